Background: an optimization exercise with open tools, aiming at small area, a short achievable clock period and few clock cycles per item. Do not read the settings as production practice.
The RTL was checked by simulation tests, not by an equivalence proof against the original design.
Order is by start time. A run may have started before the one above it ended, and the first run may already hold edits.
The series may have gaps, and a smaller design here may also do less where the tests do not look.
No activity file was given, so power comes from the tool's default toggle rates.

**flow/design.v**
```verilog
module paula_interp (
    input  wire        clk,
    input  wire        rst,
    input  wire        start,
    output wire        ready,
    output reg         done,
    input  wire [1:0]  mode,
    input  wire [31:0] cur,
    input  wire [31:0] last0,
    input  wire [27:0] vol,
    input  wire [63:0] per,
    input  wire [63:0] evt,
    input  wire [27:0] sevt,
    input  wire [7:0]  adk,
    output reg  [15:0] left,
    output reg  [15:0] right
);
    localparam M_NEAREST = 2'd0;
    localparam M_LINEAR  = 2'd1;
    localparam M_CRUX    = 2'd2;
    localparam M_ANTI    = 2'd3;
    localparam S_IDLE = 2'd0;
    localparam S_PREP = 2'd1;
    localparam S_DIV  = 2'd2;
    localparam S_POST = 2'd3;
    reg [1:0]  r_mode;
    reg [31:0] r_cur, r_last0;
    reg [27:0] r_vol;
    reg [63:0] r_per, r_evt;
    reg [27:0] r_sevt;
    reg [7:0]  r_adk;
    reg [1:0]  state;
    reg [1:0]  ch;
    reg signed [15:0] acc_l, acc_r;
    reg [41:0] dvd;
    reg [29:0] dvs;
    reg [29:0] rem;
    reg [5:0]  cnt;
    reg        neg;           
    reg        fixed;         
    reg [12:0] fixed_ratio;
    assign ready = (state == S_IDLE);
    wire signed [7:0]  s_c   = r_cur[ch*8 +: 8];
    wire signed [7:0]  p_c   = r_last0[ch*8 +: 8];
    wire        [6:0]  vol_c = r_vol[ch*7 +: 7];
    wire        [15:0] per_c = r_per[ch*16 +: 16];
    wire        [15:0] ev_c  = r_evt[ch*16 +: 16];
    wire               mute_c = r_adk[ch] | r_adk[ch + 4];
    wire signed [14:0] sv = s_c * $signed({1'b0, vol_c});
    wire signed [14:0] pv = p_c * $signed({1'b0, vol_c});
    wire signed [17:0] r1 = $signed({2'b00, per_c}) - $signed({2'b00, ev_c});
    wire        [29:0] win = {2'b00, r_sevt} + {1'b0, r_sevt, 1'b0};
    wire signed [30:0] s_minus_e = $signed({3'b000, r_sevt}) - r1;
    wire        [27:0] anti_a = (s_minus_e <= 0) ? 28'd0 :
                                (r1 <= 0)        ? r_sevt :
                                                   s_minus_e[27:0];
    reg  [28:0] wa, wb;
    always @(*) begin
        case (r_mode)
            M_LINEAR: begin
                wb = {21'd0, dvd[7:0]};
                wa = 29'd256 - wb;
            end
            M_CRUX: begin
                wb = fixed ? {16'd0, fixed_ratio} : {17'd0, dvd[11:0]};
                wa = 29'd4096 - wb;
            end
            M_ANTI: begin
                wa = {1'b0, anti_a};
                wb = {1'b0, r_sevt} - {1'b0, anti_a};
            end
            default: begin
                wa = 29'd0;
                wb = 29'd0;
            end
        endcase
    end
    wire signed [44:0] blend = pv * $signed({1'b0, wa}) + sv * $signed({1'b0, wb});
    wire        [44:0] blend_abs = blend[44] ? -blend : blend;
    reg signed [15:0] v_c;
    always @(*) begin
        case (r_mode)
            M_NEAREST: v_c = sv;
            M_LINEAR:  v_c = blend >>> 8;
            M_CRUX:    v_c = blend >>> 12;
            default:   v_c = neg ? -$signed({1'b0, dvd[14:0]}) : $signed({1'b0, dvd[14:0]});
        endcase
        if (mute_c)
            v_c = 16'sd0;
    end
    wire [30:0] trial = {rem, dvd[41]};
    wire        fits  = trial >= {1'b0, dvs};
    wire [30:0] diff  = trial - {1'b0, dvs};
    always @(posedge clk) begin
        if (rst) begin
            state <= S_IDLE;
            done  <= 1'b0;
        end else begin
            done <= 1'b0;
            case (state)
                S_IDLE: begin
                    if (start) begin
                        r_mode  <= mode;
                        r_cur   <= cur;
                        r_last0 <= last0;
                        r_vol   <= vol;
                        r_per   <= per;
                        r_evt   <= evt;
                        r_sevt  <= sevt;
                        r_adk   <= adk;
                        ch      <= 2'd0;
                        acc_l   <= 16'sd0;
                        acc_r   <= 16'sd0;
                        state   <= S_PREP;
                    end
                end
                S_PREP: begin
                    rem   <= 30'd0;
                    fixed <= 1'b0;
                    state <= S_DIV;
                    case (r_mode)
                        M_LINEAR: begin
                            dvd <= {ev_c, 8'd0, 18'd0};
                            dvs <= {14'd0, per_c};
                            cnt <= 6'd24;
                        end
                        M_CRUX: begin
                            if (ev_c < r_sevt || r1 >= $signed({1'b0, win})) begin
                                fixed       <= 1'b1;
                                fixed_ratio <= 13'd4096;
                                state       <= S_POST;
                            end else if (r1 <= 0) begin
                                fixed       <= 1'b1;
                                fixed_ratio <= 13'd0;
                                state       <= S_POST;
                            end else begin
                                dvd <= {r1[15:0], 12'd0, 14'd0};
                                dvs <= win;
                                cnt <= 6'd28;
                            end
                        end
                        M_ANTI: begin
                            neg <= blend[44];
                            dvd <= blend_abs[41:0];
                            dvs <= {2'b00, r_sevt};
                            cnt <= 6'd42;
                        end
                        default: state <= S_POST;
                    endcase
                end
                S_DIV: begin
                    if (fits) begin
                        rem <= diff[29:0];
                        dvd <= {dvd[40:0], 1'b1};
                    end else begin
                        rem <= trial[29:0];
                        dvd <= {dvd[40:0], 1'b0};
                    end
                    cnt <= cnt - 6'd1;
                    if (cnt == 6'd1)
                        state <= S_POST;
                end
                S_POST: begin
                    if (ch == 2'd0 || ch == 2'd3)
                        acc_l <= acc_l + v_c;
                    else
                        acc_r <= acc_r + v_c;
                    if (ch == 2'd3) begin
                        left  <= acc_l + v_c;
                        right <= acc_r;
                        done  <= 1'b1;
                        state <= S_IDLE;
                    end else begin
                        ch    <= ch + 2'd1;
                        state <= S_PREP;
                    end
                end
            endcase
        end
    end
endmodule
```
**flow/run.sh**
```bash
#!/bin/bash
# synth_recipe.tcl (not shown) runs the flow's synth.tcl, then flattens the netlist and writes it again
# the make line also repeats each setting of config.mk as NAME=value (left out here)
make -C /OpenROAD-flow-scripts/flow DESIGN_CONFIG=/design/flow/config.mk WORK_HOME=/design/flow/orfs CLKGATE_MAP_FILE= SYNTH_SCRIPT=/design/flow/synth_recipe.tcl finish
```
**flow/config.mk**
```make
export PLATFORM = sky130hd
export DESIGN_NAME = paula_interp
export DESIGN_NICKNAME = paula_interp
export VERILOG_FILES = /design/flow/design.v
export SDC_FILE = /design/flow/constraint.sdc
export NUM_CORES = 4
export LEC_CHECK = 0
export CAP_MARGIN = 20
export CORE_MARGIN = 2
export CORE_UTILIZATION = 40
export SLEW_MARGIN = 20
```
**flow/constraint.sdc**
```tcl
create_clock -name core_clock -period 22.0 [get_ports {clk}]
set_input_delay 4.4000 -clock core_clock [delete_from_list [all_inputs] [get_ports {clk}]]
set_output_delay 4.4000 -clock core_clock [all_outputs]
set_load 0.01 [all_outputs]
```
==> results by group, run 1 <==
Outcome
  • Status: finished clean

Cells and area
  • Combined area of the multi-input logic cells: 43300 sq um
  • Area Overhead vs Synth: 11.8%
  • Layout cell share with drive strength beyond 1: 5.55%
  • Fin nets: 8272
  • FF/Latch Area: 13100 sq um
  • Non-Filler Instances: 8712
  • Fill cells: 14657

Floorplanning
  • Die area: 157000 sq um
  • Die height: 397 um
  • Initial Util: 40.1%
  • Core area: 154000 sq um
  • Ports: 295
  • Chip width: 397 um
  • Row Count: 144

Clock tree
  • CTS tree: done
  • Worst-path clk slew: 0.07 ns
  • Clock sinks: 438
  • CTS HTree Levels: 2
  • Clock latency (worst-skew pair): 0.61 ns
  • CTS Buf Count: 44
  • Clock Tree Root: clkbuf_16
  • CTS max path bufs: 3

STA
  • Post-route minimum period: 20.58 ns
  • Max-slew violations: 0
  • Clk_skew: 0.0330 ns
  • Tcrit/Tclk final: 93.6%
  • Worst-margin pin slew: 1.19 ns
  • FMAX: 48.6 MHz
  • Setup Viol. Count Final: 0
  • Final TNS setup: 0 ns
  • Final hold viol count: 0
  • RSZ-0062 raised after global routing: false
  • Worst slew margin: 20.6%
  • Hold WS: 0.486 ns

Synth
  • Yosys warning total: 1
  • Synth area leader: fa_1
  • Synth unique cells: 93
  • Mapped cell area: 61700 sq um
  • Post-synth EDFFs: 435
  • XOR/XNOR share of the synthesized area: 4.14%
  • Primary FF master, synth: edfxtp_1
  • Async SR Flop Fraction: 0%
  • Commonest cells in the netlist: inv_1 (1207), fa_1 (877), nand2_1 (747)
  • Fraction of the yosys area taken by sequential cells: 21.3%
  • Cells after Synth: 6428
  • Post-synthesis compound-gate area fraction: 9.43%
  • Yosys top cell area share: 28.5%
  • Yosys reg bits: 438
  • Syn avg cell area: 9.60 sq um
  • Post-synthesis adder-cell area fraction: 38.8%
  • Mux cell area share after synthesis: 3.05%
  • Simple-gate share of the synthesized area: 14.2%
  • Area contributors post-synth: fa_1 (28%), edfxtp_1 (21%), ha_1 (10%), inv_1 (7.3%), nand2_1 (4.5%)
  • Most common cell in the netlist: inv_1
  • Main combinational cell family by area after synthesis: adder cells

Global route
  • Initial antenna violation count: 18
  • GRT Util Overall: 24.8%
  • Largest net degree at the start of global routing: 84
  • Vias in the first global route: 48319
  • Congestion Overflow GR: 0
  • First-pass GRT wire length: 296000 um

Detailed routing
  • Residual DRC: 0
  • Final ANT Viol Nets: 0
  • Avg Vias per Cell: 5.42
  • Vias: 47213
  • Drt pass-1 iters: 6
  • WL final: 194000 um
  • Initial DRC Count: 4373
  • Drt wl/cell: 22.2 um

Critical path
  • Register-to-Register Path Depth: 68
  • Worst setup SP type: register
  • CP arrival: 20.94 ns
  • CP peak stage delay: 0.67 ns
  • Setup CP Type: reg -> reg
  • Most frequent CP cell: fa_1
  • Crit end category: register
  • CP max FO: 15
  • CP max-delay cell: nor4_1
  • Required time worst endpoint: 22.36 ns

Worst hold path
  • Min-Delay Path Depth: 0
  • HP Class: reg -> reg

Place
  • RePlAce Congestion: 0.951
  • Cell Count Post-Placement: 8621
  • Number of port buffers: 294
  • Post-DP HPWL: 157000 um

Flow run
  • Max-Cap Viols: 0
## repair_timing
item,CTS,global route
gates resized for setup,0,3
hold buffers,0,0
endpoints found under the setup margin,0,8
setup buffers,0,4
## state kept, by name, summed over array words and instances, names as in the netlist, 28 cells and up
signal and flops:
r_evt 64, r_cur 32, dvs 30, r_last0 32, r_sevt 28, dvd 42, rem 30, r_per 64
r_vol 28
## final cells by class
type                       instances  share of cell area (%)
multi-input combinational       4508                    62.8
sequential                       438                    19.0
clock inverter                    34                   0.551
tap                             2044                    3.71
antenna                            6                  0.0218
timing repair buffer             427                    5.74
clock buffer                      46                    1.61
inverter                        1209                    6.58
## routing by layer
layer  up-vias  GRT usage (%)  wire (um)
li1      21328              -          -
met1     23851           34.1      81100
met2      1734           40.1      89900
met3       290           4.38      15900
met4        10           7.20       6660
met5         -              0         69
## through the flow
step | area (sq um) | util, % | setup WS [ns]
2_1_floorplan | 61700 | - | 2.43
3_3_place_gp | 67400 | 43.8 | 1.38
3_5_place_dp | 67400 | 43.9 | 1.12
4_1_cts | 68900 | 44.8 | 1.07
5_1_grt | 69000 | 44.9 | 0.0691
6_report | 69000 | 44.9 | 1.42
## kinds of logic (layout without fill, tap and decap cells)
group	Yosys count	count (layout)
DFF	438	438
and+or+nand+nor	1821	1821
other	2	20
adders and majority gates	1387	1387
xor gates and xnor gates	286	286
buffers and inverters	1494	1716
AOI/OAI and AO/OA	891	891
muxes	109	109
## critical path, delay by kind of cell (launching register included)
kind	cells	cell delay, ns
flip-flops	1	0.55
buffers and inverters	6	1.20
multiplexers	1	0.65
XOR/XNOR	2	0.81
adder cells (fa/ha/maj)	12	5.51
AO/OA/AOI/OAI	27	6.16
AND/OR/NAND/NOR	20	5.36
## worst paths after layout
path                                            end  slack, ns                     from
worst max-delay path              dvd[36]$_DFFE_PP_       1.42      ch[0]$_SDFFCE_PN0P_
worst min-delay path            right[10]$_DFFE_PP_       0.49  acc_r[10]$_SDFFCE_PN0P_
worst min register to register  right[10]$_DFFE_PP_       0.49  acc_r[10]$_SDFFCE_PN0P_
worst max register to register    dvd[36]$_DFFE_PP_       1.42      ch[0]$_SDFFCE_PN0P_
## cell usage in the layout (no fill, tap or decap), types with 109 or more instances in the layout
cell type and count:
buf_4 131, xor2_1 109, clkdlybuf4s50_1 294, a21oi_1 249
o21ai_0 174, edfxtp_1 435, ha_1 505, xnor2_1 153
and2_1 239, inv_1 1206, nand2_1 746, nor2_1 272
fa_1 877
Testbench counts, summed over its fixed seeds: cycles 201,692, items 2,400.
Power of run 1 is left out: the tool's default activity adds up to more than one toggle a clock period on the data nets, which glitch-free logic cannot reach.
==> run 2, diff against run 1 <==
==> flow/design.v (replaced) <==
module paula_interp (
    input  wire        clk,
    input  wire        rst,
    input  wire        start,
    output wire        ready,
    output reg         done,
    input  wire [1:0]  mode,
    input  wire [31:0] cur,
    input  wire [31:0] last0,
    input  wire [27:0] vol,
    input  wire [63:0] per,
    input  wire [63:0] evt,
    input  wire [27:0] sevt,
    input  wire [7:0]  adk,
    output reg  [15:0] left,
    output reg  [15:0] right
);
    localparam K = 2;                    
    localparam RA = (K == 2) ? 14 : 16;  
    localparam M_NEAREST = 2'd0;
    localparam M_LINEAR  = 2'd1;
    localparam M_CRUX    = 2'd2;
    localparam M_ANTI    = 2'd3;
    localparam V_ZERO = 2'd0;
    localparam V_PV   = 2'd1;
    localparam V_SV   = 2'd2;
    localparam V_DIV  = 2'd3;
    localparam P_IDLE  = 3'd0;
    localparam P_MUL   = 3'd1;
    localparam P_ROWS  = 3'd2;
    localparam P_CATCH = 3'd3;
    localparam P_TAIL  = 3'd4;
    reg        cv;
    reg [1:0]  c_mode;
    reg [31:0] c_cur, c_last;
    reg [27:0] c_vol;
    reg [63:0] c_per, c_evt;
    reg [27:0] c_sevt;
    reg [7:0]  c_adk;
    reg        ready_r;
    assign ready = ready_r;
    always @(posedge clk) begin
        c_mode <= mode;
        c_cur  <= cur;
        c_last <= last0;
        c_vol  <= vol;
        c_per  <= per;
        c_evt  <= evt;
        c_sevt <= sevt;
        c_adk  <= adk;
    end
    reg [2:0]  phase;
    reg [4:0]  cnt;         
    reg [2:0]  mc;          
    reg [3:0]  rc;          
    reg [1:0]  w_mode;
    reg [28:0] dsh;         
    reg        qf;          
    wire [29:0] s3 = {2'b00, c_sevt} + {1'b0, c_sevt, 1'b0};
    wire [3:0] div_c, lt1_c, lt2_c, e16_c, e12_c;
    wire [15:0] v_c [0:3];
    wire frac_now = (w_mode == M_CRUX) || (rc <= (8 / K));
    wire zero_in  = (w_mode != M_ANTI) && frac_now;
    wire any_div = |div_c;
    wire need24  = |(div_c & ~lt2_c);
    wire need16  = |(div_c & ~lt1_c);
    wire big16   = |(div_c & e16_c);
    wire big12   = |(div_c & e12_c);
    wire [3:0] lin_rc = need24 ? (24 / K) : need16 ? (16 / K) : (8 / K);
    wire [3:0] mul_m  = (K == 2) ? (big16 ? 4'd8 : big12 ? 4'd6 : 4'd4)
                                 : (big16 ? 4'd4 : big12 ? 4'd3 : 4'd2);
    reg  [4:0] n_occ;
    always @(*) begin
        if (!any_div || c_mode == M_NEAREST)
            n_occ = 5'd1;
        else case (c_mode)
            M_LINEAR: n_occ = {1'b0, lin_rc} + 5'd2;
            M_CRUX:   n_occ = (12 / K) + 2;
            default:  n_occ = {1'b0, mul_m} + (RA / K) + 1;
        endcase
    end
    genvar c;
    generate
        for (c = 0; c < 4; c = c + 1) begin : ch
            wire signed [7:0] s  = c_cur[8*c +: 8];
            wire signed [7:0] p  = c_last[8*c +: 8];
            wire        [6:0] vl = c_vol[7*c +: 7];
            wire       [15:0] pr = c_per[16*c +: 16];
            wire       [15:0] ev = c_evt[16*c +: 16];
            wire            mute = c_adk[c] | c_adk[c + 4];
            wire signed [14:0] pv_n = p * $signed({1'b0, vl});
            wire signed [8:0]  sp   = s - p;
            wire               dn_n = sp[8];
            wire        [7:0]  asp  = dn_n ? -sp[7:0] : sp[7:0];
            wire        [14:0] md_n = asp * vl;
            wire               zmd  = (vl == 7'd0) || (s == p);
            wire signed [16:0] e = {1'b0, pr} - {1'b0, ev};    
            wire e_le0 = e[16] || (e == 17'd0);
            wire e_geS = !e[16] && ({12'd0, e[15:0]} >= c_sevt);
            wire ev_ltS = {12'd0, ev} < c_sevt;
            wire r1_geI = !e[16] && ({14'd0, e[15:0]} >= s3);
            reg [1:0] vs_n;
            always @(*) begin
                case (c_mode)
                    M_NEAREST: vs_n = V_SV;
                    M_LINEAR:  vs_n = V_DIV;
                    M_CRUX:    vs_n = (ev_ltS || r1_geI) ? V_SV : e_le0 ? V_PV : V_DIV;
                    default:   vs_n = e_le0 ? V_PV : e_geS ? V_SV : V_DIV;
                endcase
                if (vs_n == V_DIV && zmd)
                    vs_n = V_PV;
                if (mute)
                    vs_n = V_ZERO;
            end
            assign div_c[c] = (vs_n == V_DIV);
            assign lt1_c[c] = ev < pr;
            assign lt2_c[c] = {8'd0, ev[15:8]} < pr;
            assign e16_c[c] = |e[15:12];
            assign e12_c[c] = |e[11:8];
            reg [44:0] p_n;
            always @(*) begin
                case (c_mode)
                    M_LINEAR: p_n = need24 ? {29'd0, ev} :
                                    need16 ? {21'd0, ev, 8'd0} :
                                             {13'd0, ev, 16'd0};
                    M_CRUX:   p_n = {12'd0, e, 16'd0};
                    default:  p_n = {29'd0, e[15:0]};
                endcase
            end
            reg signed [14:0] pv;
            reg        [14:0] md;
            reg               dneg;
            reg        [1:0]  vsel;
            reg        [15:0] pw;
            reg        [44:0] P;
            reg        [30:0] acc;
            reg        [K-1:0] qprev;
            wire [28:0] dv = (w_mode == M_LINEAR) ? {13'd0, pw} : dsh;
            wire [44:0] prow [0:K];
            wire [K-1:0] qrow;
            assign prow[0] = P;
            genvar j;
            for (j = 0; j < K; j = j + 1) begin : row
                wire [28:0] t    = {prow[j][43:16], prow[j][15] & ~zero_in};
                wire [29:0] diff = {1'b0, t} - {1'b0, dv};
                wire        fits = !diff[29];
                assign prow[j+1] = {fits ? diff[28:0] : t, prow[j][14:0], fits};
                assign qrow[K-1-j] = fits;
            end
            wire [K-1:0] echunk = P[K*mc +: K];
            wire [K-1:0] chunk  = (phase == P_MUL) ? echunk : (qf ? qprev : {K{1'b0}});
            wire [30:0]  acc_n  = {acc[30-K:0], {K{1'b0}}} + md * chunk;
            always @(posedge clk) begin
                if (cv) begin
                    pv    <= pv_n;
                    md    <= md_n;
                    dneg  <= dn_n;
                    vsel  <= vs_n;
                    pw    <= pr;
                    P     <= p_n;
                    acc   <= 31'd0;
                end else begin
                    acc   <= acc_n;
                    qprev <= qrow;
                    if (phase == P_MUL && mc == 3'd0)
                        P <= (K == 2) ? {12'd0, acc_n, 2'b00} : {14'd0, acc_n};
                    else if (phase == P_ROWS)
                        P <= prow[K];
                end
            end
            reg [15:0] X;
            reg        nz;
            always @(*) begin
                X  = 16'd0;
                nz = 1'b0;
                case (vsel)
                    V_SV:  X = {1'b0, md};
                    V_DIV: case (w_mode)
                        M_LINEAR: begin X = acc[23:8];  nz = |acc[7:0];  end
                        M_CRUX:   begin X = acc[27:12]; nz = |acc[11:0]; end
                        default:  begin
                            X  = (K == 2) ? {2'b00, P[13:0]} : P[15:0];
                            nz = |P[44:16];
                        end
                    endcase
                    default: ;
                endcase
            end
            wire [15:0] v0  = {pv[14], pv} + (dneg ? ~X : X) + {15'd0, dneg & ~nz};
            wire        fix = (w_mode == M_ANTI) && nz && v0[15];
            assign v_c[c] = (vsel == V_ZERO) ? 16'd0 : v0 + {15'd0, fix};
        end
    endgenerate
    always @(posedge clk) begin
        if (cv)
            qf <= 1'b0;
        else
            qf <= (phase == P_ROWS) && (w_mode != M_ANTI) && frac_now;
    end
    always @(posedge clk) begin
        left  <= v_c[0] + v_c[3];
        right <= v_c[1] + v_c[2];
        if (rst) begin
            cv      <= 1'b0;
            ready_r <= 1'b1;
            done    <= 1'b0;
            phase   <= P_IDLE;
            cnt     <= 5'd0;
        end else begin
            cv      <= start & ready_r;
            done    <= (phase == P_TAIL);
            if (start & ready_r)
                ready_r <= (mode == M_NEAREST);
            else
                ready_r <= cv ? (n_occ <= 5'd2) : (phase == P_IDLE || cnt <= 5'd3);
            if (cnt != 5'd0)
                cnt <= cnt - 5'd1;
            if (cv) begin
                w_mode <= c_mode;
                dsh    <= (c_mode == M_CRUX) ? s3[28:0] : {1'b0, c_sevt};
                cnt    <= n_occ;
                mc     <= mul_m[2:0] - 3'd1;
                rc     <= lin_rc;
                if (!any_div || c_mode == M_NEAREST)
                    phase <= P_TAIL;
                else if (c_mode == M_ANTI)
                    phase <= P_MUL;
                else begin
                    phase <= P_ROWS;
                    if (c_mode == M_CRUX)
                        rc <= 12 / K;
                end
            end else begin
                case (phase)
                    P_MUL: begin
                        mc <= mc - 3'd1;
                        if (mc == 3'd0) begin
                            phase <= P_ROWS;
                            rc    <= RA / K;
                        end
                    end
                    P_ROWS: begin
                        rc <= rc - 4'd1;
                        if (rc == 4'd1)
                            phase <= (w_mode == M_ANTI) ? P_TAIL : P_CATCH;
                    end
                    P_CATCH: phase <= P_TAIL;
                    P_TAIL:  phase <= P_IDLE;
                    default: phase <= P_IDLE;
                endcase
            end
        end
    end
endmodule
==> results by group, run 2 <==
Detailed routing
  • Residual DRC: 0 (unchanged)
  • Vias: 70283 (+49%)
  • WL final: 298000 um (+54%)
  • Drt pass-1 iters: 6 (unchanged)
  • Drt wl/cell: 24.3 um (+9.2%)
  • DR WL met2: 131000 um (+46%)
  • Avg Vias per Cell: 5.72 (+5.5%)
  • Final ANT Viol Nets: 0 (unchanged)
  • Top sig layer: met5
  • Initial DRC Count: 6285 (+44%)
  • Metal3 WL: 21200 um (+33%)
  • DRT met1 WL: 125000 um (+55%)

STA
  • Setup Viol. Count Final: 0 (unchanged)
  • Worst-margin pin slew: 1.25 ns (+0.0602 ns)
  • Post-route minimum period: 12.31 ns (-8.27 ns)
  • Tcrit/Tclk final: 56.0% (-38 points)
  • RSZ-0062 raised after global routing: false
  • Final TNS setup: 0 ns (unchanged)
  • FMAX: 81.2 MHz (+67%)
  • Fin worst setup slack: 9.69 ns (+8.27 ns)
  • Max-slew violations: 0 (unchanged)
  • Clk_skew: 0.0541 ns (+0.0211 ns)
  • Final hold viol count: 0 (unchanged)
  • Worst slew margin: 16.6% (-4.0 points)

Clock tree
  • Clock Tree Root: clkbuf_16
  • # resized after CTS: 0 (unchanged)
  • CTS tree: done
  • Worst-path clk slew: 0.06 ns (about the same)
  • CTS max path bufs: 3 (unchanged)
  • CTS Buf Count: 105 (+140%)
  • Cts hold-fix bufs: 0 (unchanged)
  • Clock latency (worst-skew pair): 0.80 ns (+0.19 ns)
  • Post-CTS Setup Repair Bufs: 0 (unchanged)
  • CTS HTree Levels: 3 (+1)
  • Clock sinks: 840 (+92%)

Place
  • Pre-CTS setup slack: 10.27 ns (+9.15 ns)
  • Number of port buffers: 294 (unchanged)
  • Post-DP HPWL: 237000 um (+52%)
  • RePlAce Congestion: 1.02 (+6.9%)
  • Placed cell area: 87700 sq um (+30%)

Critical path
  • Worst setup SP type: register
  • Buf+Inv Stages, Crit Path: 6 (unchanged)
  • CP arrival: 12.82 ns (-8.12 ns)
  • Cell family with the largest share of critical-path delay: compound AO/OA/AOI/OAI gates
  • Reg2reg start: w_mode[1]$_DFFE_PP_
  • CP max FO: 85 (+70)
  • Setup CP Type: reg -> reg
  • Required time worst endpoint: 22.51 ns (+0.15 ns)
  • CP max-delay cell: clkinv_1
  • Crit end category: register
  • Launch point of the worst path: w_mode[1]$_DFFE_PP_
  • CP peak stage delay: 0.96 ns (+0.29 ns)

Synth
  • Yosys reg bits: 840 (+92%)
  • Mapped cell area: 81500 sq um (+32%)
  • Yosys warning total: 1 (unchanged)
  • Yosys top cell area share: 15.6% (-13 points)
  • Commonest cells in the netlist: ha_1 (1003), inv_1 (977), nand2_1 (862)
  • Syn avg cell area: 8.77 sq um (-8.6%)
  • Fraction of the yosys area taken by sequential cells: 25.8% (+4.6 points)
  • Area contributors post-synth: edfxtp_1 (16%), ha_1 (15%), dfxtp_1 (10%), fa_1 (9.2%), xnor2_1 (4.8%)
  • Synth unique cells: 101 (+8.6%)
  • Async SR Flop Fraction: 0% (unchanged)
  • Post-synth EDFFs: 422 (-3.0%)
  • Synth area leader: edfxtp_1
  • Cells after Synth: 9286 (+44%)
  • Most common cell in the netlist: ha_1
  • Primary FF master, synth: edfxtp_1

Global route
  • Congestion Overflow GR: 0 (unchanged)
  • GRT Util Overall: 28.5% (+3.7 points)
  • Vias in the first global route: 69209 (+43%)
  • Initial antenna violation count: 11 (-7)
  • Largest net degree at the start of global routing: 135 (+61%)
  • First-pass GRT wire length: 443000 um (+49%)

Worst hold path
  • Min-delay src: c_per[31]$_DFF_P_
  • HP Class: reg -> reg

Outcome
  • Status: finished clean

Cells and area
  • Commonest non-fill, non-tap cell in the layout: ha_1
  • Fill cells: 19683 (+34%)
  • Fin util: 45.2% (+0.29 points)
  • Fin nets: 11163 (+35%)
  • Max FFs per register: 180
  • Layout cell share with drive strength beyond 1: 5.52% (-0.031 points)
  • Largest regs: ch.P: 180 flops, ch.acc: 116 flops
  • Area Overhead vs Synth: 12.2%
  • Final Cell Area: 91400 sq um (+32%)
  • Largest register by flop count: ch.P
  • Most frequent cells in the layout: ha_1 (1000), inv_1 (976), nand2_1 (860)

Floorplanning
  • Row Count: 165 (+15%)
  • Ports: 295 (unchanged)
  • Chip width: 455 um (+15%)
  • Core area: 202000 sq um (+32%)
  • Die area: 207000 sq um (+32%)
  • Die height: 455 um (+15%)
  • Initial Util: 40.3% (+0.12 points)

Power and ir drop
  • Max VDD drop: 0.114 mV
  • Cell area power density: 152 nW/um^2
  • Pwr Total: 13900 uW
  • Leak: 0.0399 uW

Flow run
  • Max-Cap Viols: 0 (unchanged)
-- run 2: power by group --
part | internal, uW | total (uW) | switching (uW) | leakage [uW]
sequential | 2390 | 2840 | 453 | 0.00747
combinational | 3920 | 9200 | 5280 | 0.0306
clock | 1050 | 1850 | 799 | 0.00180
-- run 2: worst paths after layout --
kind	to	slack, ns	cells after the start
setup / recovery	ch[0].P[29]$_DFFE_PP_	9.69	37
hold / removal	ch[1].pw[15]$_DFFE_PP_	0.48	0
setup reg to reg	ch[0].P[29]$_DFFE_PP_	9.69	37
hold reg to reg	ch[1].pw[15]$_DFFE_PP_	0.48	0
-- run 2: cell families after synthesis --
kind of cell | synth area share, %
multiplexers | 2.59
flip-flops | 25.8
adder cells (fa/ha/maj) | 24.6
XOR/XNOR | 7.23
AND/OR/NAND/NOR | 16.2
buffers and inverters | 5.91
AO/OA/AOI/OAI | 17.6
-- run 2: cell type report --
| cell class | instances | area, sq um | share of cell area [%] |
|---|---|---|---|
| multi-input cells | 7174 | 55800 | 61.0 |
| flip-flops and latches | 840 | 21000 | 23.0 |
| clock inverters | 58 | 534 | 0.584 |
| inverters | 980 | 3680 | 4.03 |
| diodes | 5 | 12.5 | 0.0137 |
| clock buffers | 140 | 3100 | 3.39 |
| repair buffers | 423 | 3940 | 4.31 |
| well taps | 2672 | 3340 | 3.66 |
-- run 2: metal layers --
layer / vias up / global-route usage, %
met5: - / 0
met4: 14 / 16.9
met3: 653 / 4.49
met2: 2607 / 44.5
met1: 33953 / 37.1
li1: 33056 / -
-- run 2: stage by stage --
step	cells	hold WS (ns)
6_report	12292	0.477
5_1_grt	12289	0.502
4_1_cts	12284	0.478
3_5_place_dp	12086	0.480
3_3_place_gp	12083	0.486
2_1_floorplan	9286	0.425
Testbench counts for the RTL of run 2, summed over its fixed seeds: cycles 11,963, items 2,400.
==> run 3, diff against run 2 <==
--- a/flow/config.mk
+++ b/flow/config.mk
@@ -5,6 +5,7 @@
 export SDC_FILE = /design/flow/constraint.sdc
 export NUM_CORES = 4
 export LEC_CHECK = 0
+export ABC_CLOCK_PERIOD_IN_PS = 5000
 export CAP_MARGIN = 20
 export CORE_MARGIN = 2
 export CORE_UTILIZATION = 40
==> results by group, run 3 <==
Synth
  • Synth unique cells: 101 (unchanged)
  • Syn avg cell area: 8.77 sq um (unchanged)
  • Synth area leader: edfxtp_1
  • Primary FF master, synth: edfxtp_1
  • Yosys warning total: 1 (unchanged)
  • Most common cell in the netlist: ha_1
  • Async SR Flop Fraction: 0% (unchanged)
  • Fraction of the yosys area taken by sequential cells: 25.8% (unchanged)
  • Yosys top cell area share: 15.6% (unchanged)
  • Post-synth EDFFs: 422 (unchanged)
  • Area contributors post-synth: edfxtp_1 (16%), ha_1 (15%), dfxtp_1 (10%), fa_1 (9.2%), xnor2_1 (4.8%)
  • Mapped cell area: 81500 sq um (unchanged)
  • Yosys reg bits: 840 (unchanged)
  • Cells after Synth: 9286 (unchanged)
  • Commonest cells in the netlist: ha_1 (1003), inv_1 (977), nand2_1 (862)

Clock tree
  • CTS max path bufs: 3 (unchanged)
  • CTS tree: done
  • Clock sinks: 840 (unchanged)
  • Clock latency (worst-skew pair): 0.80 ns (about the same)
  • # resized after CTS: 0 (unchanged)
  • CTS Buf Count: 105 (unchanged)
  • CTS HTree Levels: 3 (unchanged)
  • Post-CTS Setup Repair Bufs: 0 (unchanged)
  • Cts hold-fix bufs: 0 (unchanged)
  • Worst-path clk slew: 0.06 ns (about the same)
  • Clock Tree Root: clkbuf_16

STA
  • FMAX: 81.2 MHz (unchanged)
  • Max-slew violations: 0 (unchanged)
  • Tcrit/Tclk final: 56.0% (unchanged)
  • Setup Viol. Count Final: 0 (unchanged)
  • Worst slew margin: 16.6% (unchanged)
  • Final hold viol count: 0 (unchanged)
  • Clk_skew: 0.0541 ns (unchanged)
  • RSZ-0062 raised after global routing: false
  • Fin worst setup slack: 9.69 ns (unchanged)
  • Final TNS setup: 0 ns (unchanged)
  • Worst-margin pin slew: 1.25 ns (unchanged)
  • Post-route minimum period: 12.31 ns (unchanged)

Global route
  • Vias in the first global route: 69209 (unchanged)
  • Largest net degree at the start of global routing: 135 (unchanged)
  • GRT Util Overall: 28.5% (unchanged)
  • First-pass GRT wire length: 443000 um (unchanged)
  • Initial antenna violation count: 11 (unchanged)
  • Grt peak-use layer: met2
  • Met1 Usage GRT: 37.1% (unchanged)
  • Met3 GRT Util: 4.49% (unchanged)
  • Congestion Overflow GR: 0 (unchanged)
  • M2 GR Usage: 44.5% (unchanged)

Flow run
  • Max-Cap Viols: 0 (unchanged)

Power and ir drop
  • Leak: 0.0399 uW (unchanged)
  • Max VDD drop: 0.114 mV (unchanged)
  • Cell area power density: 152 nW/um^2 (unchanged)

Critical path
  • CP peak stage delay: 0.96 ns (about the same)
  • CP arrival: 12.82 ns (about the same)
  • Worst setup SP type: register
  • Setup CP Type: reg -> reg
  • CP max FO: 85 (unchanged)
  • Crit end category: register
  • Required time worst endpoint: 22.51 ns (about the same)
  • CP max-delay cell: clkinv_1

Cells and area
  • Commonest non-fill, non-tap cell in the layout: ha_1
  • Fill cells: 19683 (unchanged)
  • Largest register by flop count: ch.P
  • Area Overhead vs Synth: 12.2% (unchanged)
  • Combined area of the multi-input logic cells: 55800 sq um (unchanged)
  • Fin nets: 11163 (unchanged)
  • Max FFs per register: 180 (unchanged)
  • Most frequent cells in the layout: ha_1 (1000), inv_1 (976), nand2_1 (860)
  • Layout cell share with drive strength beyond 1: 5.52% (unchanged)
  • FF/Latch Area: 21000 sq um (unchanged)
  • Largest regs: ch.P: 180 flops, ch.acc: 116 flops

Floorplanning
  • Row Count: 165 (unchanged)
  • Chip width: 455 um (unchanged)
  • Die height: 455 um (unchanged)
  • Initial Util: 40.3% (unchanged)
  • Die area: 207000 sq um (unchanged)
  • Core area: 202000 sq um (unchanged)
  • Ports: 295 (unchanged)

Outcome
  • Status: finished clean

Detailed routing
  • Vias: 70283 (unchanged)
  • Final ANT Viol Nets: 0 (unchanged)
  • Residual DRC: 0 (unchanged)
  • Drt pass-1 iters: 6 (unchanged)
  • Initial DRC Count: 6285 (unchanged)
  • WL final: 298000 um (unchanged)
  • Drt wl/cell: 24.3 um (unchanged)
  • Avg Vias per Cell: 5.72 (unchanged)

Place
  • Post-DP HPWL: 237000 um (unchanged)
  • Pre-CTS setup slack: 10.27 ns (unchanged)
  • RePlAce Congestion: 1.02 (unchanged)
  • Number of port buffers: 294 (unchanged)

Worst hold path
  • HP Class: reg -> reg
## run 3: cell counts after synthesis
Identical to the previous run, type by type.
## run 3: area by class of cell
class | instances | area share (%)
Inverter | 980 | 4.03
Antenna cell | 5 | 0.0137
Sequential cell | 840 | 23.0
Tap cell | 2672 | 3.66
Multi-Input combinational cell | 7174 | 61.0
Clock buffer | 140 | 3.39
Timing Repair Buffer | 423 | 4.31
Clock inverter | 58 | 0.584
## run 3: worst paths after layout
check	from	endpoint	slack, ns	cells past startpoint
max	w_mode[1]$_DFFE_PP_	ch[0].P[29]$_DFFE_PP_	9.69	37
min	c_per[31]$_DFF_P_	ch[1].pw[15]$_DFFE_PP_	0.48	0
max reg2reg	w_mode[1]$_DFFE_PP_	ch[0].P[29]$_DFFE_PP_	9.69	37
min reg2reg	c_per[31]$_DFF_P_	ch[1].pw[15]$_DFFE_PP_	0.48	0
## run 3: kinds of logic (layout without fill, tap and decap cells)
family                     count (synthesis)  count (layout)  synth area share (%)
buffers and inverters                   1272            1601                  5.91
xor gates and xnor gates                 669             669                  7.23
DFF                                      840             840                  25.8
adders and majority gates               1380            1380                  24.6
and+or+nand+nor                         2754            2754                  16.2
muxes                                    178             178                  2.59
AOI/OAI and AO/OA                       2193            2193                  17.6
other                                      0               5                     0
## run 3: critical path: cells and delay by family (launching register included)
family / cells / cell delay, ns
AOI/OAI and AO/OA: 22 / 6.08
adders and majority gates: 3 / 1.05
buffers and inverters: 6 / 2.68
DFF: 1 / 0.45
muxes: 1 / 0.37
and+or+nand+nor: 5 / 1.27
## run 3: stage by stage
stage	std cells	cell area, sq um	power, uW	util, %	hold WS, ns
2_1_floorplan	9286	81500	9530	-	0.425
3_3_place_gp	12083	87700	11800	43.4	0.486
3_5_place_dp	12086	87700	11900	43.4	0.480
4_1_cts	12284	91400	13900	45.2	0.478
5_1_grt	12289	91400	15100	45.2	0.502
6_report	12292	91400	13900	45.2	0.477
## run 3: routing by layer
| metal | wire length, um | vias up |
|---|---|---|
| li1 | - | 33056 |
| met3 | 21200 | 653 |
| met4 | 20400 | 14 |
| met1 | 125000 | 33953 |
| met5 | 88 | - |
| met2 | 131000 | 2607 |
## run 3: power breakdown
| part | switching (uW) | total [uW] | internal (uW) |
|---|---|---|---|
| registers | 453 | 2840 | 2390 |
| logic | 5280 | 9200 | 3920 |
| clock network | 799 | 1850 | 1050 |
==> run 4, diff against run 3 <==
==> flow/design.v (replaced) <==
module pi_ksadd #(parameter W = 16, parameter L = 5) (
    input  wire [W-1:0] a,
    input  wire [W-1:0] b,
    input  wire         ci,
    output wire [W-1:0] s,
    output wire         co
);
    wire [W-1:0] p0 = a ^ b;
    wire [W-1:0] g0 = a & b;
    wire [W-1:0] gg [0:L];
    wire [W-1:0] pp [0:L];
    assign gg[0] = {g0[W-1:1], g0[0] | (p0[0] & ci)};
    assign pp[0] = p0;
    genvar l, i;
    generate
        for (l = 0; l < L; l = l + 1) begin : lev
            for (i = 0; i < W; i = i + 1) begin : bit_
                if (i >= (1 << l)) begin : op
                    assign gg[l+1][i] = gg[l][i] | (pp[l][i] & gg[l][i - (1 << l)]);
                    assign pp[l+1][i] = pp[l][i] & pp[l][i - (1 << l)];
                end else begin : pass
                    assign gg[l+1][i] = gg[l][i];
                    assign pp[l+1][i] = pp[l][i];
                end
            end
        end
    endgenerate
    wire [W-1:0] c = {gg[L][W-2:0], ci};
    assign s  = p0 ^ c;
    assign co = gg[L][W-1];
endmodule
module paula_interp (
    input  wire        clk,
    input  wire        rst,
    input  wire        start,
    output wire        ready,
    output reg         done,
    input  wire [1:0]  mode,
    input  wire [31:0] cur,
    input  wire [31:0] last0,
    input  wire [27:0] vol,
    input  wire [63:0] per,
    input  wire [63:0] evt,
    input  wire [27:0] sevt,
    input  wire [7:0]  adk,
    output reg  [15:0] left,
    output reg  [15:0] right
);
    localparam M_NEAREST = 2'd0;
    localparam M_LINEAR  = 2'd1;
    localparam M_CRUX    = 2'd2;
    localparam M_ANTI    = 2'd3;
    localparam V_ZERO = 2'd0;
    localparam V_PV   = 2'd1;
    localparam V_SV   = 2'd2;
    localparam V_DIV  = 2'd3;
    localparam P_IDLE  = 3'd0;
    localparam P_MUL   = 3'd1;
    localparam P_XFER  = 3'd2;
    localparam P_ROWS  = 3'd3;
    localparam P_CATCH = 3'd4;
    localparam P_TAIL  = 3'd5;
    reg        cv;
    reg [1:0]  c_mode;
    reg [31:0] c_cur, c_last;
    reg [27:0] c_vol;
    reg [63:0] c_per, c_evt;
    reg [27:0] c_sevt;
    reg [7:0]  c_adk;
    reg        ready_r;
    assign ready = ready_r;
    always @(posedge clk) begin
        c_mode <= mode;
        c_cur  <= cur;
        c_last <= last0;
        c_vol  <= vol;
        c_per  <= per;
        c_evt  <= evt;
        c_sevt <= sevt;
        c_adk  <= adk;
    end
    reg [2:0]  phase;
    reg [4:0]  cnt;         
    reg [2:0]  mc;          
    reg [3:0]  rc;          
    reg [1:0]  w_mode;
    reg        qf;          
    reg        done1;
    wire [29:0] s3 = {2'b00, c_sevt} + {1'b0, c_sevt, 1'b0};
    wire        s_big = |c_sevt[27:16];      
    wire frac_now = (w_mode == M_CRUX) || (rc <= 4'd4);
    wire zero_in  = (w_mode != M_ANTI) && frac_now;
    wire [3:0] div_c, lt1_c, lt2_c, e16_c, e12_c;
    wire [15:0] v_c [0:3];
    wire any_div = |div_c;
    wire need24  = |(div_c & ~lt2_c);
    wire need16  = |(div_c & ~lt1_c);
    wire big16   = |(div_c & e16_c);
    wire big12   = |(div_c & e12_c);
    wire [3:0] lin_rc = need24 ? 4'd12 : need16 ? 4'd8 : 4'd4;
    wire [3:0] mul_m  = big16 ? 4'd8 : big12 ? 4'd6 : 4'd4;
    reg  [4:0] n_occ;
    always @(*) begin
        if (!any_div || c_mode == M_NEAREST)
            n_occ = 5'd1;
        else case (c_mode)
            M_LINEAR: n_occ = {1'b0, lin_rc} + 5'd2;
            M_CRUX:   n_occ = 5'd8;
            default:  n_occ = {1'b0, mul_m} + 5'd9;
        endcase
    end
    genvar c;
    generate
        for (c = 0; c < 4; c = c + 1) begin : ch
            wire signed [7:0] s  = c_cur[8*c +: 8];
            wire signed [7:0] p  = c_last[8*c +: 8];
            wire        [6:0] vl = c_vol[7*c +: 7];
            wire       [15:0] pr = c_per[16*c +: 16];
            wire       [15:0] ev = c_evt[16*c +: 16];
            wire            mute = c_adk[c] | c_adk[c + 4];
            wire signed [14:0] pv_n = p * $signed({1'b0, vl});
            wire signed [8:0]  sp   = s - p;
            wire signed [15:0] d_n  = sp * $signed({1'b0, vl});
            wire               zmd  = (vl == 7'd0) || (s == p);
            wire [16:0] e;
            wire        e_co;
            pi_ksadd #(17, 5) u_e (.a({1'b0, pr}), .b({1'b1, ~ev}), .ci(1'b1), .s(e), .co(e_co));
            wire lt1 = !e[16] && (e[15:0] != 16'd0);           
            wire e_le0 = !lt1;
            wire [18:0] a1 = {3'b000, pr};
            wire [18:0] b1 = {3'b111, ~ev};
            wire [18:0] c1 = {3'b111, ~c_sevt[15:0]};
            wire [18:0] x1 = a1 ^ b1 ^ c1;
            wire [18:0] y1 = {(a1[17:0] & b1[17:0]) | (a1[17:0] & c1[17:0]) | (b1[17:0] & c1[17:0]), 1'b0};
            wire [18:0] t1;
            wire        t1c;
            pi_ksadd #(19, 5) u_t1 (.a(x1), .b(y1 | 19'd1), .ci(1'b1), .s(t1), .co(t1c));
            wire e_geS = !s_big && !t1[18];
            wire [19:0] a2 = {4'b0000, pr};
            wire [19:0] b2 = {4'b1111, ~ev};
            wire [19:0] c2 = {4'b1111, ~c_sevt[15:0]};
            wire [19:0] f2 = {3'b111, ~c_sevt[15:0], 1'b1};
            wire [19:0] x2 = a2 ^ b2 ^ c2;
            wire [19:0] y2 = {(a2[18:0] & b2[18:0]) | (a2[18:0] & c2[18:0]) | (b2[18:0] & c2[18:0]), 1'b1};
            wire [19:0] x3 = x2 ^ y2 ^ f2;
            wire [19:0] y3 = {(x2[18:0] & y2[18:0]) | (x2[18:0] & f2[18:0]) | (y2[18:0] & f2[18:0]), 1'b0};
            wire [19:0] t2;
            wire        t2c;
            pi_ksadd #(20, 5) u_t2 (.a(x3), .b(y3 | 20'd1), .ci(1'b1), .s(t2), .co(t2c));
            wire r1_geI = !s_big && !t2[19];
            wire ev_ltS = s_big || (ev < c_sevt[15:0]);
            reg [1:0] vs_n;
            always @(*) begin
                case (c_mode)
                    M_NEAREST: vs_n = V_SV;
                    M_LINEAR:  vs_n = V_DIV;
                    M_CRUX:    vs_n = (ev_ltS || r1_geI) ? V_SV : e_le0 ? V_PV : V_DIV;
                    default:   vs_n = e_le0 ? V_PV : e_geS ? V_SV : V_DIV;
                endcase
                if (vs_n == V_DIV && zmd)
                    vs_n = V_PV;
                if (mute)
                    vs_n = V_ZERO;
            end
            assign div_c[c] = (vs_n == V_DIV);
            assign lt1_c[c] = lt1;
            assign lt2_c[c] = (pr[15:8] != 8'd0) || (ev[15:8] < pr[7:0]);
            assign e16_c[c] = |e[15:12];
            assign e12_c[c] = |e[11:8];
            reg [44:0] p_n;
            always @(*) begin
                case (c_mode)
                    M_LINEAR: p_n = need24 ? {29'd0, ev} :
                                    need16 ? {21'd0, ev, 8'd0} :
                                             {13'd0, ev, 16'd0};
                    M_CRUX:   p_n = {12'd0, e, 16'd0};
                    default:  p_n = {29'd0, e[15:0]};
                endcase
            end
            wire [28:0] dv_n = (c_mode == M_LINEAR) ? {13'd0, pr} :
                               (c_mode == M_CRUX)   ? s3[28:0] : {1'b0, c_sevt};
            reg signed [14:0] pv;
            reg signed [15:0] d;
            reg        [1:0]  vsel;
            reg        [28:0] dv;
            reg        [44:0] P;
            reg        [31:0] acc;
            reg        [1:0]  qprev;
            wire [44:0] prow [0:2];
            wire [1:0]  qrow;
            assign prow[0] = P;
            genvar j;
            for (j = 0; j < 2; j = j + 1) begin : row
                wire [28:0] t = {prow[j][43:16], prow[j][15] & ~zero_in};
                wire [28:0] diff;
                wire        fits;
                pi_ksadd #(29, 5) u_sub (.a(t), .b(~dv), .ci(1'b1), .s(diff), .co(fits));
                assign prow[j+1] = {fits ? diff : t, prow[j][14:0], fits};
                assign qrow[1-j] = fits;
            end
            wire [1:0]  echunk = P[2*mc +: 2];
            wire [1:0]  chunk  = (phase == P_MUL) ? echunk : (qf ? qprev : 2'b00);
            wire [31:0] dx  = {{16{d[15]}}, d};
            wire [31:0] o0  = {acc[29:0], 2'b00};
            wire [31:0] o1  = chunk[1] ? {dx[30:0], 1'b0} : 32'd0;
            wire [31:0] o2  = chunk[0] ? dx : 32'd0;
            wire [31:0] sx  = o0 ^ o1 ^ o2;
            wire [31:0] cy  = {(o0[30:0] & o1[30:0]) | (o0[30:0] & o2[30:0]) | (o1[30:0] & o2[30:0]), 1'b0};
            wire [31:0] acc_n;
            wire        acc_co;
            pi_ksadd #(32, 5) u_acc (.a(sx), .b(cy), .ci(1'b0), .s(acc_n), .co(acc_co));
            wire [31:0] nacc;
            wire        nacc_co;
            pi_ksadd #(32, 5) u_neg (.a(~acc), .b(32'd0), .ci(1'b1), .s(nacc), .co(nacc_co));
            wire [31:0] aacc = acc[31] ? nacc : acc;
            always @(posedge clk) begin
                if (cv) begin
                    pv    <= pv_n;
                    d     <= d_n;
                    vsel  <= vs_n;
                    dv    <= dv_n;
                    P     <= p_n;
                    acc   <= 32'd0;
                end else begin
                    acc   <= acc_n;
                    qprev <= qrow;
                    if (phase == P_XFER)
                        P <= {12'd0, aacc[30:0], 2'b00};
                    else if (phase == P_ROWS)
                        P <= prow[2];
                end
            end
            reg [15:0] Y;
            reg        cin;
            reg        anz;
            wire       nz = |P[44:16];
            always @(*) begin
                Y   = 16'd0;
                cin = 1'b0;
                anz = 1'b0;
                case (vsel)
                    V_SV:  Y = d;
                    V_DIV: case (w_mode)
                        M_LINEAR: Y = acc[23:8];
                        M_CRUX:   Y = acc[27:12];
                        default: begin
                            Y   = d[15] ? ~{2'b00, P[13:0]} : {2'b00, P[13:0]};
                            cin = d[15] & ~nz;
                            anz = nz;
                        end
                    endcase
                    default: ;
                endcase
            end
            wire [15:0] pvx = {pv[14], pv};
            wire [15:0] va, vb;
            wire        vac, vbc;
            pi_ksadd #(16, 4) u_va (.a(pvx), .b(Y), .ci(cin),  .s(va), .co(vac));
            pi_ksadd #(16, 4) u_vb (.a(pvx), .b(Y), .ci(1'b1), .s(vb), .co(vbc));
            wire [15:0] v_n = (vsel == V_ZERO) ? 16'd0 : (anz && va[15]) ? vb : va;
            reg  [15:0] vr;
            always @(posedge clk)
                vr <= v_n;
            assign v_c[c] = vr;
        end
    endgenerate
    always @(posedge clk) begin
        if (cv)
            qf <= 1'b0;
        else
            qf <= (phase == P_ROWS) && (w_mode != M_ANTI) && frac_now;
    end
    wire [15:0] l_n, r_n;
    wire        l_co, r_co;
    pi_ksadd #(16, 4) u_l (.a(v_c[0]), .b(v_c[3]), .ci(1'b0), .s(l_n), .co(l_co));
    pi_ksadd #(16, 4) u_r (.a(v_c[1]), .b(v_c[2]), .ci(1'b0), .s(r_n), .co(r_co));
    always @(posedge clk) begin
        left  <= l_n;
        right <= r_n;
        if (rst) begin
            cv      <= 1'b0;
            ready_r <= 1'b1;
            done1   <= 1'b0;
            done    <= 1'b0;
            phase   <= P_IDLE;
            cnt     <= 5'd0;
        end else begin
            cv      <= start & ready_r;
            done1   <= (phase == P_TAIL);
            done    <= done1;
            if (start & ready_r)
                ready_r <= (mode == M_NEAREST);
            else
                ready_r <= cv ? (n_occ <= 5'd2) : (phase == P_IDLE || cnt <= 5'd3);
            if (cnt != 5'd0)
                cnt <= cnt - 5'd1;
            if (cv) begin
                w_mode <= c_mode;
                cnt    <= n_occ;
                mc     <= mul_m[2:0] - 3'd1;
                rc     <= (c_mode == M_CRUX) ? 4'd6 : lin_rc;
                if (!any_div || c_mode == M_NEAREST)
                    phase <= P_TAIL;
                else if (c_mode == M_ANTI)
                    phase <= P_MUL;
                else
                    phase <= P_ROWS;
            end else begin
                case (phase)
                    P_MUL: begin
                        mc <= mc - 3'd1;
                        if (mc == 3'd0)
                            phase <= P_XFER;
                    end
                    P_XFER: begin
                        phase <= P_ROWS;
                        rc    <= 4'd7;
                    end
                    P_ROWS: begin
                        rc <= rc - 4'd1;
                        if (rc == 4'd1)
                            phase <= (w_mode == M_ANTI) ? P_TAIL : P_CATCH;
                    end
                    P_CATCH: phase <= P_TAIL;
                    default: phase <= P_IDLE;
                endcase
            end
        end
    end
endmodule
--- a/flow/config.mk
+++ b/flow/config.mk
@@ -5,7 +5,6 @@
 export SDC_FILE = /design/flow/constraint.sdc
 export NUM_CORES = 4
 export LEC_CHECK = 0
-export ABC_CLOCK_PERIOD_IN_PS = 5000
 export CAP_MARGIN = 20
 export CORE_MARGIN = 2
 export CORE_UTILIZATION = 40
==> results by group, run 4 <==
Outcome
  • Status: finished clean

Cells and area
  • Most frequent cells in the layout: inv_1 (1298), ha_1 (1102), nand2_1 (732)
  • FF/Latch Area: 22100 sq um (+5.0%)
  • Largest register by flop count: ch.P
  • Area Overhead vs Synth: 11.3%
  • Combined area of the multi-input logic cells: 64800 sq um (+16%)
  • Fin util: 44.8% (-0.34 points)
  • Largest regs: ch.P: 180 flops, ch.acc: 128 flops, ch.dv: 77 flops
  • Fill cells: 22143 (+12%)
  • Layout cell share with drive strength beyond 1: 4.60% (-0.92 points)
  • Fin nets: 12561 (+13%)
  • Max FFs per register: 180 (unchanged)
  • Commonest non-fill, non-tap cell in the layout: inv_1

Synth
  • Simple-gate share of the synthesized area: 14.4% (-1.9 points)
  • Commonest cells in the netlist: inv_1 (1299), ha_1 (1106), nand2_1 (735)
  • Mux cell area share after synthesis: 2.16% (-0.44 points)
  • Yosys reg bits: 901 (+7.3%)
  • Main combinational cell family by area after synthesis: adder cells
  • Primary FF master, synth: dfxtp_1
  • Area contributors post-synth: ha_1 (15%), fa_1 (14%), edfxtp_1 (13%), dfxtp_1 (11%), inv_1 (5.3%)
  • Synth area leader: ha_1
  • Post-synthesis compound-gate area fraction: 17.5% (-0.051 points)
  • Fraction of the yosys area taken by sequential cells: 23.8% (-2.0 points)
  • XOR/XNOR share of the synthesized area: 6.93% (-0.30 points)
  • Async SR Flop Fraction: 0% (unchanged)
  • Post-synth EDFFs: 406 (-3.8%)
  • Mapped cell area: 92700 sq um (+14%)
  • Yosys top cell area share: 14.9% (-0.63 points)
  • Yosys warning total: 7 (+6)
  • Post-synthesis adder-cell area fraction: 28.7% (+4.1 points)
  • Most common cell in the netlist: inv_1
  • Synth unique cells: 103 (+2.0%)
  • Syn avg cell area: 8.98 sq um (+2.4%)
  • Cells after Synth: 10321 (+11%)

Detailed routing
  • Drt pass-1 iters: 8 (+2)
  • Avg Vias per Cell: 5.68 (-0.71%)
  • Drt wl/cell: 23.3 um (-4.0%)
  • WL final: 319000 um (+6.9%)
  • Vias: 77697 (+11%)
  • Initial DRC Count: 7197 (+15%)
  • Residual DRC: 0 (unchanged)
  • Final ANT Viol Nets: 0 (unchanged)

Global route
  • Congestion Overflow GR: 0 (unchanged)
  • Initial antenna violation count: 16 (+5)
  • Largest net degree at the start of global routing: 153 (+13%)
  • First-pass GRT wire length: 480000 um (+8.4%)
  • GRT Util Overall: 26.6% (-1.8 points)
  • Vias in the first global route: 76776 (+11%)

Place
  • Post-DP HPWL: 252000 um (+6.3%)
  • RePlAce Congestion: 1.01 (-1.2%)
  • Number of port buffers: 294 (unchanged)
  • Pre-CTS setup slack: 12.02 ns (+1.75 ns)

Flow run
  • Max-Cap Viols: 0 (unchanged)

Critical path
  • Crit end category: register
  • CP max-delay cell: nor2_2
  • CP max FO: 45 (-47%)
  • Setup CP Type: reg -> reg
  • Worst setup SP type: register
  • Required time worst endpoint: 22.63 ns (+0.12 ns)
  • Buf+Inv Stages, Crit Path: 5 (-1)
  • CP arrival: 10.93 ns (-1.89 ns)
  • Cell family with the largest share of critical-path delay: compound AO/OA/AOI/OAI gates
  • CP peak stage delay: 1.04 ns (+0.08 ns)

STA
  • Post-route minimum period: 10.30 ns (-2.01 ns)
  • RSZ-0062 raised after global routing: false
  • Tcrit/Tclk final: 46.8% (-9.2 points)
  • Setup Viol. Count Final: 0 (unchanged)
  • Worst slew margin: 14.0% (-2.6 points)
  • Worst-margin pin slew: 1.29 ns (+0.0345 ns)
  • FMAX: 97.1 MHz (+20%)
  • Final hold viol count: 0 (unchanged)
  • Fin worst setup slack: 11.70 ns (+2.01 ns)
  • Clk_skew: 0.0584 ns (+0.00433 ns)
  • Final TNS setup: 0 ns (unchanged)
  • Max-slew violations: 0 (unchanged)

Clock tree
  • CTS Buf Count: 108 (+2.9%)
  • Clock Tree Root: clkbuf_16
  • # resized after CTS: 0 (unchanged)
  • Clock sinks: 901 (+7.3%)
  • Post-CTS Setup Repair Bufs: 0 (unchanged)
  • Clock latency (worst-skew pair): 0.82 ns (+0.02 ns)
  • Cts hold-fix bufs: 0 (unchanged)
  • CTS max path bufs: 3 (unchanged)
  • CTS tree: done
  • Worst-path clk slew: 0.06 ns (about the same)
  • CTS HTree Levels: 3 (unchanged)

Floorplanning
  • Initial Util: 40.3% (about the same)
  • Die height: 485 um (+6.6%)
  • Die area: 236000 sq um (+14%)
  • Core area: 230000 sq um (+14%)
  • Ports: 295 (unchanged)
  • Row Count: 176 (+6.7%)
  • Chip width: 485 um (+6.6%)

Worst hold path
  • HP Class: reg -> reg

Power and ir drop
  • Cell area power density: 134 nW/um^2 (-12%)
  • Max VDD drop: 0.0901 mV (-21%)
  • Leak: 0.0464 uW (+16%)
run 4: cell count changes after synthesis, moves of 51 or more:
cell,delta
inv_1,+322
fa_1,+264
nand2_1,-127
a21oi_1,+103
ha_1,+103
a21o_1,+84
dfxtp_1,+77
a22oi_1,-68
nor2b_1,+68
and2_1,+64
a211oi_1,+58
a221oi_1,+54
mux2_2,-51
run 4: cell families after synthesis:
| logic type | Yosys count |
|---|---|
| and+or+nand+nor | 2716 |
| AOI/OAI and AO/OA | 2468 |
| adders and majority gates | 1745 |
| buffers and inverters | 1585 |
| DFF | 901 |
| xor gates and xnor gates | 733 |
| muxes | 173 |
run 4: path summary, 6_finish.rpt:
check / from / to / slack (ns) / cells past startpoint
max reg2reg: w_mode[0]$_DFFE_PP_ / ch[1].P[17]$_DFFE_PN_ / 11.70 / 33
min: done1$_SDFF_PP0_ / done$_SDFF_PP0_ / 0.48 / 1
min reg2reg: done1$_SDFF_PP0_ / done$_SDFF_PP0_ / 0.48 / 1
max: w_mode[0]$_DFFE_PP_ / ch[1].P[17]$_DFFE_PN_ / 11.70 / 33
run 4: stage by stage:
step	hold WS, ns	power [uW]	instance area [sq um]	instances
floorplan	0.414	9560	92700	10321
global placement	0.438	11700	99300	13470
detailed placement	0.449	11800	99400	13470
CTS	0.474	13800	103000	13675
global route	0.501	15100	103000	13680
finish	0.475	13800	103000	13686
run 4: per-layer routing:
metal,wire length (um),GRT usage (%),part of all wire (%)
met3,25800,4.62,8.1
met4,16900,12.6,5.3
met2,140000,41.8,44
met5,30,0,0.0094
met1,136000,35.6,43
run 4: where the power goes:
group	total, uW	internal [uW]	switching, uW
logic	8830	3790	5050
clock network	1950	1100	847
registers	3060	2520	544
total	13800	7410	6440
run 4: area by class of cell:
class / instances / area share (%)
Multi-Input combinational cell: 7835 / 62.8
Sequential cell: 901 / 21.4
Inverter: 1303 / 4.74
Timing Repair Buffer: 406 / 3.68
Tap cell: 3026 / 3.67
Clock buffer: 135 / 2.96
Clock inverter: 70 / 0.717
Antenna cell: 10 / 0.0243
Testbench counts for the RTL of run 4, summed over its fixed seeds: cycles 12,220, items 2,400.
==> run 5, diff against run 4 <==
--- a/flow/design.v
+++ b/flow/design.v
@@ -56,10 +56,9 @@
     localparam V_DIV  = 2'd3;
     localparam P_IDLE  = 3'd0;
     localparam P_MUL   = 3'd1;
-    localparam P_XFER  = 3'd2;
-    localparam P_ROWS  = 3'd3;
-    localparam P_CATCH = 3'd4;
-    localparam P_TAIL  = 3'd5;
+    localparam P_ROWS  = 3'd2;
+    localparam P_CATCH = 3'd3;
+    localparam P_TAIL  = 3'd4;
     reg        cv;
     reg [1:0]  c_mode;
     reg [31:0] c_cur, c_last;
@@ -88,10 +87,10 @@
     reg        done1;
     wire [29:0] s3 = {2'b00, c_sevt} + {1'b0, c_sevt, 1'b0};
     wire        s_big = |c_sevt[27:16];      
-    wire frac_now = (w_mode == M_CRUX) || (rc <= 4'd4);
-    wire zero_in  = (w_mode != M_ANTI) && frac_now;
+    reg  zero_in;           
     wire [3:0] div_c, lt1_c, lt2_c, e16_c, e12_c;
     wire [15:0] v_c [0:3];
+    wire [3:0]  f_c;        
     wire any_div = |div_c;
     wire need24  = |(div_c & ~lt2_c);
     wire need16  = |(div_c & ~lt1_c);
@@ -106,7 +105,7 @@
         else case (c_mode)
             M_LINEAR: n_occ = {1'b0, lin_rc} + 5'd2;
             M_CRUX:   n_occ = 5'd8;
-            default:  n_occ = {1'b0, mul_m} + 5'd9;
+            default:  n_occ = {1'b0, mul_m} + 5'd8;
         endcase
     end
     genvar c;
@@ -120,7 +119,9 @@
             wire            mute = c_adk[c] | c_adk[c + 4];
             wire signed [14:0] pv_n = p * $signed({1'b0, vl});
             wire signed [8:0]  sp   = s - p;
-            wire signed [15:0] d_n  = sp * $signed({1'b0, vl});
+            wire               dn_n = sp[8];
+            wire        [7:0]  asp  = dn_n ? -sp[7:0] : sp[7:0];
+            wire        [13:0] md_n = asp * vl;       
             wire               zmd  = (vl == 7'd0) || (s == p);
             wire [16:0] e;
             wire        e_co;
@@ -179,101 +180,99 @@
             end
             wire [28:0] dv_n = (c_mode == M_LINEAR) ? {13'd0, pr} :
                                (c_mode == M_CRUX)   ? s3[28:0] : {1'b0, c_sevt};
+            wire [29:0] dv3_n = (c_mode == M_LINEAR) ? ({14'd0, pr} + {13'd0, pr, 1'b0}) :
+                                (c_mode == M_CRUX)   ? ({2'd0, c_sevt} + {c_sevt[26:0], 3'd0}) :
+                                                       s3;
             reg signed [14:0] pv;
-            reg signed [15:0] d;
+            reg        [13:0] md;
+            reg               dneg;
             reg        [1:0]  vsel;
             reg        [28:0] dv;
+            reg        [29:0] dv3;
             reg        [44:0] P;
-            reg        [31:0] acc;
+            reg        [29:0] acc;
             reg        [1:0]  qprev;
-            wire [44:0] prow [0:2];
-            wire [1:0]  qrow;
-            assign prow[0] = P;
-            genvar j;
-            for (j = 0; j < 2; j = j + 1) begin : row
-                wire [28:0] t = {prow[j][43:16], prow[j][15] & ~zero_in};
-                wire [28:0] diff;
-                wire        fits;
-                pi_ksadd #(29, 5) u_sub (.a(t), .b(~dv), .ci(1'b1), .s(diff), .co(fits));
-                assign prow[j+1] = {fits ? diff : t, prow[j][14:0], fits};
-                assign qrow[1-j] = fits;
-            end
+            wire [29:0] t = {P[43:16], P[15:14] & {2{~zero_in}}};
+            wire [29:0] t1s, t2s, t3s;
+            wire        g1, g2, g3;
+            pi_ksadd #(30, 5) u_s1 (.a(t), .b(~{1'b0, dv}),        .ci(1'b1), .s(t1s), .co(g1));
+            pi_ksadd #(30, 5) u_s2 (.a(t), .b(~{dv[28:0], 1'b0}),  .ci(1'b1), .s(t2s), .co(g2));
+            pi_ksadd #(30, 5) u_s3 (.a(t), .b(~dv3),               .ci(1'b1), .s(t3s), .co(g3));
+            wire [1:0]  qrow = g3 ? 2'd3 : g2 ? 2'd2 : g1 ? 2'd1 : 2'd0;
+            wire [28:0] rn   = g3 ? t3s[28:0] : g2 ? t2s[28:0] : g1 ? t1s[28:0] : t[28:0];
+            wire [44:0] prow = {rn, P[13:0], qrow};
             wire [1:0]  echunk = P[2*mc +: 2];
             wire [1:0]  chunk  = (phase == P_MUL) ? echunk : (qf ? qprev : 2'b00);
-            wire [31:0] dx  = {{16{d[15]}}, d};
-            wire [31:0] o0  = {acc[29:0], 2'b00};
-            wire [31:0] o1  = chunk[1] ? {dx[30:0], 1'b0} : 32'd0;
-            wire [31:0] o2  = chunk[0] ? dx : 32'd0;
-            wire [31:0] sx  = o0 ^ o1 ^ o2;
-            wire [31:0] cy  = {(o0[30:0] & o1[30:0]) | (o0[30:0] & o2[30:0]) | (o1[30:0] & o2[30:0]), 1'b0};
-            wire [31:0] acc_n;
+            wire [29:0] o0  = {acc[27:0], 2'b00};
+            wire [29:0] o1  = chunk[1] ? {15'd0, md, 1'b0} : 30'd0;
+            wire [29:0] o2  = chunk[0] ? {16'd0, md} : 30'd0;
+            wire [29:0] sx  = o0 ^ o1 ^ o2;
+            wire [29:0] cy  = {(o0[28:0] & o1[28:0]) | (o0[28:0] & o2[28:0]) | (o1[28:0] & o2[28:0]), 1'b0};
+            wire [29:0] acc_n;
             wire        acc_co;
-            pi_ksadd #(32, 5) u_acc (.a(sx), .b(cy), .ci(1'b0), .s(acc_n), .co(acc_co));
-            wire [31:0] nacc;
-            wire        nacc_co;
-            pi_ksadd #(32, 5) u_neg (.a(~acc), .b(32'd0), .ci(1'b1), .s(nacc), .co(nacc_co));
-            wire [31:0] aacc = acc[31] ? nacc : acc;
+            pi_ksadd #(30, 5) u_acc (.a(sx), .b(cy), .ci(1'b0), .s(acc_n), .co(acc_co));
             always @(posedge clk) begin
                 if (cv) begin
                     pv    <= pv_n;
-                    d     <= d_n;
+                    md    <= md_n;
+                    dneg  <= dn_n;
                     vsel  <= vs_n;
                     dv    <= dv_n;
+                    dv3   <= dv3_n;
                     P     <= p_n;
-                    acc   <= 32'd0;
+                    acc   <= 30'd0;
                 end else begin
                     acc   <= acc_n;
                     qprev <= qrow;
-                    if (phase == P_XFER)
-                        P <= {12'd0, aacc[30:0], 2'b00};
+                    if (phase == P_MUL && mc == 3'd0)
+                        P <= {13'd0, acc_n, 2'b00};
                     else if (phase == P_ROWS)
-                        P <= prow[2];
+                        P <= prow;
                 end
             end
-            reg [15:0] Y;
-            reg        cin;
-            reg        anz;
-            wire       nz = |P[44:16];
+            reg [13:0] X;
+            reg        nz;
             always @(*) begin
-                Y   = 16'd0;
-                cin = 1'b0;
-                anz = 1'b0;
+                X  = 14'd0;
+                nz = 1'b0;
                 case (vsel)
-                    V_SV:  Y = d;
+                    V_SV:  X = md;
                     V_DIV: case (w_mode)
-                        M_LINEAR: Y = acc[23:8];
-                        M_CRUX:   Y = acc[27:12];
-                        default: begin
-                            Y   = d[15] ? ~{2'b00, P[13:0]} : {2'b00, P[13:0]};
-                            cin = d[15] & ~nz;
-                            anz = nz;
-                        end
+                        M_LINEAR: begin X = acc[21:8];  nz = |acc[7:0];  end
+                        M_CRUX:   begin X = acc[25:12]; nz = |acc[11:0]; end
+                        default:  begin X = P[13:0];    nz = |P[44:16];  end
                     endcase
                     default: ;
                 endcase
             end
+            wire        neg = dneg && (vsel[1] == 1'b1);
+            wire [15:0] Y   = neg ? ~{2'b00, X} : {2'b00, X};
             wire [15:0] pvx = {pv[14], pv};
-            wire [15:0] va, vb;
-            wire        vac, vbc;
-            pi_ksadd #(16, 4) u_va (.a(pvx), .b(Y), .ci(cin),  .s(va), .co(vac));
-            pi_ksadd #(16, 4) u_vb (.a(pvx), .b(Y), .ci(1'b1), .s(vb), .co(vbc));
-            wire [15:0] v_n = (vsel == V_ZERO) ? 16'd0 : (anz && va[15]) ? vb : va;
+            wire [15:0] va;
+            wire        vac;
+            pi_ksadd #(16, 4) u_va (.a(pvx), .b(Y), .ci(neg & ~nz), .s(va), .co(vac));
             reg  [15:0] vr;
-            always @(posedge clk)
-                vr <= v_n;
+            reg         fr;
+            always @(posedge clk) begin
+                vr <= (vsel == V_ZERO) ? 16'd0 : va;
+                fr <= (vsel == V_DIV) && (w_mode == M_ANTI) && nz && va[15];
+            end
             assign v_c[c] = vr;
+            assign f_c[c] = fr;
         end
     endgenerate
     always @(posedge clk) begin
-        if (cv)
-            qf <= 1'b0;
-        else
-            qf <= (phase == P_ROWS) && (w_mode != M_ANTI) && frac_now;
+        if (cv) begin
+            qf      <= 1'b0;
+            zero_in <= (c_mode == M_CRUX) || (lin_rc == 4'd4);
+        end else begin
+            qf      <= (phase == P_ROWS) && zero_in;
+            zero_in <= (w_mode == M_CRUX) ||
+                       ((w_mode == M_LINEAR) && (phase == P_ROWS) && (rc <= 4'd5));
+        end
     end
-    wire [15:0] l_n, r_n;
-    wire        l_co, r_co;
-    pi_ksadd #(16, 4) u_l (.a(v_c[0]), .b(v_c[3]), .ci(1'b0), .s(l_n), .co(l_co));
-    pi_ksadd #(16, 4) u_r (.a(v_c[1]), .b(v_c[2]), .ci(1'b0), .s(r_n), .co(r_co));
+    wire [15:0] l_n = v_c[0] + v_c[3] + {15'd0, f_c[0]} + {15'd0, f_c[3]};
+    wire [15:0] r_n = v_c[1] + v_c[2] + {15'd0, f_c[1]} + {15'd0, f_c[2]};
     always @(posedge clk) begin
         left  <= l_n;
         right <= r_n;
@@ -309,12 +308,10 @@
                 case (phase)
                     P_MUL: begin
                         mc <= mc - 3'd1;
-                        if (mc == 3'd0)
-                            phase <= P_XFER;
-                    end
-                    P_XFER: begin
-                        phase <= P_ROWS;
-                        rc    <= 4'd7;
+                        if (mc == 3'd0) begin
+                            phase <= P_ROWS;
+                            rc    <= 4'd7;
+                        end
                     end
                     P_ROWS: begin
                         rc <= rc - 4'd1;
==> results by group, run 5 <==
Critical path
  • CP max FO: 29 (-36%)
  • Crit end category: register
  • Required time worst endpoint: 22.67 ns (+0.04 ns)
  • Worst setup SP type: register
  • CP arrival: 8.04 ns (-2.89 ns)
  • Setup CP Type: reg -> reg

Power and ir drop
  • Pwr Total: 13200 uW (-5.0%)
  • Leak: 0.0486 uW (+4.8%)
  • Cell area power density: 122 nW/um^2 (-9.3%)
  • Max VDD drop: 0.107 mV (+19%)

Cells and area
  • Layout cell share with drive strength beyond 1: 3.95% (-0.65 points)
  • FF/Latch Area: 24200 sq um (+9.3%)
  • Fin nets: 13245 (+5.4%)
  • Fill cells: 23460 (+5.9%)
  • Fin util: 44.9% (about the same)
  • Combined area of the multi-input logic cells: 67400 sq um (+4.0%)
  • Area Overhead vs Synth: 11.4% (about the same)
  • Max FFs per register: 180 (unchanged)
  • Commonest non-fill, non-tap cell in the layout: ha_1
  • Final Cell Area: 108000 sq um (+4.8%)
  • Largest regs: ch.P: 180 flops, ch.acc: 112 flops, ch.dv3: 80 flops
  • Most frequent cells in the layout: ha_1 (1296), inv_1 (1227), nand2_1 (860)
  • Largest register by flop count: ch.P

Place
  • Number of port buffers: 294 (unchanged)
  • Post-DP HPWL: 299000 um (+19%)
  • RePlAce Congestion: 1.04 (+3.1%)
  • Placed cell area: 104000 sq um (+4.6%)

Detailed routing
  • Vias: 83818 (+7.9%)
  • Drt pass-1 iters: 6 (-2)
  • Avg Vias per Cell: 5.78 (+1.9%)
  • Drt wl/cell: 25.4 um (+9.1%)
  • Final ANT Viol Nets: 0 (unchanged)
  • WL final: 369000 um (+16%)
  • Initial DRC Count: 8283 (+15%)
  • Residual DRC: 0 (unchanged)

Global route
  • Grt peak-use layer: met2
  • Met1 Usage GRT: 38.6% (+3.0 points)
  • First-pass GRT wire length: 539000 um (+12%)
  • GRT Util Overall: 29.4% (+2.8 points)
  • Initial antenna violation count: 20 (+4)
  • Vias in the first global route: 82144 (+7.0%)
  • M2 GR Usage: 46.0% (+4.2 points)
  • Largest net degree at the start of global routing: 88 (-42%)
  • Congestion Overflow GR: 0 (unchanged)
  • Met3 GRT Util: 4.58% (-0.041 points)

Synth
  • Synth unique cells: 100 (-2.9%)
  • Yosys warning total: 6 (-1)
  • Synth area leader: ha_1
  • Main combinational cell family by area after synthesis: adder cells
  • Most common cell in the netlist: ha_1
  • Syn avg cell area: 8.86 sq um (-1.4%)
  • Simple-gate share of the synthesized area: 15.0% (+0.68 points)
  • Mapped cell area: 97100 sq um (+4.8%)
  • Cells after Synth: 10966 (+6.2%)
  • Commonest cells in the netlist: ha_1 (1300), inv_1 (1228), nand2_1 (862)
  • Mux cell area share after synthesis: 2.09% (-0.068 points)
  • XOR/XNOR share of the synthesized area: 7.02% (+0.097 points)
  • Post-synth EDFFs: 482 (+19%)
  • Post-synthesis compound-gate area fraction: 18.2% (+0.69 points)
  • Async SR Flop Fraction: 0% (unchanged)
  • Area contributors post-synth: ha_1 (17%), edfxtp_1 (15%), fa_1 (10%), dfxtp_1 (10%), xnor2_1 (4.9%)
  • Post-synthesis adder-cell area fraction: 26.8% (-1.9 points)
  • Primary FF master, synth: dfxtp_1
  • Yosys reg bits: 966 (+7.2%)
  • Yosys top cell area share: 16.7% (+1.8 points)
  • Fraction of the yosys area taken by sequential cells: 24.9% (+1.0 points)

STA
  • Max-slew violations: 0 (unchanged)
  • Final hold viol count: 0 (unchanged)
  • Post-route minimum period: 7.37 ns (-2.93 ns)
  • RSZ-0062 raised after global routing: false
  • Setup Viol. Count Final: 0 (unchanged)
  • FMAX: 136 MHz (+40%)
  • Clk_skew: 0.0799 ns (+0.0215 ns)
  • Tcrit/Tclk final: 33.5% (-13 points)
  • Worst slew margin: 12.6% (-1.3 points)
  • Worst-margin pin slew: 1.30 ns (+0.0112 ns)
  • Final TNS setup: 0 ns (unchanged)

Clock tree
  • Clock Tree Root: clkbuf_16
  • Worst-path clk slew: 0.07 ns (about the same)
  • CTS HTree Levels: 3 (unchanged)
  • CTS tree: done
  • # resized after CTS: 0 (unchanged)
  • Post-CTS Setup Repair Bufs: 0 (unchanged)
  • CTS max path bufs: 3 (unchanged)
  • Cts hold-fix bufs: 0 (unchanged)
  • Clock sinks: 966 (+7.2%)
  • Clock latency (worst-skew pair): 0.83 ns (about the same)
  • CTS Buf Count: 118 (+9.3%)

Floorplanning
  • Row Count: 180 (+2.3%)
  • Chip width: 497 um (+2.4%)
  • Core area: 241000 sq um (+4.7%)
  • Die area: 247000 sq um (+4.8%)
  • Initial Util: 40.3% (about the same)
  • Ports: 295 (unchanged)
  • Die height: 497 um (+2.4%)

Outcome
  • Status: finished clean

Worst hold path
  • HP Class: reg -> reg

Flow run
  • Max-Cap Viols: 0 (unchanged)
[run 5: cell count changes after synthesis, moves of 57 or more]
cell      before   now
a21o_1       252   349
a221oi_1      89    29
a22oi_1       37    94
edfxtp_1     406   482
fa_1         639   490
ha_1        1106  1300
inv_1       1299  1228
mux2i_1      103   160
nand2_1      735   862
o21ai_0      454   567
[run 5: path summary, 6_finish.rpt]
path	startpoint	endpoint	slack, ns	cells after the start
max	c_sevt[9]$_DFF_P_	ch[0].P[14]$_DFFE_PP_	14.63	17
min	phase[1]$_SDFFE_PP0P_	done1$_SDFF_PP0_	0.52	1
max reg2reg	c_sevt[9]$_DFF_P_	ch[0].P[14]$_DFFE_PP_	14.63	17
min reg2reg	phase[1]$_SDFFE_PP0P_	done1$_SDFF_PP0_	0.52	1
[run 5: layout make-up]
type,count,area share [%]
Clock inverter,78,0.885
Tap cell,3185,3.68
Clock buffer,147,3.02
Timing Repair Buffer,401,3.47
Sequential cell,966,22.3
Antenna cell,12,0.0278
Inverter,1228,4.26
Multi-Input combinational cell,8479,62.3
[run 5: layer usage]
metal | share of wire [%] | wire length [um]
met5 | 0.0073 | 27
met2 | 44 | 162000
met1 | 42 | 153000
met3 | 7.9 | 29200
met4 | 6.6 | 24200
[run 5: logic make-up (layout without fill, tap and decap cells)]
| family | after synthesis | after routing |
|---|---|---|
| buffers and inverters | 1521 | 1854 |
| and+or+nand+nor | 3000 | 3000 |
| muxes | 182 | 182 |
| AOI/OAI and AO/OA | 2728 | 2728 |
| xor gates and xnor gates | 779 | 779 |
| DFF | 966 | 966 |
| adders and majority gates | 1790 | 1790 |
| other | 0 | 12 |
[run 5: worst max-delay path: stages (launching register included)]
cell and delay (ns):
dfxtp_1 0.80, inv_1 0.65, fa_1 0.74, fa_1 0.43
ha_1 0.30, a21o_1 0.16, a21oi_1 0.19, nand2_1 0.06
o21ai_0 0.19, a21oi_1 0.09, a211oi_1 0.67, a2bb2oi_1 0.41
a2111oi_4 0.15, a22o_4 0.30, or4b_4 0.76, nor2_4 0.92
a22oi_1 0.22, nand3_1 0.14
[run 5: stage by stage]
stage	hold slack (ns)	std cells	worst slack (ns)
CTS	0.506	14484	14.84
finish	0.521	14496	14.63
global route	0.537	14485	14.24
detailed placement	0.500	14259	14.82
global placement	0.487	14259	14.91
floorplan	0.414	10966	9.96
[run 5: where the power goes]
part	internal (uW)	switching [uW]	leakage [uW]
clock	1240	911	0.00205
sequential	2570	536	0.00858
combinational	3260	4630	0.0379
Testbench counts for the RTL of run 5, summed over its fixed seeds: cycles 11,971, items 2,400.
==> run 6, diff against run 5 <==
--- a/flow/design.v
+++ b/flow/design.v
@@ -69,42 +69,50 @@
     reg        ready_r;
     assign ready = ready_r;
     always @(posedge clk) begin
-        c_mode <= mode;
-        c_cur  <= cur;
-        c_last <= last0;
-        c_vol  <= vol;
-        c_per  <= per;
-        c_evt  <= evt;
-        c_sevt <= sevt;
-        c_adk  <= adk;
+        if (ready_r) begin
+            c_mode <= mode;
+            c_cur  <= cur;
+            c_last <= last0;
+            c_vol  <= vol;
+            c_per  <= per;
+            c_evt  <= evt;
+            c_sevt <= sevt;
+            c_adk  <= adk;
+        end
     end
+    wire eng_free  = (phase == P_IDLE) || (phase == P_TAIL);
+    wire eng_free1 = (phase == P_IDLE) || (cnt <= 5'd2);
+    wire load      = cv && eng_free;
     reg [2:0]  phase;
     reg [4:0]  cnt;         
     reg [2:0]  mc;          
     reg [3:0]  rc;          
     reg [1:0]  w_mode;
-    reg        qf;          
+    reg        mlast;       
+    wire [2:0] mcm1 = mc - 3'd1;
     reg        done1;
     wire [29:0] s3 = {2'b00, c_sevt} + {1'b0, c_sevt, 1'b0};
     wire        s_big = |c_sevt[27:16];      
     reg  zero_in;           
-    wire [3:0] div_c, lt1_c, lt2_c, e16_c, e12_c;
+    wire [3:0] div_c, ldiv_c, lt1_c, lt2_c, e16_c, e12_c;
     wire [15:0] v_c [0:3];
     wire [3:0]  f_c;        
     wire any_div = |div_c;
-    wire need24  = |(div_c & ~lt2_c);
-    wire need16  = |(div_c & ~lt1_c);
+    wire need24  = |(ldiv_c & ~lt2_c);
+    wire need16  = |(ldiv_c & ~lt1_c);
     wire big16   = |(div_c & e16_c);
     wire big12   = |(div_c & e12_c);
     wire [3:0] lin_rc = need24 ? 4'd12 : need16 ? 4'd8 : 4'd4;
     wire [3:0] mul_m  = big16 ? 4'd8 : big12 ? 4'd6 : 4'd4;
     reg  [4:0] n_occ;
     always @(*) begin
-        if (!any_div || c_mode == M_NEAREST)
+        if (c_mode == M_LINEAR)
+            n_occ = (|ldiv_c) ? {1'b0, lin_rc} + 5'd1 : 5'd1;
+        else if (!any_div || c_mode == M_NEAREST)
             n_occ = 5'd1;
         else case (c_mode)
-            M_LINEAR: n_occ = {1'b0, lin_rc} + 5'd2;
-            M_CRUX:   n_occ = 5'd8;
+            M_LINEAR: n_occ = {1'b0, lin_rc} + 5'd1;
+            M_CRUX:   n_occ = 5'd7;
             default:  n_occ = {1'b0, mul_m} + 5'd8;
         endcase
     end
@@ -119,9 +127,29 @@
             wire            mute = c_adk[c] | c_adk[c + 4];
             wire signed [14:0] pv_n = p * $signed({1'b0, vl});
             wire signed [8:0]  sp   = s - p;
+            wire signed [8:0]  ps   = p - s;
             wire               dn_n = sp[8];
-            wire        [7:0]  asp  = dn_n ? -sp[7:0] : sp[7:0];
-            wire        [13:0] md_n = asp * vl;       
+            wire        [7:0]  asp  = dn_n ? ps[7:0] : sp[7:0];
+            wire [13:0] pp0 = vl[0] ? {6'd0, asp}        : 14'd0;
+            wire [13:0] pp1 = vl[1] ? {5'd0, asp, 1'd0}  : 14'd0;
+            wire [13:0] pp2 = vl[2] ? {4'd0, asp, 2'd0}  : 14'd0;
+            wire [13:0] pp3 = vl[3] ? {3'd0, asp, 3'd0}  : 14'd0;
+            wire [13:0] pp4 = vl[4] ? {2'd0, asp, 4'd0}  : 14'd0;
+            wire [13:0] pp5 = vl[5] ? {1'd0, asp, 5'd0}  : 14'd0;
+            wire [13:0] pp6 = vl[6] ? {asp, 6'd0}        : 14'd0;
+            wire [13:0] wsA = pp0 ^ pp1 ^ pp2;
+            wire [13:0] wcA = {(pp0[12:0] & pp1[12:0]) | (pp0[12:0] & pp2[12:0]) | (pp1[12:0] & pp2[12:0]), 1'b0};
+            wire [13:0] wsB = pp3 ^ pp4 ^ pp5;
+            wire [13:0] wcB = {(pp3[12:0] & pp4[12:0]) | (pp3[12:0] & pp5[12:0]) | (pp4[12:0] & pp5[12:0]), 1'b0};
+            wire [13:0] wsC = wsA ^ wcA ^ wsB;
+            wire [13:0] wcC = {(wsA[12:0] & wcA[12:0]) | (wsA[12:0] & wsB[12:0]) | (wcA[12:0] & wsB[12:0]), 1'b0};
+            wire [13:0] wsD = wcB ^ pp6 ^ wsC;
+            wire [13:0] wcD = {(wcB[12:0] & pp6[12:0]) | (wcB[12:0] & wsC[12:0]) | (pp6[12:0] & wsC[12:0]), 1'b0};
+            wire [13:0] wsE = wsD ^ wcD ^ wcC;
+            wire [13:0] wcE = {(wsD[12:0] & wcD[12:0]) | (wsD[12:0] & wcC[12:0]) | (wcD[12:0] & wcC[12:0]), 1'b0};
+            wire [13:0] md_n;
+            wire        md_co;
+            pi_ksadd #(14, 4) u_md (.a(wsE), .b(wcE), .ci(1'b0), .s(md_n), .co(md_co));
             wire               zmd  = (vl == 7'd0) || (s == p);
             wire [16:0] e;
             wire        e_co;
@@ -164,6 +192,7 @@
                     vs_n = V_ZERO;
             end
             assign div_c[c] = (vs_n == V_DIV);
+            assign ldiv_c[c] = !mute && !zmd;
             assign lt1_c[c] = lt1;
             assign lt2_c[c] = (pr[15:8] != 8'd0) || (ev[15:8] < pr[7:0]);
             assign e16_c[c] = |e[15:12];
@@ -180,93 +209,109 @@
             end
             wire [28:0] dv_n = (c_mode == M_LINEAR) ? {13'd0, pr} :
                                (c_mode == M_CRUX)   ? s3[28:0] : {1'b0, c_sevt};
-            wire [29:0] dv3_n = (c_mode == M_LINEAR) ? ({14'd0, pr} + {13'd0, pr, 1'b0}) :
-                                (c_mode == M_CRUX)   ? ({2'd0, c_sevt} + {c_sevt[26:0], 3'd0}) :
-                                                       s3;
             reg signed [14:0] pv;
             reg        [13:0] md;
-            reg               dneg;
-            reg        [1:0]  vsel;
             reg        [28:0] dv;
-            reg        [29:0] dv3;
             reg        [44:0] P;
             reg        [29:0] acc;
-            reg        [1:0]  qprev;
+            reg        [1:0]  chk;      
+            reg               t_lin, t_crux, t_anti, t_sv, t_zero, t_neg;
             wire [29:0] t = {P[43:16], P[15:14] & {2{~zero_in}}};
             wire [29:0] t1s, t2s, t3s;
-            wire        g1, g2, g3;
+            wire        g1, g2;
             pi_ksadd #(30, 5) u_s1 (.a(t), .b(~{1'b0, dv}),        .ci(1'b1), .s(t1s), .co(g1));
             pi_ksadd #(30, 5) u_s2 (.a(t), .b(~{dv[28:0], 1'b0}),  .ci(1'b1), .s(t2s), .co(g2));
-            pi_ksadd #(30, 5) u_s3 (.a(t), .b(~dv3),               .ci(1'b1), .s(t3s), .co(g3));
+            wire [29:0] m1 = ~{1'b0, dv};
+            wire [29:0] m2 = ~{dv[28:0], 1'b0};
+            wire [29:0] k3 = t ^ m1 ^ m2;
+            wire [29:0] j3 = {(t[28:0] & m1[28:0]) | (t[28:0] & m2[28:0]) | (m1[28:0] & m2[28:0]), 1'b1};
+            wire        h3;
+            pi_ksadd #(30, 5) u_s3 (.a(k3), .b(j3), .ci(1'b1), .s(t3s), .co(h3));
+            wire        g3 = h3 & ((t[29] & m1[29]) | (t[29] & m2[29]) | (m1[29] & m2[29]));
             wire [1:0]  qrow = g3 ? 2'd3 : g2 ? 2'd2 : g1 ? 2'd1 : 2'd0;
             wire [28:0] rn   = g3 ? t3s[28:0] : g2 ? t2s[28:0] : g1 ? t1s[28:0] : t[28:0];
             wire [44:0] prow = {rn, P[13:0], qrow};
-            wire [1:0]  echunk = P[2*mc +: 2];
-            wire [1:0]  chunk  = (phase == P_MUL) ? echunk : (qf ? qprev : 2'b00);
             wire [29:0] o0  = {acc[27:0], 2'b00};
-            wire [29:0] o1  = chunk[1] ? {15'd0, md, 1'b0} : 30'd0;
-            wire [29:0] o2  = chunk[0] ? {16'd0, md} : 30'd0;
+            wire [29:0] o1  = chk[1] ? {15'd0, md, 1'b0} : 30'd0;
+            wire [29:0] o2  = chk[0] ? {16'd0, md} : 30'd0;
             wire [29:0] sx  = o0 ^ o1 ^ o2;
             wire [29:0] cy  = {(o0[28:0] & o1[28:0]) | (o0[28:0] & o2[28:0]) | (o1[28:0] & o2[28:0]), 1'b0};
             wire [29:0] acc_n;
             wire        acc_co;
             pi_ksadd #(30, 5) u_acc (.a(sx), .b(cy), .ci(1'b0), .s(acc_n), .co(acc_co));
             always @(posedge clk) begin
-                if (cv) begin
+                if (load) begin
                     pv    <= pv_n;
                     md    <= md_n;
-                    dneg  <= dn_n;
-                    vsel  <= vs_n;
                     dv    <= dv_n;
-                    dv3   <= dv3_n;
                     P     <= p_n;
                     acc   <= 30'd0;
+                    chk   <= (c_mode != M_ANTI) ? 2'b00 :
+                             big16 ? e[15:14] : big12 ? e[11:10] : e[7:6];
+                    t_lin  <= (vs_n == V_DIV) && (c_mode == M_LINEAR);
+                    t_crux <= (vs_n == V_DIV) && (c_mode == M_CRUX);
+                    t_anti <= (vs_n == V_DIV) && (c_mode == M_ANTI);
+                    t_sv   <= (vs_n == V_SV);
+                    t_zero <= (vs_n == V_ZERO);
+                    t_neg  <= dn_n && vs_n[1];
                 end else begin
                     acc   <= acc_n;
-                    qprev <= qrow;
-                    if (phase == P_MUL && mc == 3'd0)
+                    if (phase == P_MUL)
+                        chk <= P[2*mcm1 +: 2];
+                    else if (phase == P_ROWS && zero_in)
+                        chk <= qrow;
+                    else
+                        chk <= 2'b00;
+                    if (mlast)
                         P <= {13'd0, acc_n, 2'b00};
                     else if (phase == P_ROWS)
                         P <= prow;
                 end
             end
-            reg [13:0] X;
-            reg        nz;
+            wire        nz = |P[44:16];
+            reg  [27:0] ta0, ta1, ta2;
             always @(*) begin
-                X  = 14'd0;
-                nz = 1'b0;
-                case (vsel)
-                    V_SV:  X = md;
-                    V_DIV: case (w_mode)
-                        M_LINEAR: begin X = acc[21:8];  nz = |acc[7:0];  end
-                        M_CRUX:   begin X = acc[25:12]; nz = |acc[11:0]; end
-                        default:  begin X = P[13:0];    nz = |P[44:16];  end
-                    endcase
-                    default: ;
-                endcase
+                ta0 = 28'd0;
+                ta1 = 28'd0;
+                ta2 = 28'd0;
+                ta0 = ({28{t_sv}}   & {md, 12'd0})
+                    | ({28{t_lin}}  & {acc[21:0], 6'd0})
+                    | ({28{t_crux}} & {acc[25:0], 2'd0})
+                    | ({28{t_anti}} & {2'd0, P[13:0], 11'd0, nz});
+                ta1 = ({28{t_lin  & chk[1]}} & {9'd0, md, 5'd0})
+                    | ({28{t_crux & chk[1]}} & {13'd0, md, 1'b0});
+                ta2 = ({28{t_lin  & chk[0]}} & {10'd0, md, 4'd0})
+                    | ({28{t_crux & chk[0]}} & {14'd0, md});
             end
-            wire        neg = dneg && (vsel[1] == 1'b1);
-            wire [15:0] Y   = neg ? ~{2'b00, X} : {2'b00, X};
-            wire [15:0] pvx = {pv[14], pv};
-            wire [15:0] va;
-            wire        vac;
-            pi_ksadd #(16, 4) u_va (.a(pvx), .b(Y), .ci(neg & ~nz), .s(va), .co(vac));
+            wire        neg = t_neg;
+            wire [27:0] mk  = {28{neg}};
+            wire [27:0] u0  = {{(28-27){pv[14]}}, pv, 12'd0};
+            wire [27:0] u1  = ta0 ^ mk;
+            wire [27:0] u2  = ta1 ^ mk;
+            wire [27:0] u3  = ta2 ^ mk;
+            wire [27:0] ts1  = u0 ^ u1 ^ u2;
+            wire [27:0] tc1  = {(u0[26:0] & u1[26:0]) | (u0[26:0] & u2[26:0]) | (u1[26:0] & u2[26:0]), neg};
+            wire [27:0] ts2  = ts1 ^ tc1 ^ u3;
+            wire [27:0] tc2  = {(ts1[26:0] & tc1[26:0]) | (ts1[26:0] & u3[26:0]) | (tc1[26:0] & u3[26:0]), neg};
+            wire [27:0] U;
+            wire        uco;
+            pi_ksadd #(28, 5) u_u (.a(ts2), .b(tc2), .ci(neg), .s(U), .co(uco));
             reg  [15:0] vr;
             reg         fr;
             always @(posedge clk) begin
-                vr <= (vsel == V_ZERO) ? 16'd0 : va;
-                fr <= (vsel == V_DIV) && (w_mode == M_ANTI) && nz && va[15];
+                vr <= t_zero ? 16'd0 : U[27:12];
+                fr <= t_anti && nz && U[27];
             end
             assign v_c[c] = vr;
             assign f_c[c] = fr;
         end
     endgenerate
     always @(posedge clk) begin
-        if (cv) begin
-            qf      <= 1'b0;
+        if (load) begin
+            mlast   <= 1'b0;
             zero_in <= (c_mode == M_CRUX) || (lin_rc == 4'd4);
         end else begin
-            qf      <= (phase == P_ROWS) && zero_in;
+            mlast   <= (phase == P_MUL) && (mc == 3'd1);
             zero_in <= (w_mode == M_CRUX) ||
                        ((w_mode == M_LINEAR) && (phase == P_ROWS) && (rc <= 4'd5));
         end
@@ -284,19 +329,21 @@
             phase   <= P_IDLE;
             cnt     <= 5'd0;
         end else begin
-            cv      <= start & ready_r;
+            cv      <= ready_r ? start : (cv && !eng_free);
             done1   <= (phase == P_TAIL);
             done    <= done1;
-            if (start & ready_r)
-                ready_r <= (mode == M_NEAREST);
+            if (load)
+                ready_r <= !(start && ready_r) || (n_occ == 5'd1);
+            else if (cv)
+                ready_r <= eng_free1;
             else
-                ready_r <= cv ? (n_occ <= 5'd2) : (phase == P_IDLE || cnt <= 5'd3);
+                ready_r <= !(start && ready_r) || eng_free1;
             if (cnt != 5'd0)
                 cnt <= cnt - 5'd1;
-            if (cv) begin
+            if (load) begin
                 w_mode <= c_mode;
                 cnt    <= n_occ;
-                mc     <= mul_m[2:0] - 3'd1;
+                mc     <= big16 ? 3'd7 : big12 ? 3'd5 : 3'd3;
                 rc     <= (c_mode == M_CRUX) ? 4'd6 : lin_rc;
                 if (!any_div || c_mode == M_NEAREST)
                     phase <= P_TAIL;
@@ -316,9 +363,8 @@
                     P_ROWS: begin
                         rc <= rc - 4'd1;
                         if (rc == 4'd1)
-                            phase <= (w_mode == M_ANTI) ? P_TAIL : P_CATCH;
+                            phase <= P_TAIL;
                     end
-                    P_CATCH: phase <= P_TAIL;
                     default: phase <= P_IDLE;
                 endcase
             end
==> results by group, run 6 <==
STA
  • Max-slew violations: 0 (unchanged)
  • Tcrit/Tclk final: 36.2% (+2.7 points)
  • Worst-margin pin slew: 1.33 ns (+0.0288 ns)
  • Final hold viol count: 0 (unchanged)
  • Final TNS setup: 0 ns (unchanged)
  • Setup Viol. Count Final: 0 (unchanged)
  • Post-route minimum period: 7.96 ns (+0.587 ns)
  • FMAX: 126 MHz (-7.4%)
  • Clk_skew: 0.0688 ns (-0.0111 ns)
  • RSZ-0062 raised after global routing: false
  • Worst slew margin: 11.6% (-1.0 points)

Place
  • Placed cell area: 111000 sq um (+6.5%)
  • Number of port buffers: 294 (unchanged)
  • Post-DP HPWL: 311000 um (+3.8%)
  • RePlAce Congestion: 1.02 (-1.6%)

Critical path
  • Required time worst endpoint: 22.54 ns (-0.13 ns)
  • CP max FO: 9 (-69%)
  • Setup CP Type: reg -> reg
  • CP max-delay cell: a21oi_1
  • CP peak stage delay: 0.74 ns (-0.18 ns)
  • Worst setup SP type: register
  • CP arrival: 8.50 ns (+0.46 ns)
  • Crit end category: register

Synth
  • Synth unique cells: 98 (-2.0%)
  • Mapped cell area: 103000 sq um (+6.3%)
  • Most common cell in the netlist: ha_1
  • Fraction of the yosys area taken by sequential cells: 23.8% (-1.0 points)
  • Yosys top cell area share: 19.3% (+2.6 points)
  • Cells after Synth: 11077 (+1.0%)
  • Commonest cells in the netlist: ha_1 (1272), inv_1 (1086), a21oi_1 (720)
  • Syn avg cell area: 9.32 sq um (+5.2%)
  • Yosys reg bits: 898 (-7.0%)
  • Synth area leader: edfxtp_1
  • Yosys warning total: 7 (+1)
  • Post-synth EDFFs: 664 (+38%)
  • Primary FF master, synth: edfxtp_1
  • Async SR Flop Fraction: 0% (unchanged)
  • Area contributors post-synth: edfxtp_1 (19%), ha_1 (15%), fa_1 (14%), xnor2_1 (5.5%), dfxtp_1 (4.5%)

Clock tree
  • Post-CTS Setup Repair Bufs: 0 (unchanged)
  • Clock Tree Root: clkbuf_16
  • Cts hold-fix bufs: 0 (unchanged)
  • Worst-path clk slew: 0.06 ns (about the same)
  • Clock sinks: 898 (-7.0%)
  • # resized after CTS: 0 (unchanged)
  • CTS HTree Levels: 3 (unchanged)
  • CTS tree: done
  • CTS Buf Count: 117 (-0.85%)
  • Clock latency (worst-skew pair): 0.83 ns (about the same)
  • CTS max path bufs: 3 (unchanged)

Detailed routing
  • Drt pass-1 iters: 7 (+1)
  • Drt wl/cell: 26.1 um (+2.7%)
  • Vias: 87496 (+4.4%)
  • Final ANT Viol Nets: 0 (unchanged)
  • Avg Vias per Cell: 5.90 (+2.0%)
  • Residual DRC: 0 (unchanged)
  • WL final: 388000 um (+5.2%)
  • Initial DRC Count: 8603 (+3.9%)

Power and ir drop
  • Max VDD drop: 0.149 mV (+39%)
  • Cell area power density: 147 nW/um^2 (+21%)
  • Leak: 0.0496 uW (+2.1%)

Floorplanning
  • Row Count: 186 (+3.3%)
  • Die area: 262000 sq um (+6.3%)
  • Ports: 295 (unchanged)
  • Initial Util: 40.2% (-0.078 points)
  • Chip width: 512 um (+3.1%)
  • Die height: 512 um (+3.1%)
  • Core area: 257000 sq um (+6.5%)

Cells and area
  • Largest register by flop count: ch.P
  • Fin nets: 13581 (+2.5%)
  • Largest regs: ch.P: 180 flops, ch.acc: 112 flops, ch.dv: 77 flops
  • Layout cell share with drive strength beyond 1: 4.81% (+0.86 points)
  • Max FFs per register: 180 (unchanged)
  • Area Overhead vs Synth: 11.1%
  • Commonest non-fill, non-tap cell in the layout: ha_1
  • Most frequent cells in the layout: ha_1 (1271), inv_1 (1081), a21oi_1 (717)
  • Final Cell Area: 115000 sq um (+6.1%)

Flow run
  • Max-Cap Viols: 0 (unchanged)

Worst hold path
  • HP Class: reg -> reg

Global route
  • GRT Util Overall: 29.0% (-0.43 points)
  • Congestion Overflow GR: 0 (unchanged)
  • First-pass GRT wire length: 571000 um (+5.9%)
  • Largest net degree at the start of global routing: 115 (+31%)
  • Vias in the first global route: 87051 (+6.0%)
  • Initial antenna violation count: 23 (+15%)

Outcome
  • Status: finished clean
[run 6: cell count changes after synthesis, moves of 62 or more]
cell / change
dfxtp_1: -250
fa_1: +215
nand2_1: -200
edfxtp_1: +182
inv_1: -142
xnor2_1: +101
a21o_1: -93
and2_1: +87
o21ai_0: -87
a22o_1: +71
a221oi_1: +63
mux2i_1: -62
[run 6: metal layers]
layer	vias up	part of all wire (%)	global-route usage, %
met5	-	0.021	0
met2	3401	45	46.5
met3	931	6.6	4.23
met1	43228	41	36.7
li1	39924	-	-
met4	12	7.0	17.8
[run 6: final cells by class]
cell class,instances,area (sq um)
fill,24644,142000
multi-input combinational,8768,73500
sequential,898,24600
timing repair buffer,467,4250
tap,3384,4230
inverter,1091,4100
clock buffer,159,3430
clock inverter,62,574
antenna,10,25.0
[run 6: cells by family (layout without fill, tap and decap cells)]
logic type                 Yosys count  count (layout)  share of synthesized area [%]
AOI/OAI and AO/OA                 2745            2745                           17.8
xor gates and xnor gates           918             918                           7.79
adders and majority gates         2005            2005                           29.4
buffers and inverters             1411            1779                           5.16
DFF                                898             898                           23.8
muxes                              172             172                           1.93
other                                0              10                              0
and+or+nand+nor                   2928            2928                           14.1
[run 6: path summary, 6_finish.rpt]
check	startpoint	to	slack [ns]	depth (start not counted)
max	c_last[8]$_DFFE_PP_	ch[1].md[13]$_DFFE_PP_	14.04	29
max reg2reg	c_last[8]$_DFFE_PP_	ch[1].md[13]$_DFFE_PP_	14.04	29
min reg2reg	done1$_SDFF_PP0_	done$_SDFF_PP0_	0.46	1
min	done1$_SDFF_PP0_	done$_SDFF_PP0_	0.46	1
[run 6: worst max-delay path: cells and delay by family, from the launching register on]
family                     cells  cell delay (ns)
AOI/OAI and AO/OA             14             2.84
adders and majority gates      7             2.71
xor gates and xnor gates       3             0.72
DFF                            1             0.49
muxes                          1             0.43
and+or+nand+nor                3             0.39
buffers and inverters          1             0.09
[run 6: where the power goes]
group	internal (uW)	switching [uW]	total (uW)
Combinational	4850	6720	11600
Sequential	2580	651	3230
Clock	1180	858	2040
Total	8610	8230	16800
[run 6: metrics by stage]
stage / power [uW] / hold WS, ns / instances / worst slack [ns] / utilization (%)
after floorplan: 11400 / 0.414 / 11077 / 11.53 / -
after global placement: 14500 / 0.431 / 14605 / 14.15 / 43.1
after detailed placement: 14700 / 0.458 / 14605 / 14.01 / 43.1
after CTS: 16800 / 0.466 / 14826 / 13.96 / 44.7
after global routing: 18300 / 0.476 / 14830 / 13.46 / 44.7
final: 16800 / 0.461 / 14839 / 14.04 / 44.7
Testbench counts for the RTL of run 6, summed over its fixed seeds: cycles 10,425, items 2,400.
==> run 7, diff against run 6 <==
--- a/flow/config.mk
+++ b/flow/config.mk
@@ -5,6 +5,7 @@
 export SDC_FILE = /design/flow/constraint.sdc
 export NUM_CORES = 4
 export LEC_CHECK = 0
+export ABC_AREA = 1
 export CAP_MARGIN = 20
 export CORE_MARGIN = 2
 export CORE_UTILIZATION = 40
==> results by group, run 7 <==
Outcome
  • Status: finished clean

STA
  • Final hold viol count: 0 (unchanged)
  • Worst-margin pin slew: 1.25 ns (-0.0750 ns)
  • FMAX: 138 MHz (+10%)
  • Setup Viol. Count Final: 0 (unchanged)
  • Clk_skew: 0.0628 ns (-0.00602 ns)
  • Max-slew violations: 0 (unchanged)
  • Tcrit/Tclk final: 32.9% (-3.3 points)
  • Fin worst setup slack: 14.76 ns (+0.721 ns)
  • Worst slew margin: 16.6% (+5.0 points)
  • RSZ-0062 raised after global routing: false
  • Post-route minimum period: 7.24 ns (-0.721 ns)
  • Final TNS setup: 0 ns (unchanged)

Clock tree
  • # resized after CTS: 0 (unchanged)
  • Post-CTS Setup Repair Bufs: 0 (unchanged)
  • Clock latency (worst-skew pair): 0.84 ns (about the same)
  • CTS HTree Levels: 3 (unchanged)
  • CTS max path bufs: 3 (unchanged)
  • Cts hold-fix bufs: 0 (unchanged)
  • Clock sinks: 898 (unchanged)
  • Clock Tree Root: clkbuf_16
  • CTS tree: done
  • CTS Buf Count: 111 (-5.1%)
  • Worst-path clk slew: 0.06 ns (about the same)

Critical path
  • Worst setup SP type: register
  • CP max FO: 9 (unchanged)
  • Crit end category: register
  • CP arrival: 7.78 ns (-0.72 ns)
  • CP peak stage delay: 0.56 ns (-0.18 ns)
  • Required time worst endpoint: 22.54 ns (about the same)
  • R2R Setup Slk: 14.76 ns (+0.72 ns)
  • CP max-delay cell: fa_1
  • Cell family with the largest share of critical-path delay: adder cells
  • Setup CP Type: reg -> reg
  • Buf+Inv Stages, Crit Path: 5 (+4)

Floorplanning
  • Core area: 262000 sq um (+2.2%)
  • Ports: 295 (unchanged)
  • Row Count: 188 (+1.1%)
  • Die area: 268000 sq um (+2.0%)
  • Chip width: 517 um (+1.0%)
  • Die height: 517 um (+1.0%)
  • Initial Util: 40.2% (-0.048 points)

Synth
  • Post-synth EDFFs: 664 (unchanged)
  • Synth unique cells: 79 (-19%)
  • Commonest cells in the netlist: nand2_1 (2269), inv_1 (2206), ha_1 (1272)
  • Yosys top cell area share: 18.9% (-0.39 points)
  • Syn avg cell area: 7.93 sq um (-15%)
  • Mux cell area share after synthesis: 0.273% (-1.7 points)
  • Most common cell in the netlist: nand2_1
  • Post-synthesis adder-cell area fraction: 28.5% (-0.86 points)
  • Post-synthesis compound-gate area fraction: 15.5% (-2.3 points)
  • Async SR Flop Fraction: 0% (unchanged)
  • Yosys reg bits: 898 (unchanged)
  • XOR/XNOR share of the synthesized area: 6.66% (-1.1 points)
  • Synth area leader: edfxtp_1
  • Primary FF master, synth: edfxtp_1
  • Area contributors post-synth: edfxtp_1 (19%), ha_1 (15%), fa_1 (13%), nand2_1 (8.1%), inv_1 (7.9%)
  • Main combinational cell family by area after synthesis: adder cells
  • Mapped cell area: 105000 sq um (+2.1%)
  • Simple-gate share of the synthesized area: 16.4% (+2.3 points)
  • Yosys warning total: 7 (unchanged)
  • Cells after Synth: 13294 (+20%)
  • Fraction of the yosys area taken by sequential cells: 23.4% (-0.48 points)

Cells and area
  • Fin nets: 15705 (+16%)
  • Fill cells: 26548 (+7.7%)
  • Largest register by flop count: ch.P
  • Area Overhead vs Synth: 10.2%
  • Max FFs per register: 180 (unchanged)
  • Layout cell share with drive strength beyond 1: 3.66% (-1.1 points)
  • Commonest non-fill, non-tap cell in the layout: nand2_1
  • Largest regs: ch.P: 180 flops, ch.acc: 112 flops, ch.dv: 77 flops
  • Final Cell Area: 116000 sq um (+1.2%)
  • Most frequent cells in the layout: nand2_1 (2268), inv_1 (2201), ha_1 (1271)

Detailed routing
  • Initial DRC Count: 9027 (+4.9%)
  • Vias: 94208 (+7.7%)
  • WL final: 394000 um (+1.7%)
  • Residual DRC: 0 (unchanged)
  • Final ANT Viol Nets: 0 (unchanged)
  • Avg Vias per Cell: 5.51 (-6.5%)
  • Drt pass-1 iters: 6 (-1)
  • Drt wl/cell: 23.1 um (-12%)

Power and ir drop
  • Cell area power density: 95.5 nW/um^2 (-35%)
  • Leak: 0.0558 uW (+13%)
  • Max VDD drop: 0.0955 mV (-36%)

Global route
  • Vias in the first global route: 91512 (+5.1%)
  • Largest net degree at the start of global routing: 136 (+18%)
  • Congestion Overflow GR: 0 (unchanged)
  • GRT Util Overall: 29.2% (+0.27 points)
  • Initial antenna violation count: 20 (-13%)
  • First-pass GRT wire length: 584000 um (+2.3%)

Place
  • Pre-CTS setup slack: 14.72 ns (+0.705 ns)
  • Number of port buffers: 294 (unchanged)
  • Post-DP HPWL: 317000 um (+2.0%)
  • RePlAce Congestion: 1.02 (+0.43%)
  • Placed cell area: 112000 sq um (+1.4%)

Flow run
  • Max-Cap Viols: 0 (unchanged)

Worst hold path
  • HP Class: reg -> reg
## run 7: cell count changes after synthesis, sizes merged, moves of 104 or more
| cell | change |
|---|---|
| nor2 | +302 |
| and2 | -427 |
| nor2b | -209 |
| xnor2 | -438 |
| xor2 | +319 |
| a21o | -208 |
| nand3 | +226 |
| inv | +1133 |
| nand2 | +1638 |
| o21ai | +371 |
| a21oi | +422 |
| nand2b | -133 |
| o22ai | +204 |
| o21a | -104 |
## run 7: cells by family after synthesis
logic type               Yosys count
AND/OR/NAND/NOR                 4161
AO/OA/AOI/OAI                   2853
buffers and inverters           2579
adder cells (fa/ha/maj)         1977
flip-flops                       898
XOR/XNOR                         799
multiplexers                      27
## run 7: worst paths after layout
check,end,cells past startpoint,startpoint
min reg2reg,done1$_SDFF_PP0_,2,phase[2]$_SDFFE_PP0P_
max,ch[2].md[13]$_DFFE_PP_,32,c_last[16]$_DFFE_PP_
min,done1$_SDFF_PP0_,2,phase[2]$_SDFFE_PP0P_
max reg2reg,ch[2].md[13]$_DFFE_PP_,32,c_last[16]$_DFFE_PP_
## run 7: layout make-up
cell class	count	area (sq um)	share of cell area [%]
Antenna cell	13	32.5	0.0280
Clock buffer	142	3060	2.64
Clock inverter	66	713	0.614
Inverter	2237	8400	7.24
Multi-Input combinational cell	9817	71100	61.2
Sequential cell	898	24600	21.2
Tap cell	3515	4400	3.79
Timing Repair Buffer	402	3780	3.25
## run 7: routing by layer
layer | part of all wire [%] | wire length [um] | GRT usage [%] | vias to the layer above
met5 | 0.045 | 179 | 0.180 | -
met4 | 7.1 | 27900 | 17.3 | 20
met3 | 8.1 | 31900 | 6.00 | 1048
met2 | 45 | 176000 | 46.5 | 3867
met1 | 40 | 159000 | 36.5 | 44669
li1 | - | - | - | 44604
## run 7: power by group
| part | switching, uW | total [uW] | internal [uW] |
|---|---|---|---|
| combinational | 4060 | 6500 | 2440 |
| sequential | 335 | 2630 | 2300 |
| clock | 851 | 1950 | 1100 |
| total | 5250 | 11100 | 5840 |
## run 7: worst register-to-register path: cells and delay by family, from the launching register on
family                   cells  cell delay (ns)
XOR/XNOR                     3             0.86
adder cells (fa/ha/maj)      7             2.97
AO/OA/AOI/OAI                8             1.41
AND/OR/NAND/NOR              9             0.93
buffers and inverters        5             0.36
flip-flops                   1             0.51
## run 7: stage by stage
stage / total power (uW) / cells / hold WS, ns / utilization, %
finish: 11100 / 17090 / 0.478 / 44.3
global route: 12100 / 17080 / 0.527 / 44.3
CTS: 11100 / 17076 / 0.495 / 44.2
detailed placement: 9090 / 16868 / 0.488 / 42.8
global placement: 9040 / 16868 / 0.466 / 42.8
floorplan: 7180 / 13294 / 0.388 / -
==> run 8, diff against run 7 <==
--- a/flow/design.v
+++ b/flow/design.v
@@ -85,11 +85,11 @@
     wire load      = cv && eng_free;
     reg [2:0]  phase;
     reg [4:0]  cnt;         
-    reg [2:0]  mc;          
+    reg [3:0]  mc;          
     reg [3:0]  rc;          
     reg [1:0]  w_mode;
     reg        mlast;       
-    wire [2:0] mcm1 = mc - 3'd1;
+    wire [3:0] mcm1 = mc - 4'd1;
     reg        done1;
     wire [29:0] s3 = {2'b00, c_sevt} + {1'b0, c_sevt, 1'b0};
     wire        s_big = |c_sevt[27:16];      
@@ -113,7 +113,7 @@
         else case (c_mode)
             M_LINEAR: n_occ = {1'b0, lin_rc} + 5'd1;
             M_CRUX:   n_occ = 5'd7;
-            default:  n_occ = {1'b0, mul_m} + 5'd8;
+            default:  n_occ = {1'b0, mul_m} + 5'd9;
         endcase
     end
     genvar c;
@@ -127,29 +127,8 @@
             wire            mute = c_adk[c] | c_adk[c + 4];
             wire signed [14:0] pv_n = p * $signed({1'b0, vl});
             wire signed [8:0]  sp   = s - p;
-            wire signed [8:0]  ps   = p - s;
-            wire               dn_n = sp[8];
-            wire        [7:0]  asp  = dn_n ? ps[7:0] : sp[7:0];
-            wire [13:0] pp0 = vl[0] ? {6'd0, asp}        : 14'd0;
-            wire [13:0] pp1 = vl[1] ? {5'd0, asp, 1'd0}  : 14'd0;
-            wire [13:0] pp2 = vl[2] ? {4'd0, asp, 2'd0}  : 14'd0;
-            wire [13:0] pp3 = vl[3] ? {3'd0, asp, 3'd0}  : 14'd0;
-            wire [13:0] pp4 = vl[4] ? {2'd0, asp, 4'd0}  : 14'd0;
-            wire [13:0] pp5 = vl[5] ? {1'd0, asp, 5'd0}  : 14'd0;
-            wire [13:0] pp6 = vl[6] ? {asp, 6'd0}        : 14'd0;
-            wire [13:0] wsA = pp0 ^ pp1 ^ pp2;
-            wire [13:0] wcA = {(pp0[12:0] & pp1[12:0]) | (pp0[12:0] & pp2[12:0]) | (pp1[12:0] & pp2[12:0]), 1'b0};
-            wire [13:0] wsB = pp3 ^ pp4 ^ pp5;
-            wire [13:0] wcB = {(pp3[12:0] & pp4[12:0]) | (pp3[12:0] & pp5[12:0]) | (pp4[12:0] & pp5[12:0]), 1'b0};
-            wire [13:0] wsC = wsA ^ wcA ^ wsB;
-            wire [13:0] wcC = {(wsA[12:0] & wcA[12:0]) | (wsA[12:0] & wsB[12:0]) | (wcA[12:0] & wsB[12:0]), 1'b0};
-            wire [13:0] wsD = wcB ^ pp6 ^ wsC;
-            wire [13:0] wcD = {(wcB[12:0] & pp6[12:0]) | (wcB[12:0] & wsC[12:0]) | (pp6[12:0] & wsC[12:0]), 1'b0};
-            wire [13:0] wsE = wsD ^ wcD ^ wcC;
-            wire [13:0] wcE = {(wsD[12:0] & wcD[12:0]) | (wsD[12:0] & wcC[12:0]) | (wcD[12:0] & wcC[12:0]), 1'b0};
-            wire [13:0] md_n;
-            wire        md_co;
-            pi_ksadd #(14, 4) u_md (.a(wsE), .b(wcE), .ci(1'b0), .s(md_n), .co(md_co));
+            wire               dn_n = sp[8];           
+            wire signed [14:0] sv_n = s * $signed({1'b0, vl});
             wire               zmd  = (vl == 7'd0) || (s == p);
             wire [16:0] e;
             wire        e_co;
@@ -216,6 +195,8 @@
             reg        [29:0] acc;
             reg        [1:0]  chk;      
             reg               t_lin, t_crux, t_anti, t_sv, t_zero, t_neg;
+            reg signed [14:0] sv;
+            reg               dneg;
             wire [29:0] t = {P[43:16], P[15:14] & {2{~zero_in}}};
             wire [29:0] t1s, t2s, t3s;
             wire        g1, g2;
@@ -231,6 +212,9 @@
             wire [1:0]  qrow = g3 ? 2'd3 : g2 ? 2'd2 : g1 ? 2'd1 : 2'd0;
             wire [28:0] rn   = g3 ? t3s[28:0] : g2 ? t2s[28:0] : g1 ? t1s[28:0] : t[28:0];
             wire [44:0] prow = {rn, P[13:0], qrow};
+            wire [14:0] mdiff = dneg ? (pv - sv) : (sv - pv);
+            always @(posedge clk)
+                md <= mdiff[13:0];
             wire [29:0] o0  = {acc[27:0], 2'b00};
             wire [29:0] o1  = chk[1] ? {15'd0, md, 1'b0} : 30'd0;
             wire [29:0] o2  = chk[0] ? {16'd0, md} : 30'd0;
@@ -242,22 +226,22 @@
             always @(posedge clk) begin
                 if (load) begin
                     pv    <= pv_n;
-                    md    <= md_n;
+                    sv    <= sv_n;
+                    dneg  <= dn_n;
                     dv    <= dv_n;
                     P     <= p_n;
                     acc   <= 30'd0;
-                    chk   <= (c_mode != M_ANTI) ? 2'b00 :
-                             big16 ? e[15:14] : big12 ? e[11:10] : e[7:6];
+                    chk   <= 2'b00;    
                     t_lin  <= (vs_n == V_DIV) && (c_mode == M_LINEAR);
                     t_crux <= (vs_n == V_DIV) && (c_mode == M_CRUX);
                     t_anti <= (vs_n == V_DIV) && (c_mode == M_ANTI);
                     t_sv   <= (vs_n == V_SV);
                     t_zero <= (vs_n == V_ZERO);
-                    t_neg  <= dn_n && vs_n[1];
+                    t_neg  <= dn_n && (vs_n == V_DIV);
                 end else begin
                     acc   <= acc_n;
                     if (phase == P_MUL)
-                        chk <= P[2*mcm1 +: 2];
+                        chk <= P[2*mcm1[2:0] +: 2];
                     else if (phase == P_ROWS && zero_in)
                         chk <= qrow;
                     else
@@ -274,18 +258,19 @@
                 ta0 = 28'd0;
                 ta1 = 28'd0;
                 ta2 = 28'd0;
-                ta0 = ({28{t_sv}}   & {md, 12'd0})
-                    | ({28{t_lin}}  & {acc[21:0], 6'd0})
+                ta0 = ({28{t_lin}}  & {acc[21:0], 6'd0})
                     | ({28{t_crux}} & {acc[25:0], 2'd0})
-                    | ({28{t_anti}} & {2'd0, P[13:0], 11'd0, nz});
+                    | ({28{t_anti}} & {2'd0, P[13:0], 12'd0});
                 ta1 = ({28{t_lin  & chk[1]}} & {9'd0, md, 5'd0})
-                    | ({28{t_crux & chk[1]}} & {13'd0, md, 1'b0});
+                    | ({28{t_crux & chk[1]}} & {13'd0, md, 1'b0})
+                    | ({28{t_anti & t_neg & nz}} & 28'h0001000);
                 ta2 = ({28{t_lin  & chk[0]}} & {10'd0, md, 4'd0})
                     | ({28{t_crux & chk[0]}} & {14'd0, md});
             end
             wire        neg = t_neg;
             wire [27:0] mk  = {28{neg}};
-            wire [27:0] u0  = {{(28-27){pv[14]}}, pv, 12'd0};
+            wire [14:0] base = t_sv ? sv : pv;
+            wire [27:0] u0  = {base[14], base, 12'd0};
             wire [27:0] u1  = ta0 ^ mk;
             wire [27:0] u2  = ta1 ^ mk;
             wire [27:0] u3  = ta2 ^ mk;
@@ -311,7 +296,7 @@
             mlast   <= 1'b0;
             zero_in <= (c_mode == M_CRUX) || (lin_rc == 4'd4);
         end else begin
-            mlast   <= (phase == P_MUL) && (mc == 3'd1);
+            mlast   <= (phase == P_MUL) && (mc == 4'd1);
             zero_in <= (w_mode == M_CRUX) ||
                        ((w_mode == M_LINEAR) && (phase == P_ROWS) && (rc <= 4'd5));
         end
@@ -343,7 +328,7 @@
             if (load) begin
                 w_mode <= c_mode;
                 cnt    <= n_occ;
-                mc     <= big16 ? 3'd7 : big12 ? 3'd5 : 3'd3;
+                mc     <= big16 ? 4'd8 : big12 ? 4'd6 : 4'd4;
                 rc     <= (c_mode == M_CRUX) ? 4'd6 : lin_rc;
                 if (!any_div || c_mode == M_NEAREST)
                     phase <= P_TAIL;
@@ -354,8 +339,8 @@
             end else begin
                 case (phase)
                     P_MUL: begin
-                        mc <= mc - 3'd1;
-                        if (mc == 3'd0) begin
+                        mc <= mcm1;
+                        if (mc == 4'd0) begin
                             phase <= P_ROWS;
                             rc    <= 4'd7;
                         end
--- a/flow/config.mk
+++ b/flow/config.mk
@@ -5,7 +5,6 @@
 export SDC_FILE = /design/flow/constraint.sdc
 export NUM_CORES = 4
 export LEC_CHECK = 0
-export ABC_AREA = 1
 export CAP_MARGIN = 20
 export CORE_MARGIN = 2
 export CORE_UTILIZATION = 40
==> results by group, run 8 <==
STA
  • Final TNS setup: 0 ns (unchanged)
  • FMAX: 155 MHz (+12%)
  • Setup Viol. Count Final: 0 (unchanged)
  • Post-route minimum period: 6.46 ns (-0.773 ns)
  • RSZ-0062 raised after global routing: false
  • Final hold viol count: 0 (unchanged)
  • Worst slew margin: 17.0% (+0.34 points)
  • Clk_skew: 0.0864 ns (+0.0236 ns)
  • Worst-margin pin slew: 1.23 ns (-0.0181 ns)
  • Max-slew violations: 0 (unchanged)
  • Tcrit/Tclk final: 29.4% (-3.5 points)

Detailed routing
  • DRT met1 WL: 168000 um (+5.9%)
  • WL final: 390000 um (-1.2%)
  • DR WL met2: 172000 um (-2.0%)
  • Residual DRC: 0 (unchanged)
  • Final ANT Viol Nets: 0 (unchanged)
  • Top sig layer: met5
  • Drt pass-1 iters: 11 (+5)
  • Initial DRC Count: 8729 (-3.3%)
  • Metal3 WL: 28400 um (-11%)
  • Vias: 89113 (-5.4%)
  • Drt wl/cell: 25.3 um (+9.5%)
  • Avg Vias per Cell: 5.78 (+4.8%)

Global route
  • Congestion Overflow GR: 0 (unchanged)
  • First-pass GRT wire length: 579000 um (-0.86%)
  • Vias in the first global route: 89210 (-2.5%)
  • Initial antenna violation count: 14 (-30%)
  • Largest net degree at the start of global routing: 85 (-38%)
  • GRT Util Overall: 28.0% (-1.2 points)

Critical path
  • Setup CP Type: reg -> out
  • CP max-delay cell: clkdlybuf4s50_1
  • Cell family with the largest share of critical-path delay: buffers and inverters
  • Required time worst endpoint: 17.60 ns (-4.94 ns)
  • CP max FO: 15 (+6)
  • CP peak stage delay: 0.62 ns (+0.06 ns)
  • Crit end category: output pin
  • Buf+Inv Stages, Crit Path: 1 (-4)
  • CP arrival: 2.06 ns (-5.72 ns)
  • Crit-path cells: clkdlybuf4s50_1
  • Worst setup SP type: register

Clock tree
  • Worst-path clk slew: 0.06 ns (about the same)
  • Clock sinks: 963 (+7.2%)
  • Clock latency (worst-skew pair): 0.87 ns (+0.03 ns)
  • CTS Buf Count: 136 (+23%)
  • CTS tree: done
  • Clock Tree Root: clkbuf_16
  • # resized after CTS: 0 (unchanged)
  • CTS HTree Levels: 4 (+1)
  • Cts hold-fix bufs: 0 (unchanged)
  • Post-CTS Setup Repair Bufs: 0 (unchanged)
  • CTS max path bufs: 4 (+1)

Synth
  • Yosys top cell area share: 18.7% (-0.22 points)
  • Mux cell area share after synthesis: 1.90% (+1.6 points)
  • Yosys warning total: 6 (-1)
  • Post-synth EDFFs: 673 (+1.4%)
  • Commonest cells in the netlist: ha_1 (1383), inv_1 (1260), fa_1 (749)
  • Synth area leader: edfxtp_1
  • Main combinational cell family by area after synthesis: adder cells
  • Syn avg cell area: 9.39 sq um (+19%)
  • Post-synthesis compound-gate area fraction: 16.9% (+1.4 points)
  • Synth unique cells: 106 (+34%)
  • Yosys reg bits: 963 (+7.2%)
  • Simple-gate share of the synthesized area: 13.3% (-3.1 points)
  • Most common cell in the netlist: ha_1
  • Post-synthesis adder-cell area fraction: 30.1% (+1.6 points)
  • Area contributors post-synth: edfxtp_1 (19%), ha_1 (16%), fa_1 (14%), xnor2_1 (5.9%), dfxtp_1 (5.4%)
  • XOR/XNOR share of the synthesized area: 8.03% (+1.4 points)
  • Async SR Flop Fraction: 0% (unchanged)
  • Mapped cell area: 108000 sq um (+2.6%)
  • Primary FF master, synth: edfxtp_1
  • Fraction of the yosys area taken by sequential cells: 24.1% (+0.70 points)
  • Cells after Synth: 11505 (-13%)

Flow run
  • Max-Cap Viols: 0 (unchanged)

Power and ir drop
  • Logic pwr share: 65.8% (+7.2 points)
  • Switching pwr: 7870 uW (+50%)
  • Leak: 0.0528 uW (-5.5%)
  • Share of power burned in registers: 20.1% (-3.7 points)
  • Cell area power density: 137 nW/um^2 (+44%)
  • Net Sw Frac: 47.8% (+0.42 points)
  • Clock Power Share: 14.1% (-3.5 points)
  • Internal Power: 8610 uW (+47%)
  • Max VDD drop: 0.0816 mV (-15%)

Cells and area
  • Commonest non-fill, non-tap cell in the layout: ha_1
  • Non-Filler Instances: 15425 (-9.7%)
  • Most frequent cells in the layout: ha_1 (1381), inv_1 (1260), fa_1 (749)
  • Area Overhead vs Synth: 11.1%
  • Layout cell share with drive strength beyond 1: 4.36% (+0.69 points)
  • Fin nets: 14155 (-9.9%)
  • Max FFs per register: 180 (unchanged)
  • Largest register by flop count: ch.P
  • Largest regs: ch.P: 180 flops, ch.acc: 112 flops, ch.dv: 77 flops

Floorplanning
  • Initial Util: 40.3% (+0.090 points)
  • Chip width: 524 um (+1.3%)
  • Row Count: 190 (+1.1%)
  • Die area: 274000 sq um (+2.5%)
  • Ports: 295 (unchanged)
  • Die height: 524 um (+1.3%)
  • Core area: 268000 sq um (+2.3%)

Worst hold path
  • HP Class: reg -> reg

Outcome
  • Status: finished clean

Place
  • Cell Count Post-Placement: 15175 (-10%)
  • RePlAce Congestion: 1.01 (-1.9%)
  • Number of port buffers: 294 (unchanged)
  • Post-DP HPWL: 308000 um (-2.7%)
## run 8: changes by cell type after synthesis, sizes merged, moves of 324 or more
cell and delta:
o21ai -331, xor2 -324, and2 +521, xnor2 +516, nand2 -1632, a21oi -467
inv -959
## run 8: per-stage QoR
stage          util (%)  setup slack, ns  hold slack, ns  instance area, sq um  power [uW]
2_1_floorplan         -            11.58           0.414                108000       10900
3_3_place_gp       43.0            15.59           0.503                115000       13900
3_5_place_dp       43.1            15.62           0.513                116000       14000
4_1_cts            44.7            15.46           0.517                120000       16400
5_1_grt            44.7            15.20           0.525                120000       17800
6_report           44.8            15.54           0.503                120000       16500
## run 8: worst reg2reg max path: cells and delay by family, from the launching register on
kind	cells	cell delay (ns)
and+or+nand+nor	3	0.94
buffers and inverters	1	0.24
AOI/OAI and AO/OA	13	3.38
DFF	1	0.48
adders and majority gates	3	1.24
## run 8: kinds of logic after synthesis
family / count (synthesis)
DFF: 963
adders and majority gates: 2160
AOI/OAI and AO/OA: 2728
and+or+nand+nor: 2892
buffers and inverters: 1589
muxes: 182
xor gates and xnor gates: 991
## run 8: per-layer routing
layer  vias to the layer above  GRT usage [%]
li1                      41067              -
met1                     44012           38.0
met2                      3347           43.9
met3                       681           4.21
met4                         6           13.1
met5                         -              0
## run 8: area by class of cell
cell class	instances	area [sq um]
Clock buffer	181	3860
Antenna cell	8	20.0
Fill cell	25565	148000
Clock inverter	60	662
Sequential cell	963	26000
Inverter	1262	4740
Multi-Input combinational cell	8953	76200
Tap cell	3552	4440
Timing Repair Buffer	446	4110
## run 8: worst paths after layout
path,from,to,slack (ns),depth (start not counted)
max reg2reg,ch[0].P[38]$_SDFFCE_PP0P_,ch[0].fr$_DFF_P_,15.70,20
max,ready_r$_SDFF_PP1_,ready,15.54,1
min,ch[3].vr[0]$_SDFF_PP0_,left[0]$_DFF_P_,0.50,1
min reg2reg,ch[3].vr[0]$_SDFF_PP0_,left[0]$_DFF_P_,0.50,1
## run 8: power by group through the flow
| stage | combinational [uW] | clock [uW] | sequential, uW |
|---|---|---|---|
| 4_1_cts | 10800 | 2360 | 3300 |
| 5_1_grt | 12000 | 2420 | 3350 |
| 3_3_place_gp | 10500 | 0 | 3330 |
| 3_5_place_dp | 10600 | 0 | 3330 |
| 6_report | 10900 | 2320 | 3320 |
| 2_1_floorplan | 7840 | 0 | 3050 |
Testbench counts for the RTL of run 8, summed over its fixed seeds: cycles 10,674, items 2,400.
==> run 9, diff against run 8 <==
--- a/flow/config.mk
+++ b/flow/config.mk
@@ -5,6 +5,7 @@
 export SDC_FILE = /design/flow/constraint.sdc
 export NUM_CORES = 4
 export LEC_CHECK = 0
+export ABC_AREA = 1
 export CAP_MARGIN = 20
 export CORE_MARGIN = 2
 export CORE_UTILIZATION = 40
==> results by group, run 9 <==
Outcome
  • Status: finished clean

Critical path
  • Crit end category: output pin
  • Register-to-Register Path Depth: 19 (-5.0%)
  • Crit-path cells: clkdlybuf4s50_1
  • Setup CP Type: reg -> out
  • CP max FO: 27 (+12)
  • Cell family with the largest share of critical-path delay: buffers and inverters
  • Required time worst endpoint: 17.60 ns (about the same)
  • Buf+Inv Stages, Crit Path: 1 (unchanged)
  • CP arrival: 2.16 ns (+0.10 ns)
  • CP max-delay cell: clkdlybuf4s50_1
  • Worst setup SP type: register
  • WP depth: 1 (unchanged)
  • CP peak stage delay: 0.79 ns (+0.17 ns)

Synth
  • Mapped cell area: 113000 sq um (+4.7%)
  • Primary FF master, synth: edfxtp_1
  • Cells after Synth: 14529 (+26%)
  • XOR/XNOR share of the synthesized area: 6.37% (-1.7 points)
  • Post-synthesis compound-gate area fraction: 14.6% (-2.3 points)
  • Main combinational cell family by area after synthesis: adder cells
  • Synth area leader: edfxtp_1
  • Mux cell area share after synthesis: 0.160% (-1.7 points)
  • Area contributors post-synth: edfxtp_1 (18%), ha_1 (15%), fa_1 (13%), nand2_1 (9.7%), inv_1 (8.6%)
  • Synth unique cells: 75 (-29%)
  • Post-synth EDFFs: 673 (unchanged)
  • Simple-gate share of the synthesized area: 17.3% (+4.0 points)
  • Most common cell in the netlist: nand2_1
  • Yosys top cell area share: 17.9% (-0.84 points)
  • Syn avg cell area: 7.79 sq um (-17%)
  • Post-synthesis adder-cell area fraction: 28.5% (-1.6 points)
  • Commonest cells in the netlist: nand2_1 (2909), inv_1 (2582), ha_1 (1383)
  • Async SR Flop Fraction: 0% (unchanged)
  • Yosys reg bits: 963 (unchanged)
  • Yosys warning total: 6 (unchanged)
  • Fraction of the yosys area taken by sequential cells: 23.0% (-1.1 points)

Clock tree
  • Worst-path clk slew: 0.06 ns (about the same)
  • CTS Buf Count: 118 (-13%)
  • Clock sinks: 963 (unchanged)
  • # resized after CTS: 0 (unchanged)
  • Cts hold-fix bufs: 0 (unchanged)
  • CTS tree: done
  • CTS max path bufs: 3 (-1)
  • Post-CTS Setup Repair Bufs: 0 (unchanged)
  • CTS HTree Levels: 3 (-1)
  • Clock Tree Root: clkbuf_16
  • Clock latency (worst-skew pair): 0.85 ns (-0.02 ns)

STA
  • Max-slew violations: 0 (unchanged)
  • Tcrit/Tclk final: 29.8% (+0.46 points)
  • Worst slew margin: 11.8% (-5.2 points)
  • Final hold viol count: 0 (unchanged)
  • RSZ-0062 raised after global routing: false
  • Final TNS setup: 0 ns (unchanged)
  • Setup Viol. Count Final: 0 (unchanged)
  • Worst-margin pin slew: 1.32 ns (+0.0909 ns)
  • Post-route minimum period: 6.56 ns (+0.101 ns)
  • FMAX: 152 MHz (-1.5%)
  • Clk_skew: 0.0798 ns (-0.00652 ns)

Global route
  • Vias in the first global route: 96696 (+8.4%)
  • GRT Util Overall: 28.5% (+0.48 points)
  • Largest net degree at the start of global routing: 135 (+59%)
  • Initial antenna violation count: 20 (+6)
  • First-pass GRT wire length: 619000 um (+6.8%)
  • Congestion Overflow GR: 0 (unchanged)

Floorplanning
  • Row Count: 195 (+2.6%)
  • Die height: 536 um (+2.3%)
  • Ports: 295 (unchanged)
  • Die area: 287000 sq um (+4.7%)
  • Initial Util: 40.2% (-0.12 points)
  • Core area: 282000 sq um (+5.0%)
  • Chip width: 536 um (+2.3%)

Detailed routing
  • Final ANT Viol Nets: 0 (unchanged)
  • Drt pass-1 iters: 9 (-2)
  • Avg Vias per Cell: 5.39 (-6.7%)
  • Drt wl/cell: 22.4 um (-11%)
  • Vias: 99943 (+12%)
  • Residual DRC: 0 (unchanged)
  • WL final: 415000 um (+6.4%)
  • Initial DRC Count: 9468 (+8.5%)

Cells and area
  • Layout cell share with drive strength beyond 1: 3.27% (-1.1 points)
  • Final Cell Area: 124000 sq um (+3.5%)
  • Area Overhead vs Synth: 9.85%
  • Most frequent cells in the layout: nand2_1 (2908), inv_1 (2575), ha_1 (1382)
  • Largest register by flop count: ch.P
  • Largest regs: ch.P: 180 flops, ch.acc: 112 flops, ch.dv: 77 flops
  • Commonest non-fill, non-tap cell in the layout: nand2_1
  • Max FFs per register: 180 (unchanged)
  • Fin nets: 17073 (+21%)
  • Fin util: 44.1% (-0.64 points)

Power and ir drop
  • Pwr Total: 16700 uW (+1.5%)
  • Max VDD drop: 0.0772 mV (-5.4%)
  • Cell area power density: 135 nW/um^2 (-2.0%)
  • Leak: 0.0612 uW (+16%)

Worst hold path
  • Min-Delay Path Depth: 2 (+1)
  • HP Class: reg -> reg

Place
  • Placed cell area: 120000 sq um (+4.0%)
  • Post-DP HPWL: 334000 um (+8.3%)
  • RePlAce Congestion: 1.05 (+4.7%)
  • Number of port buffers: 294 (unchanged)

Flow run
  • Max-Cap Viols: 0 (unchanged)
[run 9: changes by cell type in the layout (fill, tap and decap cells not counted), sizes merged, moves of 241 or more]
cell and delta:
a21o -241, nand2 +2261, nand3 +328, and2 -511, xor2 +258, inv +1336
o21ai +410, a21oi +446, xnor2 -426
[run 9: worst paths after layout]
kind	startpoint	endpoint	slack [ns]
setup / recovery	ready_r$_SDFF_PP1_	ready	15.44
hold / removal	done1$_SDFF_PP0_	done$_SDFF_PP0_	0.43
setup reg to reg	c_last[23]$_DFFE_PP_	ch[0].P[21]$_DFFE_PP_	15.46
hold reg to reg	done1$_SDFF_PP0_	done$_SDFF_PP0_	0.43
[run 9: layer usage]
| layer | up-vias | part of all wire, % | track usage, % | wire length [um] |
|---|---|---|---|---|
| met2 | 3837 | 44 | 44.8 | 183000 |
| met1 | 47120 | 42 | 37.2 | 174000 |
| met4 | 12 | 6.3 | 15.4 | 26300 |
| met5 | - | 0.022 | 0 | 90 |
| li1 | 48062 | - | - | - |
| met3 | 912 | 7.5 | 5.03 | 31100 |
[run 9: layout make-up]
class / instances / area [sq um]
Timing Repair Buffer: 411 / 3860
Sequential cell: 963 / 26000
Clock buffer: 147 / 3230
Inverter: 2605 / 9780
Clock inverter: 78 / 853
Multi-Input combinational cell: 10581 / 75900
Fill cell: 28618 / 158000
Antenna cell: 6 / 15.0
Tap cell: 3743 / 4680
[run 9: logic make-up (layout without fill, tap and decap cells)]
group                      count (synthesis)  count (layout)
muxes                                     18              18
and+or+nand+nor                         4722            4722
adders and majority gates               2132            2132
DFF                                      963             963
AOI/OAI and AO/OA                       2886            2886
xor gates and xnor gates                 823             823
other                                      0               6
buffers and inverters                   2985            3241
[run 9: per-stage QoR]
| stage | setup slack, ns | instances | hold WS [ns] |
|---|---|---|---|
| final | 15.44 | 18534 | 0.426 |
| after global routing | 15.19 | 18529 | 0.453 |
| after CTS | 15.26 | 18525 | 0.442 |
| after detailed placement | 15.68 | 18300 | 0.435 |
| after global placement | 15.65 | 18297 | 0.436 |
| after floorplan | 11.58 | 14529 | 0.388 |
[run 9: report_power, final]
part           internal [uW]  total (uW)  switching (uW)
Clock                   1190        2110             920
Sequential              2720        3360             649
Combinational           4160       11200            7090
==> run 10, diff against run 9 <==
--- a/flow/design.v
+++ b/flow/design.v
@@ -97,6 +97,7 @@
     wire [3:0] div_c, ldiv_c, lt1_c, lt2_c, e16_c, e12_c;
     wire [15:0] v_c [0:3];
     wire [3:0]  f_c;        
+    wire [3:0]  n_c;        
     wire any_div = |div_c;
     wire need24  = |(ldiv_c & ~lt2_c);
     wire need16  = |(ldiv_c & ~lt1_c);
@@ -262,8 +263,7 @@
                     | ({28{t_crux}} & {acc[25:0], 2'd0})
                     | ({28{t_anti}} & {2'd0, P[13:0], 12'd0});
                 ta1 = ({28{t_lin  & chk[1]}} & {9'd0, md, 5'd0})
-                    | ({28{t_crux & chk[1]}} & {13'd0, md, 1'b0})
-                    | ({28{t_anti & t_neg & nz}} & 28'h0001000);
+                    | ({28{t_crux & chk[1]}} & {13'd0, md, 1'b0});
                 ta2 = ({28{t_lin  & chk[0]}} & {10'd0, md, 4'd0})
                     | ({28{t_crux & chk[0]}} & {14'd0, md});
             end
@@ -282,13 +282,15 @@
             wire        uco;
             pi_ksadd #(28, 5) u_u (.a(ts2), .b(tc2), .ci(neg), .s(U), .co(uco));
             reg  [15:0] vr;
-            reg         fr;
+            reg         fr, fn;
             always @(posedge clk) begin
                 vr <= t_zero ? 16'd0 : U[27:12];
-                fr <= t_anti && nz && U[27];
+                fr <= t_anti && nz;
+                fn <= t_neg;
             end
             assign v_c[c] = vr;
             assign f_c[c] = fr;
+            assign n_c[c] = fn;
         end
     endgenerate
     always @(posedge clk) begin
@@ -301,8 +303,18 @@
                        ((w_mode == M_LINEAR) && (phase == P_ROWS) && (rc <= 4'd5));
         end
     end
-    wire [15:0] l_n = v_c[0] + v_c[3] + {15'd0, f_c[0]} + {15'd0, f_c[3]};
-    wire [15:0] r_n = v_c[1] + v_c[2] + {15'd0, f_c[1]} + {15'd0, f_c[2]};
+    wire [15:0] k_c [0:3];
+    genvar k;
+    generate
+        for (k = 0; k < 4; k = k + 1) begin : corr
+            wire pos = !v_c[k][15] && (v_c[k] != 16'd0);
+            assign k_c[k] = !f_c[k] ? 16'd0 :
+                            n_c[k] ? (pos ? 16'hFFFF : 16'd0) :
+                                     (v_c[k][15] ? 16'd1 : 16'd0);
+        end
+    endgenerate
+    wire [15:0] l_n = v_c[0] + v_c[3] + k_c[0] + k_c[3];
+    wire [15:0] r_n = v_c[1] + v_c[2] + k_c[1] + k_c[2];
     always @(posedge clk) begin
         left  <= l_n;
         right <= r_n;
--- a/flow/config.mk
+++ b/flow/config.mk
@@ -5,7 +5,6 @@
 export SDC_FILE = /design/flow/constraint.sdc
 export NUM_CORES = 4
 export LEC_CHECK = 0
-export ABC_AREA = 1
 export CAP_MARGIN = 20
 export CORE_MARGIN = 2
 export CORE_UTILIZATION = 40
==> results by group, run 10 <==
STA
  • Final TNS setup: 0 ns (unchanged)
  • Post-route minimum period: 6.78 ns (+0.214 ns)
  • Max-slew violations: 0 (unchanged)
  • Tcrit/Tclk final: 30.8% (+0.97 points)
  • Worst-margin pin slew: 1.37 ns (+0.0495 ns)
  • Worst slew margin: 8.28% (-3.5 points)
  • Clk_skew: 0.0553 ns (-0.0246 ns)
  • Final hold viol count: 0 (unchanged)
  • FMAX: 148 MHz (-3.2%)
  • Setup Viol. Count Final: 0 (unchanged)
  • RSZ-0062 raised after global routing: false
  • Fin worst setup slack: 15.22 ns (-0.214 ns)

Cells and area
  • Fill cells: 25857 (-9.6%)
  • Area Overhead vs Synth: 10.7%
  • Commonest non-fill, non-tap cell in the layout: ha_1
  • Largest regs: ch.P: 180 flops, ch.acc: 112 flops, ch.dv: 77 flops
  • Layout cell share with drive strength beyond 1: 4.37% (+1.1 points)
  • Non-Filler Instances: 15433 (-17%)
  • Max FFs per register: 180 (unchanged)
  • Fin nets: 14157 (-17%)
  • Most frequent cells in the layout: ha_1 (1352), inv_1 (1241), fa_1 (805)
  • Largest register by flop count: ch.P

Floorplanning
  • Row Count: 191 (-2.1%)
  • Initial Util: 40.2% (about the same)
  • Ports: 295 (unchanged)
  • Die area: 276000 sq um (-3.8%)
  • Core area: 271000 sq um (-3.9%)
  • Die height: 526 um (-1.9%)
  • Chip width: 526 um (-1.9%)

Synth
  • Main combinational cell family by area after synthesis: adder cells
  • Primary FF master, synth: edfxtp_1
  • Mux cell area share after synthesis: 1.94% (+1.8 points)
  • Mapped cell area: 109000 sq um (-3.8%)
  • Post-synth EDFFs: 673 (unchanged)
  • Area contributors post-synth: edfxtp_1 (19%), ha_1 (16%), fa_1 (15%), xnor2_1 (5.8%), dfxtp_1 (5.4%)
  • Async SR Flop Fraction: 0% (unchanged)
  • Synth unique cells: 92 (+23%)
  • Synth area leader: edfxtp_1
  • Simple-gate share of the synthesized area: 13.5% (-3.8 points)
  • Fraction of the yosys area taken by sequential cells: 24.0% (+0.99 points)
  • Yosys top cell area share: 18.6% (+0.71 points)
  • Yosys warning total: 6 (unchanged)
  • Post-synthesis adder-cell area fraction: 30.6% (+2.0 points)
  • Cells after Synth: 11532 (-21%)
  • XOR/XNOR share of the synthesized area: 8.01% (+1.6 points)
  • Commonest cells in the netlist: ha_1 (1355), inv_1 (1246), fa_1 (805)
  • Most common cell in the netlist: ha_1
  • Yosys reg bits: 967 (+0.42%)
  • Post-synthesis compound-gate area fraction: 16.5% (+1.9 points)
  • Syn avg cell area: 9.43 sq um (+21%)

Critical path
  • CP arrival: 2.38 ns (+0.22 ns)
  • Worst setup SP type: register
  • Cell family with the largest share of critical-path delay: flip-flops
  • R2R Setup Slk: 15.59 ns (+0.13 ns)
  • Buf+Inv Stages, Crit Path: 1 (unchanged)
  • Setup CP Type: reg -> out
  • CP peak stage delay: 0.81 ns (+0.02 ns)
  • CP max-delay cell: dfxtp_4
  • Required time worst endpoint: 17.60 ns (about the same)
  • Crit-path cells: clkdlybuf4s50_1
  • CP max FO: 30 (+11%)
  • Crit end category: output pin

Clock tree
  • CTS tree: done
  • Post-CTS Setup Repair Bufs: 0 (unchanged)
  • CTS HTree Levels: 3 (unchanged)
  • Clock Tree Root: clkbuf_16
  • Clock sinks: 967 (+0.42%)
  • # resized after CTS: 0 (unchanged)
  • Worst-path clk slew: 0.07 ns (about the same)
  • CTS Buf Count: 119 (+0.85%)
  • CTS max path bufs: 3 (unchanged)
  • Cts hold-fix bufs: 0 (unchanged)
  • Clock latency (worst-skew pair): 0.82 ns (-0.03 ns)

Global route
  • Vias in the first global route: 89499 (-7.4%)
  • GRT Util Overall: 27.1% (-1.4 points)
  • First-pass GRT wire length: 570000 um (-7.9%)
  • Initial antenna violation count: 33 (+65%)
  • Largest net degree at the start of global routing: 141 (+4.4%)
  • Congestion Overflow GR: 0 (unchanged)

Worst hold path
  • HP Class: reg -> reg

Place
  • RePlAce Congestion: 1.03 (-2.3%)
  • Number of port buffers: 294 (unchanged)
  • Pre-CTS setup slack: 15.74 ns (+0.0588 ns)
  • Post-DP HPWL: 304000 um (-8.9%)
  • Cell Count Post-Placement: 15182 (-17%)

Outcome
  • Status: finished clean

Detailed routing
  • Final ANT Viol Nets: 0 (unchanged)
  • Drt pass-1 iters: 10 (+1)
  • Initial DRC Count: 8011 (-15%)
  • Residual DRC: 0 (unchanged)
  • Avg Vias per Cell: 5.81 (+7.7%)
  • Drt wl/cell: 24.7 um (+10%)
  • Vias: 89627 (-10%)
  • WL final: 381000 um (-8.2%)

Flow run
  • Max-Cap Viols: 0 (unchanged)
-- run 10: kinds of logic after synthesis --
group / after synthesis
AOI/OAI and AO/OA: 2663
xor gates and xnor gates: 995
adders and majority gates: 2178
buffers and inverters: 1591
DFF: 967
muxes: 187
and+or+nand+nor: 2951
-- run 10: through the flow --
step           cell area [sq um]  util (%)  hold slack, ns
2_1_floorplan             109000         -           0.414
3_3_place_gp              116000      42.9           0.515
3_5_place_dp              116000      42.9           0.516
4_1_cts                   120000      44.5           0.531
5_1_grt                   120000      44.5           0.571
6_report                  120000      44.5           0.544
-- run 10: worst register-to-register path: stages, from the launching register on --
cell and delay [ns]:
edfxtp_1 0.46, inv_1 0.15, ha_1 0.19, inv_1 0.06, fa_1 0.41, a21o_1 0.23, a221o_1 0.34, a31oi_1 0.21
xor2_1 0.24, nand2_1 0.10, or4_1 0.52, o41a_1 0.51, o221a_2 0.41, nand2_1 0.83, nor3_4 0.05, buf_4 0.38
a221oi_1 0.84, o21ai_0 0.18
-- run 10: worst paths after layout --
check,start,to,cells past startpoint
setup reg to reg,c_per[32]$_DFFE_PP_,ch[3].P[21]$_DFFE_PP_,17
setup / recovery,ready_r$_SDFF_PP1_,ready,1
hold / removal,phase[1]$_SDFFE_PP0P_,done1$_SDFF_PP0_,1
hold reg to reg,phase[1]$_SDFFE_PP0P_,done1$_SDFF_PP0_,1
-- run 10: layout make-up --
cell class	count	area, sq um	area share [%]
Multi-Input combinational cell	8974	77000	63.9
Sequential cell	967	26100	21.7
Inverter	1248	4690	3.90
Tap cell	3570	4470	3.71
Timing Repair Buffer	426	3950	3.28
Clock buffer	139	3140	2.60
Clock inverter	87	1050	0.874
Antenna cell	22	55.1	0.0457
-- run 10: metal layers --
layer | wire length [um] | vias up | global-route usage, %
met2 | 172000 | 3481 | 43.3
met1 | 154000 | 44202 | 34.2
met3 | 27100 | 923 | 4.09
met4 | 27800 | 20 | 16.9
li1 | - | 41001 | -
met5 | 137 | - | 0
Testbench counts for the RTL of run 10, summed over its fixed seeds: cycles 10,674, items 2,400.
Power of run 10 is not shown: the default activity estimate is doubtful for this run.
==> run 11, diff against run 10 <==
--- a/flow/design.v
+++ b/flow/design.v
@@ -29,6 +29,34 @@
     assign s  = p0 ^ c;
     assign co = gg[L][W-1];
 endmodule
+module pi_mul87 (
+    input  wire [7:0]  a,
+    input  wire [6:0]  b,
+    output wire [14:0] y
+);
+    wire [14:0] o0 = b[0] ? {8'd0, a[6:0]}        : 15'd0;
+    wire [14:0] o1 = b[1] ? {7'd0, a[6:0], 1'd0}  : 15'd0;
+    wire [14:0] o2 = b[2] ? {6'd0, a[6:0], 2'd0}  : 15'd0;
+    wire [14:0] o3 = b[3] ? {5'd0, a[6:0], 3'd0}  : 15'd0;
+    wire [14:0] o4 = b[4] ? {4'd0, a[6:0], 4'd0}  : 15'd0;
+    wire [14:0] o5 = b[5] ? {3'd0, a[6:0], 5'd0}  : 15'd0;
+    wire [14:0] o6 = b[6] ? {2'd0, a[6:0], 6'd0}  : 15'd0;
+    wire [14:0] o7 = a[7] ? ~{1'b0, b, 7'd0}      : 15'd0;    
+    wire [14:0] s1 = o0 ^ o1 ^ o2;
+    wire [14:0] c1 = {(o0[13:0] & o1[13:0]) | (o0[13:0] & o2[13:0]) | (o1[13:0] & o2[13:0]), 1'b0};
+    wire [14:0] s2 = o3 ^ o4 ^ o5;
+    wire [14:0] c2 = {(o3[13:0] & o4[13:0]) | (o3[13:0] & o5[13:0]) | (o4[13:0] & o5[13:0]), 1'b0};
+    wire [14:0] s3 = s1 ^ c1 ^ s2;
+    wire [14:0] c3 = {(s1[13:0] & c1[13:0]) | (s1[13:0] & s2[13:0]) | (c1[13:0] & s2[13:0]), 1'b0};
+    wire [14:0] s4 = c2 ^ o6 ^ o7;
+    wire [14:0] c4 = {(c2[13:0] & o6[13:0]) | (c2[13:0] & o7[13:0]) | (o6[13:0] & o7[13:0]), 1'b0};
+    wire [14:0] s5 = s3 ^ c3 ^ s4;
+    wire [14:0] c5 = {(s3[13:0] & c3[13:0]) | (s3[13:0] & s4[13:0]) | (c3[13:0] & s4[13:0]), 1'b0};
+    wire [14:0] s6 = s5 ^ c5 ^ c4;
+    wire [14:0] c6 = {(s5[13:0] & c5[13:0]) | (s5[13:0] & c4[13:0]) | (c5[13:0] & c4[13:0]), 1'b0};
+    wire        co;
+    pi_ksadd #(15, 4) u_y (.a(s6), .b(c6), .ci(a[7]), .s(y), .co(co));
+endmodule
 module paula_interp (
     input  wire        clk,
     input  wire        rst,
@@ -126,10 +154,12 @@
             wire       [15:0] pr = c_per[16*c +: 16];
             wire       [15:0] ev = c_evt[16*c +: 16];
             wire            mute = c_adk[c] | c_adk[c + 4];
-            wire signed [14:0] pv_n = p * $signed({1'b0, vl});
+            wire signed [14:0] pv_n;
+            pi_mul87 u_pv (.a(p), .b(vl), .y(pv_n));
             wire signed [8:0]  sp   = s - p;
             wire               dn_n = sp[8];           
-            wire signed [14:0] sv_n = s * $signed({1'b0, vl});
+            wire signed [14:0] sv_n;
+            pi_mul87 u_sv (.a(s), .b(vl), .y(sv_n));
             wire               zmd  = (vl == 7'd0) || (s == p);
             wire [16:0] e;
             wire        e_co;
@@ -191,7 +221,7 @@
                                (c_mode == M_CRUX)   ? s3[28:0] : {1'b0, c_sevt};
             reg signed [14:0] pv;
             reg        [13:0] md;
-            reg        [28:0] dv;
+            reg        [28:0] dvn;      
             reg        [44:0] P;
             reg        [29:0] acc;
             reg        [1:0]  chk;      
@@ -201,10 +231,10 @@
             wire [29:0] t = {P[43:16], P[15:14] & {2{~zero_in}}};
             wire [29:0] t1s, t2s, t3s;
             wire        g1, g2;
-            pi_ksadd #(30, 5) u_s1 (.a(t), .b(~{1'b0, dv}),        .ci(1'b1), .s(t1s), .co(g1));
-            pi_ksadd #(30, 5) u_s2 (.a(t), .b(~{dv[28:0], 1'b0}),  .ci(1'b1), .s(t2s), .co(g2));
-            wire [29:0] m1 = ~{1'b0, dv};
-            wire [29:0] m2 = ~{dv[28:0], 1'b0};
+            pi_ksadd #(30, 5) u_s1 (.a(t), .b({1'b1, dvn}),        .ci(1'b1), .s(t1s), .co(g1));
+            pi_ksadd #(30, 5) u_s2 (.a(t), .b({dvn, 1'b1}),        .ci(1'b1), .s(t2s), .co(g2));
+            wire [29:0] m1 = {1'b1, dvn};
+            wire [29:0] m2 = {dvn, 1'b1};
             wire [29:0] k3 = t ^ m1 ^ m2;
             wire [29:0] j3 = {(t[28:0] & m1[28:0]) | (t[28:0] & m2[28:0]) | (m1[28:0] & m2[28:0]), 1'b1};
             wire        h3;
@@ -229,7 +259,7 @@
                     pv    <= pv_n;
                     sv    <= sv_n;
                     dneg  <= dn_n;
-                    dv    <= dv_n;
+                    dvn   <= ~dv_n;
                     P     <= p_n;
                     acc   <= 30'd0;
                     chk   <= 2'b00;    
==> results by group, run 11 <==
Cells and area
  • Commonest non-fill, non-tap cell in the layout: ha_1
  • Layout cell share with drive strength beyond 1: 4.42% (+0.049 points)
  • Max FFs per register: 180 (unchanged)
  • Largest regs: ch.P: 180 flops, ch.acc: 112 flops, ch.dvn: 77 flops
  • Largest register by flop count: ch.P
  • Non-Filler Instances: 15253 (-1.2%)
  • Fill cells: 25505 (-1.4%)
  • Area Overhead vs Synth: 10.6% (about the same)
  • Final Cell Area: 118000 sq um (-1.7%)
  • Most frequent cells in the layout: ha_1 (1361), inv_1 (1075), nor2_1 (781)
  • Fin nets: 13970 (-1.3%)

Critical path
  • Crit end category: register
  • Launch point of the worst path: c_sevt[9]$_DFFE_PP_
  • Cell family with the largest share of critical-path delay: compound AO/OA/AOI/OAI gates
  • Required time worst endpoint: 22.62 ns (+5.02 ns)
  • CP max FO: 8 (-73%)
  • Reg2reg end: mc[1]$_DFFE_PP_
  • R2R Setup Slk: 15.06 ns (-0.53 ns)
  • Setup CP Type: reg -> reg
  • CP max-delay cell: a32o_1
  • CP arrival: 7.56 ns (+5.18 ns)
  • Buf+Inv Stages, Crit Path: 3 (+2)
  • CP peak stage delay: 1.00 ns (+0.19 ns)
  • WP depth: 18 (+17)
  • Crit-path cells: inv_1, buf_4, fa_1, fa_1, ha_1, a2111oi_0, o21ai_0, a22oi_1, o31ai_1, a31oi_1, and3_1, a21oi_1, o31ai_1, a32o_1, a221oi_1, buf_2, or3_1, o21ai_0
  • Register-to-Register Path Depth: 18 (+1)
  • Reg2reg start: c_sevt[9]$_DFFE_PP_
  • Worst setup SP type: register
  • CP endpoint: mc[1]$_DFFE_PP_

Clock tree
  • Worst-path clk slew: 0.06 ns (about the same)
  • Cts hold-fix bufs: 0 (unchanged)
  • # resized after CTS: 0 (unchanged)
  • CTS tree: done
  • Post-CTS Setup Repair Bufs: 0 (unchanged)
  • CTS max path bufs: 3 (unchanged)
  • Clock sinks: 967 (unchanged)
  • CTS Buf Count: 117 (-1.7%)
  • CTS HTree Levels: 3 (unchanged)
  • Clock latency (worst-skew pair): 0.83 ns (about the same)
  • Clock Tree Root: clkbuf_16

STA
  • Post-route minimum period: 6.94 ns (+0.164 ns)
  • RSZ-0062 raised after global routing: false
  • Final hold viol count: 0 (unchanged)
  • Final TNS setup: 0 ns (unchanged)
  • Max-slew violations: 0 (unchanged)
  • Worst slew margin: 16.5% (+8.2 points)
  • Clk_skew: 0.0619 ns (+0.00664 ns)
  • Tcrit/Tclk final: 31.6% (+0.74 points)
  • Worst-margin pin slew: 1.25 ns (-0.125 ns)
  • FMAX: 144 MHz (-2.4%)
  • Setup Viol. Count Final: 0 (unchanged)
  • Hold WS: 0.463 ns (-0.0810 ns)

Synth
  • Cells after Synth: 11397 (-1.2%)
  • Most common cell in the netlist: ha_1
  • Yosys reg bits: 967 (unchanged)
  • Area contributors post-synth: edfxtp_1 (19%), ha_1 (16%), fa_1 (14%), xnor2_1 (5.8%), dfxtp_1 (5.5%)
  • Commonest cells in the netlist: ha_1 (1362), inv_1 (1078), nor2_1 (785)
  • Yosys top cell area share: 18.9% (+0.30 points)
  • Yosys warning total: 7 (+1)
  • Primary FF master, synth: edfxtp_1
  • Async SR Flop Fraction: 0% (unchanged)
  • Mapped cell area: 107000 sq um (-1.6%)
  • Fraction of the yosys area taken by sequential cells: 24.4% (+0.38 points)
  • Syn avg cell area: 9.40 sq um (-0.40%)
  • Post-synth EDFFs: 673 (unchanged)
  • Synth area leader: edfxtp_1
  • Synth unique cells: 112 (+22%)

Detailed routing
  • Vias: 89282 (-0.38%)
  • Residual DRC: 0 (unchanged)
  • Initial DRC Count: 8356 (+4.3%)
  • Drt wl/cell: 25.2 um (+2.2%)
  • Drt pass-1 iters: 10 (unchanged)
  • Avg Vias per Cell: 5.85 (+0.79%)
  • WL final: 385000 um (+1.0%)
  • Final ANT Viol Nets: 0 (unchanged)

Place
  • Placed cell area: 114000 sq um (-1.5%)
  • Number of port buffers: 294 (unchanged)
  • RePlAce Congestion: 1.01 (-1.7%)
  • Post-DP HPWL: 303000 um (-0.29%)
  • Cell Count Post-Placement: 15018 (-1.1%)

Global route
  • Largest net degree at the start of global routing: 130 (-7.8%)
  • Initial antenna violation count: 38 (+15%)
  • First-pass GRT wire length: 572000 um (+0.48%)
  • GRT Util Overall: 27.9% (+0.79 points)
  • Congestion Overflow GR: 0 (unchanged)
  • Vias in the first global route: 88686 (-0.91%)

Floorplanning
  • Die area: 272000 sq um (-1.6%)
  • Row Count: 189 (-1.0%)
  • Die height: 521 um (-0.78%)
  • Initial Util: 40.3% (+0.11 points)
  • Core area: 266000 sq um (-1.8%)
  • Chip width: 521 um (-0.78%)
  • Ports: 295 (unchanged)

Power and ir drop
  • Pwr Total: 16500 uW
  • Max VDD drop: 0.123 mV
  • Cell area power density: 139 nW/um^2
  • Leak: 0.0512 uW

Flow run
  • Max-Cap Viols: 0 (unchanged)

Outcome
  • Status: finished clean

Worst hold path
  • HP Class: reg -> reg
  • Min-delay src: done1$_SDFF_PP0_
## run 11: cell families (layout without fill, tap and decap cells)
kind of cell    Yosys count  after routing  synth area share, %
mux                     188            188                 1.99
simple gates           2986           2986                 13.7
fa+ha+maj              2130           2130                 30.0
flops                   967            967                 24.4
compound gates         2759           2759                 17.2
xor+xnor                934            934                 7.64
buf+inv                1433           1745                 5.07
other cells               0             11                    0
## run 11: power by group
group	switching (uW)	internal [uW]	leakage [uW]	total [uW]
clock network	884	1180	0.00195	2070
registers	741	2700	0.00903	3440
logic	6390	4600	0.0403	11000
total	8010	8490	0.0512	16500
## run 11: area by class of cell
cell class | count | area, sq um | share of cell area (%)
repair buffers | 443 | 4100 | 3.46
diodes | 11 | 27.5 | 0.0232
multi-input cells | 8997 | 75700 | 63.9
clock inverters | 76 | 781 | 0.659
clock buffers | 146 | 3230 | 2.72
well taps | 3533 | 4420 | 3.73
inverters | 1080 | 4060 | 3.43
flip-flops and latches | 967 | 26100 | 22.0
## run 11: per-stage QoR
step,setup slack (ns),util (%)
finish,15.06,44.6
global route,14.89,44.6
CTS,15.39,44.5
detailed placement,15.43,43.0
global placement,15.64,43.0
floorplan,11.53,-
## run 11: worst min-delay path by stage
stage                      endpoint  slack [ns]  cells past startpoint
detailed placement  done$_SDFF_PP0_        0.45                      1
global placement    done$_SDFF_PP0_        0.44                      1
finish              done$_SDFF_PP0_        0.46                      1
CTS                 done$_SDFF_PP0_        0.46                      1
floorplan           done$_SDFF_PP0_        0.41                      1
global route        done$_SDFF_PP0_        0.48                      1
## run 11: metal layers
layer | vias to the layer above | global-route usage [%] | share of wire (%)
li1 | 40909 | - | -
met1 | 43818 | 35.1 | 40
met2 | 3617 | 44.5 | 45
met3 | 912 | 4.82 | 7.5
met4 | 26 | 17.1 | 7.1
met5 | - | 0 | 0.040
## run 11: worst reg2reg max path: stages (launching register included)
cell	delay [ns]
edfxtp_1	0.86
inv_1	0.54
buf_4	0.34
fa_1	0.54
fa_1	0.46
ha_1	0.23
a2111oi_0	0.30
o21ai_0	0.14
a22oi_1	0.49
o31ai_1	0.22
a31oi_1	0.23
and3_1	0.20
a21oi_1	0.11
o31ai_1	0.14
a32o_1	1.00
a221oi_1	0.29
buf_2	0.27
or3_1	0.32
o21ai_0	0.08
Testbench counts for the RTL of run 11, summed over its fixed seeds: cycles 10,674, items 2,400.
==> run 12, diff against run 11 <==
--- a/flow/design.v
+++ b/flow/design.v
@@ -93,6 +93,8 @@
     reg [27:0] c_vol;
     reg [63:0] c_per, c_evt;
     reg [27:0] c_sevt;
+    reg [15:0] c_nsevt;     
+    reg        c_sbig;      
     reg [7:0]  c_adk;
     reg        ready_r;
     assign ready = ready_r;
@@ -105,6 +107,8 @@
             c_per  <= per;
             c_evt  <= evt;
             c_sevt <= sevt;
+            c_nsevt <= ~sevt[15:0];
+            c_sbig <= |sevt[27:16];
             c_adk  <= adk;
         end
     end
@@ -120,19 +124,23 @@
     wire [3:0] mcm1 = mc - 4'd1;
     reg        done1;
     wire [29:0] s3 = {2'b00, c_sevt} + {1'b0, c_sevt, 1'b0};
-    wire        s_big = |c_sevt[27:16];      
+    wire        s_big = c_sbig;
     reg  zero_in;           
-    wire [3:0] div_c, ldiv_c, lt1_c, lt2_c, e16_c, e12_c;
+    wire [3:0] div_c, ldiv_c, lt1_c, lt2_c;
     wire [15:0] v_c [0:3];
     wire [3:0]  f_c;        
     wire [3:0]  n_c;        
     wire any_div = |div_c;
     wire need24  = |(ldiv_c & ~lt2_c);
     wire need16  = |(ldiv_c & ~lt1_c);
-    wire big16   = |(div_c & e16_c);
-    wire big12   = |(div_c & e12_c);
     wire [3:0] lin_rc = need24 ? 4'd12 : need16 ? 4'd8 : 4'd4;
-    wire [3:0] mul_m  = big16 ? 4'd8 : big12 ? 4'd6 : 4'd4;
+    wire [3:0] an_c, e16_c2, e12_c2;
+    wire big16_r = |(an_c & e16_c2);
+    wire big12_r = |(an_c & e12_c2);
+    wire [3:0] mul_m  = big16_r ? 4'd8 : big12_r ? 4'd6 : 4'd4;
+    wire       mfirst = (mc == 4'd15);
+    wire [3:0] mfm1   = mul_m - 4'd1;
+    wire [2:0] cidx   = mfirst ? mfm1[2:0] : mcm1[2:0];    
     reg  [4:0] n_occ;
     always @(*) begin
         if (c_mode == M_LINEAR)
@@ -142,7 +150,7 @@
         else case (c_mode)
             M_LINEAR: n_occ = {1'b0, lin_rc} + 5'd1;
             M_CRUX:   n_occ = 5'd7;
-            default:  n_occ = {1'b0, mul_m} + 5'd9;
+            default:  n_occ = 5'd31;      
         endcase
     end
     genvar c;
@@ -168,7 +176,7 @@
             wire e_le0 = !lt1;
             wire [18:0] a1 = {3'b000, pr};
             wire [18:0] b1 = {3'b111, ~ev};
-            wire [18:0] c1 = {3'b111, ~c_sevt[15:0]};
+            wire [18:0] c1 = {3'b111, c_nsevt};
             wire [18:0] x1 = a1 ^ b1 ^ c1;
             wire [18:0] y1 = {(a1[17:0] & b1[17:0]) | (a1[17:0] & c1[17:0]) | (b1[17:0] & c1[17:0]), 1'b0};
             wire [18:0] t1;
@@ -177,8 +185,8 @@
             wire e_geS = !s_big && !t1[18];
             wire [19:0] a2 = {4'b0000, pr};
             wire [19:0] b2 = {4'b1111, ~ev};
-            wire [19:0] c2 = {4'b1111, ~c_sevt[15:0]};
-            wire [19:0] f2 = {3'b111, ~c_sevt[15:0], 1'b1};
+            wire [19:0] c2 = {4'b1111, c_nsevt};
+            wire [19:0] f2 = {3'b111, c_nsevt, 1'b1};
             wire [19:0] x2 = a2 ^ b2 ^ c2;
             wire [19:0] y2 = {(a2[18:0] & b2[18:0]) | (a2[18:0] & c2[18:0]) | (b2[18:0] & c2[18:0]), 1'b1};
             wire [19:0] x3 = x2 ^ y2 ^ f2;
@@ -187,7 +195,10 @@
             wire        t2c;
             pi_ksadd #(20, 5) u_t2 (.a(x3), .b(y3 | 20'd1), .ci(1'b1), .s(t2), .co(t2c));
             wire r1_geI = !s_big && !t2[19];
-            wire ev_ltS = s_big || (ev < c_sevt[15:0]);
+            wire [15:0] evs;
+            wire        ev_geS16;
+            pi_ksadd #(16, 4) u_evs (.a(ev), .b(c_nsevt), .ci(1'b1), .s(evs), .co(ev_geS16));
+            wire ev_ltS = s_big || !ev_geS16;
             reg [1:0] vs_n;
             always @(*) begin
                 case (c_mode)
@@ -205,8 +216,6 @@
             assign ldiv_c[c] = !mute && !zmd;
             assign lt1_c[c] = lt1;
             assign lt2_c[c] = (pr[15:8] != 8'd0) || (ev[15:8] < pr[7:0]);
-            assign e16_c[c] = |e[15:12];
-            assign e12_c[c] = |e[11:8];
             reg [44:0] p_n;
             always @(*) begin
                 case (c_mode)
@@ -228,6 +237,9 @@
             reg               t_lin, t_crux, t_anti, t_sv, t_zero, t_neg;
             reg signed [14:0] sv;
             reg               dneg;
+            assign an_c[c]   = t_anti;
+            assign e16_c2[c] = |P[15:12];
+            assign e12_c2[c] = |P[11:8];
             wire [29:0] t = {P[43:16], P[15:14] & {2{~zero_in}}};
             wire [29:0] t1s, t2s, t3s;
             wire        g1, g2;
@@ -272,7 +284,7 @@
                 end else begin
                     acc   <= acc_n;
                     if (phase == P_MUL)
-                        chk <= P[2*mcm1[2:0] +: 2];
+                        chk <= P[2*cidx +: 2];
                     else if (phase == P_ROWS && zero_in)
                         chk <= qrow;
                     else
@@ -370,7 +382,7 @@
             if (load) begin
                 w_mode <= c_mode;
                 cnt    <= n_occ;
-                mc     <= big16 ? 4'd8 : big12 ? 4'd6 : 4'd4;
+                mc     <= 4'd15;
                 rc     <= (c_mode == M_CRUX) ? 4'd6 : lin_rc;
                 if (!any_div || c_mode == M_NEAREST)
                     phase <= P_TAIL;
@@ -381,7 +393,9 @@
             end else begin
                 case (phase)
                     P_MUL: begin
-                        mc <= mcm1;
+                        mc <= mfirst ? mul_m - 4'd1 : mcm1;
+                        if (mfirst)
+                            cnt <= {1'b0, mul_m} + 5'd8;
                         if (mc == 4'd0) begin
                             phase <= P_ROWS;
                             rc    <= 4'd7;
==> results by group, run 12 <==
Clock tree
  • CTS HTree Levels: 4 (+1)
  • Clock Tree Root: clkbuf_16
  • CTS tree: done
  • # resized after CTS: 0 (unchanged)
  • Clock sinks: 984 (+1.8%)
  • Worst-path clk slew: 0.06 ns (about the same)
  • Post-CTS Setup Repair Bufs: 0 (unchanged)
  • CTS max path bufs: 4 (+1)
  • Clock latency (worst-skew pair): 0.87 ns (+0.04 ns)
  • CTS Buf Count: 136 (+16%)
  • Cts hold-fix bufs: 0 (unchanged)

STA
  • Worst slew margin: 16.9% (+0.39 points)
  • Tcrit/Tclk final: 30.8% (-0.78 points)
  • Setup Viol. Count Final: 0 (unchanged)
  • Worst-margin pin slew: 1.23 ns (-0.0142 ns)
  • Max-slew violations: 0 (unchanged)
  • Fin worst setup slack: 15.23 ns (+0.171 ns)
  • Final TNS setup: 0 ns (unchanged)
  • Final hold viol count: 0 (unchanged)
  • Clk_skew: 0.0583 ns (-0.00357 ns)
  • FMAX: 148 MHz (+2.5%)
  • RSZ-0062 raised after global routing: false
  • Post-route minimum period: 6.77 ns (-0.171 ns)

Synth
  • Primary FF master, synth: edfxtp_1
  • Synth unique cells: 97 (-13%)
  • Post-synth EDFFs: 690 (+2.5%)
  • Fraction of the yosys area taken by sequential cells: 24.7% (+0.32 points)
  • Async SR Flop Fraction: 0% (unchanged)
  • Yosys top cell area share: 19.2% (+0.36 points)
  • Mapped cell area: 108000 sq um (+0.62%)
  • Synth area leader: edfxtp_1
  • Syn avg cell area: 9.31 sq um (-0.91%)
  • Most common cell in the netlist: ha_1
  • Commonest cells in the netlist: ha_1 (1352), inv_1 (1192), nand2_1 (761)
  • Area contributors post-synth: edfxtp_1 (19%), ha_1 (16%), fa_1 (14%), xnor2_1 (5.5%), dfxtp_1 (5.5%)
  • Cells after Synth: 11573 (+1.5%)
  • Yosys warning total: 8 (+1)
  • Yosys reg bits: 984 (+1.8%)

Cells and area
  • Max FFs per register: 180 (unchanged)
  • Layout cell share with drive strength beyond 1: 4.43% (+0.0091 points)
  • Non-Filler Instances: 15521 (+1.8%)
  • Fin util: 44.8% (+0.20 points)
  • Largest register by flop count: ch.P
  • Area Overhead vs Synth: 11.3%
  • Most frequent cells in the layout: ha_1 (1352), inv_1 (1190), nand2_1 (759)
  • Commonest non-fill, non-tap cell in the layout: ha_1
  • Fin nets: 14180 (+1.5%)
  • Largest regs: ch.P: 180 flops, ch.acc: 112 flops, ch.dvn: 77 flops
  • Final Cell Area: 120000 sq um (+1.2%)

Place
  • RePlAce Congestion: 1.06 (+4.4%)
  • Pre-CTS setup slack: 15.65 ns (+0.220 ns)
  • Cell Count Post-Placement: 15236 (+1.5%)
  • Post-DP HPWL: 314000 um (+3.5%)
  • Placed cell area: 115000 sq um (+0.77%)
  • Number of port buffers: 294 (unchanged)

Detailed routing
  • Avg Vias per Cell: 5.85 (about the same)
  • Drt pass-1 iters: 8 (-2)
  • Vias: 90819 (+1.7%)
  • Initial DRC Count: 9140 (+9.4%)
  • Drt wl/cell: 25.7 um (+1.9%)
  • WL final: 399000 um (+3.7%)
  • Residual DRC: 0 (unchanged)
  • Final ANT Viol Nets: 0 (unchanged)

Global route
  • Congestion Overflow GR: 0 (unchanged)
  • Largest net degree at the start of global routing: 121 (-6.9%)
  • Met1 Usage GRT: 37.2% (+2.1 points)
  • First-pass GRT wire length: 589000 um (+2.9%)
  • M2 GR Usage: 43.7% (-0.81 points)
  • GRT Util Overall: 28.7% (+0.87 points)
  • Met3 GRT Util: 6.39% (+1.6 points)
  • Initial antenna violation count: 51 (+34%)
  • Vias in the first global route: 90221 (+1.7%)
  • Grt peak-use layer: met2

Floorplanning
  • Ports: 295 (unchanged)
  • Die height: 523 um (+0.31%)
  • Core area: 268000 sq um (+0.80%)
  • Chip width: 523 um (+0.31%)
  • Row Count: 190 (+0.53%)
  • Die area: 274000 sq um (+0.62%)
  • Initial Util: 40.2% (-0.071 points)

Critical path
  • CP max FO: 34 (+26)
  • CP max-delay cell: dfxtp_4
  • Reg2reg end: ch[1].P[0]$_DFFE_PP_
  • CP arrival: 2.37 ns (-5.19 ns)
  • Crit-path cells: clkdlybuf4s50_1
  • R2R Setup Slk: 15.60 ns (+0.54 ns)
  • Required time worst endpoint: 17.60 ns (-5.02 ns)
  • Launch point of the worst path: ready_r$_SDFF_PP1_
  • Reg2reg start: c_last[23]$_DFFE_PP_
  • Setup CP Type: reg -> out
  • Cell family with the largest share of critical-path delay: flip-flops
  • CP peak stage delay: 0.77 ns (-0.23 ns)
  • Register-to-Register Path Depth: 14 (-4)
  • Buf+Inv Stages, Crit Path: 1 (-2)
  • Worst setup SP type: register
  • Crit end category: output pin

Outcome
  • Status: finished clean

Worst hold path
  • HP Class: reg -> reg
  • Min-Delay Path Depth: 1 (unchanged)
  • Min-delay src: phase[2]$_SDFFE_PP0P_
  • Worst Hold Endpoint: done1$_SDFF_PP0_

Flow run
  • Max-Cap Viols: 0 (unchanged)

Power and ir drop
  • Max VDD drop: 0.0677 mV (-45%)
  • Cell area power density: 120 nW/um^2 (-14%)
  • Leak: 0.0525 uW (+2.4%)
## run 12: cell count changes after synthesis, moves of 26 or more
cell and change:
a21oi_1 +30, inv_1 +114, nand2_1 +67, nand2b_1 +27
nor2_1 -45, nor2b_1 +26, nor3_1 -45, xnor2_1 -37
xor2_1 +38
## run 12: cell type report
class / instances / area [sq um]
Antenna cell: 36 / 90.1
Clock buffer: 172 / 3720
Clock inverter: 73 / 821
Fill cell: 25591 / 148000
Inverter: 1192 / 4480
Multi-Input combinational cell: 9046 / 75500
Sequential cell: 984 / 26600
Tap cell: 3552 / 4440
Timing Repair Buffer: 466 / 4230
## run 12: where the power goes
| part | total (uW) | switching, uW | internal [uW] |
|---|---|---|---|
| combinational | 8880 | 5200 | 3680 |
| clock | 2340 | 959 | 1380 |
| sequential | 3210 | 602 | 2610 |
| total | 14400 | 6760 | 7670 |
## run 12: metal layers
metal	routed length [um]	vias to the layer above
met1	163000	44488
met2	172000	3949
met5	215	-
met3	35100	974
met4	28200	32
li1	-	41376
## run 12: worst max path at each step
stage	slack, ns	cells past startpoint	end
after floorplan	11.19	0	ready
after global placement	15.70	3	rc[0]$_SDFFCE_PP0P_
after detailed placement	15.65	3	rc[0]$_SDFFCE_PP0P_
after CTS	15.19	1	ready
after global routing	15.20	1	ready
final	15.23	1	ready
## run 12: stage by stage
stage | power, uW | hold WS, ns
after floorplan | 9320 | 0.414
after global placement | 11800 | 0.522
after detailed placement | 11900 | 0.515
after CTS | 14300 | 0.535
after global routing | 15600 | 0.558
final | 14400 | 0.537
## run 12: cells by family after synthesis
kind of cell / after synthesis / synth area share (%)
XOR/XNOR: 935 / 7.60
buffers and inverters: 1543 / 5.39
adder cells (fa/ha/maj): 2115 / 29.7
AND/OR/NAND/NOR: 3042 / 13.9
multiplexers: 147 / 1.40
AO/OA/AOI/OAI: 2807 / 17.3
flip-flops: 984 / 24.7
Testbench counts for the RTL of run 12, summed over its fixed seeds: cycles 10,674, items 2,400.
==> run 13, diff against run 12 <==
--- a/flow/design.v
+++ b/flow/design.v
@@ -97,7 +97,8 @@
     reg        c_sbig;      
     reg [7:0]  c_adk;
     reg        ready_r;
-    assign ready = ready_r;
+    reg        nready_o;    
+    assign ready = ~nready_o;
     always @(posedge clk) begin
         if (ready_r) begin
             c_mode <= mode;
@@ -363,6 +364,7 @@
         if (rst) begin
             cv      <= 1'b0;
             ready_r <= 1'b1;
+            nready_o <= 1'b0;
             done1   <= 1'b0;
             done    <= 1'b0;
             phase   <= P_IDLE;
@@ -371,12 +373,16 @@
             cv      <= ready_r ? start : (cv && !eng_free);
             done1   <= (phase == P_TAIL);
             done    <= done1;
-            if (load)
+            if (load) begin
                 ready_r <= !(start && ready_r) || (n_occ == 5'd1);
-            else if (cv)
+                nready_o <= (start && ready_r) && (n_occ != 5'd1);
+            end else if (cv) begin
                 ready_r <= eng_free1;
-            else
+                nready_o <= !eng_free1;
+            end else begin
                 ready_r <= !(start && ready_r) || eng_free1;
+                nready_o <= (start && ready_r) && !eng_free1;
+            end
             if (cnt != 5'd0)
                 cnt <= cnt - 5'd1;
             if (load) begin
==> results by group, run 13 <==
Critical path
  • CP max FO: 1 (-97%)
  • CP max-delay cell: clkdlybuf4s50_1
  • Setup CP Type: reg -> out
  • Cell family with the largest share of critical-path delay: buffers and inverters
  • R2R Setup Slk: 15.89 ns (+0.29 ns)
  • Buf+Inv Stages, Crit Path: 1 (unchanged)
  • Launch point of the worst path: right[14]$_DFF_P_
  • Crit-path cells: clkdlybuf4s50_1
  • Reg2reg start: zero_in$_DFF_P_
  • Worst setup SP type: register
  • CP arrival: 1.85 ns (-0.52 ns)
  • CP endpoint: right[14]
  • Crit end category: output pin
  • Reg2reg end: ch[2].P[17]$_DFFE_PP_
  • Required time worst endpoint: 17.60 ns (about the same)
  • WP depth: 1 (unchanged)
  • CP peak stage delay: 0.61 ns (-0.16 ns)
  • Register-to-Register Path Depth: 17 (+3)

STA
  • Final hold viol count: 0 (unchanged)
  • Max-slew violations: 0 (unchanged)
  • Clk_skew: 0.0575 ns (-0.000823 ns)
  • Worst-margin pin slew: 1.31 ns (+0.0728 ns)
  • Post-route minimum period: 6.25 ns (-0.521 ns)
  • Final TNS setup: 0 ns (unchanged)
  • RSZ-0062 raised after global routing: false
  • Tcrit/Tclk final: 28.4% (-2.4 points)
  • Setup Viol. Count Final: 0 (unchanged)
  • Worst slew margin: 12.0% (-4.9 points)
  • FMAX: 160 MHz (+8.3%)

Synth
  • Cells after Synth: 11753 (+1.6%)
  • Mapped cell area: 109000 sq um (+1.3%)
  • Fraction of the yosys area taken by sequential cells: 24.4% (-0.30 points)
  • Mux cell area share after synthesis: 1.53% (+0.12 points)
  • Post-synth EDFFs: 690 (unchanged)
  • Commonest cells in the netlist: ha_1 (1352), inv_1 (1188), nand2_1 (745)
  • Synth unique cells: 105 (+8.2%)
  • Yosys warning total: 8 (unchanged)
  • Most common cell in the netlist: ha_1
  • Synth area leader: edfxtp_1
  • Syn avg cell area: 9.29 sq um (-0.25%)
  • Primary FF master, synth: edfxtp_1
  • XOR/XNOR share of the synthesized area: 7.80% (+0.20 points)
  • Simple-gate share of the synthesized area: 14.1% (+0.22 points)
  • Yosys reg bits: 985 (+0.10%)
  • Async SR Flop Fraction: 0% (unchanged)
  • Area contributors post-synth: edfxtp_1 (19%), ha_1 (15%), fa_1 (14%), xnor2_1 (5.5%), dfxtp_1 (5.4%)
  • Post-synthesis adder-cell area fraction: 29.3% (-0.38 points)
  • Yosys top cell area share: 19.0% (-0.25 points)
  • Main combinational cell family by area after synthesis: adder cells
  • Post-synthesis compound-gate area fraction: 17.4% (+0.063 points)

Clock tree
  • CTS max path bufs: 4 (unchanged)
  • Post-CTS Setup Repair Bufs: 0 (unchanged)
  • Clock sinks: 985 (+0.10%)
  • CTS Buf Count: 141 (+3.7%)
  • CTS tree: done
  • Clock Tree Root: clkbuf_16
  • Cts hold-fix bufs: 0 (unchanged)
  • # resized after CTS: 0 (unchanged)
  • CTS HTree Levels: 4 (unchanged)
  • Clock latency (worst-skew pair): 0.85 ns (-0.02 ns)
  • Worst-path clk slew: 0.06 ns (about the same)

Floorplanning
  • Core area: 271000 sq um (+1.2%)
  • Initial Util: 40.2% (about the same)
  • Row Count: 191 (+0.53%)
  • Die height: 526 um (+0.64%)
  • Die area: 277000 sq um (+1.3%)
  • Chip width: 526 um (+0.64%)
  • Ports: 295 (unchanged)

Cells and area
  • Area Overhead vs Synth: 11.2% (about the same)
  • Commonest non-fill, non-tap cell in the layout: ha_1
  • Largest regs: ch.P: 180 flops, ch.acc: 112 flops, ch.dvn: 77 flops
  • Fin nets: 14346 (+1.2%)
  • Layout cell share with drive strength beyond 1: 4.68% (+0.25 points)
  • Final Cell Area: 121000 sq um (+1.2%)
  • Max FFs per register: 180 (unchanged)
  • Most frequent cells in the layout: ha_1 (1351), inv_1 (1187), nand2_1 (743)
  • Largest register by flop count: ch.P

Detailed routing
  • Residual DRC: 0 (unchanged)
  • WL final: 413000 um (+3.7%)
  • Drt pass-1 iters: 9 (+1)
  • Initial DRC Count: 10494 (+15%)
  • Final ANT Viol Nets: 0 (unchanged)
  • Vias: 93207 (+2.6%)
  • Avg Vias per Cell: 5.94 (+1.5%)
  • Drt wl/cell: 26.4 um (+2.6%)

Power and ir drop
  • Cell area power density: 159 nW/um^2 (+32%)
  • Max VDD drop: 0.104 mV (+54%)
  • Pwr Total: 19200 uW (+33%)
  • Leak: 0.0534 uW (+1.8%)

Global route
  • GRT Util Overall: 29.2% (+0.43 points)
  • Initial antenna violation count: 42 (-18%)
  • First-pass GRT wire length: 605000 um (+2.8%)
  • Vias in the first global route: 91229 (+1.1%)
  • Congestion Overflow GR: 0 (unchanged)
  • Largest net degree at the start of global routing: 128 (+5.8%)

Place
  • Post-DP HPWL: 328000 um (+4.7%)
  • RePlAce Congestion: 1.03 (-2.1%)
  • Placed cell area: 117000 sq um (+1.2%)
  • Number of port buffers: 294 (unchanged)

Outcome
  • Status: finished clean

Worst hold path
  • Min-Delay Path Depth: 1 (unchanged)
  • HP Class: reg -> reg

Flow run
  • Max-Cap Viols: 0 (unchanged)
## run 13: cell types whose count changed in the layout (fill, tap and decap cells not counted), moves of 21 or more
cell / before / now
o21ai_0: 603 / 569
nand3_1: 186 / 214
a21o_1: 243 / 280
a21oi_1: 670 / 712
a31oi_1: 72 / 96
xor2_1: 259 / 287
or3_1: 62 / 41
a211oi_1: 117 / 146
and3_1: 70 / 99
o21a_1: 162 / 123
## run 13: worst min-delay path by stage
stage	from	endpoint	slack [ns]
floorplan	done1$_SDFF_PP0_	done$_SDFF_PP0_	0.41
global placement	done1$_SDFF_PP0_	done$_SDFF_PP0_	0.48
detailed placement	done1$_SDFF_PP0_	done$_SDFF_PP0_	0.48
CTS	done1$_SDFF_PP0_	done$_SDFF_PP0_	0.50
global route	done1$_SDFF_PP0_	done$_SDFF_PP0_	0.51
finish	done1$_SDFF_PP0_	done$_SDFF_PP0_	0.49
## run 13: area by class of cell
cell class | count | area [sq um]
fillers | 25754 | 150000
multi-input cells | 9202 | 76700
flip-flops and latches | 985 | 26600
inverters | 1190 | 4470
well taps | 3570 | 4470
repair buffers | 472 | 4290
clock buffers | 172 | 3870
clock inverters | 76 | 840
diodes | 21 | 52.6
## run 13: per-layer routing
metal  GRT usage [%]  vias up  part of all wire (%)
li1                -    42071                     -
met1            39.4    45873                    42
met2            44.2     4391                    43
met3            6.15      850                   9.6
met4            14.1       22                   5.5
met5               0        -                 0.034
## run 13: logic make-up after synthesis
| family | Yosys count |
|---|---|
| AOI/OAI and AO/OA | 2847 |
| xor gates and xnor gates | 972 |
| adders and majority gates | 2115 |
| buffers and inverters | 1566 |
| DFF | 985 |
| muxes | 161 |
| and+or+nand+nor | 3107 |
## run 13: report_power, final
group / leakage (uW) / switching (uW) / total [uW] / internal [uW]
logic: 0.0419 / 7760 / 13200 / 5390
clock network: 0.00230 / 967 / 2390 / 1430
registers: 0.00921 / 829 / 3700 / 2870
## run 13: stage by stage
stage | cells | setup WS [ns] | hold slack [ns] | util, %
6_report | 15688 | 15.75 | 0.490 | 44.8
2_1_floorplan | 11753 | 13.58 | 0.414 | -
3_3_place_gp | 15415 | 15.58 | 0.483 | 43.0
4_1_cts | 15667 | 15.69 | 0.496 | 44.7
5_1_grt | 15675 | 15.60 | 0.512 | 44.7
3_5_place_dp | 15419 | 15.52 | 0.484 | 43.0
Testbench counts for the RTL of run 13, summed over its fixed seeds: cycles 10,674, items 2,400.
==> run 14, diff against run 13 <==
--- a/flow/config.mk
+++ b/flow/config.mk
@@ -7,5 +7,6 @@
 export LEC_CHECK = 0
 export CAP_MARGIN = 20
 export CORE_MARGIN = 2
-export CORE_UTILIZATION = 40
+export CORE_UTILIZATION = 55
+export PLACE_DENSITY = 0.72
 export SLEW_MARGIN = 20
==> results by group, run 14 <==
STA
  • Max-slew violations: 0 (unchanged)
  • Final hold viol count: 0 (unchanged)
  • FMAX: 154 MHz (-3.7%)
  • Worst slew margin: 14.9% (+2.9 points)
  • Post-route minimum period: 6.49 ns (+0.242 ns)
  • Setup Viol. Count Final: 0 (unchanged)
  • Final TNS setup: 0 ns (unchanged)
  • Clk_skew: 0.0519 ns (-0.00567 ns)
  • Tcrit/Tclk final: 29.5% (+1.1 points)
  • Fin worst setup slack: 15.51 ns (-0.242 ns)
  • RSZ-0062 raised after global routing: false
  • Worst-margin pin slew: 1.26 ns (-0.0427 ns)

Critical path
  • CP max FO: 25 (+24)
  • Reg2reg start: zero_in$_DFF_P_
  • CP arrival: 7.03 ns (+5.18 ns)
  • Worst setup SP type: register
  • Setup CP Type: reg -> reg
  • R2R Setup Slk: 15.51 ns (-0.38 ns)
  • Crit end category: register
  • Launch point of the worst path: zero_in$_DFF_P_
  • Required time worst endpoint: 22.54 ns (+4.94 ns)

Cells and area
  • Commonest non-fill, non-tap cell in the layout: ha_1
  • Largest register by flop count: ch.P
  • Area Overhead vs Synth: 9.89%
  • Fin nets: 14324 (-0.15%)
  • Most frequent cells in the layout: ha_1 (1350), inv_1 (1186), nand2_1 (743)
  • Fill cells: 16864 (-35%)
  • Max FFs per register: 180 (unchanged)
  • Layout cell share with drive strength beyond 1: 4.50% (-0.18 points)
  • Non-Filler Instances: 14756 (-5.9%)
  • Largest regs: ch.P: 180 flops, ch.acc: 112 flops, ch.dvn: 77 flops

Detailed routing
  • Initial DRC Count: 10629 (+1.3%)
  • Vias: 93592 (+0.41%)
  • Residual DRC: 0 (unchanged)
  • WL final: 401000 um (-3.0%)
  • Drt wl/cell: 27.2 um (+3.1%)
  • Avg Vias per Cell: 6.34 (+6.8%)
  • Drt pass-1 iters: 14 (+5)
  • Final ANT Viol Nets: 0 (unchanged)

Clock tree
  • Clock sinks: 985 (unchanged)
  • # resized after CTS: 0 (unchanged)
  • Worst-path clk slew: 0.07 ns (about the same)
  • CTS tree: done
  • Cts hold-fix bufs: 0 (unchanged)
  • Clock latency (worst-skew pair): 0.83 ns (-0.02 ns)
  • CTS Buf Count: 130 (-7.8%)
  • CTS HTree Levels: 4 (unchanged)
  • Post-CTS Setup Repair Bufs: 0 (unchanged)
  • CTS max path bufs: 3 (-1)
  • Clock Tree Root: clkbuf_16

Worst hold path
  • Min-delay src: done1$_SDFF_PP0_
  • HP Class: reg -> reg

Power and ir drop
  • Share of power burned in registers: 19.4% (+0.2 points)
  • Internal Power: 9670 uW (-0.16%)
  • Logic pwr share: 68.8% (+0.4 points)
  • Max VDD drop: 0.137 mV (+31%)
  • Leak: 0.0532 uW (-0.38%)
  • Clock Power Share: 11.8% (-0.6 points)
  • Net Sw Frac: 49.7% (about the same)
  • Switching pwr: 9560 uW (about the same)
  • Cell area power density: 160 nW/um^2 (+1.1%)

Floorplanning
  • Row Count: 163 (-15%)
  • Die area: 202000 sq um (-27%)
  • Core area: 197000 sq um (-27%)
  • Initial Util: 55.4% (+15 points)
  • Die height: 450 um (-15%)
  • Chip width: 450 um (-15%)
  • Ports: 295 (unchanged)

Place
  • Number of port buffers: 294 (unchanged)
  • Pre-CTS setup slack: 15.72 ns (+0.196 ns)
  • Cell Count Post-Placement: 14476 (-6.1%)
  • RePlAce Congestion: 1.11 (+7.8%)
  • Post-DP HPWL: 316000 um (-3.8%)

Synth
  • Yosys reg bits: 985 (unchanged)
  • Async SR Flop Fraction: 0% (unchanged)
  • Fraction of the yosys area taken by sequential cells: 24.4% (unchanged)
  • Post-synth EDFFs: 690 (unchanged)
  • Yosys top cell area share: 19.0% (unchanged)
  • Mapped cell area: 109000 sq um (unchanged)
  • Commonest cells in the netlist: ha_1 (1352), inv_1 (1188), nand2_1 (745)
  • Area contributors post-synth: edfxtp_1 (19%), ha_1 (15%), fa_1 (14%), xnor2_1 (5.5%), dfxtp_1 (5.4%)
  • Yosys warning total: 8 (unchanged)
  • Synth area leader: edfxtp_1
  • Most common cell in the netlist: ha_1
  • Primary FF master, synth: edfxtp_1
  • Cells after Synth: 11753 (unchanged)
  • Synth unique cells: 105 (unchanged)
  • Syn avg cell area: 9.29 sq um (unchanged)

Global route
  • Congestion Overflow GR: 0 (unchanged)
  • First-pass GRT wire length: 592000 um (-2.2%)
  • GRT Util Overall: 39.0% (+9.9 points)
  • Vias in the first global route: 92226 (+1.1%)
  • Initial antenna violation count: 50 (+19%)
  • Largest net degree at the start of global routing: 139 (+8.6%)

Outcome
  • Status: finished clean

Flow run
  • Max-Cap Viols: 0 (unchanged)
-- run 14: per-stage QoR --
step           total power [uW]  cell area (sq um)  util (%)  hold slack, ns
2_1_floorplan             12700             109000         -           0.414
3_3_place_gp              16200             115000      58.5           0.435
3_5_place_dp              16600             115000      58.5           0.429
4_1_cts                   19000             120000      60.7           0.442
5_1_grt                   20700             120000      60.8           0.459
6_report                  19200             120000      60.8           0.437
-- run 14: final timing paths --
kind	to	cells after the start
setup / recovery	ch[1].P[18]$_DFFE_PP_	16
hold / removal	done$_SDFF_PP0_	1
setup reg to reg	ch[1].P[18]$_DFFE_PP_	16
hold reg to reg	done$_SDFF_PP0_	1
-- run 14: kinds of logic after synthesis --
family	share of synthesized area, %
AND/OR/NAND/NOR	14.1
AO/OA/AOI/OAI	17.4
adder cells (fa/ha/maj)	29.3
buffers and inverters	5.46
flip-flops	24.4
XOR/XNOR	7.80
multiplexers	1.53
-- run 14: area by class of cell --
type                            instances  area [sq um]  area share, %
Antenna cell                           46           115         0.0960
Timing Repair Buffer                  461          4230           3.53
Tap cell                             2640          3300           2.75
Inverter                             1190          4470           3.73
Clock inverter                         62           762          0.635
Clock buffer                          170          3640           3.04
Sequential cell                       985         26600           22.2
Multi-Input combinational cell       9202         76800           64.0
-- run 14: power groups by stage --
stage,logic [uW],clock network (uW),registers (uW)
4_1_cts,13000,2290,3680
2_1_floorplan,9390,0,3350
6_report,13200,2280,3720
5_1_grt,14600,2360,3750
3_5_place_dp,12900,0,3710
3_3_place_gp,12500,0,3710
-- run 14: metal layers --
metal	GRT usage, %	part of all wire, %	up-vias
li1	-	-	42057
met1	50.9	40	45833
met2	58.3	43	4606
met3	9.96	11	1066
met4	23.3	7.0	30
met5	0	0.053	-
-- run 14: worst max-delay path, cell delays in order (launching register included) --
cell	delay, ns
dfxtp_1	0.37
clkinv_1	0.65
nand2_1	0.44
fa_1	0.50
ha_1	0.22
nor2b_1	0.19
o221ai_1	0.28
a21oi_1	0.46
a311oi_1	0.37
a2111oi_0	0.87
o2111ai_1	0.27
a31oi_1	0.38
a21o_1	0.17
buf_4	0.32
nor2_1	0.19
a221oi_1	0.34
o221ai_1	0.16

-- what the ideal ports hide --
In the flow no input, the clock included, has a driving cell. The finished layouts below were timed again as built, in two steps. Step 1, drivers: a clkbuf_16 drives clk and a buf_2 each remaining input, both assumed. Step 2, shift: input delay + t, output delay - t, t = (earliest + latest rising clock arrival at the registers) / 2. This alone moves slack from input paths to output paths. a / b / c = no drivers / after step 1 / after step 2; a / b = the first two.
run | shift t [ns] | setup WS [ns] | cell pins on the clock port's net
run 1 | 0.655 | 1.418 / 1.418 / 1.418 | 1
run 2 | 0.861 | 9.690 / 9.690 / 9.690 | 1
run 3 | 0.861 | 9.690 / 9.690 / 9.690 | 1
run 4 | 0.892 | 11.703 / 11.703 / 11.703 | 1
run 5 | 0.886 | 14.630 / 14.630 / 14.630 | 1
run 6 | 0.907 | 14.043 / 14.043 / 14.043 | 1
run 7 | 0.906 | 14.764 / 14.764 / 14.764 | 1
run 8 | 0.935 | 15.536 / 15.432 / 15.696 | 1
run 9 | 0.913 | 15.436 / 15.337 / 15.455 | 1
run 10 | 0.889 | 15.222 / 15.126 / 15.463 | 1
run 11 | 0.891 | 15.058 / 15.058 / 15.058 | 1
run 12 | 0.948 | 15.229 / 15.123 / 15.599 | 1
run 13 | 0.928 | 15.751 / 15.648 / 15.518 | 1
run 14 | 0.901 | 15.509 / 15.509 / 15.509 | 1
After both steps setup and hold are still met in every run listed. The setup slack of run 13, which loses most, moves by -0.103 ns with the drivers and by -0.233 ns with both steps.
